Source: an optimization exercise on an open RTL-to-GDS flow (aim: small area). Production flows keep margins and buffers that such runs may drop. Where RTL was checked, it was by simulation tests only, not by an equivalence proof against the original. Runs are listed by start time; runs that overlapped did not see each other's results, and the first one shown may already differ from the original design. The series may have gaps, and a smaller design here may also do less where the tests do not look. The RTL of run 6 was laid out without a check of its function. Power figures rest on the tool's default switching activity, not on a simulated workload.

### design/flow/run.sh
#!/bin/bash
# synth_recipe.tcl (not shown) runs the flow's synth.tcl, then flattens the netlist and writes it again
# the make line also repeats each setting of config.mk as NAME=value (left out here)
make -C /OpenROAD-flow-scripts/flow DESIGN_CONFIG=/design/flow/config.mk WORK_HOME=/design/flow/orfs CLKGATE_MAP_FILE= SYNTH_SCRIPT=/design/flow/synth_recipe.tcl finish
### design/flow/config.mk
export PLATFORM = sky130hd
export DESIGN_NAME = lasersync_core
export DESIGN_NICKNAME = lasersync_core
export VERILOG_FILES = /design/flow/design.v
export SDC_FILE = /design/flow/constraint.sdc
export NUM_CORES = 4
export LEC_CHECK = 0
export CAP_MARGIN = 20
export CORE_MARGIN = 2
export CORE_UTILIZATION = 40
export PLACE_DENSITY = 0.6
export SLEW_MARGIN = 20
### design/flow/constraint.sdc
create_clock -name core_clock -period 8.0 [get_ports {clk}]
set_input_delay 1.6000 -clock core_clock [delete_from_list [all_inputs] [get_ports {clk}]]
set_output_delay 1.6000 -clock core_clock [all_outputs]
set_load 0.01 [all_outputs]
### design/flow/design.v
module ls_transport #(
    parameter WORD_W = 32,
    parameter DEPTH  = 16
) (
    input  wire              clk,
    input  wire              rst,
    input  wire              wr_en,
    input  wire [WORD_W-1:0] wr_data,
    input  wire              wr_commit_en,
    input  wire              rd_req,
    input  wire              rd_commit,
    input  wire              rd_discard,
    output reg  [WORD_W-1:0] read_data,
    output wire              empty,
    output wire              full
);
    localparam AW = $clog2(DEPTH);
    localparam PW = AW + 1;
    reg [WORD_W-1:0] mem [0:DEPTH-1];
    reg [PW-1:0] wr_ptr;
    reg [PW-1:0] wr_commit;
    reg [PW-1:0] rd_ptr;
    reg [PW-1:0] rd_commit_ptr;
    wire [PW-1:0] used = wr_ptr - rd_commit_ptr;
    assign empty = (rd_ptr == wr_commit);
    assign full  = (used == DEPTH[PW-1:0]);
    always @(posedge clk) begin
        if (!rst && wr_en && !full)
            mem[wr_ptr[AW-1:0]] <= wr_data;
    end
    always @(posedge clk) begin
        if (rst) begin
            wr_ptr    <= {PW{1'b0}};
            wr_commit <= {PW{1'b0}};
        end else begin
            if (wr_en && !full)
                wr_ptr <= wr_ptr + 1'b1;
            if (wr_commit_en)
                wr_commit <= wr_ptr;
        end
    end
    always @(posedge clk) begin
        if (rst) begin
            rd_ptr        <= {PW{1'b0}};
            rd_commit_ptr <= {PW{1'b0}};
            read_data     <= {WORD_W{1'b0}};
        end else begin
            if (rd_req) begin
                read_data <= mem[rd_ptr[AW-1:0]];
                if (!empty)
                    rd_ptr <= rd_ptr + 1'b1;
            end else if (rd_commit) begin
                rd_commit_ptr <= rd_ptr;
            end else if (rd_discard) begin
                rd_ptr <= rd_commit_ptr;
            end
        end
    end
endmodule
module ls_pwm #(
    parameter PP = 25
) (
    input  wire clk,
    input  wire rst,
    output reg  pwm_out
);
    localparam CW = (PP > 1) ? $clog2(PP) : 1;
    reg [CW-1:0] pwm_counter;
    always @(posedge clk) begin
        if (rst) begin
            pwm_counter <= {CW{1'b0}};
            pwm_out     <= 1'b0;
        end else if (pwm_counter == {CW{1'b0}}) begin
            pwm_out     <= ~pwm_out;
            pwm_counter <= PP - 1;
        end else begin
            pwm_counter <= pwm_counter - 1'b1;
        end
    end
endmodule
module ls_stepgen #(
    parameter STEP_W = 23
) (
    input  wire              clk,
    input  wire              rst,
    input  wire              armed,
    input  wire [STEP_W-1:0] half_period,
    output reg               step_out
);
    reg [STEP_W-1:0] step_counter;
    always @(posedge clk) begin
        if (rst) begin
            step_counter <= {STEP_W{1'b0}};
            step_out     <= 1'b0;
        end else if (armed) begin
            if (step_counter >= half_period) begin
                step_out     <= ~step_out;
                step_counter <= {STEP_W{1'b0}};
            end else begin
                step_counter <= step_counter + 1'b1;
            end
        end else begin
            step_counter <= {STEP_W{1'b0}};
        end
    end
endmodule
module lasersync_core (
    input  wire        clk,
    input  wire        rst,             
    input  wire        pd_in,           
    input  wire        synchronize,
    input  wire        expose_start,
    input  wire        single_facet,
    input  wire        single_line,
    input  wire        wr_en,
    input  wire [31:0] wr_data,
    input  wire        wr_commit,
    output reg  [1:0]  laser,
    output wire        pwm_out,
    output reg         motor_enable,
    output wire        step_out,
    output reg         direction,
    output reg         synced,
    output reg         error,
    output reg         expose_finished,
    output wire [2:0]  state,
    output wire        empty,
    output wire        full
);
    localparam WORD_W  = 32;
    localparam DEPTH   = 16;
    localparam LASER_N = 2;
    localparam STEP_W  = WORD_W - 9;
    localparam F    = 4;      
    localparam T    = 300;    
    localparam J    = 5;      
    localparam L    = 3;      
    localparam B    = 80;     
    localparam SPIN = 50;     
    localparam STAB = 1000;   
    localparam LOCK = 400;    
    localparam PP   = 25;     
    localparam S0   = 20;     
    localparam WIN_LO   = T - 1 - J;
    localparam WIN_HI   = T - 1 + J;
    localparam END_TICK = T - J - 2;
    localparam [LASER_N-1:0] ALL_ON = {LASER_N{1'b1}};
    localparam TICK_W   = $clog2(T + STAB + 1);
    localparam STABLE_W = $clog2(((SPIN > STAB) ? SPIN : STAB) + 1);
    localparam FACET_W  = (F > 1) ? $clog2(F) : 1;
    localparam BITCD_W  = $clog2(L);
    localparam SCAN_W   = $clog2(B + 1);
    localparam WBIT_W   = $clog2(WORD_W);
    localparam [2:0] S_RESET       = 3'd0;
    localparam [2:0] S_STOP        = 3'd1;
    localparam [2:0] S_SPINUP      = 3'd2;
    localparam [2:0] S_WAITSTABLE  = 3'd3;
    localparam [2:0] S_READINSTR   = 3'd4;
    localparam [2:0] S_WAITDATARUN = 3'd5;
    localparam [2:0] S_DATARUN     = 3'd6;
    localparam [2:0] S_WAITEND     = 3'd7;
    reg [2:0]          fsm_state;
    reg [FACET_W-1:0]  facet_index;
    reg [TICK_W-1:0]   tick_counter;
    reg [STABLE_W-1:0] stable_counter;
    reg [STABLE_W-1:0] stable_threshold;
    reg [STEP_W-1:0]   step_half_period;
    reg                processing_lines;
    reg                armed_move;
    reg [BITCD_W-1:0]  bit_countdown;
    reg [SCAN_W-1:0]   scan_bit;
    reg [WBIT_W-1:0]   word_bit;
    reg [WORD_W-1:0]   word_cache;
    reg                pd_prev;
    reg                expose_start_prev;
    reg rd_req;
    reg rd_commit;
    reg rd_discard;
    wire [WORD_W-1:0] read_data;
    assign state = fsm_state;
    ls_transport #(
        .WORD_W (WORD_W),
        .DEPTH  (DEPTH)
    ) u_transport (
        .clk          (clk),
        .rst          (rst),
        .wr_en        (wr_en),
        .wr_data      (wr_data),
        .wr_commit_en (wr_commit),
        .rd_req       (rd_req),
        .rd_commit    (rd_commit),
        .rd_discard   (rd_discard),
        .read_data    (read_data),
        .empty        (empty),
        .full         (full)
    );
    ls_pwm #(
        .PP (PP)
    ) u_pwm (
        .clk     (clk),
        .rst     (rst),
        .pwm_out (pwm_out)
    );
    ls_stepgen #(
        .STEP_W (STEP_W)
    ) u_step (
        .clk         (clk),
        .rst         (rst),
        .armed       (armed_move),
        .half_period (step_half_period),
        .step_out    (step_out)
    );
    wire pd_edge     = pd_prev & ~pd_in;
    wire expose_rise = expose_start & ~expose_start_prev;
    wire in_window = (tick_counter >= WIN_LO) && (tick_counter <= WIN_HI);
    wire [7:0] opcode = read_data[7:0];
    wire [WORD_W-1:0] cur_word = (word_bit == {WBIT_W{1'b0}}) ? read_data : word_cache;
    always @(*) begin
        rd_req     = 1'b0;
        rd_commit  = 1'b0;
        rd_discard = 1'b0;
        case (fsm_state)
            S_WAITSTABLE: begin
                if (stable_counter < stable_threshold && pd_edge && in_window &&
                    !((single_facet && facet_index != 0) || empty || !processing_lines))
                    rd_req = 1'b1;
            end
            S_READINSTR: begin
                if (opcode == 8'd1)
                    rd_commit = 1'b1;
            end
            S_WAITDATARUN: begin
                if (tick_counter >= S0)
                    rd_req = 1'b1;
            end
            S_DATARUN: begin
                if (bit_countdown != 0) begin
                    if (bit_countdown == 1 && word_bit == 0 && scan_bit < B)
                        rd_req = 1'b1;
                end else if (scan_bit >= B) begin
                    if (single_line && empty)
                        rd_discard = 1'b1;
                    else
                        rd_commit = 1'b1;
                end
            end
            default: ;
        endcase
    end
    always @(posedge clk) begin
        if (rst) begin
            fsm_state         <= S_RESET;
            error             <= 1'b0;
            synced            <= 1'b0;
            expose_finished   <= 1'b0;
            processing_lines  <= 1'b0;
            armed_move        <= 1'b0;
            facet_index       <= {FACET_W{1'b0}};
            tick_counter      <= {TICK_W{1'b0}};
            stable_counter    <= {STABLE_W{1'b0}};
            stable_threshold  <= {STABLE_W{1'b0}};
            laser             <= {LASER_N{1'b0}};
            motor_enable      <= 1'b0;
            direction         <= 1'b0;
            step_half_period  <= {STEP_W{1'b0}};
            bit_countdown     <= {BITCD_W{1'b0}};
            scan_bit          <= {SCAN_W{1'b0}};
            word_bit          <= {WBIT_W{1'b0}};
            word_cache        <= {WORD_W{1'b0}};
            pd_prev           <= 1'b0;
            expose_start_prev <= 1'b0;
        end else begin
            pd_prev           <= pd_in;
            expose_start_prev <= expose_start;
            if (expose_rise) begin
                processing_lines <= 1'b1;
                expose_finished  <= 1'b0;
            end
            case (fsm_state)
                S_RESET: begin
                    error     <= 1'b0;
                    fsm_state <= S_STOP;
                end
                S_STOP: begin
                    tick_counter     <= {TICK_W{1'b0}};
                    facet_index      <= {FACET_W{1'b0}};
                    stable_counter   <= {STABLE_W{1'b0}};
                    synced           <= 1'b0;
                    laser            <= {LASER_N{1'b0}};
                    motor_enable     <= 1'b0;
                    stable_threshold <= STAB;
                    if (synchronize && !error) begin
                        if (!pd_in) begin
                            error <= 1'b1;            
                        end else begin
                            error        <= 1'b0;
                            motor_enable <= 1'b1;
                            fsm_state    <= S_SPINUP;
                        end
                    end
                end
                S_SPINUP: begin
                    if (stable_counter >= SPIN) begin
                        laser          <= ALL_ON;
                        stable_counter <= {STABLE_W{1'b0}};
                        fsm_state      <= S_WAITSTABLE;
                    end else begin
                        stable_counter <= stable_counter + 1'b1;
                    end
                end
                S_WAITSTABLE: begin
                    if (stable_counter >= stable_threshold) begin
                        error     <= 1'b1;                
                        fsm_state <= S_STOP;
                    end else if (pd_edge) begin
                        laser        <= {LASER_N{1'b0}};
                        tick_counter <= {TICK_W{1'b0}};
                        if (in_window) begin
                            synced <= 1'b1;
                            if (facet_index == F - 1)
                                facet_index <= {FACET_W{1'b0}};
                            else
                                facet_index <= facet_index + 1'b1;
                            if ((single_facet && facet_index != 0) || empty || !processing_lines) begin
                                armed_move <= 1'b0;
                                fsm_state  <= S_WAITEND;
                            end else begin
                                stable_threshold <= LOCK;
                                fsm_state        <= S_READINSTR;
                            end
                        end else begin
                            synced <= 1'b0;             
                            armed_move   <= 1'b0;
                            fsm_state    <= S_WAITEND;
                        end
                    end else begin
                        stable_counter <= stable_counter + 1'b1;
                        tick_counter   <= tick_counter + 1'b1;
                    end
                end
                S_READINSTR: begin
                    tick_counter <= tick_counter + 1'b1;
                    if (opcode == 8'd0) begin                 
                        direction        <= read_data[8];
                        step_half_period <= read_data[WORD_W-1:9];
                        armed_move       <= 1'b1;
                        fsm_state        <= S_WAITDATARUN;
                    end else if (opcode == 8'd1) begin        
                        expose_finished  <= 1'b1;
                        armed_move       <= 1'b0;
                        processing_lines <= 1'b0;
                        fsm_state        <= S_WAITEND;
                    end else begin                            
                        error <= 1'b1;
                    end
                end
                S_WAITDATARUN: begin
                    tick_counter <= tick_counter + 1'b1;
                    if (tick_counter >= S0) begin
                        scan_bit      <= {SCAN_W{1'b0}};
                        word_bit      <= {WBIT_W{1'b0}};
                        bit_countdown <= {BITCD_W{1'b0}};
                        fsm_state     <= S_DATARUN;
                    end
                end
                S_DATARUN: begin
                    tick_counter <= tick_counter + 1'b1;
                    if (bit_countdown != 0) begin
                        bit_countdown <= bit_countdown - 1'b1;
                    end else if (scan_bit < B) begin
                        laser <= {{(LASER_N-1){1'b0}}, cur_word[word_bit]};
                        if (word_bit == 0)
                            word_cache <= read_data;
                        if (word_bit == WORD_W - 1)
                            word_bit <= {WBIT_W{1'b0}};
                        else
                            word_bit <= word_bit + 1'b1;
                        scan_bit      <= scan_bit + 1'b1;
                        bit_countdown <= L - 1;
                    end else begin
                        laser     <= {LASER_N{1'b0}};
                        fsm_state <= S_WAITEND;
                    end
                end
                S_WAITEND: begin
                    tick_counter <= tick_counter + 1'b1;
                    if (!synchronize) begin
                        fsm_state <= S_STOP;
                    end else if (tick_counter >= END_TICK) begin
                        laser          <= ALL_ON;
                        stable_counter <= {STABLE_W{1'b0}};
                        fsm_state      <= S_WAITSTABLE;
                    end
                end
            endcase
        end
    end
endmodule
==> results of run 1 <==
metal layers:
metal	share of wire, %	up-vias	global-route usage, %
met5	0	-	0
met4	2.1	0	4.93
met3	5.3	88	3.37
met2	45	419	25.8
met1	48	8221	24.9
li1	-	7343	-
critical path, stage by stage (launching register included):
cell	delay [ns]
dfxtp_4	0.33
buf_4	0.79
xnor2_1	0.19
nand3_1	0.08
or2_2	0.37
inv_1	0.12
clkdlybuf4s50_1	0.56
cell usage after synthesis (all sizes together) (25+ instances only):
cell and instances:
buf 29, dfxtp 191, edfxtp 512, nor2 154, clkbuf 67, o21ai 42, nand3 31, or3 25
mux4 164, a21oi 92, inv 68, nand2 127, ha 57, mux2i 74
layout make-up:
| type | count | area, µm² | area share [%] |
|---|---|---|---|
| Timing Repair Buffer | 64 | 626 | 1.90 |
| Clock buffer | 98 | 2030 | 6.14 |
| Sequential cell | 703 | 19200 | 58.2 |
| Inverter | 68 | 255 | 0.773 |
| Tap cell | 950 | 1190 | 3.60 |
| Antenna cell | 2 | 5.00 | 0.0152 |
| Multi-Input combinational cell | 1025 | 9180 | 27.8 |
| Clock inverter | 35 | 523 | 1.58 |
through the flow:
step	hold WS (ns)	util, %	power [W]	area (µm²)	setup slack, ns
6_report	0.448	46.1	0.00844	33000	3.33
5_1_grt	0.467	46.1	0.00874	33000	3.14
4_1_cts	0.451	46.1	0.00852	33000	3.24
3_5_place_dp	0.442	42.5	0.00494	30500	3.60
3_3_place_gp	0.440	42.5	0.00492	30500	3.68
2_1_floorplan	0.426	-	0.00464	29000	4.57
kinds of logic after synthesis:
| family | synth area share (%) |
|---|---|
| and+or+nand+nor | 7.90 |
| adders and majority gates | 2.46 |
| buffers and inverters | 2.27 |
| DFF | 66.2 |
| xor gates and xnor gates | 1.33 |
| AOI/OAI and AO/OA | 4.32 |
| muxes | 15.5 |
path summary, 6_finish.rpt:
check	from	end	slack [ns]
max	u_transport.rd_ptr[1]$_SDFFE_PP0P_	empty	3.33
min	word_cache[20]$_SDFFE_PP0P_	word_cache[20]$_SDFFE_PP0P_	0.45
max reg2reg	u_transport.wr_ptr[1]$_SDFFE_PP0P_	u_transport.mem[5][17]$_DFFE_PP_	4.23
min reg2reg	word_cache[20]$_SDFFE_PP0P_	word_cache[20]$_SDFFE_PP0P_	0.45
flip-flops by register name, indices dropped and copies added (netlist names), 3 cells and up:
register	cells
word_cache	32
tick_counter	11
u_transport.mem	512
u_transport.read_data	32
stable_threshold	3
step_half_period	23
fsm_state	3
u_step.step_counter	23
u_transport.rd_ptr	5
stable_counter	10
scan_bit	7
u_transport.rd_commit_ptr	5
word_bit	5
u_transport.wr_ptr	5
u_pwm.pwm_counter	5
u_transport.wr_commit	5
power groups by stage:
stage | logic, W | registers (W) | clock network (W)
floorplan | 0.000569 | 0.00407 | 0
detailed placement | 0.000835 | 0.00410 | 0
finish | 0.000840 | 0.00402 | 0.00358
CTS | 0.000839 | 0.00403 | 0.00365
global placement | 0.000823 | 0.00410 | 0
global route | 0.000916 | 0.00403 | 0.00380
==> results.py, run 1 <==
metrics = {
    "run_status": {
        "status": "timing/DRC/antenna clean",
    },
    "synthesis": {
        "synth.distinct_cells": 67,
        "synth_top_area_cell": "edfxtp_1",
        "syn_inst": 1892,
        "synth_warnings": 4,
        "syn-num-nets": 1990,
        "seq_area_frac_synth_pct": 66.2,
        "synth.area.top_cells": "edfxtp_1, dfxtp_1, mux4_2",
        "synthFlopType": "edfxtp_1",
        "syn_area_um2": 29000,
        "ys_seq_elements": 703,
        "async_reset_ff_share_pct": 0,
        "synth_edf_count": 512,
        "syn_area_per_cell_um2": 15.3,
        "synth_top_cell_area_share_pct": 53.0,
    },
    "hold_path": {
        "hold_depth": 2,
        "hp-class": "reg -> reg",
    },
    "timing": {
        "finalCriticalPeriod_ns": 4.67,
        "skew_ns": 0.0269,
        "final-setup-viol-count": 0,
        "fin_crit_sh_pct": 58.4,
        "rsz0062_at_grt": "false",
        "max_slew_margin_pct": 24.9,
        "tns_ns": 0,
        "hold_viol": 0,
        "drv_slew": 0,
        "fmax_mhz": 214,
        "worst_pin_slew_ns": 1.13,
    },
    "critical_path": {
        "crit_path_end_kind": "primary output",
        "path_class": "reg -> out",
        "critPathLaunchType": "flop",
        "crit_required_ns": 6.40,
        "cp_max_fo": 72,
        "rr_worst_depth": 8,
        "worstPathArrival_ns": 3.07,
    },
    "grt": {
        "grt_pass1_vias": 16059,
        "gr-total-overflow": 0,
        "grt_pass1_wl_um": 96700,
        "grt_use_total_pct": 17.0,
        "antenna_found_initial": 3,
        "grt_max_degree": 93,
    },
    "clock_network": {
        "clkSlewWorstSetupHoldPaths_ns": 0.06,
        "cts_root_buf": "clkbuf_16",
        "cts_max_path_buffers": 3,
        "hold_buffers": 0,
        "clock_latency_ns": 0.62,
        "cts_buffers": 74,
        "post_cts_buffers": 0,
        "cts_resized": 0,
        "clock-sinks": 703,
        "ctsHtreeMaxLevel": 3,
        "cts_tree": "built",
    },
    "power_and_ir_drop": {
        "seqPwrFrac_pct": 47.7,
        "power.leakage_nw": 10.6,
        "combPwrFrac_pct": 10.0,
        "max-vdd-ir-drop_v": 0.000181,
        "p_switching_w": 0.00201,
        "p_int_w": 0.00643,
        "powerDensity_nw_per_um2": 256,
        "p_sw_share_pct": 23.9,
        "clkPwrFrac_pct": 42.4,
    },
    "placement": {
        "dp_hpwl_um": 39500,
        "portBuffers": 54,
        "placed_cells": 2810,
        "gp_congestion": 0.850,
    },
    "route": {
        "drt_iter0_drc": 1556,
        "drc": 0,
        "firstDrtPassIters": 5,
        "ant_nets": 0,
        "wl_per_cell_um": 21.4,
        "via_per_inst": 5.46,
        "wl_um": 63100,
        "vias": 16071,
    },
    "die": {
        "start_util_pct": 40.5,
        "die_area_um2": 74600,
        "fp-row-count": 98,
        "die_h_um": 273,
        "die_x_um": 273,
        "coreArea_um2": 71600,
        "ioPinCount": 55,
    },
    "final_layout": {
        "final_cell_count_no_fill": 2945,
        "mostFrequentLayoutCells": "edfxtp_1, dfxtp_1, mux4_2, nor2_1, nand2_1",
        "nets": 2034,
        "syn2layout_area_growth_pct": 13.9,
        "nFillCells": 6269,
        "final_common_cell": "edfxtp_1",
        "drive_above_1_share_pct": 16.0,
    },
    "flow_run": {
        "drv_cap": 0,
    },
}
==> run 2, diff against run 1 <==
--- a/design/flow/design.v
+++ b/design/flow/design.v
@@ -10,7 +10,7 @@
     input  wire              rd_req,
     input  wire              rd_commit,
     input  wire              rd_discard,
-    output reg  [WORD_W-1:0] read_data,
+    output wire [WORD_W-1:0] read_data,
     output wire              empty,
     output wire              full
 );
@@ -21,12 +21,14 @@
     reg [PW-1:0] wr_commit;
     reg [PW-1:0] rd_ptr;
     reg [PW-1:0] rd_commit_ptr;
-    wire [PW-1:0] used = wr_ptr - rd_commit_ptr;
+    wire [PW-1:0] wr_next = wr_ptr + 1'b1;
+    wire [PW-1:0] used    = wr_ptr - rd_commit_ptr;
     assign empty = (rd_ptr == wr_commit);
     assign full  = (used == DEPTH[PW-1:0]);
+    assign read_data = mem[rd_ptr[AW-1:0]];
     always @(posedge clk) begin
-        if (!rst && wr_en && !full)
-            mem[wr_ptr[AW-1:0]] <= wr_data;
+        if (wr_en && !full)
+            mem[wr_next[AW-1:0]] <= wr_data;
     end
     always @(posedge clk) begin
         if (rst) begin
@@ -34,7 +36,7 @@
             wr_commit <= {PW{1'b0}};
         end else begin
             if (wr_en && !full)
-                wr_ptr <= wr_ptr + 1'b1;
+                wr_ptr <= wr_next;
             if (wr_commit_en)
                 wr_commit <= wr_ptr;
         end
@@ -43,10 +45,8 @@
         if (rst) begin
             rd_ptr        <= {PW{1'b0}};
             rd_commit_ptr <= {PW{1'b0}};
-            read_data     <= {WORD_W{1'b0}};
         end else begin
             if (rd_req) begin
-                read_data <= mem[rd_ptr[AW-1:0]];
                 if (!empty)
                     rd_ptr <= rd_ptr + 1'b1;
             end else if (rd_commit) begin
@@ -146,7 +146,6 @@
     localparam END_TICK = T - J - 2;
     localparam [LASER_N-1:0] ALL_ON = {LASER_N{1'b1}};
     localparam TICK_W   = $clog2(T + STAB + 1);
-    localparam STABLE_W = $clog2(((SPIN > STAB) ? SPIN : STAB) + 1);
     localparam FACET_W  = (F > 1) ? $clog2(F) : 1;
     localparam BITCD_W  = $clog2(L);
     localparam SCAN_W   = $clog2(B + 1);
@@ -162,15 +161,13 @@
     reg [2:0]          fsm_state;
     reg [FACET_W-1:0]  facet_index;
     reg [TICK_W-1:0]   tick_counter;
-    reg [STABLE_W-1:0] stable_counter;
-    reg [STABLE_W-1:0] stable_threshold;
+    reg                lock_thr;
+    reg                from_end;
     reg [STEP_W-1:0]   step_half_period;
     reg                processing_lines;
     reg                armed_move;
     reg [BITCD_W-1:0]  bit_countdown;
     reg [SCAN_W-1:0]   scan_bit;
-    reg [WBIT_W-1:0]   word_bit;
-    reg [WORD_W-1:0]   word_cache;
     reg                pd_prev;
     reg                expose_start_prev;
     reg rd_req;
@@ -213,16 +210,20 @@
     wire pd_edge     = pd_prev & ~pd_in;
     wire expose_rise = expose_start & ~expose_start_prev;
     wire in_window = (tick_counter >= WIN_LO) && (tick_counter <= WIN_HI);
+    localparam END_BASE = END_TICK + 1;
+    wire timeout = from_end ? (lock_thr ? (tick_counter >= END_BASE + LOCK)
+                                        : (tick_counter >= END_BASE + STAB))
+                            : (tick_counter >= STAB);
+    wire no_line = (single_facet && facet_index != 0) || empty || !processing_lines;
     wire [7:0] opcode = read_data[7:0];
-    wire [WORD_W-1:0] cur_word = (word_bit == {WBIT_W{1'b0}}) ? read_data : word_cache;
+    wire cur_bit = read_data[scan_bit[WBIT_W-1:0]];
     always @(*) begin
         rd_req     = 1'b0;
         rd_commit  = 1'b0;
         rd_discard = 1'b0;
         case (fsm_state)
             S_WAITSTABLE: begin
-                if (stable_counter < stable_threshold && pd_edge && in_window &&
-                    !((single_facet && facet_index != 0) || empty || !processing_lines))
+                if (!timeout && pd_edge && in_window && !no_line)
                     rd_req = 1'b1;
             end
             S_READINSTR: begin
@@ -235,7 +236,7 @@
             end
             S_DATARUN: begin
                 if (bit_countdown != 0) begin
-                    if (bit_countdown == 1 && word_bit == 0 && scan_bit < B)
+                    if (bit_countdown == 1 && scan_bit[WBIT_W-1:0] == 0 && scan_bit < B)
                         rd_req = 1'b1;
                 end else if (scan_bit >= B) begin
                     if (single_line && empty)
@@ -257,16 +258,14 @@
             armed_move        <= 1'b0;
             facet_index       <= {FACET_W{1'b0}};
             tick_counter      <= {TICK_W{1'b0}};
-            stable_counter    <= {STABLE_W{1'b0}};
-            stable_threshold  <= {STABLE_W{1'b0}};
+            lock_thr          <= 1'b0;
+            from_end          <= 1'b0;
             laser             <= {LASER_N{1'b0}};
             motor_enable      <= 1'b0;
             direction         <= 1'b0;
             step_half_period  <= {STEP_W{1'b0}};
             bit_countdown     <= {BITCD_W{1'b0}};
             scan_bit          <= {SCAN_W{1'b0}};
-            word_bit          <= {WBIT_W{1'b0}};
-            word_cache        <= {WORD_W{1'b0}};
             pd_prev           <= 1'b0;
             expose_start_prev <= 1'b0;
         end else begin
@@ -284,11 +283,10 @@
                 S_STOP: begin
                     tick_counter     <= {TICK_W{1'b0}};
                     facet_index      <= {FACET_W{1'b0}};
-                    stable_counter   <= {STABLE_W{1'b0}};
                     synced           <= 1'b0;
                     laser            <= {LASER_N{1'b0}};
                     motor_enable     <= 1'b0;
-                    stable_threshold <= STAB;
+                    lock_thr         <= 1'b0;
                     if (synchronize && !error) begin
                         if (!pd_in) begin
                             error <= 1'b1;            
@@ -300,16 +298,17 @@
                     end
                 end
                 S_SPINUP: begin
-                    if (stable_counter >= SPIN) begin
-                        laser          <= ALL_ON;
-                        stable_counter <= {STABLE_W{1'b0}};
-                        fsm_state      <= S_WAITSTABLE;
+                    if (tick_counter >= SPIN) begin
+                        laser        <= ALL_ON;
+                        tick_counter <= {TICK_W{1'b0}};
+                        from_end     <= 1'b0;
+                        fsm_state    <= S_WAITSTABLE;
                     end else begin
-                        stable_counter <= stable_counter + 1'b1;
+                        tick_counter <= tick_counter + 1'b1;
                     end
                 end
                 S_WAITSTABLE: begin
-                    if (stable_counter >= stable_threshold) begin
+                    if (timeout) begin
                         error     <= 1'b1;                
                         fsm_state <= S_STOP;
                     end else if (pd_edge) begin
@@ -317,16 +316,13 @@
                         tick_counter <= {TICK_W{1'b0}};
                         if (in_window) begin
                             synced <= 1'b1;
-                            if (facet_index == F - 1)
-                                facet_index <= {FACET_W{1'b0}};
-                            else
-                                facet_index <= facet_index + 1'b1;
-                            if ((single_facet && facet_index != 0) || empty || !processing_lines) begin
+                            facet_index <= facet_index + 1'b1;
+                            if (no_line) begin
                                 armed_move <= 1'b0;
                                 fsm_state  <= S_WAITEND;
                             end else begin
-                                stable_threshold <= LOCK;
-                                fsm_state        <= S_READINSTR;
+                                lock_thr  <= 1'b1;
+                                fsm_state <= S_READINSTR;
                             end
                         end else begin
                             synced <= 1'b0;             
@@ -334,7 +330,6 @@
                             fsm_state    <= S_WAITEND;
                         end
                     end else begin
-                        stable_counter <= stable_counter + 1'b1;
                         tick_counter   <= tick_counter + 1'b1;
                     end
                 end
@@ -358,7 +353,6 @@
                     tick_counter <= tick_counter + 1'b1;
                     if (tick_counter >= S0) begin
                         scan_bit      <= {SCAN_W{1'b0}};
-                        word_bit      <= {WBIT_W{1'b0}};
                         bit_countdown <= {BITCD_W{1'b0}};
                         fsm_state     <= S_DATARUN;
                     end
@@ -368,13 +362,7 @@
                     if (bit_countdown != 0) begin
                         bit_countdown <= bit_countdown - 1'b1;
                     end else if (scan_bit < B) begin
-                        laser <= {{(LASER_N-1){1'b0}}, cur_word[word_bit]};
-                        if (word_bit == 0)
-                            word_cache <= read_data;
-                        if (word_bit == WORD_W - 1)
-                            word_bit <= {WBIT_W{1'b0}};
-                        else
-                            word_bit <= word_bit + 1'b1;
+                        laser         <= {{(LASER_N-1){1'b0}}, cur_bit};
                         scan_bit      <= scan_bit + 1'b1;
                         bit_countdown <= L - 1;
                     end else begin
@@ -387,9 +375,9 @@
                     if (!synchronize) begin
                         fsm_state <= S_STOP;
                     end else if (tick_counter >= END_TICK) begin
-                        laser          <= ALL_ON;
-                        stable_counter <= {STABLE_W{1'b0}};
-                        fsm_state      <= S_WAITSTABLE;
+                        laser     <= ALL_ON;
+                        from_end  <= 1'b1;
+                        fsm_state <= S_WAITSTABLE;
                     end
                 end
             endcase
==> run 2 against run 1 <==
Against the previous run: still clean; clock power down 13%; die area down 10%; first-iteration DRC count down 17%; combinational power down 56%; worst hold slack better by 0.013 ns; design area down 10%; utilization about the same; sequential cell count down 76; global-route usage up 0.70 points; clock skew down 0.0044 ns.
==> results.py, run 2 <==
metrics = {
    "final_layout": {
        "syn2layout_area_growth_pct": 14.4,
        "fin_area_um2": 29700,
        "mostFrequentLayoutCells": "edfxtp_1, mux4_2, dfxtp_1, nor2_1, clkbuf_16",
        "nets": 1738,
        "largest_reg_flops": 512,
        "insertedDiodeCount": 0,
        "drive_above_1_share_pct": 17.4,
        "final_common_cell": "edfxtp_1",
        "nFillCells": 5494,
    },
    "grt": {
        "grt_use_met1_pct": 24.1,
        "grt_pass1_vias": 14182,
        "busiest_layer": "met2",
        "grt_pass1_wl_um": 89300,
        "grt_max_degree": 87,
        "grt_use_total_pct": 17.7,
        "grt.met3_usage_pct": 3.83,
        "gr-usage-met2_pct": 29.1,
        "gr-total-overflow": 0,
        "antenna_found_initial": 4,
    },
    "power_and_ir_drop": {
        "clkPwrFrac_pct": 43.7,
        "combPwrFrac_pct": 5.2,
        "p_switching_w": 0.00155,
        "p_int_w": 0.00559,
        "power.leakage_nw": 9.61,
        "powerDensity_nw_per_um2": 240,
        "seqPwrFrac_pct": 51.2,
        "power_w": 0.00714,
        "max-vdd-ir-drop_v": 0.000151,
        "p_sw_share_pct": 21.7,
    },
    "clock_network": {
        "hold_buffers": 0,
        "cts_buffers": 68,
        "post_cts_buffers": 0,
        "ctsHtreeMaxLevel": 3,
        "cts_tree": "built",
        "clock_latency_ns": 0.61,
        "cts_resized": 0,
        "cts_root_buf": "clkbuf_16",
        "cts_max_path_buffers": 3,
        "clkSlewWorstSetupHoldPaths_ns": 0.06,
        "clock-sinks": 627,
    },
    "synthesis": {
        "synth_compound_area_share_pct": 4.72,
        "synthTopCellsByCount": "edfxtp_1, mux4_2, dfxtp_1, nor2_1, inv_1",
        "syn_inst": 1583,
        "syn_area_per_cell_um2": 16.4,
        "seq_area_frac_synth_pct": 68.1,
        "ys_seq_elements": 627,
        "synth_top_cell_area_share_pct": 59.3,
        "synth_fa_ha_area_share_pct": 2.17,
        "async_reset_ff_share_pct": 0,
        "synthFlopType": "edfxtp_1",
        "synth_top_area_cell": "edfxtp_1",
        "synth_warnings": 4,
        "syn_area_um2": 25900,
        "synthMuxAreaShare_pct": 14.3,
        "synthXorXnorAreaFrac_pct": 1.59,
        "synth_most_common_cell": "edfxtp_1",
        "synth.distinct_cells": 71,
        "syn-num-nets": 1669,
        "synth_edf_count": 512,
        "synth.area.top_cells": "edfxtp_1, mux4_2, dfxtp_1",
        "synth-simple-area-share_pct": 6.75,
        "synth_comb_area_leader": "multiplexers",
    },
    "die": {
        "die_area_um2": 66900,
        "die_x_um": 259,
        "fp-row-count": 93,
        "start_util_pct": 40.3,
        "die_h_um": 259,
        "ioPinCount": 55,
        "coreArea_um2": 64300,
    },
    "run_status": {
        "status": "timing/DRC/antenna clean",
    },
    "critical_path": {
        "cp_max_fo": 7,
        "r2r-end": "step_half_period[15]$_SDFFE_PP0P_",
        "worst-r2r-setup-slack_ns": 3.60,
        "path_class": "reg -> out",
        "worstPathArrival_ns": 3.28,
        "critPathLaunchType": "flop",
        "crit_path_end_kind": "primary output",
        "crit_required_ns": 6.40,
        "rr_worst_depth": 10,
    },
    "timing": {
        "whs_ns": 0.461,
        "max_slew_margin_pct": 27.8,
        "finalCriticalPeriod_ns": 4.88,
        "rsz0062_at_grt": "false",
        "final-setup-viol-count": 0,
        "worst_pin_slew_ns": 1.08,
        "skew_ns": 0.0225,
        "fmax_mhz": 205,
        "hold_viol": 0,
        "fin_crit_sh_pct": 61.0,
        "tns_ns": 0,
        "drv_slew": 0,
    },
    "hold_path": {
        "hp-class": "reg -> reg",
        "min-delay-start": "step_half_period[4]$_SDFFE_PP0P_",
        "holdPathEnd": "step_half_period[4]$_SDFFE_PP0P_",
        "hold_depth": 2,
    },
    "route": {
        "drt_iter0_drc": 1285,
        "firstDrtPassIters": 6,
        "via_per_inst": 5.56,
        "ant_nets": 0,
        "drc": 0,
        "wl_per_cell_um": 23.0,
        "vias": 14216,
        "wl_um": 58900,
    },
    "placement": {
        "gp_congestion": 0.832,
        "portBuffers": 54,
        "dpl_cell_area_um2": 27400,
        "dp_hpwl_um": 32700,
    },
    "flow_run": {
        "drv_cap": 0,
    },
}
-- run 2: worst max-delay path by stage --
| stage | depth (start not counted) | start | endpoint |
|---|---|---|---|
| after CTS | 8 | u_transport.wr_ptr[1]$_SDFFE_PP0P_ | full |
| after global routing | 8 | u_transport.wr_ptr[1]$_SDFFE_PP0P_ | full |
| after global placement | 10 | flop | step_half_period[7]$_SDFFE_PP0P_ |
| final | 8 | u_transport.wr_ptr[1]$_SDFFE_PP0P_ | full |
| after detailed placement | 10 | flop | step_half_period[15]$_SDFFE_PP0P_ |
| after floorplan | 5 | wr_en | u_transport.mem[0][0]$_DFFE_PP_ |
-- run 2: cell families (layout without fill, tap and decap cells) --
kind of cell	Yosys count	count (layout)
AO/OA/AOI/OAI	178	178
XOR/XNOR	47	47
adder cells (fa/ha/maj)	45	45
buffers and inverters	141	262
flip-flops	627	627
multiplexers	197	197
AND/OR/NAND/NOR	348	348
-- run 2: through the flow --
step	util, %	setup WS, ns	cells
global placement	42.7	3.68	2437
floorplan	-	3.94	1583
global route	46.1	2.92	2559
CTS	46.1	3.09	2559
finish	46.1	3.12	2559
detailed placement	42.7	3.57	2437
-- run 2: critical path: stages (launching register included) --
cell and delay [ns]:
dfxtp_1 0.45, ha_1 0.29, nor2b_1 0.13, o21a_1 0.18, or4b_2 0.60, a21oi_1 0.14, o2111ai_1 0.25, inv_1 0.11
clkdlybuf4s50_1 0.54
-- run 2: final cells by class --
class	count	area, µm²	share of cell area, %
timing repair buffer	83	766	2.58
multi-input combinational	815	7710	26.0
sequential	627	17700	59.6
clock inverter	37	432	1.45
tap	855	1070	3.60
clock buffer	85	1810	6.09
inverter	57	214	0.721
-- run 2: power by group through the flow --
stage	Clock [W]	Sequential, W	Combinational, W
2_1_floorplan	0	0.00370	0.000231
3_3_place_gp	0	0.00372	0.000362
3_5_place_dp	0	0.00372	0.000369
4_1_cts	0.00320	0.00365	0.000372
5_1_grt	0.00332	0.00366	0.000414
6_report	0.00312	0.00365	0.000368
-- run 2: layer usage --
layer	up-vias	share of wire [%]
li1	6348	-
met1	7388	43
met2	381	49
met3	91	5.8
met4	8	2.1
met5	-	0.090
==> run 3, diff against run 2 <==
--- a/design/flow/config.mk
+++ b/design/flow/config.mk
@@ -8,5 +8,7 @@
 export CAP_MARGIN = 20
 export CORE_MARGIN = 2
 export CORE_UTILIZATION = 40
+export CTS_BUF_LIST = sky130_fd_sc_hd__clkbuf_4
+export CTS_CLUSTER_SIZE = 30
 export PLACE_DENSITY = 0.6
 export SLEW_MARGIN = 20
==> run 3 against run 2 <==
Against the previous run: clock skew rose by 0.038 ns; clock power fell by 13%; combinational power barely moved; utilization fell by 0.31 points; synthesized cell count did not move; global-route usage rose by 0.44 points; sequential cell count did not move; via count rose by 4.0%.
==> results.py, run 3 <==
metrics = {
    "timing": {
        "whs_ns": 0.459,
        "final-setup-viol-count": 0,
        "finalCriticalPeriod_ns": 5.25,
        "fin_ws_ns": 2.75,
        "fmax_mhz": 190,
        "skew_ns": 0.0603,
        "hold_viol": 0,
        "max_slew_margin_pct": 28.2,
        "drv_slew": 0,
        "worst_pin_slew_ns": 1.07,
        "tns_ns": 0,
        "fin_crit_sh_pct": 65.6,
        "rsz0062_at_grt": "false",
    },
    "run_status": {
        "status": "timing/DRC/antenna clean",
    },
    "route": {
        "ant_nets": 0,
        "wl_per_cell_um": 21.9,
        "vias": 14781,
        "firstDrtPassIters": 6,
        "drc": 0,
        "via_per_inst": 5.43,
        "wl_um": 59600,
        "drt_iter0_drc": 1161,
    },
    "critical_path": {
        "cp_max_fo": 7,
        "crit_required_ns": 6.40,
        "worst-r2r-setup-slack_ns": 3.56,
        "crit_path_end_kind": "primary output",
        "r2r-end": "step_half_period[7]$_SDFFE_PP0P_",
        "worstPathArrival_ns": 3.65,
        "path_class": "reg -> out",
        "critPathLaunchType": "flop",
        "crit_path_start": "u_transport.wr_ptr[1]$_SDFFE_PP0P_",
        "timing.critical_path.to": "full",
        "rr_worst_depth": 10,
    },
    "final_layout": {
        "final_common_cell": "edfxtp_1",
        "multi_input_comb_area_um2": 7710,
        "mostFrequentLayoutCells": "edfxtp_1, clkbuf_4, mux4_2, dfxtp_1, nor2_1",
        "drive_above_1_share_pct": 24.3,
        "syn2layout_area_growth_pct": 13.7,
        "fin_area_um2": 29500,
        "regArea_um2": 17700,
        "nets": 1832,
        "nFillCells": 5621,
        "largest_reg_flops": 512,
    },
    "synthesis": {
        "synth.distinct_cells": 71,
        "synthFlopType": "edfxtp_1",
        "synth_top_cell_area_share_pct": 59.3,
        "async_reset_ff_share_pct": 0,
        "synth_most_common_cell": "edfxtp_1",
        "synth_warnings": 4,
        "syn_area_um2": 25900,
        "ys_seq_elements": 627,
        "syn_area_per_cell_um2": 16.4,
        "synth_top_area_cell": "edfxtp_1",
        "syn_inst": 1583,
        "synthTopCellsByCount": "edfxtp_1, mux4_2, dfxtp_1, nor2_1, inv_1",
        "synth_edf_count": 512,
        "syn-num-nets": 1669,
        "seq_area_frac_synth_pct": 68.1,
        "synth.area.top_cells": "edfxtp_1, mux4_2, dfxtp_1",
    },
    "grt": {
        "gr-total-overflow": 0,
        "grt_pass1_vias": 15003,
        "grt_use_total_pct": 18.2,
        "grt_max_degree": 87,
        "antenna_found_initial": 5,
        "grt_pass1_wl_um": 90800,
    },
    "clock_network": {
        "cts_max_path_buffers": 3,
        "ctsHtreeMaxLevel": 4,
        "post_cts_buffers": 0,
        "cts_tree": "built",
        "clock-sinks": 627,
        "cts_root_buf": "clkbuf_4",
        "hold_buffers": 0,
        "clkSlewWorstSetupHoldPaths_ns": 0.06,
        "clock_latency_ns": 1.01,
        "cts_buffers": 162,
        "cts_resized": 0,
    },
    "placement": {
        "gp_congestion": 0.832,
        "portBuffers": 54,
        "dp_hpwl_um": 32700,
        "pre_cts_slack_ns": 3.57,
        "dpl_cell_area_um2": 27400,
    },
    "die": {
        "start_util_pct": 40.3,
        "die_x_um": 259,
        "ioPinCount": 55,
        "fp-row-count": 93,
        "die_h_um": 259,
        "die_area_um2": 66900,
        "coreArea_um2": 64300,
    },
    "power_and_ir_drop": {
        "power_w": 0.00672,
        "powerDensity_nw_per_um2": 228,
        "power.leakage_nw": 9.72,
        "max-vdd-ir-drop_v": 0.000115,
    },
    "hold_path": {
        "hp-class": "reg -> reg",
    },
    "flow_run": {
        "drv_cap": 0,
    },
}
run 3: worst max-delay path, cell delays in order (launching register included):
cell             delay, ns
dfxtp_1               0.45
ha_1                  0.29
nor2b_1               0.13
o21a_1                0.18
or4b_2                0.60
a21oi_1               0.14
o2111ai_1             0.25
inv_1                 0.11
clkdlybuf4s50_1       0.54
run 3: layout make-up:
class,count,area share (%)
timing repair buffer,83,2.60
tap,855,3.63
multi-input combinational,815,26.1
clock inverter,48,0.972
antenna,6,0.0509
inverter,57,0.726
sequential,627,60.0
clock buffer,232,5.91
run 3: worst min path at each step:
stage / from / end / slack (ns) / cells after the start
after global routing: step_half_period[7]$_SDFFE_PP0P_ / step_half_period[7]$_SDFFE_PP0P_ / 0.49 / 2
after floorplan: processing_lines$_SDFF_PP0_ / processing_lines$_SDFF_PP0_ / 0.43 / 2
final: step_half_period[4]$_SDFFE_PP0P_ / step_half_period[4]$_SDFFE_PP0P_ / 0.46 / 2
after global placement: processing_lines$_SDFF_PP0_ / processing_lines$_SDFF_PP0_ / 0.44 / 2
after CTS: step_half_period[4]$_SDFFE_PP0P_ / step_half_period[4]$_SDFFE_PP0P_ / 0.46 / 2
after detailed placement: step_half_period[4]$_SDFFE_PP0P_ / step_half_period[4]$_SDFFE_PP0P_ / 0.45 / 2
run 3: power breakdown:
part	total (W)	switching [W]	internal [W]	leakage [nW]
clock network	0.00270	0.00130	0.00140	1.19
registers	0.00365	0.0000573	0.00359	5.56
logic	0.000370	0.000220	0.000150	2.97
total	0.00672	0.00157	0.00515	9.72
run 3: cell families (layout without fill, tap and decap cells):
family                     count (synthesis)  count (layout)  synth area share [%]
muxes                                    197             197                  14.3
adders and majority gates                 45              45                  2.17
DFF                                      627             627                  68.1
other                                      0               6                     0
and+or+nand+nor                          348             348                  6.75
AOI/OAI and AO/OA                        178             178                  4.72
buffers and inverters                    141             420                  2.32
xor gates and xnor gates                  47              47                  1.59
run 3: metal layers:
layer	GRT usage [%]	share of wire (%)	vias to the layer above
met5	0	0.065	-
met4	6.34	1.8	6
met3	5.25	6.6	95
li1	-	-	6640
met1	23.8	43	7587
met2	29.0	48	453
run 3: through the flow:
| step | utilization, % | cells |
|---|---|---|
| 2_1_floorplan | - | 1583 |
| 3_3_place_gp | 42.7 | 2437 |
| 3_5_place_dp | 42.7 | 2437 |
| 4_1_cts | 45.8 | 2717 |
| 5_1_grt | 45.8 | 2722 |
| 6_report | 45.8 | 2723 |
==> run 4, diff against run 3 <==
--- a/design/flow/design.v
+++ b/design/flow/design.v
@@ -1,6 +1,7 @@
 module ls_transport #(
     parameter WORD_W = 32,
-    parameter DEPTH  = 16
+    parameter DEPTH  = 16,
+    parameter SLOT_W = 27
 ) (
     input  wire              clk,
     input  wire              rst,
@@ -10,33 +11,57 @@
     input  wire              rd_req,
     input  wire              rd_commit,
     input  wire              rd_discard,
-    output wire [WORD_W-1:0] read_data,
+    input  wire              rd_p3,
+    output wire [SLOT_W-1:0] read_data,
     output wire              empty,
     output wire              full
 );
     localparam AW = $clog2(DEPTH);
     localparam PW = AW + 1;
-    reg [WORD_W-1:0] mem [0:DEPTH-1];
+    reg [SLOT_W-1:0] mem [0:DEPTH-1];
     reg [PW-1:0] wr_ptr;
     reg [PW-1:0] wr_commit;
     reg [PW-1:0] rd_ptr;
     reg [PW-1:0] rd_commit_ptr;
+    reg [1:0]    wr_pos;
+    reg [9:0]    stage;
     wire [PW-1:0] wr_next = wr_ptr + 1'b1;
-    wire [PW-1:0] used    = wr_ptr - rd_commit_ptr;
+    wire          wr_ok   = wr_en && !full;
     assign empty = (rd_ptr == wr_commit);
-    assign full  = (used == DEPTH[PW-1:0]);
-    assign read_data = mem[rd_ptr[AW-1:0]];
+    assign full  = (wr_ptr[AW-1:0] == rd_commit_ptr[AW-1:0]) &&
+                   (wr_ptr[AW] != rd_commit_ptr[AW]);
+    wire op_scan = (wr_data[7:0] == 8'd0);
+    wire op_last = (wr_data[7:0] == 8'd1);
+    wire is_ins  = (wr_pos == 2'd0);
+    wire is_p3   = (wr_pos == 2'd3);
+    wire [SLOT_W-1:0] wr_slot = {
+        wr_data[26],
+        is_p3  ? stage : wr_data[25:16],
+        wr_data[15:8],
+        wr_data[7],
+        is_ins ? {op_last, op_scan, wr_data[31:27]} : wr_data[6:0]
+    };
+    always @(posedge clk) begin
+        if (wr_ok)
+            mem[wr_next[AW-1:0]] <= wr_slot;
+    end
     always @(posedge clk) begin
-        if (wr_en && !full)
-            mem[wr_next[AW-1:0]] <= wr_data;
+        if (wr_ok)
+            stage <= {wr_data[31:27], stage[9:5]};
     end
     always @(posedge clk) begin
         if (rst) begin
             wr_ptr    <= {PW{1'b0}};
             wr_commit <= {PW{1'b0}};
+            wr_pos    <= 2'd0;
         end else begin
-            if (wr_en && !full)
+            if (wr_ok) begin
                 wr_ptr <= wr_next;
+                if (is_ins)
+                    wr_pos <= op_scan ? 2'd1 : 2'd0;
+                else
+                    wr_pos <= wr_pos + 2'd1;
+            end
             if (wr_commit_en)
                 wr_commit <= wr_ptr;
         end
@@ -56,6 +81,40 @@
             end
         end
     end
+    wire [AW-1:0] rd_addr = rd_p3 ? {rd_commit_ptr[AW-1:2] + 1'b1, rd_commit_ptr[1:0]}
+                                  : rd_ptr[AW-1:0];
+    wire [DEPTH-1:0] rd_sel;
+    wire [DEPTH*SLOT_W-1:0] mem_flat;
+    genvar g;
+    generate
+        for (g = 0; g < DEPTH; g = g + 1) begin : g_rd
+            assign rd_sel[g] = (rd_addr == g);
+            assign mem_flat[g*SLOT_W +: SLOT_W] = mem[g];
+        end
+    endgenerate
+    ls_rdmux #(
+        .WORD_W (SLOT_W),
+        .DEPTH  (DEPTH)
+    ) u_rdmux (
+        .sel  (rd_sel),
+        .din  (mem_flat),
+        .dout (read_data)
+    );
+endmodule
+module ls_rdmux #(
+    parameter WORD_W = 32,
+    parameter DEPTH  = 16
+) (
+    input  wire [DEPTH-1:0]        sel,
+    input  wire [DEPTH*WORD_W-1:0] din,
+    output reg  [WORD_W-1:0]       dout
+);
+    integer i;
+    always @(*) begin
+        dout = {WORD_W{1'b0}};
+        for (i = 0; i < DEPTH; i = i + 1)
+            dout = dout | (din[i*WORD_W +: WORD_W] & {WORD_W{sel[i]}});
+    end
 endmodule
 module ls_pwm #(
     parameter PP = 25
@@ -88,12 +147,20 @@
     output reg               step_out
 );
     reg [STEP_W-1:0] step_counter;
+    reg ge;
+    integer i;
+    always @(*) begin
+        ge = 1'b1;
+        for (i = 0; i < STEP_W; i = i + 1)
+            ge = (step_counter[i] & ~half_period[i]) |
+                 (~(step_counter[i] ^ half_period[i]) & ge);
+    end
     always @(posedge clk) begin
         if (rst) begin
             step_counter <= {STEP_W{1'b0}};
             step_out     <= 1'b0;
         end else if (armed) begin
-            if (step_counter >= half_period) begin
+            if (ge) begin
                 step_out     <= ~step_out;
                 step_counter <= {STEP_W{1'b0}};
             end else begin
@@ -158,22 +225,27 @@
     localparam [2:0] S_WAITDATARUN = 3'd5;
     localparam [2:0] S_DATARUN     = 3'd6;
     localparam [2:0] S_WAITEND     = 3'd7;
+    localparam C0 = 100;
+    localparam CW = 11;
+    function [CW-1:0] TK(input integer t);
+        TK = C0 + 4 * (t / 3) + (t % 3);
+    endfunction
     reg [2:0]          fsm_state;
     reg [FACET_W-1:0]  facet_index;
-    reg [TICK_W-1:0]   tick_counter;
+    reg [CW-1:0]       tick;
     reg                lock_thr;
     reg                from_end;
     reg [STEP_W-1:0]   step_half_period;
     reg                processing_lines;
     reg                armed_move;
-    reg [BITCD_W-1:0]  bit_countdown;
-    reg [SCAN_W-1:0]   scan_bit;
     reg                pd_prev;
     reg                expose_start_prev;
     reg rd_req;
     reg rd_commit;
     reg rd_discard;
-    wire [WORD_W-1:0] read_data;
+    localparam SLOT_W = 27;
+    wire [SLOT_W-1:0] read_data;
+    wire              rd_p3;
     assign state = fsm_state;
     ls_transport #(
         .WORD_W (WORD_W),
@@ -187,6 +259,7 @@
         .rd_req       (rd_req),
         .rd_commit    (rd_commit),
         .rd_discard   (rd_discard),
+        .rd_p3        (rd_p3),
         .read_data    (read_data),
         .empty        (empty),
         .full         (full)
@@ -207,16 +280,29 @@
         .half_period (step_half_period),
         .step_out    (step_out)
     );
+    wire [CW-1:0] tick_inc = (tick[1:0] == 2'd2) ? {tick[CW-1:2] + 1'b1, 2'd0}
+                                                 : {tick[CW-1:2], tick[1:0] + 2'd1};
+    wire [1:0] phase    = tick[1:0];
+    wire       run_end  = (tick[8:6] == 3'b111);           
+    wire       word_end = (tick[6:2] == 5'b11111);         
     wire pd_edge     = pd_prev & ~pd_in;
     wire expose_rise = expose_start & ~expose_start_prev;
-    wire in_window = (tick_counter >= WIN_LO) && (tick_counter <= WIN_HI);
+    wire in_window = (tick >= TK(WIN_LO)) && (tick <= TK(WIN_HI));
     localparam END_BASE = END_TICK + 1;
-    wire timeout = from_end ? (lock_thr ? (tick_counter >= END_BASE + LOCK)
-                                        : (tick_counter >= END_BASE + STAB))
-                            : (tick_counter >= STAB);
+    wire timeout = from_end ? (lock_thr ? (tick >= TK(END_BASE + LOCK))
+                                        : (tick >= TK(END_BASE + STAB)))
+                            : (tick >= TK(STAB));
     wire no_line = (single_facet && facet_index != 0) || empty || !processing_lines;
-    wire [7:0] opcode = read_data[7:0];
-    wire cur_bit = read_data[scan_bit[WBIT_W-1:0]];
+    wire              op_scan = read_data[5];
+    wire              op_last = read_data[6];
+    wire              ins_dir = read_data[8];
+    wire [STEP_W-1:0] ins_hp  = {read_data[4:0], read_data[26:9]};
+    wire [WBIT_W-1:0] wbit   = tick[WBIT_W+1:2];
+    wire              wbit_hi = (wbit >= 5'd27);
+    assign rd_p3 = (fsm_state == S_DATARUN) && wbit_hi && !(tick[8] && tick[7]);
+    wire [31:0] bit_vec = {tick[8] ? read_data[25:21] : read_data[20:16],
+                           read_data[26:0]};
+    wire cur_bit = bit_vec[wbit];
     always @(*) begin
         rd_req     = 1'b0;
         rd_commit  = 1'b0;
@@ -227,18 +313,18 @@
                     rd_req = 1'b1;
             end
             S_READINSTR: begin
-                if (opcode == 8'd1)
+                if (op_last)
                     rd_commit = 1'b1;
             end
             S_WAITDATARUN: begin
-                if (tick_counter >= S0)
+                if (tick >= TK(S0))
                     rd_req = 1'b1;
             end
             S_DATARUN: begin
-                if (bit_countdown != 0) begin
-                    if (bit_countdown == 1 && scan_bit[WBIT_W-1:0] == 0 && scan_bit < B)
+                if (phase == 2'd2) begin
+                    if (word_end)
                         rd_req = 1'b1;
-                end else if (scan_bit >= B) begin
+                end else if (phase == 2'd0 && run_end) begin
                     if (single_line && empty)
                         rd_discard = 1'b1;
                     else
@@ -249,6 +335,10 @@
         endcase
     end
     always @(posedge clk) begin
+        if (fsm_state == S_READINSTR && op_scan)
+            step_half_period <= ins_hp;
+    end
+    always @(posedge clk) begin
         if (rst) begin
             fsm_state         <= S_RESET;
             error             <= 1'b0;
@@ -257,15 +347,12 @@
             processing_lines  <= 1'b0;
             armed_move        <= 1'b0;
             facet_index       <= {FACET_W{1'b0}};
-            tick_counter      <= {TICK_W{1'b0}};
+            tick              <= TK(0);
             lock_thr          <= 1'b0;
             from_end          <= 1'b0;
             laser             <= {LASER_N{1'b0}};
             motor_enable      <= 1'b0;
             direction         <= 1'b0;
-            step_half_period  <= {STEP_W{1'b0}};
-            bit_countdown     <= {BITCD_W{1'b0}};
-            scan_bit          <= {SCAN_W{1'b0}};
             pd_prev           <= 1'b0;
             expose_start_prev <= 1'b0;
         end else begin
@@ -281,7 +368,7 @@
                     fsm_state <= S_STOP;
                 end
                 S_STOP: begin
-                    tick_counter     <= {TICK_W{1'b0}};
+                    tick             <= TK(0);
                     facet_index      <= {FACET_W{1'b0}};
                     synced           <= 1'b0;
                     laser            <= {LASER_N{1'b0}};
@@ -298,13 +385,13 @@
                     end
                 end
                 S_SPINUP: begin
-                    if (tick_counter >= SPIN) begin
-                        laser        <= ALL_ON;
-                        tick_counter <= {TICK_W{1'b0}};
-                        from_end     <= 1'b0;
-                        fsm_state    <= S_WAITSTABLE;
+                    if (tick >= TK(SPIN)) begin
+                        laser     <= ALL_ON;
+                        tick      <= TK(0);
+                        from_end  <= 1'b0;
+                        fsm_state <= S_WAITSTABLE;
                     end else begin
-                        tick_counter <= tick_counter + 1'b1;
+                        tick <= tick_inc;
                     end
                 end
                 S_WAITSTABLE: begin
@@ -312,8 +399,8 @@
                         error     <= 1'b1;                
                         fsm_state <= S_STOP;
                     end else if (pd_edge) begin
-                        laser        <= {LASER_N{1'b0}};
-                        tick_counter <= {TICK_W{1'b0}};
+                        laser <= {LASER_N{1'b0}};
+                        tick  <= TK(0);
                         if (in_window) begin
                             synced <= 1'b1;
                             facet_index <= facet_index + 1'b1;
@@ -330,17 +417,16 @@
                             fsm_state    <= S_WAITEND;
                         end
                     end else begin
-                        tick_counter   <= tick_counter + 1'b1;
+                        tick <= tick_inc;
                     end
                 end
                 S_READINSTR: begin
-                    tick_counter <= tick_counter + 1'b1;
-                    if (opcode == 8'd0) begin                 
-                        direction        <= read_data[8];
-                        step_half_period <= read_data[WORD_W-1:9];
+                    tick <= tick_inc;
+                    if (op_scan) begin                        
+                        direction        <= ins_dir;
                         armed_move       <= 1'b1;
                         fsm_state        <= S_WAITDATARUN;
-                    end else if (opcode == 8'd1) begin        
+                    end else if (op_last) begin               
                         expose_finished  <= 1'b1;
                         armed_move       <= 1'b0;
                         processing_lines <= 1'b0;
@@ -350,31 +436,26 @@
                     end
                 end
                 S_WAITDATARUN: begin
-                    tick_counter <= tick_counter + 1'b1;
-                    if (tick_counter >= S0) begin
-                        scan_bit      <= {SCAN_W{1'b0}};
-                        bit_countdown <= {BITCD_W{1'b0}};
-                        fsm_state     <= S_DATARUN;
-                    end
+                    tick <= tick_inc;
+                    if (tick >= TK(S0))
+                        fsm_state <= S_DATARUN;
                 end
                 S_DATARUN: begin
-                    tick_counter <= tick_counter + 1'b1;
-                    if (bit_countdown != 0) begin
-                        bit_countdown <= bit_countdown - 1'b1;
-                    end else if (scan_bit < B) begin
-                        laser         <= {{(LASER_N-1){1'b0}}, cur_bit};
-                        scan_bit      <= scan_bit + 1'b1;
-                        bit_countdown <= L - 1;
-                    end else begin
-                        laser     <= {LASER_N{1'b0}};
-                        fsm_state <= S_WAITEND;
+                    tick <= tick_inc;
+                    if (phase == 2'd0) begin
+                        if (!run_end) begin
+                            laser <= {{(LASER_N-1){1'b0}}, cur_bit};
+                        end else begin
+                            laser     <= {LASER_N{1'b0}};
+                            fsm_state <= S_WAITEND;
+                        end
                     end
                 end
                 S_WAITEND: begin
-                    tick_counter <= tick_counter + 1'b1;
+                    tick <= tick_inc;
                     if (!synchronize) begin
                         fsm_state <= S_STOP;
-                    end else if (tick_counter >= END_TICK) begin
+                    end else if (tick >= TK(END_TICK)) begin
                         laser     <= ALL_ON;
                         from_end  <= 1'b1;
                         fsm_state <= S_WAITSTABLE;
--- a/design/flow/config.mk
+++ b/design/flow/config.mk
@@ -8,7 +8,6 @@
 export CAP_MARGIN = 20
 export CORE_MARGIN = 2
 export CORE_UTILIZATION = 40
-export CTS_BUF_LIST = sky130_fd_sc_hd__clkbuf_4
-export CTS_CLUSTER_SIZE = 30
 export PLACE_DENSITY = 0.6
 export SLEW_MARGIN = 20
+export SYNTH_HIERARCHICAL = 1
==> run 4 against run 3 <==
Against the previous run: worst hold slack worse by 0.014 ns; routed wire length decreased by 4.2%; utilization decreased by 0.37 points; total power fell by 8.4%; first-iteration DRC count grew 3.3%; maximum frequency fell by 1.6%; largest power group unchanged.
==> results.py, run 4 <==
metrics = {
    "critical_path": {
        "crit_family": "compound AO/OA/AOI/OAI gates",
        "crit_chain": "ha_1 > a211oi_1 > nor4b_4 > nor3b_1 > a31oi_1 > nor2_2 > buf_4 > a22o_1 > a221oi_1 > nand4_1 > mux4_2 > o2111ai_1 > o211ai_1 > nor4_1 > nor3b_1",
        "critical_path_buf_inv_count": 1,
        "worstPathArrival_ns": 5.80,
        "crit_required_ns": 8.46,
        "path_class": "reg -> reg",
        "crit_path_end_kind": "flop",
        "max_stage_delay_ns": 0.80,
        "slowest_stage": "dfxtp_1",
        "crit_path_frequent_cell": "nor3b_1",
        "critPathLaunchType": "flop",
        "cp_max_fo": 27,
    },
    "synthesis": {
        "syn_area_um2": 22600,
        "async_reset_ff_share_pct": 0,
        "synthTopCellsByCount": "edfxtp_1, a221oi_1, a22o_1",
        "synth_edf_count": 465,
        "syn_area_per_cell_um2": 14.9,
        "synth_warnings": 11,
        "syn-num-nets": 1595,
        "synth.distinct_cells": 86,
        "synthFlopType": "edfxtp_1",
        "syn_inst": 1517,
        "seq_area_frac_synth_pct": 69.1,
        "synth.area.top_cells": "edfxtp_1, dfxtp_1, a221oi_1",
        "synth_most_common_cell": "edfxtp_1",
        "synth_top_cell_area_share_pct": 61.9,
        "synth_top_area_cell": "edfxtp_1",
        "ys_seq_elements": 546,
    },
    "grt": {
        "antenna_found_initial": 1,
        "gr-total-overflow": 0,
        "grt_max_degree": 51,
        "grt_use_total_pct": 19.9,
        "grt_pass1_wl_um": 86200,
        "grt_pass1_vias": 13572,
    },
    "route": {
        "firstDrtPassIters": 5,
        "wl_per_cell_um": 24.2,
        "wl_um": 57100,
        "drc": 0,
        "ant_nets": 0,
        "drt_iter0_drc": 1199,
        "vias": 13620,
        "via_per_inst": 5.78,
    },
    "clock_network": {
        "cts_resized": 0,
        "clkSlewWorstSetupHoldPaths_ns": 0.06,
        "ctsHtreeMaxLevel": 2,
        "cts_tree": "built",
        "cts_buffers": 56,
        "clock_latency_ns": 0.62,
        "post_cts_buffers": 0,
        "clock-sinks": 546,
        "cts_root_buf": "clkbuf_16",
        "hold_buffers": 0,
        "cts_max_path_buffers": 3,
    },
    "final_layout": {
        "largest_reg_flops": 432,
        "multi_input_comb_area_um2": 6210,
        "insertedDiodeCount": 0,
        "regArea_um2": 15600,
        "final_common_cell": "edfxtp_1",
        "nFillCells": 4893,
        "drive_above_1_share_pct": 11.4,
        "syn2layout_area_growth_pct": 13.0,
        "mostFrequentLayoutCells": "edfxtp_1, a221oi_1, a22o_1, dfxtp_1, nor2_1",
        "fin_area_um2": 25500,
        "nets": 1633,
    },
    "die": {
        "start_util_pct": 40.2,
        "coreArea_um2": 56100,
        "die_area_um2": 58300,
        "die_h_um": 241,
        "ioPinCount": 55,
        "fp-row-count": 87,
        "die_x_um": 241,
    },
    "placement": {
        "dp_hpwl_um": 33500,
        "portBuffers": 54,
        "gp_congestion": 0.847,
        "dpl_cell_area_um2": 23600,
    },
    "timing": {
        "finalCriticalPeriod_ns": 5.34,
        "rsz0062_at_grt": "false",
        "fin_crit_sh_pct": 66.7,
        "fmax_mhz": 187,
        "final-setup-viol-count": 0,
        "drv_slew": 0,
        "max_slew_margin_pct": 34.3,
        "hold_viol": 0,
        "tns_ns": 0,
        "worst_pin_slew_ns": 0.986,
        "skew_ns": 0.0273,
    },
    "power_and_ir_drop": {
        "max-vdd-ir-drop_v": 0.000142,
        "power.leakage_nw": 8.27,
        "powerDensity_nw_per_um2": 242,
    },
    "flow_run": {
        "drv_cap": 0,
    },
    "hold_path": {
        "hp-class": "reg -> reg",
    },
    "run_status": {
        "status": "timing/DRC/antenna clean",
    },
}
[run 4: metal layers]
| metal | track usage (%) | part of all wire [%] |
|---|---|---|
| met5 | 0 | 0 |
| met2 | 32.9 | 48 |
| met4 | 6.62 | 2.7 |
| met3 | 3.53 | 6.4 |
| met1 | 26.6 | 42 |
[run 4: logic make-up after synthesis]
group	after synthesis	synth area share, %
simple gates	323	7.68
flops	546	69.1
compound gates	386	13.8
buf+inv	150	3.74
mux	40	2.21
xor+xnor	35	1.43
fa+ha+maj	37	2.05
[run 4: path summary, 6_finish.rpt]
| path | startpoint | end | slack [ns] | depth (start not counted) |
|---|---|---|---|---|
| worst max-delay path | tick[2]$_SDFFE_PP1P_ | laser[0]$_SDFFE_PP0P_ | 2.66 | 15 |
| worst min register to register | u_transport.stage[9]$_DFFE_PP_ | u_transport.stage[4]$_DFFE_PP_ | 0.45 | 0 |
| worst max register to register | tick[2]$_SDFFE_PP1P_ | laser[0]$_SDFFE_PP0P_ | 2.66 | 15 |
| worst min-delay path | u_transport.stage[9]$_DFFE_PP_ | u_transport.stage[4]$_DFFE_PP_ | 0.45 | 0 |
[run 4: power breakdown]
| group | switching (W) | total [W] | leakage [nW] | internal (W) |
|---|---|---|---|---|
| clock network | 0.00110 | 0.00261 | 0.896 | 0.00151 |
| registers | 0.0000532 | 0.00321 | 4.87 | 0.00316 |
| logic | 0.000209 | 0.000333 | 2.51 | 0.000124 |
| total | 0.00136 | 0.00616 | 8.27 | 0.00479 |
[run 4: per-stage QoR]
stage / utilization [%] / hold WS (ns) / worst slack [ns] / total power [W] / instances
after global routing: 45.5 / 0.458 / 2.39 / 0.00636 / 2357
after CTS: 45.4 / 0.446 / 2.46 / 0.00619 / 2356
after floorplan: - / 0.420 / 3.96 / 0.00347 / 1517
after global placement: 42.1 / 0.428 / 2.60 / 0.00359 / 2252
final: 45.5 / 0.445 / 2.66 / 0.00616 / 2357
after detailed placement: 42.1 / 0.432 / 2.49 / 0.00360 / 2252
[run 4: cell type report]
type | count | area share [%]
Sequential cell | 546 | 61.2
Clock inverter | 36 | 1.44
Tap cell | 756 | 3.71
Multi-Input combinational cell | 821 | 24.4
Inverter | 54 | 0.795
Timing Repair Buffer | 76 | 2.75
Clock buffer | 68 | 5.80
==> run 5, diff against run 4 <==
==> design/flow/flow/run.sh (new file) <==
#!/bin/bash
# Standard layout (standard.sh), with a leaner clock tree: no dummy
# loads and larger sink clusters driven by clkbuf_16; and buf_1 port buffers.
set -euo pipefail
export CTS_ARGS="-sink_clustering_enable -repair_clock_nets -dont_use_dummy_load -sink_clustering_size 28 -sink_clustering_max_diameter 100 -buf_list sky130_fd_sc_hd__clkbuf_16"
export BUFFER_PORTS_ARGS="-buffer_cell sky130_fd_sc_hd__buf_1"
bash standard.sh > standard.log 2>&1
==> design/flow/standard.sh (new file) <==
#!/bin/bash
# synth_recipe.tcl (not shown) runs the flow's synth.tcl, then flattens the netlist and writes it again
# the make line also repeats each setting of config.mk as NAME=value (left out here)
make -C /OpenROAD-flow-scripts/flow DESIGN_CONFIG=/design/flow/config.mk WORK_HOME=/design/flow/orfs CLKGATE_MAP_FILE= SYNTH_SCRIPT=/design/flow/synth_recipe.tcl "${@:-finish}"
removed: design/flow/run.sh
==> run 5 against run 4 <==
Against the previous run: routed wire length fell by 0.75%; area after synthesis is the same; sequential cell count is the same; critical endpoint unchanged; maximum frequency fell by 0.72%; register-to-register slack got worse by 0.04 ns; still clean; clock power decreased by 48%.
==> results.py, run 5 <==
metrics = {
    "final_layout": {
        "mostFrequentLayoutCells": "edfxtp_1, a221oi_1, a22o_1, dfxtp_1, nor2_1",
        "drive_above_1_share_pct": 8.48,
        "multi_input_comb_area_um2": 6210,
        "nFillCells": 5008,
        "nets": 1601,
        "final_common_cell": "edfxtp_1",
        "largest_reg_flops": 432,
        "syn2layout_area_growth_pct": 6.06,
        "regArea_um2": 15600,
    },
    "synthesis": {
        "async_reset_ff_share_pct": 0,
        "syn_inst": 1517,
        "synth_warnings": 11,
        "synth.distinct_cells": 86,
        "seq_area_frac_synth_pct": 69.1,
        "synth_most_common_cell": "edfxtp_1",
        "synthTopCellsByCount": "edfxtp_1, a221oi_1, a22o_1",
        "synth_top_area_cell": "edfxtp_1",
        "syn_area_um2": 22600,
        "syn_area_per_cell_um2": 14.9,
        "ys_seq_elements": 546,
        "synth_edf_count": 465,
        "syn-num-nets": 1595,
        "synth.area.top_cells": "edfxtp_1, dfxtp_1, a221oi_1",
        "synthFlopType": "edfxtp_1",
        "synth_top_cell_area_share_pct": 61.9,
    },
    "clock_network": {
        "clock_latency_ns": 0.61,
        "clkSlewWorstSetupHoldPaths_ns": 0.11,
        "cts_resized": 0,
        "cts_buffers": 24,
        "clock-sinks": 546,
        "cts_root_buf": "clkbuf_16",
        "post_cts_buffers": 0,
        "cts_tree": "built",
        "cts_max_path_buffers": 3,
        "hold_buffers": 0,
        "ctsHtreeMaxLevel": 1,
    },
    "grt": {
        "antenna_found_initial": 1,
        "grt_use_total_pct": 19.4,
        "grt_pass1_wl_um": 84000,
        "grt_pass1_vias": 13062,
        "grt_max_degree": 51,
        "gr-total-overflow": 0,
    },
    "timing": {
        "drv_slew": 0,
        "fmax_mhz": 186,
        "final-setup-viol-count": 0,
        "max_slew_margin_pct": 28.2,
        "worst_pin_slew_ns": 1.08,
        "hold_viol": 0,
        "tns_ns": 0,
        "rsz0062_at_grt": "false",
        "fin_crit_sh_pct": 67.2,
        "finalCriticalPeriod_ns": 5.37,
        "skew_ns": 0.0803,
    },
    "die": {
        "die_area_um2": 58300,
        "ioPinCount": 55,
        "fp-row-count": 87,
        "die_x_um": 241,
        "start_util_pct": 40.2,
        "coreArea_um2": 56100,
        "die_h_um": 241,
    },
    "route": {
        "firstDrtPassIters": 5,
        "via_per_inst": 5.92,
        "wl_um": 56700,
        "ant_nets": 0,
        "vias": 13491,
        "drt_iter0_drc": 1356,
        "drc": 0,
        "wl_per_cell_um": 24.9,
    },
    "placement": {
        "dp_hpwl_um": 34100,
        "portBuffers": 54,
        "gp_congestion": 0.848,
    },
    "power_and_ir_drop": {
        "power_w": 0.00488,
        "max-vdd-ir-drop_v": 0.000132,
        "powerDensity_nw_per_um2": 204,
        "power.leakage_nw": 7.54,
    },
    "critical_path": {
        "crit_chain": "ha_1 > a211oi_1 > nor4b_4 > nor3b_1 > a31oi_1 > nor2_2 > buf_4 > a221oi_1 > nand4_1 > mux4_2 > o2111ai_1 > o211ai_1 > nor4_1 > nor3b_1",
        "crit_required_ns": 8.43,
        "crit_path_end_kind": "flop",
        "path_class": "reg -> reg",
        "cp_max_fo": 20,
        "slowest_stage": "dfxtp_1",
        "crit_path_frequent_cell": "nor3b_1",
        "max_stage_delay_ns": 0.79,
        "worstPathArrival_ns": 5.81,
        "critPathLaunchType": "flop",
    },
    "run_status": {
        "status": "timing/DRC/antenna clean",
    },
    "flow_run": {
        "drv_cap": 0,
    },
    "hold_path": {
        "hp-class": "reg -> reg",
    },
}
==> run 5: logic make-up (layout without fill, tap and decap cells) <==
group / count (synthesis) / after routing / share of synthesized area, %
and+or+nand+nor: 323 / 323 / 7.68
other: 0 / 1 / 0
buffers and inverters: 150 / 154 / 3.74
xor gates and xnor gates: 35 / 35 / 1.43
DFF: 546 / 546 / 69.1
AOI/OAI and AO/OA: 386 / 386 / 13.8
adders and majority gates: 37 / 37 / 2.05
muxes: 40 / 40 / 2.21
==> run 5: final timing paths <==
| path | start | to | slack [ns] | depth (start not counted) |
|---|---|---|---|---|
| max reg2reg | tick[2]$_SDFFE_PP1P_ | laser[0]$_SDFFE_PP0P_ | 2.63 | 14 |
| max | tick[2]$_SDFFE_PP1P_ | laser[0]$_SDFFE_PP0P_ | 2.63 | 14 |
| min reg2reg | u_pwm.pwm_counter[0]$_SDFF_PP0_ | u_pwm.pwm_counter[0]$_SDFF_PP0_ | 0.47 | 1 |
| min | u_pwm.pwm_counter[0]$_SDFF_PP0_ | u_pwm.pwm_counter[0]$_SDFF_PP0_ | 0.47 | 1 |
==> run 5: per-layer routing <==
layer | share of wire (%) | wire length, µm | GRT usage, %
met1 | 43 | 24200 | 26.8
met2 | 49 | 27600 | 32.8
met3 | 6.6 | 3730 | 2.72
met4 | 2.1 | 1170 | 4.12
met5 | 0 | 0 | 0
==> run 5: report_power, final <==
part	internal [W]	total [W]	switching, W
Combinational	0.000105	0.000321	0.000216
Sequential	0.00315	0.00320	0.0000437
Clock	0.000539	0.00136	0.000826
==> run 5: critical path, delay by kind of cell (launching register included) <==
kind                       cells  cell delay (ns)
and+or+nand+nor                6             1.86
AOI/OAI and AO/OA              5             1.38
DFF                            1             0.79
muxes                          1             0.57
adders and majority gates      1             0.34
buffers and inverters          1             0.33
==> run 5: per-stage QoR <==
stage               util (%)  std cells  hold WS, ns  area [µm²]  setup WS, ns
floorplan                  -       1517        0.420       22600          3.96
global placement        41.6       2253        0.445       23300          2.51
detailed placement      41.6       2253        0.450       23300          2.29
CTS                     42.6       2277        0.466       23900          2.30
global route            42.7       2277        0.504       23900          2.20
finish                  42.7       2278        0.473       23900          2.63
==> run 5: layout make-up <==
| cell class | instances | area share (%) |
|---|---|---|
| clock buffer | 24 | 2.51 |
| inverter | 54 | 0.847 |
| multi-input combinational | 821 | 26.0 |
| sequential | 546 | 65.2 |
| antenna | 1 | 0.0105 |
| tap | 756 | 3.95 |
| timing repair buffer | 76 | 1.54 |
==> run 6, diff against run 5 <==
--- a/design/flow/design.v
+++ b/design/flow/design.v
@@ -147,14 +147,20 @@
     output reg               step_out
 );
     reg [STEP_W-1:0] step_counter;
-    reg ge;
-    integer i;
-    always @(*) begin
-        ge = 1'b1;
-        for (i = 0; i < STEP_W; i = i + 1)
-            ge = (step_counter[i] & ~half_period[i]) |
-                 (~(step_counter[i] ^ half_period[i]) & ge);
-    end
+    wire [STEP_W:0] ge_chain;
+    assign ge_chain[0] = 1'b1;
+    genvar g;
+    generate
+        for (g = 0; g < STEP_W; g = g + 1) begin : g_ge
+            ls_ge_bit u_ge (
+                .a  (step_counter[g]),
+                .b  (half_period[g]),
+                .ci (ge_chain[g]),
+                .co (ge_chain[g+1])
+            );
+        end
+    endgenerate
+    wire ge = ge_chain[STEP_W];
     always @(posedge clk) begin
         if (rst) begin
             step_counter <= {STEP_W{1'b0}};
@@ -171,6 +177,14 @@
         end
     end
 endmodule
+module ls_ge_bit (
+    input  wire a,
+    input  wire b,
+    input  wire ci,
+    output wire co
+);
+    assign co = (a & ~b) | ((a | ~b) & ci);
+endmodule
 module lasersync_core (
     input  wire        clk,
     input  wire        rst,             
==> design/flow/flow/run.sh (replaced) <==
#!/bin/bash
# Standard layout (standard.sh) with three changes: combinational
# cells downsized right after floorplan (flow/downsize.tcl); a leaner clock
# tree (no dummy loads, larger sink clusters on clkbuf_16); buf_1 port buffers.
set -euo pipefail
here=$(pwd)
export POST_FLOORPLAN_TCL="$here/flow/downsize.tcl"
export RECOVER_POWER=100
export CTS_ARGS="-sink_clustering_enable -repair_clock_nets -dont_use_dummy_load -sink_clustering_size 28 -sink_clustering_max_diameter 100 -buf_list sky130_fd_sc_hd__clkbuf_16"
export BUFFER_PORTS_ARGS="-buffer_cell sky130_fd_sc_hd__buf_1"
bash standard.sh > standard.log 2>&1
==> design/flow/flow/downsize.tcl (new file) <==
# Downsize every combinational cell to the smallest variant of the same
# function (same base name, other drive strength); repair_design later in the
# flow buffers whatever then breaks a slew or capacitance limit.
set db [ord::get_db]
set block [ord::get_db_block]
set n 0
set saved 0.0
foreach inst [$block getInsts] {
  set m [$inst getMaster]
  if {[$m getType] ne "CORE"} { continue }
  set name [$m getName]
  if {![regexp {^(sky130_fd_sc_hd__[a-z0-9]+)_([0-9]+)$} $name -> base sz]} { continue }
  if {[string match "*clk*" $base] || [string match "*dly*" $base]} { continue }
  set best $m
  set best_area [expr {[$m getWidth] * [$m getHeight]}]
  foreach s {0 1 2} {
    set cand [$db findMaster ${base}_$s]
    if {$cand eq "NULL" || $cand eq ""} { continue }
    set lc [get_lib_cells -quiet ${base}_$s]
    if {[llength $lc] == 0} { continue }
    if {[get_property [lindex $lc 0] dont_use]} { continue }
    set a [expr {[$cand getWidth] * [$cand getHeight]}]
    if {$a < $best_area} { set best $cand; set best_area $a }
  }
  if {$best ne $m} {
    set saved [expr {$saved + [$m getWidth] * [$m getHeight] - $best_area}]
    replace_cell [$inst getName] [$best getName]
    incr n
  }
}
puts "downsize: $n cells, [expr {$saved / 1e6}] um2"
--- a/design/flow/config.mk
+++ b/design/flow/config.mk
@@ -5,9 +5,9 @@
 export SDC_FILE = /design/flow/constraint.sdc
 export NUM_CORES = 4
 export LEC_CHECK = 0
-export CAP_MARGIN = 20
+export CAP_MARGIN = 5
 export CORE_MARGIN = 2
 export CORE_UTILIZATION = 40
 export PLACE_DENSITY = 0.6
-export SLEW_MARGIN = 20
+export SLEW_MARGIN = 5
 export SYNTH_HIERARCHICAL = 1
==> run 6 against run 5 <==
Against the previous run: the layout now fails its checks (max-capacitance violations, max-slew violations, negative setup slack); count of clock-buffer cells in the layout stayed put; global-route usage is 0.57 points higher; sequential power is essentially flat; clock power barely moved; critical endpoint is now u_step.step_counter[18]$_SDFF_PP0_.
==> results.py, run 6 <==
metrics = {
    "final_layout": {
        "syn2layout_area_growth_pct": 6.22,
        "final_common_cell": "edfxtp_1",
        "largest_reg_flops": 432,
        "drive_above_1_share_pct": 8.26,
        "regArea_um2": 15600,
        "mostFrequentLayoutCells": "edfxtp_1, a221oi_1, a22o_1, dfxtp_1, nor2_1",
        "insertedDiodeCount": 0,
        "nFillCells": 4952,
        "multi_input_comb_area_um2": 6000,
        "nets": 1583,
    },
    "critical_path": {
        "cp_max_fo": 7,
        "critPathLaunchType": "flop",
        "worstPathArrival_ns": 8.60,
        "crit_required_ns": 8.54,
        "worst-r2r-setup-slack_ns": -0.06,
        "crit_path_end_kind": "flop",
        "path_class": "reg -> reg",
    },
    "timing": {
        "drv_slew": 507,
        "max_slew_margin_pct": -43.0,
        "fin_ws_ns": -0.0577,
        "tns_ns": -0.739,
        "fmax_mhz": 124,
        "final-setup-viol-count": 21,
        "hold_viol": 0,
        "fin_crit_sh_pct": 101,
        "whs_ns": 0.471,
        "finalCriticalPeriod_ns": 8.06,
        "worst_pin_slew_ns": 2.14,
        "rsz0062_at_grt": "true",
        "skew_ns": 0.0466,
    },
    "hold_path": {
        "hp-class": "reg -> reg",
    },
    "placement": {
        "portBuffers": 54,
        "pre_cts_slack_ns": -1.34,
        "dp_hpwl_um": 31700,
        "gp_congestion": 0.828,
    },
    "power_and_ir_drop": {
        "powerDensity_nw_per_um2": 205,
        "max-vdd-ir-drop_v": 0.000188,
        "power.leakage_nw": 7.39,
    },
    "synthesis": {
        "syn_area_um2": 22400,
        "synth_edf_count": 465,
        "syn_inst": 1510,
        "synthTopCellsByCount": "edfxtp_1, a221oi_1, a22o_1",
        "synth.area.top_cells": "edfxtp_1, dfxtp_1, a221oi_1",
        "ys_seq_elements": 546,
        "synthFlopType": "edfxtp_1",
        "synth.distinct_cells": 89,
        "synth_top_cell_area_share_pct": 62.3,
        "async_reset_ff_share_pct": 0,
        "syn_area_per_cell_um2": 14.8,
        "synth_top_area_cell": "edfxtp_1",
        "synth_warnings": 11,
        "seq_area_frac_synth_pct": 69.5,
        "synth_most_common_cell": "edfxtp_1",
        "syn-num-nets": 1566,
    },
    "die": {
        "start_util_pct": 40.6,
        "die_h_um": 241,
        "die_x_um": 241,
        "fp-row-count": 86,
        "ioPinCount": 55,
        "die_area_um2": 58000,
        "coreArea_um2": 55200,
    },
    "grt": {
        "grt_max_degree": 51,
        "grt_pass1_wl_um": 85700,
        "gr-total-overflow": 0,
        "grt_pass1_vias": 12926,
        "antenna_found_initial": 1,
        "grt_use_total_pct": 20.0,
    },
    "route": {
        "via_per_inst": 5.90,
        "drt_iter0_drc": 1519,
        "wl_per_cell_um": 25.6,
        "ant_nets": 0,
        "wl_um": 58200,
        "firstDrtPassIters": 5,
        "drc": 0,
        "vias": 13420,
    },
    "clock_network": {
        "clock_latency_ns": 0.59,
        "cts_max_path_buffers": 3,
        "cts_buffers": 24,
        "clock-sinks": 546,
        "cts_root_buf": "clkbuf_16",
        "clkSlewWorstSetupHoldPaths_ns": 0.11,
        "cts_tree": "built",
        "ctsHtreeMaxLevel": 1,
        "hold_buffers": 0,
    },
    "run_status": {
        "so_faults": "max-capacitance violations, max-slew violations, negative setup slack",
        "status": "failed layout checks",
    },
    "flow_run": {
        "drv_cap": 18,
    },
}
## run 6: per-stage QoR
| stage | cell area (µm²) | power, W | utilization (%) | std cells |
|---|---|---|---|---|
| 2_1_floorplan | 22400 | 0.00347 | - | 1510 |
| 3_3_place_gp | 23100 | 0.00355 | 41.8 | 2247 |
| 3_5_place_dp | 23100 | 0.00356 | 41.8 | 2247 |
| 4_1_cts | 23800 | 0.00490 | 43.1 | 2272 |
| 5_1_grt | 23800 | 0.00503 | 43.1 | 2273 |
| 6_report | 23800 | 0.00487 | 43.1 | 2273 |
## run 6: area by class of cell
cell class / instances / share of cell area, %
multi-input combinational: 811 / 25.2
timing repair buffer: 88 / 2.00
inverter: 56 / 0.883
tap: 748 / 3.93
clock buffer: 24 / 2.52
sequential: 546 / 65.5
## run 6: timing repair
action                                  in CTS  in global routing
endpoints found under the hold margin        0                  0
resized for setup                           45                 11
setup buffers                                0                  1
cloned                                       1                  0
pin swaps                                   37                 12
endpoints found under the setup margin      24                 23
## run 6: routing by layer
metal	vias up	global-route usage, %	part of all wire (%)
li1	6049	-	-
met1	6828	27.6	43
met2	464	34.4	49
met3	79	1.57	5.9
met4	0	4.88	2.2
met5	-	0	0
## run 6: Yosys stat by module, one instance, submodules excluded, a selection
module	cells	copies in the design	flops+latches
ls_ge_bit	2	23	0
lasersync_core	329	1	52
## run 6: logic make-up after synthesis
| family | count (synthesis) | share of synthesized area (%) |
|---|---|---|
| mux | 40 | 2.22 |
| compound gates | 382 | 13.6 |
| xor+xnor | 26 | 1.08 |
| simple gates | 324 | 7.84 |
| flops | 546 | 69.5 |
| fa+ha+maj | 38 | 1.99 |
| buf+inv | 153 | 3.78 |
| other cells | 1 | 0.0167 |
## run 6: path summary, 6_finish.rpt
check / depth (start not counted) / startpoint / end
max reg2reg: 26 / u_step.step_counter[0]$_SDFF_PP0_ / u_step.step_counter[18]$_SDFF_PP0_
min: 1 / u_pwm.pwm_counter[0]$_SDFF_PP0_ / u_pwm.pwm_counter[0]$_SDFF_PP0_
min reg2reg: 1 / u_pwm.pwm_counter[0]$_SDFF_PP0_ / u_pwm.pwm_counter[0]$_SDFF_PP0_
max: 26 / u_step.step_counter[0]$_SDFF_PP0_ / u_step.step_counter[18]$_SDFF_PP0_
## run 6: report_power, final
| group | switching [W] | internal (W) | total, W | leakage [nW] |
|---|---|---|---|---|
| sequential | 0.0000498 | 0.00315 | 0.00320 | 4.87 |
| combinational | 0.000197 | 0.0000917 | 0.000289 | 2.22 |
| clock | 0.000837 | 0.000540 | 0.00138 | 0.296 |
| total | 0.00108 | 0.00379 | 0.00487 | 7.39 |
## run 6: worst max-delay path, stage by stage, from the launching register on
cell and delay, ns:
dfxtp_2 0.34, maj3_2 0.30, maj3_2 0.31, maj3_2 0.31
maj3_2 0.30, maj3_2 0.30, maj3_2 0.31, maj3_2 0.30
maj3_2 0.30, maj3_2 0.31, maj3_2 0.30, maj3_2 0.31
maj3_2 0.29, maj3_2 0.29, maj3_2 0.29, maj3_2 0.29
maj3_2 0.29, maj3_2 0.29, maj3_2 0.30, maj3_2 0.29
maj3_2 0.29, maj3_2 0.29, maj3_2 0.29, maj3_2 0.32
or3b_4 0.48, nor2_1 0.13, a31o_2 0.16
==> run 7, diff against run 6 <==
--- a/design/flow/design.v
+++ b/design/flow/design.v
@@ -147,20 +147,14 @@
     output reg               step_out
 );
     reg [STEP_W-1:0] step_counter;
-    wire [STEP_W:0] ge_chain;
-    assign ge_chain[0] = 1'b1;
-    genvar g;
-    generate
-        for (g = 0; g < STEP_W; g = g + 1) begin : g_ge
-            ls_ge_bit u_ge (
-                .a  (step_counter[g]),
-                .b  (half_period[g]),
-                .ci (ge_chain[g]),
-                .co (ge_chain[g+1])
-            );
-        end
-    endgenerate
-    wire ge = ge_chain[STEP_W];
+    reg ge;
+    integer i;
+    always @(*) begin
+        ge = 1'b1;
+        for (i = 0; i < STEP_W; i = i + 1)
+            ge = (step_counter[i] & ~half_period[i]) |
+                 (~(step_counter[i] ^ half_period[i]) & ge);
+    end
     always @(posedge clk) begin
         if (rst) begin
             step_counter <= {STEP_W{1'b0}};
@@ -177,14 +171,6 @@
         end
     end
 endmodule
-module ls_ge_bit (
-    input  wire a,
-    input  wire b,
-    input  wire ci,
-    output wire co
-);
-    assign co = (a & ~b) | ((a | ~b) & ci);
-endmodule
 module lasersync_core (
     input  wire        clk,
     input  wire        rst,             
--- a/design/flow/flow/run.sh
+++ b/design/flow/flow/run.sh
@@ -5,7 +5,6 @@
 set -euo pipefail
 here=$(pwd)
 export POST_FLOORPLAN_TCL="$here/flow/downsize.tcl"
-export RECOVER_POWER=100
 export CTS_ARGS="-sink_clustering_enable -repair_clock_nets -dont_use_dummy_load -sink_clustering_size 28 -sink_clustering_max_diameter 100 -buf_list sky130_fd_sc_hd__clkbuf_16"
 export BUFFER_PORTS_ARGS="-buffer_cell sky130_fd_sc_hd__buf_1"
 bash standard.sh > standard.log 2>&1
--- a/design/flow/config.mk
+++ b/design/flow/config.mk
@@ -5,9 +5,9 @@
 export SDC_FILE = /design/flow/constraint.sdc
 export NUM_CORES = 4
 export LEC_CHECK = 0
-export CAP_MARGIN = 5
+export CAP_MARGIN = 20
 export CORE_MARGIN = 2
 export CORE_UTILIZATION = 40
 export PLACE_DENSITY = 0.6
-export SLEW_MARGIN = 5
+export SLEW_MARGIN = 20
 export SYNTH_HIERARCHICAL = 1
==> run 7 against run 6 <==
Against the previous run: critical path type unchanged; synthesized cell count up 0.46%; area after synthesis up 0.60%; maximum frequency rose by 55%; clock skew increased by 0.0023 ns; the run now finishes clean; setup slack gained 2.9 ns; via count is 0.54% lower; highest routed layer unchanged; worst hold slack worse by 0.013 ns.
==> results.py, run 7 <==
metrics = {
    "clock_network": {
        "clock_latency_ns": 0.59,
        "cts_tree": "built",
        "cts_buffers": 23,
        "cts_max_path_buffers": 3,
        "ctsHtreeMaxLevel": 1,
        "clock-sinks": 546,
        "clkSlewWorstSetupHoldPaths_ns": 0.11,
        "hold_buffers": 0,
        "cts_root_buf": "clkbuf_16",
        "post_cts_buffers": 0,
        "cts_resized": 0,
    },
    "synthesis": {
        "syn-num-nets": 1595,
        "synth.area.top_cells": "edfxtp_1, dfxtp_1, a221oi_1",
        "syn_area_um2": 22600,
        "synth_warnings": 11,
        "synth_compound_area_share_pct": 13.8,
        "synth_comb_area_leader": "compound AO/OA/AOI/OAI gates",
        "synth_edf_count": 465,
        "syn_area_per_cell_um2": 14.9,
        "synthMuxAreaShare_pct": 2.21,
        "seq_area_frac_synth_pct": 69.1,
        "synthTopCellsByCount": "edfxtp_1, a221oi_1, a22o_1",
        "ys_seq_elements": 546,
        "synth_top_area_cell": "edfxtp_1",
        "async_reset_ff_share_pct": 0,
        "syn_inst": 1517,
        "synth-simple-area-share_pct": 7.68,
        "synthFlopType": "edfxtp_1",
        "synth_fa_ha_area_share_pct": 2.05,
        "synth.distinct_cells": 86,
        "synthXorXnorAreaFrac_pct": 1.43,
        "synth_top_cell_area_share_pct": 61.9,
        "synth_most_common_cell": "edfxtp_1",
    },
    "critical_path": {
        "crit_required_ns": 8.42,
        "cp_max_fo": 27,
        "crit_chain": "ha_1 > a211oi_1 > nor4b_4 > nor3_1 > a31oi_1 > nor2_2 > buf_4 > a22o_1 > a221oi_1 > nand4_1 > mux4_2 > and2_1 > a211oi_1 > a211oi_1 > nor4_1 > nor3b_1",
        "crit_path_frequent_cell": "a211oi_1",
        "path_class": "reg -> reg",
        "critPathLaunchType": "flop",
        "worst-r2r-setup-slack_ns": 2.80,
        "worstPathArrival_ns": 5.63,
        "slowest_stage": "dfxtp_1",
        "max_stage_delay_ns": 0.80,
        "crit_path_end_kind": "flop",
    },
    "die": {
        "coreArea_um2": 56100,
        "die_h_um": 241,
        "start_util_pct": 40.2,
        "die_x_um": 241,
        "ioPinCount": 55,
        "fp-row-count": 87,
        "die_area_um2": 58300,
    },
    "timing": {
        "tns_ns": 0,
        "max_slew_margin_pct": 29.5,
        "final-setup-viol-count": 0,
        "fmax_mhz": 192,
        "worst_pin_slew_ns": 1.06,
        "rsz0062_at_grt": "false",
        "hold_viol": 0,
        "skew_ns": 0.0488,
        "finalCriticalPeriod_ns": 5.20,
        "drv_slew": 0,
        "fin_crit_sh_pct": 65.1,
    },
    "hold_path": {
        "hp-class": "reg -> reg",
    },
    "grt": {
        "antenna_found_initial": 0,
        "grt_max_degree": 51,
        "grt_pass1_vias": 13017,
        "gr-total-overflow": 0,
        "grt_pass1_wl_um": 82400,
        "grt_use_total_pct": 19.0,
    },
    "power_and_ir_drop": {
        "power.leakage_nw": 7.49,
        "power_w": 0.00484,
        "max-vdd-ir-drop_v": 0.000150,
        "powerDensity_nw_per_um2": 204,
    },
    "route": {
        "wl_per_cell_um": 24.3,
        "drc": 0,
        "vias": 13348,
        "ant_nets": 0,
        "drt_iter0_drc": 1258,
        "firstDrtPassIters": 6,
        "via_per_inst": 5.86,
        "wl_um": 55400,
    },
    "placement": {
        "dpl_cell_area_um2": 23200,
        "dp_hpwl_um": 32100,
        "gp_congestion": 0.854,
        "portBuffers": 54,
    },
    "final_layout": {
        "regArea_um2": 15600,
        "nets": 1603,
        "fin_area_um2": 23800,
        "largest_reg_flops": 432,
        "mostFrequentLayoutCells": "edfxtp_1, a221oi_1, a22o_1, dfxtp_1, nor2_1",
        "nFillCells": 5051,
        "drive_above_1_share_pct": 7.09,
        "multi_input_comb_area_um2": 6070,
        "final_common_cell": "edfxtp_1",
        "syn2layout_area_growth_pct": 5.40,
        "insertedDiodeCount": 0,
    },
    "flow_run": {
        "drv_cap": 0,
    },
    "run_status": {
        "status": "timing/DRC/antenna clean",
    },
}
[run 7: cell count changes in the layout (fill, tap and decap cells not counted), moves of 7 or more]
cell      delta
maj3_2      -23
clkbuf_1    -17
and3_2      +10
xor2_1       +8
mux2_2      +14
nor2_4      -10
buf_1       +12
ha_1        +22
nor2b_1      +7
mux2_1      -13
nor2_1      +17
[run 7: area by class of cell]
cell class	count	area share, %
clock buffer	23	2.42
timing repair buffer	79	1.65
tap	756	3.98
multi-input combinational	821	25.5
sequential	546	65.6
inverter	54	0.853
[run 7: per-layer routing]
metal / wire (µm) / track usage, % / vias up
li1: - / - / 6050
met1: 23100 / 24.8 / 6807
met2: 27500 / 33.4 / 412
met3: 3500 / 3.10 / 79
met4: 1250 / 4.36 / 0
met5: 0 / 0 / -
[run 7: critical path, delay by kind of cell (launching register included)]
kind / cells / cell delay (ns)
adder cells (fa/ha/maj): 1 / 0.33
AO/OA/AOI/OAI: 6 / 1.39
multiplexers: 1 / 0.54
AND/OR/NAND/NOR: 7 / 1.71
buffers and inverters: 1 / 0.27
flip-flops: 1 / 0.80
[run 7: cell families (layout without fill, tap and decap cells)]
kind of cell    count (synthesis)  in the layout
compound gates                386            386
xor+xnor                       35             35
fa+ha+maj                      37             37
buf+inv                       150            156
flops                         546            546
mux                            40             40
simple gates                  323            323
[run 7: metrics by stage]
step           utilization, %  setup WS, ns  hold slack, ns  std cells
2_1_floorplan               -          3.96           0.420       1517
3_3_place_gp             41.4          2.68           0.423       2256
3_5_place_dp             41.4          2.56           0.433       2256
4_1_cts                  42.4          2.54           0.459       2279
5_1_grt                  42.4          2.30           0.471       2279
6_report                 42.4          2.80           0.457       2279
[run 7: power breakdown]
group	internal, W	total, W	switching (W)
registers	0.00315	0.00320	0.0000500
clock network	0.000519	0.00134	0.000821
logic	0.0000980	0.000298	0.000200
[run 7: path summary, 6_finish.rpt]
check                                                     start                               to  cells past startpoint
worst max register to register             tick[2]$_SDFFE_PP1P_            laser[0]$_SDFFE_PP0P_                     16
worst max-delay path                       tick[2]$_SDFFE_PP1P_            laser[0]$_SDFFE_PP0P_                     16
worst min-delay path            u_pwm.pwm_counter[0]$_SDFF_PP0_  u_pwm.pwm_counter[0]$_SDFF_PP0_                      1
worst min register to register  u_pwm.pwm_counter[0]$_SDFF_PP0_  u_pwm.pwm_counter[0]$_SDFF_PP0_                      1
==> run 8, diff against run 7 <==
--- a/design/flow/config.mk
+++ b/design/flow/config.mk
@@ -5,9 +5,9 @@
 export SDC_FILE = /design/flow/constraint.sdc
 export NUM_CORES = 4
 export LEC_CHECK = 0
-export CAP_MARGIN = 20
+export CAP_MARGIN = 5
 export CORE_MARGIN = 2
 export CORE_UTILIZATION = 40
 export PLACE_DENSITY = 0.6
-export SLEW_MARGIN = 20
+export SLEW_MARGIN = 5
 export SYNTH_HIERARCHICAL = 1
==> run 8 against run 7 <==
Against the previous run: clock skew down 0.00066 ns; non-clock buffer count stayed put; cell count is the same; combinational power barely moved; sequential share of layout area hardly changed; routed wire length grew 0.12%; setup slack lost 0.30 ns; die area did not move; maximum frequency decreased by 5.4%; critical path depth down 1; count of clock-buffer cells in the layout unchanged.
==> results.py, run 8 <==
metrics = {
    "clock_network": {
        "clkSlewWorstSetupHoldPaths_ns": 0.11,
        "hold_buffers": 0,
        "cts_buffers": 23,
        "cts_max_path_buffers": 3,
        "cts_resized": 0,
        "cts_root_buf": "clkbuf_16",
        "cts_tree": "built",
        "clock-sinks": 546,
        "ctsHtreeMaxLevel": 1,
        "clock_latency_ns": 0.59,
        "post_cts_buffers": 0,
    },
    "synthesis": {
        "seq_area_frac_synth_pct": 69.1,
        "synth_edf_count": 465,
        "synth_top_area_cell": "edfxtp_1",
        "synth.area.top_cells": "edfxtp_1, dfxtp_1, a221oi_1",
        "syn_area_um2": 22600,
        "synthFlopType": "edfxtp_1",
        "syn_inst": 1517,
        "synth_top_cell_area_share_pct": 61.9,
        "syn-num-nets": 1595,
        "synthTopCellsByCount": "edfxtp_1, a221oi_1, a22o_1",
        "synth.distinct_cells": 86,
        "ys_seq_elements": 546,
        "async_reset_ff_share_pct": 0,
        "synth_warnings": 11,
        "syn_area_per_cell_um2": 14.9,
        "synth_most_common_cell": "edfxtp_1",
    },
    "timing": {
        "finalCriticalPeriod_ns": 5.50,
        "skew_ns": 0.0482,
        "final-setup-viol-count": 0,
        "fmax_mhz": 182,
        "drv_slew": 0,
        "max_slew_margin_pct": 15.1,
        "rsz0062_at_grt": "false",
        "tns_ns": 0,
        "fin_crit_sh_pct": 68.8,
        "hold_viol": 0,
        "worst_pin_slew_ns": 1.27,
    },
    "die": {
        "die_area_um2": 58300,
        "ioPinCount": 55,
        "coreArea_um2": 56100,
        "die_x_um": 241,
        "fp-row-count": 87,
        "start_util_pct": 40.2,
        "die_h_um": 241,
    },
    "critical_path": {
        "critPathLaunchType": "flop",
        "path_class": "reg -> reg",
        "cp_max_fo": 27,
        "crit_path_end_kind": "flop",
        "crit_required_ns": 8.42,
        "worstPathArrival_ns": 5.93,
    },
    "placement": {
        "gp_congestion": 0.854,
        "dp_hpwl_um": 32100,
        "portBuffers": 54,
    },
    "route": {
        "drt_iter0_drc": 1240,
        "drc": 0,
        "wl_per_cell_um": 24.3,
        "via_per_inst": 5.85,
        "vias": 13321,
        "firstDrtPassIters": 5,
        "wl_um": 55500,
        "ant_nets": 0,
    },
    "power_and_ir_drop": {
        "p_switching_w": 0.00107,
        "p_sw_share_pct": 22.1,
        "power_w": 0.00484,
        "p_int_w": 0.00377,
        "seqPwrFrac_pct": 66.2,
        "combPwrFrac_pct": 6.1,
        "power.leakage_nw": 7.49,
        "powerDensity_nw_per_um2": 204,
        "clkPwrFrac_pct": 27.7,
        "max-vdd-ir-drop_v": 0.000149,
    },
    "hold_path": {
        "hp-class": "reg -> reg",
    },
    "final_layout": {
        "nets": 1603,
        "drive_above_1_share_pct": 7.03,
        "mostFrequentLayoutCells": "edfxtp_1, a221oi_1, a22o_1, dfxtp_1, nor2_1",
        "final_common_cell": "edfxtp_1",
        "insertedDiodeCount": 0,
        "syn2layout_area_growth_pct": 5.34,
        "largest_reg_flops": 432,
        "nFillCells": 5053,
    },
    "grt": {
        "grt_max_degree": 51,
        "grt_use_total_pct": 19.0,
        "gr-total-overflow": 0,
        "grt_pass1_vias": 13017,
        "grt_pass1_wl_um": 82400,
        "antenna_found_initial": 0,
    },
    "flow_run": {
        "drv_cap": 0,
    },
    "run_status": {
        "status": "timing/DRC/antenna clean",
    },
}
## run 8: cell count changes in the layout (fill, tap and decap cells not counted)
cell,delta
nor4b_2,+1
nor4b_4,-1
o22ai_1,+1
o22ai_2,-1
## run 8: final cells by class
class                      count  area, µm²  share of cell area (%)
multi-input combinational    821       6060                    25.5
sequential                   546      15600                    65.6
timing repair buffer          79        392                    1.65
clock buffer                  23        576                    2.42
tap                          756        946                    3.98
inverter                      54        203                   0.853
## run 8: critical path, stage by stage, from the launching register on
cell,delay (ns)
dfxtp_1,0.79
ha_1,0.33
a211oi_1,0.07
nor4b_2,1.02
nor3_1,0.10
a31oi_1,0.50
nor2_2,0.08
buf_4,0.28
a22o_1,0.25
a221oi_1,0.25
nand4_1,0.28
mux4_2,0.51
o2111ai_1,0.39
o211ai_1,0.15
nor4_1,0.26
nor3b_1,0.09
## run 8: final timing paths
path	startpoint	end	cells past startpoint	slack [ns]
setup / recovery	tick[2]$_SDFFE_PP1P_	laser[0]$_SDFFE_PP0P_	15	2.50
hold / removal	u_pwm.pwm_counter[0]$_SDFF_PP0_	u_pwm.pwm_counter[0]$_SDFF_PP0_	1	0.46
setup reg to reg	tick[2]$_SDFFE_PP1P_	laser[0]$_SDFFE_PP0P_	15	2.50
hold reg to reg	u_pwm.pwm_counter[0]$_SDFF_PP0_	u_pwm.pwm_counter[0]$_SDFF_PP0_	1	0.46
## run 8: cell families (layout without fill, tap and decap cells)
family | Yosys count | count (layout) | synth area share, %
flops | 546 | 546 | 69.1
compound gates | 386 | 386 | 13.8
simple gates | 323 | 323 | 7.68
buf+inv | 150 | 156 | 3.74
mux | 40 | 40 | 2.21
fa+ha+maj | 37 | 37 | 2.05
xor+xnor | 35 | 35 | 1.43
## run 8: power groups by stage
stage / sequential [W] / clock, W / combinational (W)
3_3_place_gp: 0.00326 / 0 / 0.000288
5_1_grt: 0.00321 / 0.00145 / 0.000331
2_1_floorplan: 0.00324 / 0 / 0.000228
6_report: 0.00320 / 0.00134 / 0.000297
3_5_place_dp: 0.00327 / 0 / 0.000296
4_1_cts: 0.00320 / 0.00137 / 0.000297
## run 8: per-layer routing
layer | GRT usage, % | routed length [µm]
met5 | 0 | 0
met2 | 33.4 | 27600
met1 | 24.8 | 23600
met4 | 4.36 | 1240
met3 | 3.10 | 3070
## run 8: metrics by stage
stage,util [%],instances,setup slack (ns),hold WS [ns],area (µm²)
6_report,42.4,2279,2.50,0.457,23800
3_3_place_gp,41.4,2256,2.68,0.423,23200
4_1_cts,42.4,2279,2.54,0.459,23800
5_1_grt,42.4,2279,1.94,0.471,23800
2_1_floorplan,-,1517,3.96,0.420,22600
3_5_place_dp,41.4,2256,2.56,0.433,23200
==> run 9, diff against run 8 <==
--- a/design/flow/design.v
+++ b/design/flow/design.v
@@ -107,14 +107,35 @@
 ) (
     input  wire [DEPTH-1:0]        sel,
     input  wire [DEPTH*WORD_W-1:0] din,
-    output reg  [WORD_W-1:0]       dout
+    output wire [WORD_W-1:0]       dout
 );
-    integer i;
-    always @(*) begin
-        dout = {WORD_W{1'b0}};
-        for (i = 0; i < DEPTH; i = i + 1)
-            dout = dout | (din[i*WORD_W +: WORD_W] & {WORD_W{sel[i]}});
-    end
+    genvar b, k;
+    generate
+        for (b = 0; b < WORD_W; b = b + 1) begin : g_bit
+            wire [5:0] t;
+            for (k = 0; k < 5; k = k + 1) begin : g_aoi
+                ls_aoi222 u_aoi (
+                    .a0 (din[(3*k+0)*WORD_W + b]), .s0 (sel[3*k+0]),
+                    .a1 (din[(3*k+1)*WORD_W + b]), .s1 (sel[3*k+1]),
+                    .a2 (din[(3*k+2)*WORD_W + b]), .s2 (sel[3*k+2]),
+                    .y  (t[k])
+                );
+            end
+            assign t[5]    = ~(din[15*WORD_W + b] & sel[15]);
+            assign dout[b] = ~(&t);
+        end
+    endgenerate
+endmodule
+module ls_aoi222 (
+    input  wire a0,
+    input  wire s0,
+    input  wire a1,
+    input  wire s1,
+    input  wire a2,
+    input  wire s2,
+    output wire y
+);
+    assign y = ~((a0 & s0) | (a1 & s1) | (a2 & s2));
 endmodule
 module ls_pwm #(
     parameter PP = 25
==> design/flow/config.mk (replaced) <==
export PLATFORM = sky130hd
export DESIGN_NAME = lasersync_core
export DESIGN_NICKNAME = lasersync_core
export VERILOG_FILES = /design/flow/design.v
export SDC_FILE = /design/flow/constraint.sdc
export NUM_CORES = 4
export LEC_CHECK = 0
export CAP_MARGIN = 20
export CORE_MARGIN = 2
export CORE_UTILIZATION = 65
export PLACE_DENSITY = 0.75
export SLEW_MARGIN = 20
export SYNTH_HIERARCHICAL = 1
==> run 9 against run 8 <==
Against the previous run: critical path type unchanged; first-iteration DRC count rose by 58%; non-clock buffer count rose by 15; sequential share of layout area rose by 1.5 points; synthesized cell count down 4.7%; via count up 2.1%; highest routed layer unchanged; setup slack improved by 0.011 ns; clock skew decreased by 0.015 ns; largest power group unchanged; clock power down 3%; register-to-register slack is essentially flat; global-route usage is 9.5 points higher.
==> results.py, run 9 <==
metrics = {
    "power_and_ir_drop": {
        "combPwrFrac_pct": 7.7,
        "max-vdd-ir-drop_v": 0.000162,
        "p_int_w": 0.00380,
        "clkPwrFrac_pct": 26.5,
        "seqPwrFrac_pct": 65.9,
        "powerDensity_nw_per_um2": 211,
        "p_sw_share_pct": 22.3,
        "p_switching_w": 0.00109,
        "power.leakage_nw": 7.51,
    },
    "clock_network": {
        "cts_tree": "built",
        "clkSlewWorstSetupHoldPaths_ns": 0.10,
        "hold_buffers": 0,
        "clock-sinks": 546,
        "cts_buffers": 23,
        "clock_latency_ns": 0.56,
        "cts_resized": 0,
        "ctsHtreeMaxLevel": 1,
        "cts_max_path_buffers": 3,
        "post_cts_buffers": 0,
        "cts_root_buf": "clkbuf_16",
    },
    "timing": {
        "fin_crit_sh_pct": 68.7,
        "finalCriticalPeriod_ns": 5.49,
        "fmax_mhz": 182,
        "tns_ns": 0,
        "hold_viol": 0,
        "drv_slew": 0,
        "fin_ws_ns": 2.51,
        "rsz0062_at_grt": "false",
        "final-setup-viol-count": 0,
        "worst_pin_slew_ns": 1.15,
        "max_slew_margin_pct": 21.7,
        "skew_ns": 0.0327,
    },
    "route": {
        "via_per_inst": 6.93,
        "ant_nets": 0,
        "vias": 13598,
        "wl_um": 50800,
        "firstDrtPassIters": 10,
        "drt_iter0_drc": 1955,
        "wl_per_cell_um": 25.9,
        "drc": 0,
    },
    "critical_path": {
        "critical_path_buf_inv_count": 2,
        "worstPathArrival_ns": 5.94,
        "slowest_stage": "dfxtp_1",
        "critPathLaunchType": "flop",
        "crit_family": "simple AND/OR/NAND/NOR gates",
        "crit_chain": "nor2b_1 > nand4_1 > nor2_1 > buf_4 > nor3_1 > a31oi_1 > nor2_2 > buf_4 > a222oi_1 > and3_1 > nand4_1 > mux4_2 > and3_1 > nor4_1 > nor3_1 > or3_1 > o221a_1",
        "crit_required_ns": 8.45,
        "crit_path_end_kind": "flop",
        "max_stage_delay_ns": 0.88,
        "cp_max_fo": 27,
        "r2r_start": "fsm_state[1]$_SDFFE_PP0P_",
        "crit_path_start": "fsm_state[1]$_SDFFE_PP0P_",
        "path_class": "reg -> reg",
    },
    "synthesis": {
        "synth.distinct_cells": 85,
        "synth_warnings": 10,
        "synthTopCellsByCount": "edfxtp_1, a222oi_1, nor2_1",
        "seq_area_frac_synth_pct": 71.0,
        "ys_seq_elements": 546,
        "synthFlopType": "edfxtp_1",
        "synth_top_area_cell": "edfxtp_1",
        "syn_area_per_cell_um2": 15.2,
        "synth.area.top_cells": "edfxtp_1, dfxtp_1, a222oi_1",
        "syn_inst": 1446,
        "async_reset_ff_share_pct": 0,
        "syn-num-nets": 1524,
        "syn_area_um2": 22000,
        "synth_most_common_cell": "edfxtp_1",
        "synth_top_cell_area_share_pct": 63.6,
        "synth_edf_count": 465,
    },
    "placement": {
        "dp_hpwl_um": 31100,
        "pre_cts_slack_ns": 2.29,
        "gp_congestion": 0.860,
        "portBuffers": 54,
    },
    "flow_run": {
        "drv_cap": 0,
    },
    "final_layout": {
        "syn2layout_area_growth_pct": 5.66,
        "drive_above_1_share_pct": 7.01,
        "nets": 1593,
        "insertedDiodeCount": 0,
        "final_common_cell": "edfxtp_1",
        "nFillCells": 2335,
        "largest_reg_flops": 432,
        "mostFrequentLayoutCells": "edfxtp_1, a222oi_1, nor2_1, dfxtp_1, nand2_1",
    },
    "die": {
        "fp-row-count": 67,
        "die_h_um": 188,
        "die_x_um": 188,
        "coreArea_um2": 33400,
        "start_util_pct": 65.8,
        "die_area_um2": 35300,
        "ioPinCount": 55,
    },
    "grt": {
        "antenna_found_initial": 1,
        "gr-total-overflow": 0,
        "grt_pass1_wl_um": 76400,
        "grt_use_total_pct": 28.5,
        "grt_pass1_vias": 13002,
        "grt_max_degree": 58,
    },
    "hold_path": {
        "min-delay-start": "u_transport.stage[8]$_DFFE_PP_",
        "hp-class": "reg -> reg",
    },
    "run_status": {
        "status": "timing/DRC/antenna clean",
    },
}
[run 9: through the flow]
stage	utilization [%]	total power (W)	area, µm²	hold slack, ns	instances
CTS	69.5	0.00490	23200	0.448	1960
detailed placement	67.8	0.00365	22600	0.445	1937
global route	69.6	0.00504	23200	0.469	1961
finish	69.6	0.00489	23200	0.463	1961
global placement	67.8	0.00364	22600	0.431	1936
floorplan	-	0.00354	22000	0.420	1446
[run 9: cell type report]
| class | count | area, µm² | share of cell area, % |
|---|---|---|---|
| clock buffers | 23 | 576 | 2.48 |
| inverters | 56 | 210 | 0.906 |
| well taps | 448 | 561 | 2.42 |
| repair buffers | 94 | 504 | 2.17 |
| multi-input cells | 794 | 5770 | 24.9 |
| flip-flops and latches | 546 | 15600 | 67.2 |
[run 9: logic make-up (layout without fill, tap and decap cells)]
logic type               Yosys count  count (layout)  synth area share, %
AO/OA/AOI/OAI                    301             301                 11.8
XOR/XNOR                          35              35                 1.46
AND/OR/NAND/NOR                  382             382                 9.15
adder cells (fa/ha/maj)           37              37                 2.11
flip-flops                       546             546                 71.0
buffers and inverters            106             173                 2.22
multiplexers                      39              39                 2.32
[run 9: final timing paths]
check | to | slack [ns] | cells past startpoint
worst max-delay path | laser[0]$_SDFFE_PP0P_ | 2.51 | 17
worst min register to register | u_transport.stage[3]$_DFFE_PP_ | 0.46 | 0
worst min-delay path | u_transport.stage[3]$_DFFE_PP_ | 0.46 | 0
worst max register to register | laser[0]$_SDFFE_PP0P_ | 2.51 | 17
[run 9: metal layers]
| layer | vias to the layer above | global-route usage, % | wire (µm) |
|---|---|---|---|
| met2 | 746 | 46.4 | 24300 |
| met3 | 71 | 5.30 | 5220 |
| li1 | 6012 | - | - |
| met4 | 0 | 6.84 | 969 |
| met1 | 6769 | 40.6 | 20300 |
| met5 | - | 0 | 0 |
[run 9: power by group through the flow]
stage                     clock network (W)  registers, W  logic (W)
after CTS                           0.00131       0.00322   0.000369
after floorplan                           0       0.00326   0.000283
after global routing                0.00139       0.00323   0.000414
after detailed placement                  0       0.00329   0.000367
final                               0.00130       0.00322   0.000375
after global placement                    0       0.00328   0.000355
[run 9: per-module statistics from Yosys (local to each module, per instance), excerpt]
module,flip-flops and latches,cells
lasersync_core,52,330
ls_aoi222,0,1
==> run 10, diff against run 9 <==
--- a/design/flow/config.mk
+++ b/design/flow/config.mk
@@ -7,7 +7,7 @@
 export LEC_CHECK = 0
 export CAP_MARGIN = 20
 export CORE_MARGIN = 2
-export CORE_UTILIZATION = 65
-export PLACE_DENSITY = 0.75
+export CORE_UTILIZATION = 40
+export PLACE_DENSITY = 0.6
 export SLEW_MARGIN = 20
 export SYNTH_HIERARCHICAL = 1
==> run 10 against run 9 <==
Against the previous run: sequential share of layout area is 0.90 points lower; maximum frequency is 8.2% lower; via count is 1.2% lower; count of clock-buffer cells in the layout stayed put; clock skew is 0.0054 ns higher; critical path type unchanged.
==> results.py, run 10 <==
metrics = {
    "run_status": {
        "status": "timing/DRC/antenna clean",
    },
    "timing": {
        "worst_pin_slew_ns": 1.09,
        "finalCriticalPeriod_ns": 5.98,
        "final-setup-viol-count": 0,
        "skew_ns": 0.0381,
        "fmax_mhz": 167,
        "rsz0062_at_grt": "false",
        "max_slew_margin_pct": 27.6,
        "tns_ns": 0,
        "hold_viol": 0,
        "drv_slew": 0,
        "fin_crit_sh_pct": 74.8,
    },
    "synthesis": {
        "async_reset_ff_share_pct": 0,
        "syn-num-nets": 1524,
        "synth_top_cell_area_share_pct": 63.6,
        "ys_seq_elements": 546,
        "synthFlopType": "edfxtp_1",
        "synth_top_area_cell": "edfxtp_1",
        "synthTopCellsByCount": "edfxtp_1, a222oi_1, nor2_1",
        "seq_area_frac_synth_pct": 71.0,
        "syn_area_per_cell_um2": 15.2,
        "syn_area_um2": 22000,
        "synth_edf_count": 465,
        "syn_inst": 1446,
        "synth_most_common_cell": "edfxtp_1",
        "synth.area.top_cells": "edfxtp_1, dfxtp_1, a222oi_1",
        "synth.distinct_cells": 85,
        "synth_warnings": 10,
    },
    "grt": {
        "grt_pass1_wl_um": 82800,
        "grt_use_total_pct": 19.3,
        "grt_max_degree": 55,
        "antenna_found_initial": 0,
        "gr-total-overflow": 0,
        "grt_pass1_vias": 13160,
    },
    "final_layout": {
        "nets": 1592,
        "final_common_cell": "edfxtp_1",
        "fin_area_um2": 23500,
        "insertedDiodeCount": 0,
        "mostFrequentLayoutCells": "edfxtp_1, a222oi_1, nor2_1, dfxtp_1, nand2_1",
        "fin_util_pct": 43.5,
        "drive_above_1_share_pct": 6.88,
        "largest_reg_flops": 432,
        "syn2layout_area_growth_pct": 7.10,
    },
    "power_and_ir_drop": {
        "p_switching_w": 0.00113,
        "powerDensity_nw_per_um2": 210,
        "p_sw_share_pct": 23.0,
        "clkPwrFrac_pct": 27.0,
        "seqPwrFrac_pct": 65.3,
        "power.leakage_nw": 7.50,
        "p_int_w": 0.00380,
        "combPwrFrac_pct": 7.7,
        "power_w": 0.00493,
        "max-vdd-ir-drop_v": 0.000172,
    },
    "hold_path": {
        "hp-class": "reg -> reg",
    },
    "critical_path": {
        "slowest_stage": "dfxtp_1",
        "crit_path_end_kind": "flop",
        "crit_chain": "nor2b_1 > nand4_1 > nor2_1 > nor3b_1 > a31oi_1 > nor2_2 > buf_4 > a222oi_1 > and3_1 > nand4_1 > mux4_2 > mux2i_1 > o311ai_0 > or3_1 > o221a_1",
        "worstPathArrival_ns": 6.45,
        "cp_max_fo": 27,
        "crit_path_frequent_cell": "nand4_1",
        "critPathLaunchType": "flop",
        "max_stage_delay_ns": 0.89,
        "path_class": "reg -> reg",
        "critical_path_buf_inv_count": 1,
        "crit_required_ns": 8.46,
        "crit_family": "simple AND/OR/NAND/NOR gates",
    },
    "route": {
        "firstDrtPassIters": 8,
        "vias": 13436,
        "via_per_inst": 6.09,
        "ant_nets": 0,
        "wl_um": 55800,
        "wl_per_cell_um": 25.3,
        "drc": 0,
        "drt_iter0_drc": 1984,
    },
    "clock_network": {
        "cts_root_buf": "clkbuf_16",
        "hold_buffers": 0,
        "cts_tree": "built",
        "cts_max_path_buffers": 3,
        "ctsHtreeMaxLevel": 1,
        "cts_buffers": 23,
        "post_cts_buffers": 0,
        "clkSlewWorstSetupHoldPaths_ns": 0.11,
        "clock_latency_ns": 0.58,
        "cts_resized": 0,
        "clock-sinks": 546,
    },
    "placement": {
        "dpl_cell_area_um2": 22900,
        "gp_congestion": 0.850,
        "dp_hpwl_um": 33900,
        "portBuffers": 54,
    },
    "die": {
        "die_x_um": 238,
        "start_util_pct": 40.7,
        "die_area_um2": 56800,
        "die_h_um": 238,
        "ioPinCount": 55,
        "coreArea_um2": 54000,
        "fp-row-count": 85,
    },
    "flow_run": {
        "drv_cap": 0,
    },
}
run 10: changes by cell type in the layout (fill, tap and decap cells not counted):
cell | previous run | this run
and3_2 | 1 | 0
nor2_4 | 0 | 3
buf_4 | 40 | 39
and3_1 | 55 | 56
nor2_2 | 16 | 13
run 10: logic make-up after synthesis:
logic type	after synthesis	synth area share [%]
flops	546	71.0
compound gates	301	11.8
simple gates	382	9.15
buf+inv	106	2.22
xor+xnor	35	1.46
mux	39	2.32
fa+ha+maj	37	2.11
run 10: modules after synthesis, one instance, submodules excluded, excerpt:
module          times used  cells inside  flip-flops and latches
ls_aoi222              135             1                       0
lasersync_core           1           330                      52
run 10: cell type report:
class / count / area [µm²]
timing repair buffer: 93 / 497
sequential: 546 / 15600
tap: 696 / 871
clock buffer: 23 / 576
inverter: 56 / 210
multi-input combinational: 794 / 5790
fill: 4806 / 30500
run 10: power by group through the flow:
stage	combinational [W]	sequential (W)	clock (W)
after floorplan	0.000283	0.00326	0
after global placement	0.000367	0.00328	0
after detailed placement	0.000379	0.00329	0
after CTS	0.000381	0.00322	0.00136
after global routing	0.000425	0.00323	0.00144
final	0.000381	0.00322	0.00133
run 10: worst paths after layout:
path	slack, ns	cells past startpoint	endpoint	start
setup / recovery	2.02	15	laser[0]$_SDFFE_PP0P_	fsm_state[1]$_SDFFE_PP0P_
setup reg to reg	2.02	15	laser[0]$_SDFFE_PP0P_	fsm_state[1]$_SDFFE_PP0P_
hold / removal	0.46	0	u_transport.stage[4]$_DFFE_PP_	u_transport.stage[9]$_DFFE_PP_
hold reg to reg	0.46	0	u_transport.stage[4]$_DFFE_PP_	u_transport.stage[9]$_DFFE_PP_
run 10: metrics by stage:
step,setup slack (ns),cells,hold WS (ns)
after floorplan,3.69,1446,0.420
after global placement,2.23,2185,0.431
after detailed placement,2.14,2185,0.442
after CTS,2.11,2208,0.466
after global routing,1.60,2208,0.479
final,2.02,2208,0.463
run 10: routing by layer:
metal	track usage, %	routed length, µm	up-vias	share of wire (%)
li1	-	-	6022	-
met1	26.3	23400	6797	42
met2	32.8	27000	558	48
met3	2.93	4200	59	7.5
met4	4.30	1120	0	2.0
met5	0	0	-	0
==> run 11, diff against run 10 <==
--- a/design/flow/design.v
+++ b/design/flow/design.v
@@ -144,17 +144,19 @@
     input  wire rst,
     output reg  pwm_out
 );
-    localparam CW = (PP > 1) ? $clog2(PP) : 1;
-    reg [CW-1:0] pwm_counter;
+    reg  [4:0] pwm_state;
+    wire       at_zero = (pwm_state == 5'd0);
+    wire       fb      = ~(pwm_state[4] ^ pwm_state[2]);
+    wire [4:0] nxt     = {pwm_state[3] | at_zero, pwm_state[2:1],
+                          pwm_state[0] | at_zero, fb & ~at_zero};
     always @(posedge clk) begin
         if (rst) begin
-            pwm_counter <= {CW{1'b0}};
-            pwm_out     <= 1'b0;
-        end else if (pwm_counter == {CW{1'b0}}) begin
-            pwm_out     <= ~pwm_out;
-            pwm_counter <= PP - 1;
+            pwm_state <= 5'd0;
+            pwm_out   <= 1'b0;
         end else begin
-            pwm_counter <= pwm_counter - 1'b1;
+            pwm_state <= nxt;
+            if (at_zero)
+                pwm_out <= ~pwm_out;
         end
     end
 endmodule
@@ -310,9 +312,9 @@
     wire expose_rise = expose_start & ~expose_start_prev;
     wire in_window = (tick >= TK(WIN_LO)) && (tick <= TK(WIN_HI));
     localparam END_BASE = END_TICK + 1;
-    wire timeout = from_end ? (lock_thr ? (tick >= TK(END_BASE + LOCK))
-                                        : (tick >= TK(END_BASE + STAB)))
-                            : (tick >= TK(STAB));
+    wire timeout = from_end ? (lock_thr ? (tick == TK(END_BASE + LOCK))
+                                        : (tick == TK(END_BASE + STAB)))
+                            : (tick == TK(STAB));
     wire no_line = (single_facet && facet_index != 0) || empty || !processing_lines;
     wire              op_scan = read_data[5];
     wire              op_last = read_data[6];
@@ -338,7 +340,7 @@
                     rd_commit = 1'b1;
             end
             S_WAITDATARUN: begin
-                if (tick >= TK(S0))
+                if (tick == TK(S0))
                     rd_req = 1'b1;
             end
             S_DATARUN: begin
@@ -406,7 +408,7 @@
                     end
                 end
                 S_SPINUP: begin
-                    if (tick >= TK(SPIN)) begin
+                    if (tick == TK(SPIN)) begin
                         laser     <= ALL_ON;
                         tick      <= TK(0);
                         from_end  <= 1'b0;
@@ -458,7 +460,7 @@
                 end
                 S_WAITDATARUN: begin
                     tick <= tick_inc;
-                    if (tick >= TK(S0))
+                    if (tick == TK(S0))
                         fsm_state <= S_DATARUN;
                 end
                 S_DATARUN: begin
@@ -476,7 +478,7 @@
                     tick <= tick_inc;
                     if (!synchronize) begin
                         fsm_state <= S_STOP;
-                    end else if (tick >= TK(END_TICK)) begin
+                    end else if (tick == TK(END_TICK)) begin
                         laser     <= ALL_ON;
                         from_end  <= 1'b1;
                         fsm_state <= S_WAITSTABLE;
==> run 11 against run 10 <==
Against the previous run: total power down 3.8%; critical path depth up 2; via count down 3.3%; sequential share of layout area up 0.27 points; design area down 0.40%; non-clock buffer count up 4; clock skew down 0.0018 ns; worst hold slack better by 0.0076 ns; global-route usage down 1.2 points; critical path type unchanged; die area down 0.91%; register-to-register slack better by 0.18 ns; sequential power about the same; largest cell class unchanged.
==> results.py, run 11 <==
metrics = {
    "run_status": {
        "status": "timing/DRC/antenna clean",
    },
    "route": {
        "dr_wl_met3_um": 3410,
        "met1_length_um": 22200,
        "top_layer": "met4",
        "ant_nets": 0,
        "wl_met2_um": 25000,
        "via_per_inst": 5.95,
        "drc": 0,
        "drt_iter0_drc": 1663,
        "vias": 12998,
        "wl_um": 51800,
        "wl_per_cell_um": 23.7,
        "firstDrtPassIters": 9,
    },
    "power_and_ir_drop": {
        "combPwrFrac_pct": 5.2,
        "p_switching_w": 0.00100,
        "clkPwrFrac_pct": 27.7,
        "p_sw_share_pct": 21.2,
        "max-vdd-ir-drop_v": 0.000158,
        "p_int_w": 0.00374,
        "powerDensity_nw_per_um2": 203,
        "power.leakage_nw": 7.47,
        "seqPwrFrac_pct": 67.1,
    },
    "clock_network": {
        "hold_buffers": 0,
        "ctsHtreeMaxLevel": 1,
        "cts_root_buf": "clkbuf_16",
        "cts_resized": 0,
        "cts_tree": "built",
        "cts_buffers": 23,
        "clkSlewWorstSetupHoldPaths_ns": 0.11,
        "clock-sinks": 546,
        "post_cts_buffers": 0,
        "clock_latency_ns": 0.58,
        "cts_max_path_buffers": 3,
    },
    "critical_path": {
        "max_stage_delay_ns": 0.85,
        "worstPathArrival_ns": 6.25,
        "cp_max_fo": 27,
        "crit_family": "compound AO/OA/AOI/OAI gates",
        "critical_path_buf_inv_count": 3,
        "slowest_stage": "a2111oi_0",
        "worst-r2r-setup-slack_ns": 2.20,
        "r2r_start": "fsm_state[1]$_SDFFE_PP0P_",
        "crit_path_frequent_cell": "buf_4",
        "rr_worst_depth": 17,
        "crit_path_end_kind": "flop",
        "crit_chain": "inv_1 > nor2_1 > nand2_1 > a2111oi_2 > buf_4 > nor3_1 > a31oi_1 > nor2_2 > buf_4 > a222oi_1 > and3_1 > nand4_1 > mux4_2 > a2111oi_0 > o21ai_0 > a31o_2 > o311a_1",
        "path_class": "reg -> reg",
        "critPathLaunchType": "flop",
        "crit_required_ns": 8.45,
        "r2r-end": "laser[0]$_SDFFE_PP0P_",
    },
    "synthesis": {
        "synth_top_area_cell": "edfxtp_1",
        "ys_seq_elements": 546,
        "syn_area_um2": 21800,
        "synthFlopType": "edfxtp_1",
        "synth_edf_count": 465,
        "syn-num-nets": 1486,
        "seq_area_frac_synth_pct": 71.6,
        "syn_area_per_cell_um2": 15.4,
        "synth_top_cell_area_share_pct": 64.2,
        "synthTopCellsByCount": "edfxtp_1, a222oi_1, nor2_1",
        "synth_warnings": 10,
        "synth_most_common_cell": "edfxtp_1",
        "synth.distinct_cells": 89,
        "async_reset_ff_share_pct": 0,
        "syn_inst": 1409,
        "synth.area.top_cells": "edfxtp_1, dfxtp_1, a222oi_1",
    },
    "hold_path": {
        "min-delay-start": "u_transport.stage[5]$_DFFE_PP_",
        "holdPathEnd": "u_transport.stage[0]$_DFFE_PP_",
        "hold_depth": 0,
        "hp-class": "reg -> reg",
    },
    "timing": {
        "fin_ws_ns": 2.20,
        "drv_slew": 0,
        "final-setup-viol-count": 0,
        "rsz0062_at_grt": "false",
        "hold_viol": 0,
        "finalCriticalPeriod_ns": 5.80,
        "fin_crit_sh_pct": 72.5,
        "tns_ns": 0,
        "max_slew_margin_pct": 37.6,
        "fmax_mhz": 172,
        "skew_ns": 0.0363,
        "worst_pin_slew_ns": 0.912,
    },
    "final_layout": {
        "syn2layout_area_growth_pct": 7.66,
        "nFillCells": 4823,
        "largest_reg_flops": 432,
        "final_cell_count_no_fill": 2186,
        "final_common_cell": "edfxtp_1",
        "nets": 1567,
        "drive_above_1_share_pct": 7.66,
        "mostFrequentLayoutCells": "edfxtp_1, a222oi_1, dfxtp_1, nor2_1, nand2_1",
    },
    "placement": {
        "portBuffers": 54,
        "gp_congestion": 0.848,
        "dp_hpwl_um": 32200,
        "pre_cts_slack_ns": 2.42,
        "placed_cells": 2161,
    },
    "die": {
        "ioPinCount": 55,
        "coreArea_um2": 53800,
        "fp-row-count": 85,
        "die_x_um": 237,
        "die_area_um2": 56300,
        "start_util_pct": 40.4,
        "die_h_um": 237,
    },
    "grt": {
        "grt_pass1_vias": 12947,
        "antenna_found_initial": 1,
        "grt_use_total_pct": 18.1,
        "grt_pass1_wl_um": 78100,
        "gr-total-overflow": 0,
        "grt_max_degree": 56,
    },
    "flow_run": {
        "drv_cap": 0,
    },
}
run 11: cell type report:
class	count	area (µm²)	area share (%)
Sequential cell	546	15600	66.5
Multi-Input combinational cell	772	5680	24.2
Tap cell	696	871	3.72
Clock buffer	23	576	2.46
Timing Repair Buffer	97	527	2.25
Inverter	50	188	0.801
Antenna cell	2	5.00	0.0214
run 11: how the worst max path moves through the flow:
stage / slack, ns / endpoint / cells after the start / from
floorplan: 2.29 / direction$_SDFFE_PP0P_ / 15 / fsm_state[2]$_SDFFE_PP0P_
global placement: 2.57 / laser[0]$_SDFFE_PP0P_ / 17 / fsm_state[1]$_SDFFE_PP0P_
detailed placement: 2.42 / laser[0]$_SDFFE_PP0P_ / 17 / fsm_state[1]$_SDFFE_PP0P_
CTS: 2.35 / laser[0]$_SDFFE_PP0P_ / 17 / fsm_state[1]$_SDFFE_PP0P_
global route: 1.95 / laser[0]$_SDFFE_PP0P_ / 17 / fsm_state[1]$_SDFFE_PP0P_
finish: 2.20 / laser[0]$_SDFFE_PP0P_ / 17 / fsm_state[1]$_SDFFE_PP0P_
run 11: power groups by stage:
stage / combinational [W] / clock [W] / sequential, W
finish: 0.000249 / 0.00131 / 0.00319
global route: 0.000274 / 0.00144 / 0.00319
CTS: 0.000248 / 0.00135 / 0.00319
detailed placement: 0.000248 / 0 / 0.00325
global placement: 0.000241 / 0 / 0.00325
floorplan: 0.000169 / 0 / 0.00324
run 11: routing by layer:
layer	up-vias	track usage (%)
met5	-	0
met4	0	4.54
li1	5918	-
met3	57	2.71
met2	451	30.6
met1	6572	24.7
run 11: per-module statistics from Yosys (local to each module, per instance), excerpt:
module          flip-flops and latches  cells
ls_aoi222                            0      1
lasersync_core                      52    302
run 11: cell families after synthesis:
logic type	share of synthesized area, %
flops	71.6
buf+inv	1.89
simple gates	9.36
fa+ha+maj	2.07
compound gates	11.0
mux	2.36
xor+xnor	1.68
run 11: through the flow:
stage                     total power [W]  instance area [µm²]  hold WS [ns]  utilization (%)
after detailed placement          0.00350                22800         0.441             42.5
after global placement            0.00349                22800         0.437             42.5
after global routing              0.00490                23400         0.487             43.5
final                             0.00475                23400         0.471             43.5
after CTS                         0.00478                23400         0.469             43.5
after floorplan                   0.00341                21800         0.420                -
==> run 12, diff against run 11 <==
--- a/design/flow/flow/downsize.tcl
+++ b/design/flow/flow/downsize.tcl
@@ -1,6 +1,7 @@
 # Downsize every combinational cell to the smallest variant of the same
-# function (same base name, other drive strength); repair_design later in the
-# flow buffers whatever then breaks a slew or capacitance limit.
+# function (same base name, other drive strength), except cells that drive
+# eight or more pins; repair_design later in the flow buffers whatever then
+# breaks a slew or capacitance limit.
 set db [ord::get_db]
 set block [ord::get_db_block]
 set n 0
@@ -11,6 +12,14 @@
   set name [$m getName]
   if {![regexp {^(sky130_fd_sc_hd__[a-z0-9]+)_([0-9]+)$} $name -> base sz]} { continue }
   if {[string match "*clk*" $base] || [string match "*dly*" $base]} { continue }
+  set fanout 0
+  foreach it [$inst getITerms] {
+    if {[$it isOutputSignal]} {
+      set net [$it getNet]
+      if {$net ne "NULL"} { set fanout [expr {max($fanout, [llength [$net getITerms]] - 1)}] }
+    }
+  }
+  if {$fanout >= 8} { continue }
   set best $m
   set best_area [expr {[$m getWidth] * [$m getHeight]}]
   foreach s {0 1 2} {
==> run 12 against run 11 <==
Against the previous run: clock skew grew 0.029 ns; sequential power hardly changed; worst hold slack worse by 0.0086 ns; total power grew 1.5%; setup slack better by 0.36 ns; critical path type unchanged; largest cell class unchanged; largest power group unchanged.
==> results.py, run 12 <==
metrics = {
    "grt": {
        "antenna_found_initial": 1,
        "grt_pass1_wl_um": 83500,
        "gr-total-overflow": 0,
        "grt_pass1_vias": 13054,
        "grt_use_total_pct": 19.7,
        "grt_max_degree": 56,
    },
    "power_and_ir_drop": {
        "max-vdd-ir-drop_v": 0.000150,
        "power.leakage_nw": 7.49,
        "powerDensity_nw_per_um2": 206,
    },
    "critical_path": {
        "timing.critical_path.to": "laser[0]$_SDFFE_PP0P_",
        "max_stage_delay_ns": 0.91,
        "r2r-end": "laser[0]$_SDFFE_PP0P_",
        "slowest_stage": "dfxtp_1",
        "path_class": "reg -> reg",
        "crit_required_ns": 8.46,
        "r2r_start": "tick[3]$_SDFFE_PP0P_",
        "critPathLaunchType": "flop",
        "cp_max_fo": 27,
        "crit_path_frequent_cell": "buf_4",
        "rr_worst_depth": 16,
        "crit_path_end_kind": "flop",
        "worstPathArrival_ns": 5.91,
        "crit_path_start": "tick[3]$_SDFFE_PP0P_",
        "crit_chain": "ha_1 > nor2_1 > a2111oi_2 > buf_4 > nor3_1 > a31oi_1 > nor2_2 > buf_4 > a222oi_1 > and3_1 > nand4_1 > mux4_2 > mux2i_1 > o211ai_1 > a31o_2 > o311a_1",
        "worst-r2r-setup-slack_ns": 2.56,
    },
    "synthesis": {
        "async_reset_ff_share_pct": 0,
        "synth.distinct_cells": 89,
        "syn_area_um2": 21800,
        "syn-num-nets": 1486,
        "syn_inst": 1409,
        "ys_seq_elements": 546,
        "synthFlopType": "edfxtp_1",
        "syn_area_per_cell_um2": 15.4,
        "synth_warnings": 10,
        "synthTopCellsByCount": "edfxtp_1, a222oi_1, nor2_1",
        "synth_edf_count": 465,
        "seq_area_frac_synth_pct": 71.6,
        "synth_top_cell_area_share_pct": 64.2,
        "synth_most_common_cell": "edfxtp_1",
        "synth_top_area_cell": "edfxtp_1",
        "synth.area.top_cells": "edfxtp_1, dfxtp_1, a222oi_1",
    },
    "timing": {
        "final-setup-viol-count": 0,
        "rsz0062_at_grt": "false",
        "fin_crit_sh_pct": 68.1,
        "fmax_mhz": 184,
        "tns_ns": 0,
        "max_slew_margin_pct": 28.4,
        "drv_slew": 0,
        "worst_pin_slew_ns": 1.07,
        "fin_ws_ns": 2.56,
        "finalCriticalPeriod_ns": 5.44,
        "skew_ns": 0.0657,
        "hold_viol": 0,
    },
    "clock_network": {
        "cts_resized": 0,
        "cts_buffers": 25,
        "clock-sinks": 546,
        "cts_tree": "built",
        "clkSlewWorstSetupHoldPaths_ns": 0.11,
        "post_cts_buffers": 0,
        "hold_buffers": 0,
        "clock_latency_ns": 0.60,
        "ctsHtreeMaxLevel": 1,
        "cts_max_path_buffers": 3,
        "cts_root_buf": "clkbuf_16",
    },
    "run_status": {
        "status": "timing/DRC/antenna clean",
    },
    "final_layout": {
        "syn2layout_area_growth_pct": 7.80,
        "final_cell_count_no_fill": 2184,
        "final_common_cell": "edfxtp_1",
        "mostFrequentLayoutCells": "edfxtp_1, a222oi_1, dfxtp_1, nor2_1, nand2_1",
        "fin_util_pct": 43.6,
        "largest_reg_flops": 432,
        "nets": 1567,
        "insertedDiodeCount": 0,
        "drive_above_1_share_pct": 7.66,
    },
    "route": {
        "drt_iter0_drc": 1852,
        "vias": 13215,
        "wl_um": 56000,
        "wl_per_cell_um": 25.6,
        "via_per_inst": 6.05,
        "drc": 0,
        "firstDrtPassIters": 10,
        "ant_nets": 0,
    },
    "die": {
        "die_area_um2": 56300,
        "fp-row-count": 85,
        "ioPinCount": 55,
        "die_x_um": 237,
        "start_util_pct": 40.4,
        "die_h_um": 237,
        "coreArea_um2": 53800,
    },
    "hold_path": {
        "hp-class": "reg -> reg",
    },
    "placement": {
        "placed_cells": 2159,
        "gp_congestion": 0.864,
        "pre_cts_slack_ns": 2.61,
        "portBuffers": 54,
        "dp_hpwl_um": 34200,
    },
    "flow_run": {
        "drv_cap": 0,
    },
}
-- run 12: cell counts after synthesis --
No cell type changed its count.
-- run 12: per-stage QoR --
stage	power, W	hold slack [ns]	cell area (µm²)
finish	0.00482	0.462	23500
global route	0.00499	0.471	23500
CTS	0.00486	0.460	23500
detailed placement	0.00350	0.430	22800
global placement	0.00350	0.427	22800
floorplan	0.00341	0.420	21800
-- run 12: critical path, delay by kind of cell, from the launching register on --
family | cells | cell delay (ns)
AO/OA/AOI/OAI | 6 | 1.84
adder cells (fa/ha/maj) | 1 | 0.36
buffers and inverters | 2 | 0.56
AND/OR/NAND/NOR | 5 | 0.83
flip-flops | 1 | 0.91
multiplexers | 2 | 0.77
-- run 12: modules after synthesis, one instance, submodules excluded, a selection --
module | cells inside | flops+latches
ls_aoi222 | 1 | 0
lasersync_core | 302 | 52
-- run 12: cell families (layout without fill, tap and decap cells) --
| group | after synthesis | count (layout) | share of synthesized area, % |
|---|---|---|---|
| compound gates | 279 | 279 | 11.0 |
| xor+xnor | 40 | 40 | 1.68 |
| fa+ha+maj | 36 | 36 | 2.07 |
| buf+inv | 91 | 170 | 1.89 |
| flops | 546 | 546 | 71.6 |
| mux | 40 | 40 | 2.36 |
| simple gates | 377 | 377 | 9.36 |
-- run 12: worst min path at each step --
stage / startpoint / end / depth (start not counted) / slack [ns]
finish: u_pwm.pwm_state[3]$_SDFF_PP0_ / u_pwm.pwm_state[4]$_SDFF_PP0_ / 1 / 0.46
global route: u_transport.stage[5]$_DFFE_PP_ / u_transport.stage[0]$_DFFE_PP_ / 0 / 0.47
detailed placement: u_transport.stage[9]$_DFFE_PP_ / u_transport.stage[4]$_DFFE_PP_ / 0 / 0.43
global placement: u_transport.stage[9]$_DFFE_PP_ / u_transport.stage[4]$_DFFE_PP_ / 0 / 0.43
CTS: u_transport.stage[9]$_DFFE_PP_ / u_transport.stage[4]$_DFFE_PP_ / 0 / 0.46
floorplan: u_transport.stage[5]$_DFFE_PP_ / u_transport.stage[0]$_DFFE_PP_ / 0 / 0.42
-- run 12: where the power goes --
part           internal (W)  switching [W]
logic             0.0000757       0.000176
registers           0.00315      0.0000351
clock network      0.000560       0.000825
total               0.00379        0.00104
-- run 12: final cells by class --
cell class	count	area (µm²)
clock buffers	25	626
well taps	696	871
flip-flops and latches	546	15600
multi-input cells	772	5680
fillers	4774	30400
inverters	50	188
repair buffers	95	512
-- run 12: per-layer routing --
layer	track usage, %	part of all wire (%)
met5	0	0.021
met4	4.84	2.2
met3	1.90	7.2
met2	33.9	49
met1	26.9	41
==> run 13, diff against run 12 <==
==> design/flow/flow/run.sh (replaced) <==
#!/bin/bash
# The standard layout (standard.sh) with these changes:
#  - synthesis is the standard one (synth_recipe.tcl, ORFS synth.tcl) except
#    that ABC maps the combinational logic with flow/abc_area.script, an
#    area-oriented script (delay relaxed), in place of ORFS's speed script;
#    registers, their names and cell types are untouched by ABC;
#  - combinational cells are downsized right after floorplan
#    (flow/downsize.tcl);
#  - a leaner clock tree (no dummy loads, larger sink clusters on clkbuf_16);
#  - buf_1 port buffers.
# Each step's output goes to its own log here; ORFS keeps its logs under orfs/.
set -euo pipefail
here=$(pwd)
rm -rf "$here/synth_scripts"
cp -r "$FLOW_HOME/scripts" "$here/synth_scripts"
cp "$here/flow/abc_area.script" "$here/synth_scripts/abc_speed.script"
SCRIPTS_DIR="$here/synth_scripts" bash standard.sh synth > synth.log 2>&1
export POST_FLOORPLAN_TCL="$here/flow/downsize.tcl"
export CTS_ARGS="-sink_clustering_enable -repair_clock_nets -dont_use_dummy_load -sink_clustering_size 28 -sink_clustering_max_diameter 100 -buf_list sky130_fd_sc_hd__clkbuf_16"
export BUFFER_PORTS_ARGS="-buffer_cell sky130_fd_sc_hd__buf_1"
bash standard.sh > standard.log 2>&1
==> design/flow/flow/abc_area.script (new file) <==
&get -n
&st
&syn2
&dch -f
&nf -R 1000 -p
&st
&dch -f
&nf -R 1000 -p
&st
&dch -f
&nf -R 1000 -p
&put
--- a/design/flow/flow/downsize.tcl
+++ b/design/flow/flow/downsize.tcl
@@ -1,7 +1,6 @@
 # Downsize every combinational cell to the smallest variant of the same
-# function (same base name, other drive strength), except cells that drive
-# eight or more pins; repair_design later in the flow buffers whatever then
-# breaks a slew or capacitance limit.
+# function (same base name, other drive strength); repair_design later in the
+# flow buffers whatever then breaks a slew or capacitance limit.
 set db [ord::get_db]
 set block [ord::get_db_block]
 set n 0
@@ -12,14 +11,6 @@
   set name [$m getName]
   if {![regexp {^(sky130_fd_sc_hd__[a-z0-9]+)_([0-9]+)$} $name -> base sz]} { continue }
   if {[string match "*clk*" $base] || [string match "*dly*" $base]} { continue }
-  set fanout 0
-  foreach it [$inst getITerms] {
-    if {[$it isOutputSignal]} {
-      set net [$it getNet]
-      if {$net ne "NULL"} { set fanout [expr {max($fanout, [llength [$net getITerms]] - 1)}] }
-    }
-  }
-  if {$fanout >= 8} { continue }
   set best $m
   set best_area [expr {[$m getWidth] * [$m getHeight]}]
   foreach s {0 1 2} {
==> run 13 against run 12 <==
Against the previous run: worst hold slack gained 0.0076 ns; maximum frequency grew 1.0%; utilization grew 0.91 points; non-clock buffer count shrank 4; clock skew shrank 0.026 ns; count of clock-buffer cells in the layout shrank 1; total power shrank 0.75%; first-iteration DRC count shrank 4.9%; sequential power is essentially flat.
==> results.py, run 13 <==
metrics = {
    "run_status": {
        "status": "timing/DRC/antenna clean",
    },
    "grt": {
        "grt_pass1_wl_um": 75600,
        "antenna_found_initial": 1,
        "grt_max_degree": 52,
        "grt_pass1_vias": 12052,
        "gr-total-overflow": 0,
        "grt_use_total_pct": 18.6,
    },
    "synthesis": {
        "synthTopCellsByCount": "edfxtp_1, a222oi_1, nor2_1",
        "synth.area.top_cells": "edfxtp_1, dfxtp_1, a222oi_1",
        "synth_most_common_cell": "edfxtp_1",
        "synth.distinct_cells": 44,
        "synth_top_area_cell": "edfxtp_1",
        "syn-num-nets": 1398,
        "synth_edf_count": 465,
        "syn_area_per_cell_um2": 15.8,
        "synth_warnings": 10,
        "syn_area_um2": 20900,
        "syn_inst": 1321,
        "synth_top_cell_area_share_pct": 67.0,
        "seq_area_frac_synth_pct": 74.7,
        "async_reset_ff_share_pct": 0,
        "synthFlopType": "edfxtp_1",
        "ys_seq_elements": 546,
    },
    "final_layout": {
        "mostFrequentLayoutCells": "edfxtp_1, a222oi_1, dfxtp_1, nor2_1, nand2_1",
        "nets": 1515,
        "largest_reg_flops": 432,
        "final_common_cell": "edfxtp_1",
        "insertedDiodeCount": 0,
        "nFillCells": 4520,
        "final_cell_count_no_fill": 2116,
        "drive_above_1_share_pct": 7.10,
        "syn2layout_area_growth_pct": 9.69,
    },
    "timing": {
        "fin_crit_sh_pct": 67.4,
        "skew_ns": 0.0400,
        "fmax_mhz": 186,
        "worst_pin_slew_ns": 0.942,
        "tns_ns": 0,
        "hold_viol": 0,
        "finalCriticalPeriod_ns": 5.39,
        "rsz0062_at_grt": "false",
        "drv_slew": 0,
        "final-setup-viol-count": 0,
        "whs_ns": 0.470,
        "max_slew_margin_pct": 37.1,
    },
    "route": {
        "vias": 12418,
        "ant_nets": 0,
        "wl_per_cell_um": 23.8,
        "wl_um": 50400,
        "via_per_inst": 5.87,
        "firstDrtPassIters": 11,
        "drt_iter0_drc": 1762,
        "drc": 0,
    },
    "power_and_ir_drop": {
        "powerDensity_nw_per_um2": 209,
        "power_w": 0.00479,
        "max-vdd-ir-drop_v": 0.000112,
        "power.leakage_nw": 7.24,
    },
    "critical_path": {
        "worstPathArrival_ns": 5.89,
        "critPathLaunchType": "flop",
        "cp_max_fo": 27,
        "path_class": "reg -> reg",
        "crit_required_ns": 8.50,
        "crit_path_end_kind": "flop",
    },
    "placement": {
        "portBuffers": 54,
        "placed_cells": 2092,
        "gp_congestion": 0.820,
        "dp_hpwl_um": 31200,
    },
    "die": {
        "die_h_um": 232,
        "fp-row-count": 83,
        "start_util_pct": 40.6,
        "coreArea_um2": 51400,
        "ioPinCount": 55,
        "die_area_um2": 54000,
        "die_x_um": 232,
    },
    "clock_network": {
        "cts_buffers": 24,
        "clkSlewWorstSetupHoldPaths_ns": 0.11,
        "clock_latency_ns": 0.58,
        "cts_root_buf": "clkbuf_16",
        "post_cts_buffers": 0,
        "cts_resized": 0,
        "cts_max_path_buffers": 3,
        "hold_buffers": 0,
        "ctsHtreeMaxLevel": 1,
        "clock-sinks": 546,
        "cts_tree": "built",
    },
    "hold_path": {
        "hp-class": "reg -> reg",
    },
    "flow_run": {
        "drv_cap": 0,
    },
}
run 13: critical path, cell delays in order (launching register included):
cell and delay [ns]:
dfxtp_1 0.81, clkinv_1 0.29, nor2_1 0.25, o31ai_1 0.09
nor2_1 0.55, mux2_1 0.40, nand2_1 0.19, nor2_2 0.05
buf_4 0.25, a222oi_1 0.36, nand2_1 0.10, a21oi_1 0.29
nand4_1 0.27, nand2_1 0.18, o21ai_0 0.18, or3b_1 0.44
nand2_1 0.26, nor2_1 0.08, a211oi_1 0.21
run 13: per-module statistics from Yosys (local to each module, per instance), excerpt:
module          flops+latches  copies in the design  cells inside
lasersync_core             52                     1           265
ls_aoi222                   0                   135             1
run 13: routing by layer:
metal | up-vias | global-route usage [%] | routed length, µm
met4 | 0 | 4.41 | 1020
li1 | 5639 | - | -
met5 | - | 0 | 0
met2 | 467 | 30.7 | 24100
met1 | 6263 | 26.1 | 21500
met3 | 49 | 2.49 | 3840
run 13: report_power, final:
part	leakage [nW]	internal (W)	switching, W
sequential	4.87	0.00315	0.0000417
clock	0.296	0.000539	0.000812
combinational	2.07	0.0000714	0.000172
run 13: stage by stage:
step,utilization (%),instance area [µm²],worst slack (ns)
floorplan,-,20900,3.44
global placement,43.3,22300,2.82
detailed placement,43.3,22300,2.67
CTS,44.5,22900,2.62
global route,44.5,22900,2.16
finish,44.5,22900,2.61
run 13: layout make-up:
type	instances	area, µm²	share of cell area, %
inverters	42	158	0.689
repair buffers	91	489	2.14
multi-input cells	733	5190	22.7
clock buffers	24	601	2.63
flip-flops and latches	546	15600	68.1
well taps	680	851	3.72
run 13: cell families (layout without fill, tap and decap cells):
| family | Yosys count | in the layout | share of synthesized area (%) |
|---|---|---|---|
| multiplexers | 37 | 37 | 2.35 |
| AND/OR/NAND/NOR | 348 | 348 | 8.18 |
| flip-flops | 546 | 546 | 74.7 |
| XOR/XNOR | 27 | 27 | 1.13 |
| AO/OA/AOI/OAI | 285 | 285 | 10.7 |
| adder cells (fa/ha/maj) | 36 | 36 | 2.16 |
| buffers and inverters | 42 | 157 | 0.756 |
run 13: worst paths after layout:
check / from / end / slack (ns) / cells after the start
max: tick[2]$_SDFFE_PP1P_ / u_transport.rd_ptr[1]$_SDFFE_PP0P_ / 2.61 / 18
min: u_pwm.pwm_state[1]$_SDFF_PP0_ / u_pwm.pwm_state[2]$_SDFF_PP0_ / 0.47 / 1
max reg2reg: tick[2]$_SDFFE_PP1P_ / u_transport.rd_ptr[1]$_SDFFE_PP0P_ / 2.61 / 18
min reg2reg: u_pwm.pwm_state[1]$_SDFF_PP0_ / u_pwm.pwm_state[2]$_SDFF_PP0_ / 0.47 / 1
==> run 14, diff against run 13 <==
--- a/design/flow/flow/run.sh
+++ b/design/flow/flow/run.sh
@@ -16,6 +16,6 @@
 cp "$here/flow/abc_area.script" "$here/synth_scripts/abc_speed.script"
 SCRIPTS_DIR="$here/synth_scripts" bash standard.sh synth > synth.log 2>&1
 export POST_FLOORPLAN_TCL="$here/flow/downsize.tcl"
-export CTS_ARGS="-sink_clustering_enable -repair_clock_nets -dont_use_dummy_load -sink_clustering_size 28 -sink_clustering_max_diameter 100 -buf_list sky130_fd_sc_hd__clkbuf_16"
+export CTS_ARGS="-sink_clustering_enable -repair_clock_nets -dont_use_dummy_load -sink_clustering_size 32 -sink_clustering_max_diameter 60 -buf_list sky130_fd_sc_hd__clkbuf_16"
 export BUFFER_PORTS_ARGS="-buffer_cell sky130_fd_sc_hd__buf_1"
 bash standard.sh > standard.log 2>&1
==> run 14 against run 13 <==
Against the previous run: clock skew up 0.043 ns; register-to-register slack worse by 0.03 ns; setup slack worse by 0.031 ns; first-iteration DRC count down 2.0%; non-clock buffer count unchanged; area after synthesis unchanged; total power up 7.7%; maximum frequency down 0.58%; cell count up 0.66%; via count up 0.80%; highest routed layer unchanged.
==> results.py, run 14 <==
metrics = {
    "route": {
        "wl_met2_um": 24200,
        "vias": 12517,
        "via_per_inst": 5.88,
        "drt_iter0_drc": 1726,
        "top_layer": "met4",
        "drc": 0,
        "wl_um": 50900,
        "ant_nets": 0,
        "dr_wl_met3_um": 3870,
        "firstDrtPassIters": 9,
        "met1_length_um": 21600,
        "wl_per_cell_um": 23.9,
    },
    "die": {
        "ioPinCount": 55,
        "fp-row-count": 83,
        "die_area_um2": 54000,
        "die_x_um": 232,
        "coreArea_um2": 51400,
        "die_h_um": 232,
        "start_util_pct": 40.6,
    },
    "synthesis": {
        "synth.area.top_cells": "edfxtp_1, dfxtp_1, a222oi_1",
        "synth_warnings": 10,
        "seq_area_frac_synth_pct": 74.7,
        "ys_seq_elements": 546,
        "syn_inst": 1321,
        "synth_top_area_cell": "edfxtp_1",
        "async_reset_ff_share_pct": 0,
        "synth.distinct_cells": 44,
        "syn_area_per_cell_um2": 15.8,
        "synthTopCellsByCount": "edfxtp_1, a222oi_1, nor2_1",
        "synth_edf_count": 465,
        "syn-num-nets": 1398,
        "synthFlopType": "edfxtp_1",
        "synth_most_common_cell": "edfxtp_1",
        "syn_area_um2": 20900,
        "synth_top_cell_area_share_pct": 67.0,
    },
    "timing": {
        "skew_ns": 0.0831,
        "rsz0062_at_grt": "false",
        "fmax_mhz": 185,
        "finalCriticalPeriod_ns": 5.42,
        "hold_viol": 0,
        "fin_crit_sh_pct": 67.7,
        "worst_pin_slew_ns": 0.958,
        "tns_ns": 0,
        "whs_ns": 0.450,
        "final-setup-viol-count": 0,
        "drv_slew": 0,
        "max_slew_margin_pct": 36.1,
    },
    "placement": {
        "portBuffers": 54,
        "dp_hpwl_um": 31200,
        "gp_congestion": 0.820,
        "placed_cells": 2092,
    },
    "clock_network": {
        "clkSlewWorstSetupHoldPaths_ns": 0.08,
        "post_cts_buffers": 0,
        "cts_tree": "built",
        "clock_latency_ns": 0.59,
        "cts_max_path_buffers": 3,
        "cts_buffers": 38,
        "hold_buffers": 0,
        "cts_resized": 0,
        "cts_root_buf": "clkbuf_16",
        "ctsHtreeMaxLevel": 2,
        "clock-sinks": 546,
    },
    "grt": {
        "grt_use_total_pct": 18.9,
        "grt_pass1_wl_um": 76200,
        "antenna_found_initial": 1,
        "gr-total-overflow": 0,
        "grt_max_degree": 52,
        "grt_pass1_vias": 12174,
    },
    "critical_path": {
        "path_class": "reg -> reg",
        "slowest_stage": "dfxtp_1",
        "crit_required_ns": 8.43,
        "worstPathArrival_ns": 5.85,
        "crit_path_end_kind": "flop",
        "cp_max_fo": 27,
        "max_stage_delay_ns": 0.61,
        "critPathLaunchType": "flop",
        "crit_path_frequent_cell": "nand2_1",
        "crit_chain": "nor2b_1 > and2_0 > nand3_1 > nor2_1 > mux2_1 > nand2_1 > nor2_2 > buf_4 > a222oi_1 > nand2_1 > a21oi_1 > nand4_1 > nand2_1 > o21ai_0 > or3b_1 > nand2_1 > o211ai_1 > a21oi_1",
    },
    "power_and_ir_drop": {
        "max-vdd-ir-drop_v": 0.000131,
        "power_w": 0.00516,
        "power.leakage_nw": 7.41,
        "powerDensity_nw_per_um2": 222,
    },
    "final_layout": {
        "largest_reg_flops": 432,
        "syn2layout_area_growth_pct": 11.4,
        "final_common_cell": "edfxtp_1",
        "nets": 1529,
        "drive_above_1_share_pct": 8.00,
        "insertedDiodeCount": 0,
        "final_cell_count_no_fill": 2130,
        "mostFrequentLayoutCells": "edfxtp_1, a222oi_1, dfxtp_1, nor2_1, nand2_1",
    },
    "flow_run": {
        "drv_cap": 0,
    },
    "run_status": {
        "status": "timing/DRC/antenna clean",
    },
    "hold_path": {
        "hp-class": "reg -> reg",
    },
}
run 14: cell counts after synthesis:
No cell type changed its count.
run 14: per-stage QoR:
step	setup WS (ns)	instance area (µm²)	util, %
global placement	2.82	22300	43.3
global route	2.17	23200	45.2
CTS	2.63	23200	45.2
floorplan	3.44	20900	-
detailed placement	2.67	22300	43.3
finish	2.58	23200	45.2
run 14: power by group:
part | total [W] | switching (W) | leakage [nW] | internal (W)
logic | 0.000243 | 0.000172 | 2.07 | 0.0000714
registers | 0.00319 | 0.0000415 | 4.87 | 0.00315
clock network | 0.00172 | 0.000878 | 0.468 | 0.000841
run 14: cell type report:
class	instances	area, µm²
clock buffer	38	951
fill	4491	28200
timing repair buffer	91	489
inverter	42	158
sequential	546	15600
multi-input combinational	733	5190
tap	680	851
run 14: cell families (layout without fill, tap and decap cells):
logic type / Yosys count / after routing / synth area share [%]
flops: 546 / 546 / 74.7
xor+xnor: 27 / 27 / 1.13
buf+inv: 42 / 171 / 0.756
compound gates: 285 / 285 / 10.7
simple gates: 348 / 348 / 8.18
mux: 37 / 37 / 2.35
fa+ha+maj: 36 / 36 / 2.16
run 14: modules after synthesis, one instance, submodules excluded, a selection:
module / times used / cells / flip-flops and latches
lasersync_core: 1 / 265 / 52
ls_aoi222: 135 / 1 / 0
run 14: path summary, 6_finish.rpt:
kind	start	endpoint	cells past startpoint	slack, ns
setup / recovery	fsm_state[1]$_SDFFE_PP0P_	u_transport.rd_ptr[2]$_SDFFE_PP0P_	18	2.58
hold / removal	u_transport.stage[5]$_DFFE_PP_	u_transport.stage[0]$_DFFE_PP_	0	0.45
hold reg to reg	u_transport.stage[5]$_DFFE_PP_	u_transport.stage[0]$_DFFE_PP_	0	0.45
setup reg to reg	fsm_state[1]$_SDFFE_PP0P_	u_transport.rd_ptr[2]$_SDFFE_PP0P_	18	2.58
run 14: worst max-delay path, delay by kind of cell (launching register included):
| family | cells | cell delay (ns) |
|---|---|---|
| and+or+nand+nor | 11 | 2.88 |
| AOI/OAI and AO/OA | 5 | 1.14 |
| DFF | 1 | 0.61 |
| muxes | 1 | 0.40 |
| buffers and inverters | 1 | 0.25 |
run 14: routing by layer:
metal | track usage, % | vias to the layer above
met3 | 3.38 | 71
met5 | 0 | -
met2 | 30.6 | 460
met4 | 5.21 | 0
li1 | - | 5669
met1 | 26.2 | 6317
==> run 15, diff against run 14 <==
--- a/design/flow/flow/run.sh
+++ b/design/flow/flow/run.sh
@@ -16,6 +16,6 @@
 cp "$here/flow/abc_area.script" "$here/synth_scripts/abc_speed.script"
 SCRIPTS_DIR="$here/synth_scripts" bash standard.sh synth > synth.log 2>&1
 export POST_FLOORPLAN_TCL="$here/flow/downsize.tcl"
-export CTS_ARGS="-sink_clustering_enable -repair_clock_nets -dont_use_dummy_load -sink_clustering_size 32 -sink_clustering_max_diameter 60 -buf_list sky130_fd_sc_hd__clkbuf_16"
+export CTS_ARGS="-sink_clustering_enable -repair_clock_nets -dont_use_dummy_load -sink_clustering_size 30 -sink_clustering_max_diameter 80 -buf_list sky130_fd_sc_hd__clkbuf_16"
 export BUFFER_PORTS_ARGS="-buffer_cell sky130_fd_sc_hd__buf_1"
 bash standard.sh > standard.log 2>&1
==> run 15 against run 14 <==
Against the previous run: die area unchanged; count of clock-buffer cells in the layout decreased by 10; sequential power about the same; utilization decreased by 0.49 points; register-to-register slack improved by 0.04 ns; sequential cell count unchanged; setup slack improved by 0.042 ns; worst hold slack improved by 0.016 ns; total power decreased by 5.3%; clock power decreased by 16%; combinational power about the same; largest cell class unchanged.
==> results.py, run 15 <==
metrics = {
    "run_status": {
        "status": "timing/DRC/antenna clean",
    },
    "timing": {
        "drv_slew": 0,
        "fin_crit_sh_pct": 67.2,
        "skew_ns": 0.0618,
        "final-setup-viol-count": 0,
        "finalCriticalPeriod_ns": 5.38,
        "whs_ns": 0.466,
        "tns_ns": 0,
        "worst_pin_slew_ns": 0.967,
        "hold_viol": 0,
        "max_slew_margin_pct": 35.5,
        "fmax_mhz": 186,
        "rsz0062_at_grt": "false",
    },
    "synthesis": {
        "syn_inst": 1321,
        "synth_most_common_cell": "edfxtp_1",
        "synth_top_area_cell": "edfxtp_1",
        "synth_edf_count": 465,
        "syn-num-nets": 1398,
        "syn_area_um2": 20900,
        "synth.distinct_cells": 44,
        "synthTopCellsByCount": "edfxtp_1, a222oi_1, nor2_1",
        "seq_area_frac_synth_pct": 74.7,
        "ys_seq_elements": 546,
        "synth_top_cell_area_share_pct": 67.0,
        "async_reset_ff_share_pct": 0,
        "synth_warnings": 10,
        "synth.area.top_cells": "edfxtp_1, dfxtp_1, a222oi_1",
        "syn_area_per_cell_um2": 15.8,
        "synthFlopType": "edfxtp_1",
    },
    "placement": {
        "dp_hpwl_um": 31200,
        "portBuffers": 54,
        "gp_congestion": 0.820,
    },
    "power_and_ir_drop": {
        "max-vdd-ir-drop_v": 0.000154,
        "powerDensity_nw_per_um2": 213,
        "power.leakage_nw": 7.28,
    },
    "grt": {
        "grt_use_total_pct": 18.6,
        "gr-total-overflow": 0,
        "grt_pass1_wl_um": 75800,
        "grt_pass1_vias": 12025,
        "grt_max_degree": 52,
        "antenna_found_initial": 1,
    },
    "die": {
        "die_area_um2": 54000,
        "die_h_um": 232,
        "die_x_um": 232,
        "ioPinCount": 55,
        "coreArea_um2": 51400,
        "start_util_pct": 40.6,
        "fp-row-count": 83,
    },
    "route": {
        "ant_nets": 0,
        "firstDrtPassIters": 7,
        "drt_iter0_drc": 1890,
        "drc": 0,
        "wl_per_cell_um": 23.9,
        "vias": 12529,
        "via_per_inst": 5.91,
        "wl_um": 50700,
    },
    "critical_path": {
        "r2r-end": "u_transport.rd_ptr[4]$_SDFFE_PP0P_",
        "worstPathArrival_ns": 5.84,
        "r2r_start": "fsm_state[1]$_SDFFE_PP0P_",
        "rr_worst_depth": 18,
        "worst-r2r-setup-slack_ns": 2.62,
        "crit_required_ns": 8.46,
        "crit_path_start": "fsm_state[1]$_SDFFE_PP0P_",
        "path_class": "reg -> reg",
        "crit_path_end_kind": "flop",
        "critPathLaunchType": "flop",
        "cp_max_fo": 27,
    },
    "clock_network": {
        "cts_resized": 0,
        "post_cts_buffers": 0,
        "cts_max_path_buffers": 3,
        "cts_tree": "built",
        "cts_buffers": 28,
        "cts_root_buf": "clkbuf_16",
        "clock_latency_ns": 0.60,
        "clock-sinks": 546,
        "clkSlewWorstSetupHoldPaths_ns": 0.08,
        "hold_buffers": 0,
        "ctsHtreeMaxLevel": 1,
    },
    "hold_path": {
        "hp-class": "reg -> reg",
        "min-delay-start": "u_pwm.pwm_state[1]$_SDFF_PP0_",
        "holdPathEnd": "u_pwm.pwm_state[2]$_SDFF_PP0_",
        "hold_depth": 1,
    },
    "final_layout": {
        "insertedDiodeCount": 0,
        "largest_reg_flops": 432,
        "nets": 1519,
        "drive_above_1_share_pct": 7.36,
        "mostFrequentLayoutCells": "edfxtp_1, a222oi_1, dfxtp_1, nor2_1, nand2_1",
        "final_common_cell": "edfxtp_1",
        "syn2layout_area_growth_pct": 10.2,
        "nFillCells": 4508,
        "regArea_um2": 15600,
        "multi_input_comb_area_um2": 5190,
    },
    "flow_run": {
        "drv_cap": 0,
    },
}
[run 15: cell type report]
| cell class | instances | area share [%] |
|---|---|---|
| flip-flops and latches | 546 | 67.8 |
| multi-input cells | 733 | 22.6 |
| well taps | 680 | 3.70 |
| clock buffers | 28 | 3.05 |
| repair buffers | 91 | 2.13 |
| inverters | 42 | 0.686 |
[run 15: Yosys stat by module (local to each module, per instance), excerpt]
module / cells inside / cell area [µm²] / flip-flops and latches
ls_aoi222: 1 / 10.0 / 0
lasersync_core: 265 / 2610 / 52
[run 15: through the flow]
step / instance area, µm² / utilization, % / cells / setup WS (ns) / total power, W
finish: 23000 / 44.7 / 2120 / 2.62 / 0.00488
global route: 23000 / 44.7 / 2120 / 2.15 / 0.00505
CTS: 23000 / 44.7 / 2120 / 2.61 / 0.00492
detailed placement: 22300 / 43.3 / 2092 / 2.67 / 0.00350
global placement: 22300 / 43.3 / 2091 / 2.82 / 0.00349
floorplan: 20900 / - / 1321 / 3.44 / 0.00339
[run 15: per-layer routing]
layer  wire length, µm  track usage (%)  up-vias
li1                  -                -     5646
met2             24300             30.7      481
met1             21700             26.6     6346
met3              3660             2.23       56
met4               988             3.97        0
met5                 0                0        -
[run 15: how the worst max path moves through the flow]
| stage | endpoint | cells past startpoint |
|---|---|---|
| floorplan | direction$_SDFFE_PP0P_ | 14 |
| global placement | u_transport.rd_ptr[3]$_SDFFE_PP0P_ | 19 |
| detailed placement | u_transport.rd_ptr[1]$_SDFFE_PP0P_ | 18 |
| CTS | u_transport.rd_ptr[1]$_SDFFE_PP0P_ | 18 |
| global route | u_transport.rd_ptr[3]$_SDFFE_PP0P_ | 18 |
| finish | u_transport.rd_ptr[4]$_SDFFE_PP0P_ | 18 |
[run 15: power breakdown]
part           total [W]  internal, W  switching [W]
clock            0.00145     0.000622       0.000829
combinational   0.000243    0.0000714       0.000172
sequential       0.00319      0.00315      0.0000412
total            0.00488      0.00384        0.00104
[run 15: cells by family after synthesis]
group           after synthesis  share of synthesized area, %
buf+inv                      42                         0.756
fa+ha+maj                    36                          2.16
mux                          37                          2.35
compound gates              285                          10.7
xor+xnor                     27                          1.13
flops                       546                          74.7
simple gates                348                          8.18
[run 15: worst max-delay path, cell delays in order, from the launching register on]
cell and delay (ns):
dfxtp_1 0.62, nor2b_1 0.35, and2_0 0.36, nand3_1 0.12
nor2_1 0.53, mux2_1 0.40, nand2_1 0.19, nor2_2 0.05
buf_4 0.25, a222oi_1 0.37, nand2_1 0.10, a21oi_1 0.29
nand4_1 0.25, nand2_1 0.17, o21ai_0 0.17, or3b_1 0.44
nand2_1 0.25, o21ai_0 0.13, a21oi_1 0.16
==> run 16, diff against run 15 <==
--- a/design/flow/flow/run.sh
+++ b/design/flow/flow/run.sh
@@ -16,6 +16,6 @@
 cp "$here/flow/abc_area.script" "$here/synth_scripts/abc_speed.script"
 SCRIPTS_DIR="$here/synth_scripts" bash standard.sh synth > synth.log 2>&1
 export POST_FLOORPLAN_TCL="$here/flow/downsize.tcl"
-export CTS_ARGS="-sink_clustering_enable -repair_clock_nets -dont_use_dummy_load -sink_clustering_size 30 -sink_clustering_max_diameter 80 -buf_list sky130_fd_sc_hd__clkbuf_16"
+export CTS_ARGS="-sink_clustering_enable -repair_clock_nets -dont_use_dummy_load -sink_clustering_size 30 -sink_clustering_max_diameter 150 -buf_list sky130_fd_sc_hd__clkbuf_16"
 export BUFFER_PORTS_ARGS="-buffer_cell sky130_fd_sc_hd__buf_1"
 bash standard.sh > standard.log 2>&1
==> run 16 against run 15 <==
Against the previous run: still clean on timing, DRC and antenna; routed wire length decreased by 0.46%; maximum frequency decreased by 0.37%; via count decreased by 0.61%; register-to-register slack got worse by 0.02 ns; global-route usage about the same; clock power decreased by about 10%; highest routed layer unchanged.
==> results.py, run 16 <==
metrics = {
    "run_status": {
        "status": "timing/DRC/antenna clean",
    },
    "critical_path": {
        "r2r-end": "laser[0]$_SDFFE_PP0P_",
        "crit_path_start": "tick[2]$_SDFFE_PP1P_",
        "slowest_stage": "dfxtp_1",
        "path_class": "reg -> reg",
        "rr_worst_depth": 18,
        "crit_required_ns": 8.42,
        "crit_path_end_kind": "flop",
        "worstPathArrival_ns": 5.82,
        "r2r_start": "tick[2]$_SDFFE_PP1P_",
        "cp_max_fo": 27,
        "worst-r2r-setup-slack_ns": 2.60,
        "critPathLaunchType": "flop",
        "crit_chain": "clkinv_1 > nor2_1 > o31ai_1 > nor2_1 > mux2_1 > nand2_1 > nor2_2 > buf_4 > a222oi_1 > nand2_1 > a21oi_1 > nand4_1 > mux4_2 > or3_1 > o311ai_0 > o221ai_1 > nand4_1 > a211oi_1",
        "max_stage_delay_ns": 0.82,
    },
    "synthesis": {
        "synthFlopType": "edfxtp_1",
        "synth_fa_ha_area_share_pct": 2.16,
        "synth-simple-area-share_pct": 8.18,
        "synth.area.top_cells": "edfxtp_1, dfxtp_1, a222oi_1",
        "synth_top_cell_area_share_pct": 67.0,
        "synth_most_common_cell": "edfxtp_1",
        "seq_area_frac_synth_pct": 74.7,
        "syn_area_um2": 20900,
        "synth_comb_area_leader": "compound AO/OA/AOI/OAI gates",
        "ys_seq_elements": 546,
        "synth_edf_count": 465,
        "synth_compound_area_share_pct": 10.7,
        "async_reset_ff_share_pct": 0,
        "synth_top_area_cell": "edfxtp_1",
        "synth_warnings": 10,
        "synthXorXnorAreaFrac_pct": 1.13,
        "synthMuxAreaShare_pct": 2.35,
        "syn_inst": 1321,
        "syn-num-nets": 1398,
        "synth.distinct_cells": 44,
        "syn_area_per_cell_um2": 15.8,
        "synthTopCellsByCount": "edfxtp_1, a222oi_1, nor2_1",
    },
    "clock_network": {
        "cts_root_buf": "clkbuf_16",
        "clock-sinks": 546,
        "hold_buffers": 0,
        "cts_tree": "built",
        "clock_latency_ns": 0.58,
        "post_cts_buffers": 0,
        "ctsHtreeMaxLevel": 1,
        "clkSlewWorstSetupHoldPaths_ns": 0.12,
        "cts_buffers": 22,
        "cts_resized": 0,
        "cts_max_path_buffers": 3,
    },
    "die": {
        "die_h_um": 232,
        "die_area_um2": 54000,
        "start_util_pct": 40.6,
        "die_x_um": 232,
        "coreArea_um2": 51400,
        "ioPinCount": 55,
        "fp-row-count": 83,
    },
    "placement": {
        "portBuffers": 54,
        "dp_hpwl_um": 31200,
        "gp_congestion": 0.820,
        "pre_cts_slack_ns": 2.67,
    },
    "final_layout": {
        "insertedDiodeCount": 0,
        "multi_input_comb_area_um2": 5190,
        "drive_above_1_share_pct": 6.97,
        "regArea_um2": 15600,
        "largest_reg_flops": 432,
        "nFillCells": 4526,
        "syn2layout_area_growth_pct": 9.45,
        "final_common_cell": "edfxtp_1",
        "nets": 1513,
        "mostFrequentLayoutCells": "edfxtp_1, a222oi_1, dfxtp_1, nor2_1, nand2_1",
    },
    "timing": {
        "hold_viol": 0,
        "whs_ns": 0.412,
        "skew_ns": 0.0550,
        "finalCriticalPeriod_ns": 5.40,
        "fmax_mhz": 185,
        "final-setup-viol-count": 0,
        "max_slew_margin_pct": 37.2,
        "tns_ns": 0,
        "fin_crit_sh_pct": 67.5,
        "drv_slew": 0,
        "worst_pin_slew_ns": 0.941,
        "rsz0062_at_grt": "false",
        "fin_ws_ns": 2.60,
    },
    "grt": {
        "busiest_layer": "met2",
        "antenna_found_initial": 1,
        "grt_use_met1_pct": 26.4,
        "gr-total-overflow": 0,
        "grt_pass1_vias": 11996,
        "grt_pass1_wl_um": 75700,
        "gr-usage-met2_pct": 30.5,
        "grt.met3_usage_pct": 2.57,
        "grt_use_total_pct": 18.6,
        "grt_max_degree": 52,
    },
    "hold_path": {
        "min-delay-start": "u_transport.stage[6]$_DFFE_PP_",
        "hp-class": "reg -> reg",
        "holdPathEnd": "u_transport.stage[1]$_DFFE_PP_",
        "hold_depth": 0,
    },
    "route": {
        "vias": 12452,
        "via_per_inst": 5.89,
        "firstDrtPassIters": 9,
        "wl_um": 50400,
        "drt_iter0_drc": 1888,
        "wl_per_cell_um": 23.9,
        "drc": 0,
        "ant_nets": 0,
    },
    "power_and_ir_drop": {
        "max-vdd-ir-drop_v": 0.000158,
        "powerDensity_nw_per_um2": 207,
        "power.leakage_nw": 7.21,
    },
    "flow_run": {
        "drv_cap": 0,
    },
}
-- run 16: critical path, delay by kind of cell, from the launching register on --
kind	cells	cell delay, ns
flip-flops	1	0.82
AO/OA/AOI/OAI	6	1.13
buffers and inverters	2	0.55
multiplexers	2	0.89
AND/OR/NAND/NOR	8	1.83
-- run 16: modules after synthesis (local to each module, per instance), excerpt --
module | area [µm²] | flip-flops and latches | times used | cells inside
lasersync_core | 2610 | 52 | 1 | 265
ls_aoi222 | 10.0 | 0 | 135 | 1
-- run 16: area by class of cell --
| type | instances | area share (%) |
|---|---|---|
| inverters | 42 | 0.691 |
| flip-flops and latches | 546 | 68.3 |
| well taps | 680 | 3.73 |
| multi-input cells | 733 | 22.8 |
| clock buffers | 22 | 2.41 |
| repair buffers | 91 | 2.14 |
-- run 16: worst max path at each step --
| stage | to | slack [ns] | cells after the start |
|---|---|---|---|
| 3_3_place_gp | u_transport.rd_ptr[3]$_SDFFE_PP0P_ | 2.82 | 19 |
| 2_1_floorplan | direction$_SDFFE_PP0P_ | 3.44 | 14 |
| 4_1_cts | u_transport.rd_ptr[1]$_SDFFE_PP0P_ | 2.62 | 18 |
| 3_5_place_dp | u_transport.rd_ptr[1]$_SDFFE_PP0P_ | 2.67 | 18 |
| 6_report | laser[0]$_SDFFE_PP0P_ | 2.60 | 18 |
| 5_1_grt | u_transport.rd_ptr[3]$_SDFFE_PP0P_ | 2.16 | 18 |
-- run 16: logic make-up (layout without fill, tap and decap cells) --
family | count (synthesis) | count (layout)
XOR/XNOR | 27 | 27
flip-flops | 546 | 546
AND/OR/NAND/NOR | 348 | 348
multiplexers | 37 | 37
buffers and inverters | 42 | 155
adder cells (fa/ha/maj) | 36 | 36
AO/OA/AOI/OAI | 285 | 285
-- run 16: power breakdown --
group	switching, W	internal (W)	total [W]
clock	0.000802	0.000498	0.00130
sequential	0.0000414	0.00315	0.00319
combinational	0.000172	0.0000714	0.000244
-- run 16: layer usage --
| layer | vias to the layer above | share of wire [%] |
|---|---|---|
| met4 | 0 | 2.1 |
| li1 | 5640 | - |
| met2 | 474 | 48 |
| met5 | - | 0 |
| met3 | 57 | 7.4 |
| met1 | 6281 | 43 |
-- run 16: through the flow --
stage / cell area (µm²) / total power [W] / std cells / utilization (%)
floorplan: 20900 / 0.00339 / 1321 / -
global placement: 22300 / 0.00349 / 2091 / 43.3
detailed placement: 22300 / 0.00350 / 2092 / 43.3
CTS: 22800 / 0.00478 / 2114 / 44.4
global route: 22800 / 0.00490 / 2114 / 44.4
finish: 22800 / 0.00473 / 2114 / 44.4
==> run 17, diff against run 16 <==
--- a/design/flow/flow/run.sh
+++ b/design/flow/flow/run.sh
@@ -16,6 +16,6 @@
 cp "$here/flow/abc_area.script" "$here/synth_scripts/abc_speed.script"
 SCRIPTS_DIR="$here/synth_scripts" bash standard.sh synth > synth.log 2>&1
 export POST_FLOORPLAN_TCL="$here/flow/downsize.tcl"
-export CTS_ARGS="-sink_clustering_enable -repair_clock_nets -dont_use_dummy_load -sink_clustering_size 30 -sink_clustering_max_diameter 150 -buf_list sky130_fd_sc_hd__clkbuf_16"
+export CTS_ARGS="-sink_clustering_enable -repair_clock_nets -dont_use_dummy_load -sink_clustering_size 28 -sink_clustering_max_diameter 100 -buf_list sky130_fd_sc_hd__clkbuf_16"
 export BUFFER_PORTS_ARGS="-buffer_cell sky130_fd_sc_hd__buf_1"
 bash standard.sh > standard.log 2>&1
==> design/flow/flow/downsize.tcl (replaced) <==
# Resize combinational cells after floorplan: every cell goes to the smallest
# variant of its function (same base name, other drive strength), except that
# a cell driving 20 or more pins goes to its _4 variant, which can drive that
# load without the buffer repair_design would otherwise add.
set db [ord::get_db]
set block [ord::get_db_block]
set n 0
set delta 0.0
proc variant_ok {db name} {
  set cand [$db findMaster $name]
  if {$cand eq "NULL" || $cand eq ""} { return "" }
  set lc [get_lib_cells -quiet $name]
  if {[llength $lc] == 0} { return "" }
  if {[get_property [lindex $lc 0] dont_use]} { return "" }
  return $cand
}
foreach inst [$block getInsts] {
  set m [$inst getMaster]
  if {[$m getType] ne "CORE"} { continue }
  set name [$m getName]
  if {![regexp {^(sky130_fd_sc_hd__[a-z0-9]+)_([0-9]+)$} $name -> base sz]} { continue }
  if {[string match "*clk*" $base] || [string match "*dly*" $base]} { continue }
  if {[string match "*df*" $base] || [string match "*conb*" $base]} { continue }
  set fanout 0
  foreach it [$inst getITerms] {
    if {[$it isOutputSignal]} {
      set net [$it getNet]
      if {$net ne "NULL"} { set fanout [expr {max($fanout, [llength [$net getITerms]] - 1)}] }
    }
  }
  set best $m
  set best_area [expr {[$m getWidth] * [$m getHeight]}]
  if {$fanout >= 20} {
    set cand [variant_ok $db ${base}_4]
    if {$cand ne ""} { set best $cand; set best_area [expr {[$cand getWidth] * [$cand getHeight]}] }
  } else {
    foreach s {0 1 2} {
      set cand [variant_ok $db ${base}_$s]
      if {$cand eq ""} { continue }
      set a [expr {[$cand getWidth] * [$cand getHeight]}]
      if {$a < $best_area} { set best $cand; set best_area $a }
    }
  }
  if {$best ne $m} {
    set delta [expr {$delta + $best_area - [$m getWidth] * [$m getHeight]}]
    replace_cell [$inst getName] [$best getName]
    incr n
  }
}
puts "resize after floorplan: $n cells, [expr {$delta / 1e6}] um2"
==> run 17 against run 16 <==
Against the previous run: utilization down 0.078 points; design area fell by 0.18%; count of clock-buffer cells in the layout increased by 1.
==> results.py, run 17 <==
metrics = {
    "run_status": {
        "status": "timing/DRC/antenna clean",
    },
    "critical_path": {
        "path_class": "reg -> reg",
        "r2r_start": "tick[2]$_SDFFE_PP1P_",
        "cp_max_fo": 27,
        "worst-r2r-setup-slack_ns": 2.37,
        "critPathLaunchType": "flop",
        "worstPathArrival_ns": 6.07,
        "crit_required_ns": 8.44,
        "crit_path_end_kind": "flop",
        "r2r-end": "fsm_state[1]$_SDFFE_PP0P_",
        "rr_worst_depth": 20,
    },
    "synthesis": {
        "synthFlopType": "edfxtp_1",
        "synthTopCellsByCount": "edfxtp_1, a222oi_1, nor2_1",
        "synth.area.top_cells": "edfxtp_1, dfxtp_1, a222oi_1",
        "synth.distinct_cells": 44,
        "synth_top_cell_area_share_pct": 67.0,
        "synth_top_area_cell": "edfxtp_1",
        "ys_seq_elements": 546,
        "syn-num-nets": 1398,
        "syn_inst": 1321,
        "synth_warnings": 10,
        "synth_most_common_cell": "edfxtp_1",
        "async_reset_ff_share_pct": 0,
        "synth_edf_count": 465,
        "seq_area_frac_synth_pct": 74.7,
        "syn_area_per_cell_um2": 15.8,
        "syn_area_um2": 20900,
    },
    "timing": {
        "worst_pin_slew_ns": 1.13,
        "tns_ns": 0,
        "fin_crit_sh_pct": 70.4,
        "drv_slew": 0,
        "whs_ns": 0.455,
        "finalCriticalPeriod_ns": 5.63,
        "final-setup-viol-count": 0,
        "hold_viol": 0,
        "skew_ns": 0.0281,
        "rsz0062_at_grt": "false",
        "max_slew_margin_pct": 24.2,
        "fmax_mhz": 178,
    },
    "route": {
        "vias": 12261,
        "wl_per_cell_um": 23.6,
        "drc": 0,
        "via_per_inst": 5.89,
        "ant_nets": 0,
        "wl_um": 49200,
        "firstDrtPassIters": 9,
        "drt_iter0_drc": 1544,
    },
    "grt": {
        "grt_max_degree": 52,
        "grt_use_total_pct": 18.2,
        "antenna_found_initial": 0,
        "busiest_layer": "met2",
        "gr-total-overflow": 0,
        "gr-usage-met2_pct": 30.7,
        "grt.met3_usage_pct": 1.57,
        "grt_pass1_wl_um": 74900,
        "grt_use_met1_pct": 25.5,
        "grt_pass1_vias": 12159,
    },
    "clock_network": {
        "post_cts_buffers": 0,
        "clock_latency_ns": 0.58,
        "cts_root_buf": "clkbuf_16",
        "cts_max_path_buffers": 3,
        "ctsHtreeMaxLevel": 1,
        "cts_resized": 0,
        "clock-sinks": 546,
        "cts_tree": "built",
        "cts_buffers": 23,
        "clkSlewWorstSetupHoldPaths_ns": 0.11,
        "hold_buffers": 0,
    },
    "final_layout": {
        "syn2layout_area_growth_pct": 9.26,
        "drive_above_1_share_pct": 5.06,
        "nets": 1481,
        "mostFrequentLayoutCells": "edfxtp_1, a222oi_1, dfxtp_1, nor2_1, nand2_1",
        "insertedDiodeCount": 0,
        "final_common_cell": "edfxtp_1",
        "largest_reg_flops": 432,
    },
    "placement": {
        "portBuffers": 54,
        "gp_congestion": 0.844,
        "dp_hpwl_um": 29400,
    },
    "die": {
        "fp-row-count": 83,
        "start_util_pct": 40.6,
        "die_area_um2": 54000,
        "die_x_um": 232,
        "die_h_um": 232,
        "coreArea_um2": 51400,
        "ioPinCount": 55,
    },
    "hold_path": {
        "holdPathEnd": "processing_lines$_SDFF_PP0_",
        "hp-class": "reg -> reg",
        "hold_depth": 2,
        "min-delay-start": "processing_lines$_SDFF_PP0_",
    },
    "power_and_ir_drop": {
        "max-vdd-ir-drop_v": 0.000154,
        "power.leakage_nw": 7.06,
        "powerDensity_nw_per_um2": 209,
    },
    "flow_run": {
        "drv_cap": 0,
    },
}
[run 17: worst max path at each step]
stage                               startpoint                         to  slack (ns)
after global routing      tick[2]$_SDFFE_PP1P_  fsm_state[0]$_SDFFE_PP0P_        1.88
final                     tick[2]$_SDFFE_PP1P_  fsm_state[1]$_SDFFE_PP0P_        2.37
after global placement    tick[2]$_SDFFE_PP1P_      laser[0]$_SDFFE_PP0P_        2.72
after floorplan           tick[2]$_SDFFE_PP1P_     direction$_SDFFE_PP0P_        3.44
after detailed placement  tick[2]$_SDFFE_PP1P_  fsm_state[1]$_SDFFE_PP0P_        2.53
after CTS                 tick[2]$_SDFFE_PP1P_  fsm_state[1]$_SDFFE_PP0P_        2.48
[run 17: critical path, cell delays in order, from the launching register on]
cell	delay, ns
dfxtp_1	0.81
clkinv_1	0.32
nor2_1	0.25
o31ai_1	0.10
nor2_1	0.68
nand2_1	0.15
o21ai_0	0.14
nand2_1	0.30
nor2_4	0.74
a222oi_1	0.24
nand2_1	0.19
a21oi_1	0.06
nand4_1	0.27
nor3_1	0.11
nand2_1	0.11
o21ai_0	0.09
a211oi_1	0.19
nand4_1	0.15
a21oi_1	0.28
mux2i_1	0.23
nor3_1	0.06
[run 17: layout make-up]
class	instances	area (µm²)
Clock buffer	23	576
Multi-Input combinational cell	733	5360
Sequential cell	546	15600
Inverter	42	158
Tap cell	680	851
Fill cell	4496	28600
Timing Repair Buffer	58	254
[run 17: metrics by stage]
step | instances | instance area [µm²] | utilization, % | total power, W | setup slack (ns)
4_1_cts | 2081 | 22800 | 44.3 | 0.00479 | 2.48
3_5_place_dp | 2058 | 22200 | 43.2 | 0.00349 | 2.53
3_3_place_gp | 2058 | 22200 | 43.2 | 0.00349 | 2.72
6_report | 2082 | 22800 | 44.3 | 0.00476 | 2.37
5_1_grt | 2082 | 22800 | 44.3 | 0.00492 | 1.88
2_1_floorplan | 1321 | 20900 | - | 0.00339 | 3.44
[run 17: Yosys stat by module (local to each module, per instance), excerpt]
| module | cells inside | flops+latches | copies in the design |
|---|---|---|---|
| lasersync_core | 265 | 52 | 1 |
| ls_aoi222 | 1 | 0 | 135 |
[run 17: cells by family after synthesis]
group / count (synthesis) / share of synthesized area [%]
flip-flops: 546 / 74.7
adder cells (fa/ha/maj): 36 / 2.16
multiplexers: 37 / 2.35
AND/OR/NAND/NOR: 348 / 8.18
AO/OA/AOI/OAI: 285 / 10.7
XOR/XNOR: 27 / 1.13
buffers and inverters: 42 / 0.756
[run 17: power breakdown]
group          leakage (nW)  internal [W]  switching (W)
clock                 0.283      0.000519       0.000815
sequential             4.87       0.00315      0.0000381
combinational          1.91     0.0000700       0.000173
[run 17: layer usage]
| metal | up-vias | routed length, µm |
|---|---|---|
| li1 | 5587 | - |
| met1 | 6190 | 21200 |
| met2 | 439 | 23900 |
| met3 | 45 | 3160 |
| met4 | 0 | 853 |
| met5 | - | 0 |
==> run 18, diff against run 17 <==
--- a/design/flow/flow/run.sh
+++ b/design/flow/flow/run.sh
@@ -16,6 +16,6 @@
 cp "$here/flow/abc_area.script" "$here/synth_scripts/abc_speed.script"
 SCRIPTS_DIR="$here/synth_scripts" bash standard.sh synth > synth.log 2>&1
 export POST_FLOORPLAN_TCL="$here/flow/downsize.tcl"
-export CTS_ARGS="-sink_clustering_enable -repair_clock_nets -dont_use_dummy_load -sink_clustering_size 28 -sink_clustering_max_diameter 100 -buf_list sky130_fd_sc_hd__clkbuf_16"
+export CTS_ARGS="-sink_clustering_enable -repair_clock_nets -dont_use_dummy_load -sink_clustering_size 30 -sink_clustering_max_diameter 150 -buf_list sky130_fd_sc_hd__clkbuf_16"
 export BUFFER_PORTS_ARGS="-buffer_cell sky130_fd_sc_hd__buf_1"
 bash standard.sh > standard.log 2>&1
==> run 18 against run 17 <==
Against the previous run: global-route usage decreased by 0.075 points; critical endpoint unchanged; synthesized cell count unchanged; setup slack improved by 0.011 ns; highest routed layer unchanged; count of clock-buffer cells in the layout decreased by 1; design area about the same; via count increased by 0.43%; utilization about the same.
==> results.py, run 18 <==
metrics = {
    "final_layout": {
        "final_common_cell": "edfxtp_1",
        "mostFrequentLayoutCells": "edfxtp_1, a222oi_1, dfxtp_1, nor2_1, nand2_1",
        "largest_reg_flops": 432,
        "drive_above_1_share_pct": 5.06,
        "nFillCells": 4503,
        "insertedDiodeCount": 0,
        "multi_input_comb_area_um2": 5360,
        "syn2layout_area_growth_pct": 9.23,
        "nets": 1481,
        "regArea_um2": 15600,
    },
    "critical_path": {
        "critPathLaunchType": "flop",
        "crit_required_ns": 8.43,
        "path_class": "reg -> reg",
        "worstPathArrival_ns": 6.05,
        "cp_max_fo": 27,
        "crit_path_end_kind": "flop",
    },
    "synthesis": {
        "ys_seq_elements": 546,
        "syn-num-nets": 1398,
        "synthTopCellsByCount": "edfxtp_1, a222oi_1, nor2_1",
        "synth_warnings": 10,
        "async_reset_ff_share_pct": 0,
        "synth.area.top_cells": "edfxtp_1, dfxtp_1, a222oi_1",
        "syn_area_um2": 20900,
        "synth.distinct_cells": 44,
        "synth_top_area_cell": "edfxtp_1",
        "synthFlopType": "edfxtp_1",
        "seq_area_frac_synth_pct": 74.7,
        "syn_area_per_cell_um2": 15.8,
        "synth_top_cell_area_share_pct": 67.0,
        "syn_inst": 1321,
        "synth_edf_count": 465,
        "synth_most_common_cell": "edfxtp_1",
    },
    "grt": {
        "grt_pass1_vias": 12136,
        "antenna_found_initial": 0,
        "gr-total-overflow": 0,
        "grt_pass1_wl_um": 74600,
        "grt_use_total_pct": 18.1,
        "grt_max_degree": 52,
    },
    "route": {
        "vias": 12314,
        "wl_per_cell_um": 23.5,
        "wl_um": 48900,
        "drt_iter0_drc": 1577,
        "ant_nets": 0,
        "firstDrtPassIters": 9,
        "drc": 0,
        "via_per_inst": 5.91,
    },
    "clock_network": {
        "ctsHtreeMaxLevel": 1,
        "hold_buffers": 0,
        "cts_root_buf": "clkbuf_16",
        "clock-sinks": 546,
        "clkSlewWorstSetupHoldPaths_ns": 0.11,
        "clock_latency_ns": 0.57,
        "cts_max_path_buffers": 3,
        "cts_resized": 0,
        "cts_buffers": 22,
        "post_cts_buffers": 0,
        "cts_tree": "built",
    },
    "power_and_ir_drop": {
        "max-vdd-ir-drop_v": 0.000157,
        "powerDensity_nw_per_um2": 208,
        "p_int_w": 0.00372,
        "p_switching_w": 0.00101,
        "power.leakage_nw": 7.06,
        "seqPwrFrac_pct": 67.4,
        "power_w": 0.00473,
        "combPwrFrac_pct": 5.1,
        "clkPwrFrac_pct": 27.5,
        "p_sw_share_pct": 21.4,
    },
    "timing": {
        "fmax_mhz": 178,
        "fin_crit_sh_pct": 70.3,
        "skew_ns": 0.0552,
        "worst_pin_slew_ns": 1.11,
        "hold_viol": 0,
        "finalCriticalPeriod_ns": 5.62,
        "tns_ns": 0,
        "final-setup-viol-count": 0,
        "rsz0062_at_grt": "false",
        "max_slew_margin_pct": 25.7,
        "drv_slew": 0,
    },
    "die": {
        "ioPinCount": 55,
        "coreArea_um2": 51400,
        "fp-row-count": 83,
        "die_x_um": 232,
        "start_util_pct": 40.6,
        "die_area_um2": 54000,
        "die_h_um": 232,
    },
    "placement": {
        "portBuffers": 54,
        "gp_congestion": 0.844,
        "dp_hpwl_um": 29400,
    },
    "flow_run": {
        "drv_cap": 0,
    },
    "hold_path": {
        "hp-class": "reg -> reg",
    },
    "run_status": {
        "status": "timing/DRC/antenna clean",
    },
}
-- run 18: per-layer routing --
layer  wire length [µm]  track usage [%]  vias to the layer above
met4                896             4.43                        0
met3               2970             1.50                       50
li1                   -                -                     5600
met2              23900             30.6                      450
met1              21200             25.3                     6214
met5                  0                0                        -
-- run 18: worst max-delay path, stage by stage, from the launching register on --
cell and delay, ns:
dfxtp_1 0.82, clkinv_1 0.33, nor2_1 0.25, o31ai_1 0.10, nor2_1 0.67, nand2_1 0.15, o21ai_0 0.15, nand2_1 0.30
nor2_4 0.72, a222oi_1 0.24, nand2_1 0.19, a21oi_1 0.06, nand4_1 0.27, nor3_1 0.11, nand2_1 0.12, o21ai_0 0.09
a211oi_1 0.19, nand4_1 0.16, a21oi_1 0.27, mux2i_1 0.23, nor3_1 0.06
-- run 18: cells by family after synthesis --
family,count (synthesis),share of synthesized area [%]
compound gates,285,10.7
xor+xnor,27,1.13
fa+ha+maj,36,2.16
buf+inv,42,0.756
flops,546,74.7
mux,37,2.35
simple gates,348,8.18
-- run 18: final cells by class --
| class | count | area share (%) |
|---|---|---|
| multi-input combinational | 733 | 23.5 |
| timing repair buffer | 59 | 1.20 |
| tap | 680 | 3.73 |
| clock buffer | 22 | 2.42 |
| inverter | 42 | 0.692 |
| sequential | 546 | 68.4 |
-- run 18: path summary, 6_finish.rpt --
kind / startpoint / end / slack [ns] / cells past startpoint
setup / recovery: tick[2]$_SDFFE_PP1P_ / fsm_state[1]$_SDFFE_PP0P_ / 2.38 / 20
hold / removal: processing_lines$_SDFF_PP0_ / processing_lines$_SDFF_PP0_ / 0.46 / 2
hold reg to reg: processing_lines$_SDFF_PP0_ / processing_lines$_SDFF_PP0_ / 0.46 / 2
setup reg to reg: tick[2]$_SDFFE_PP1P_ / fsm_state[1]$_SDFFE_PP0P_ / 2.38 / 20
-- run 18: modules after synthesis (local to each module, per instance), excerpt --
module	flops+latches	area (µm²)	cells inside
lasersync_core	52	2610	265
ls_aoi222	0	10.0	1
-- run 18: power by group through the flow --
| stage | Combinational [W] | Clock, W | Sequential (W) |
|---|---|---|---|
| 2_1_floorplan | 0.000140 | 0 | 0.00325 |
| 3_3_place_gp | 0.000238 | 0 | 0.00325 |
| 3_5_place_dp | 0.000242 | 0 | 0.00325 |
| 4_1_cts | 0.000243 | 0.00133 | 0.00319 |
| 5_1_grt | 0.000272 | 0.00142 | 0.00320 |
| 6_report | 0.000242 | 0.00130 | 0.00319 |
-- run 18: stage by stage --
step / instance area [µm²] / hold slack [ns] / worst slack (ns) / cells / utilization (%)
after CTS: 22700 / 0.460 / 2.49 / 2080 / 44.2
after detailed placement: 22200 / 0.434 / 2.53 / 2058 / 43.2
after global routing: 22800 / 0.492 / 1.87 / 2082 / 44.3
after global placement: 22200 / 0.427 / 2.72 / 2058 / 43.2
after floorplan: 20900 / 0.415 / 3.44 / 1321 / -
final: 22800 / 0.456 / 2.38 / 2082 / 44.3
==> run 19, diff against run 18 <==
==> design/flow/flow/run.sh (replaced) <==
#!/bin/bash
# The standard layout (standard.sh) with these changes:
#  - synthesis is the standard one (synth_recipe.tcl, ORFS synth.tcl) except
#    that ABC maps the combinational logic with flow/abc_area.script, an
#    area-oriented script (delay relaxed), in place of ORFS's speed script;
#    registers, their names and cell types are untouched by ABC;
#  - combinational cells are resized right after floorplan
#    (flow/downsize.tcl): to the smallest variant of their function, or to
#    the _4 variant for cells that drive 20 or more pins;
#  - a leaner clock tree (no dummy loads, larger sink clusters on clkbuf_16);
#  - buf_1 port buffers.
# Each step's output goes to its own log here; ORFS keeps its logs under orfs/.
set -euo pipefail
here=$(pwd)
rm -rf "$here/synth_scripts"
cp -r "$FLOW_HOME/scripts" "$here/synth_scripts"
cp "$here/flow/abc_area.script" "$here/synth_scripts/abc_speed.script"
SCRIPTS_DIR="$here/synth_scripts" bash standard.sh synth > synth.log 2>&1
export POST_FLOORPLAN_TCL="$here/flow/downsize.tcl"
export CTS_ARGS="-sink_clustering_enable -repair_clock_nets -dont_use_dummy_load -sink_clustering_size 28 -sink_clustering_max_diameter 100 -buf_list sky130_fd_sc_hd__clkbuf_16"
export BUFFER_PORTS_ARGS="-buffer_cell sky130_fd_sc_hd__buf_1"
bash standard.sh > standard.log 2>&1
==> run 19 against run 18 <==
Against the previous run: critical path depth unchanged; setup slack got worse by 0.011 ns; clock power about the same; clock skew decreased by 0.027 ns; synthesized cell count unchanged; routed wire length increased by 0.49%; cell count unchanged; combinational power about the same; total power increased by 0.70%; non-clock buffer count decreased by 1; critical endpoint unchanged; largest cell class unchanged.
==> results.py, run 19 <==
metrics = {
    "clock_network": {
        "clkSlewWorstSetupHoldPaths_ns": 0.11,
        "cts_tree": "built",
        "cts_resized": 0,
        "cts_buffers": 23,
        "hold_buffers": 0,
        "cts_max_path_buffers": 3,
        "cts_root_buf": "clkbuf_16",
        "ctsHtreeMaxLevel": 1,
        "clock_latency_ns": 0.58,
        "post_cts_buffers": 0,
        "clock-sinks": 546,
    },
    "timing": {
        "rsz0062_at_grt": "false",
        "worst_pin_slew_ns": 1.13,
        "final-setup-viol-count": 0,
        "skew_ns": 0.0281,
        "fin_crit_sh_pct": 70.4,
        "fmax_mhz": 178,
        "finalCriticalPeriod_ns": 5.63,
        "drv_slew": 0,
        "hold_viol": 0,
        "fin_ws_ns": 2.37,
        "tns_ns": 0,
        "max_slew_margin_pct": 24.2,
    },
    "critical_path": {
        "rr_worst_depth": 20,
        "slowest_stage": "dfxtp_1",
        "worstPathArrival_ns": 6.07,
        "cp_max_fo": 27,
        "crit_path_end_kind": "flop",
        "r2r_start": "tick[2]$_SDFFE_PP1P_",
        "crit_chain": "clkinv_1 > nor2_1 > o31ai_1 > nor2_1 > nand2_1 > o21ai_0 > nand2_1 > nor2_4 > a222oi_1 > nand2_1 > a21oi_1 > nand4_1 > nor3_1 > nand2_1 > o21ai_0 > a211oi_1 > nand4_1 > a21oi_1 > mux2i_1 > nor3_1",
        "critical_path_buf_inv_count": 1,
        "critPathLaunchType": "flop",
        "crit_family": "simple AND/OR/NAND/NOR gates",
        "crit_path_frequent_cell": "nand2_1",
        "crit_required_ns": 8.44,
        "worst-r2r-setup-slack_ns": 2.37,
        "path_class": "reg -> reg",
        "max_stage_delay_ns": 0.81,
        "r2r-end": "fsm_state[1]$_SDFFE_PP0P_",
    },
    "final_layout": {
        "syn2layout_area_growth_pct": 9.26,
        "fin_util_pct": 44.3,
        "final_cell_count_no_fill": 2082,
        "nFillCells": 4496,
        "final_common_cell": "edfxtp_1",
        "nets": 1481,
        "drive_above_1_share_pct": 5.06,
        "mostFrequentLayoutCells": "edfxtp_1, a222oi_1, dfxtp_1, nor2_1, nand2_1",
        "insertedDiodeCount": 0,
        "largest_reg_flops": 432,
    },
    "route": {
        "ant_nets": 0,
        "wl_per_cell_um": 23.6,
        "vias": 12261,
        "firstDrtPassIters": 9,
        "wl_um": 49200,
        "via_per_inst": 5.89,
        "drt_iter0_drc": 1544,
        "drc": 0,
    },
    "synthesis": {
        "seq_area_frac_synth_pct": 74.7,
        "synth_top_area_cell": "edfxtp_1",
        "synthXorXnorAreaFrac_pct": 1.13,
        "synth_top_cell_area_share_pct": 67.0,
        "synth_compound_area_share_pct": 10.7,
        "synth_warnings": 10,
        "synthFlopType": "edfxtp_1",
        "syn_area_per_cell_um2": 15.8,
        "syn_inst": 1321,
        "synth.distinct_cells": 44,
        "synth-simple-area-share_pct": 8.18,
        "async_reset_ff_share_pct": 0,
        "ys_seq_elements": 546,
        "synthTopCellsByCount": "edfxtp_1, a222oi_1, nor2_1",
        "synth_edf_count": 465,
        "syn-num-nets": 1398,
        "synth_comb_area_leader": "compound AO/OA/AOI/OAI gates",
        "synthMuxAreaShare_pct": 2.35,
        "synth.area.top_cells": "edfxtp_1, dfxtp_1, a222oi_1",
        "synth_most_common_cell": "edfxtp_1",
        "syn_area_um2": 20900,
        "synth_fa_ha_area_share_pct": 2.16,
    },
    "power_and_ir_drop": {
        "power_w": 0.00476,
        "powerDensity_nw_per_um2": 209,
        "max-vdd-ir-drop_v": 0.000154,
        "power.leakage_nw": 7.06,
    },
    "die": {
        "coreArea_um2": 51400,
        "die_h_um": 232,
        "die_x_um": 232,
        "start_util_pct": 40.6,
        "ioPinCount": 55,
        "die_area_um2": 54000,
        "fp-row-count": 83,
    },
    "grt": {
        "gr-usage-met2_pct": 30.7,
        "grt_use_met1_pct": 25.5,
        "busiest_layer": "met2",
        "grt_pass1_wl_um": 74900,
        "grt_pass1_vias": 12159,
        "antenna_found_initial": 0,
        "grt_max_degree": 52,
        "grt_use_total_pct": 18.2,
        "grt.met3_usage_pct": 1.57,
        "gr-total-overflow": 0,
    },
    "hold_path": {
        "holdPathEnd": "processing_lines$_SDFF_PP0_",
        "min-delay-start": "processing_lines$_SDFF_PP0_",
        "hp-class": "reg -> reg",
        "hold_depth": 2,
    },
    "placement": {
        "placed_cells": 2058,
        "portBuffers": 54,
        "gp_congestion": 0.844,
        "dp_hpwl_um": 29400,
        "pre_cts_slack_ns": 2.53,
    },
    "flow_run": {
        "drv_cap": 0,
    },
    "run_status": {
        "status": "timing/DRC/antenna clean",
    },
}
run 19: cell counts after synthesis:
Identical to the previous run, type by type.
run 19: worst register-to-register path, cell delays in order (launching register included):
cell      delay (ns)
dfxtp_1         0.81
clkinv_1        0.32
nor2_1          0.26
o31ai_1         0.10
nor2_1          0.68
nand2_1         0.16
o21ai_0         0.14
nand2_1         0.30
nor2_4          0.74
a222oi_1        0.24
nand2_1         0.19
a21oi_1         0.06
nand4_1         0.27
nor3_1          0.11
nand2_1         0.11
o21ai_0         0.09
a211oi_1        0.19
nand4_1         0.15
a21oi_1         0.28
mux2i_1         0.23
nor3_1          0.06
run 19: how the worst max path moves through the flow:
stage | from | to | slack [ns] | cells past startpoint
final | tick[2]$_SDFFE_PP1P_ | fsm_state[1]$_SDFFE_PP0P_ | 2.37 | 20
after CTS | tick[2]$_SDFFE_PP1P_ | fsm_state[1]$_SDFFE_PP0P_ | 2.48 | 20
after global routing | tick[2]$_SDFFE_PP1P_ | fsm_state[0]$_SDFFE_PP0P_ | 1.88 | 20
after floorplan | tick[2]$_SDFFE_PP1P_ | direction$_SDFFE_PP0P_ | 3.44 | 14
after global placement | tick[2]$_SDFFE_PP1P_ | laser[0]$_SDFFE_PP0P_ | 2.72 | 17
after detailed placement | tick[2]$_SDFFE_PP1P_ | fsm_state[1]$_SDFFE_PP0P_ | 2.53 | 20
run 19: cells by family (layout without fill, tap and decap cells):
kind of cell | count (synthesis) | after routing
and+or+nand+nor | 348 | 348
DFF | 546 | 546
xor gates and xnor gates | 27 | 27
buffers and inverters | 42 | 123
AOI/OAI and AO/OA | 285 | 285
muxes | 37 | 37
adders and majority gates | 36 | 36
run 19: per-stage QoR:
stage | instance area (µm²) | hold WS, ns
finish | 22800 | 0.455
global route | 22800 | 0.490
global placement | 22200 | 0.427
CTS | 22800 | 0.459
detailed placement | 22200 | 0.434
floorplan | 20900 | 0.415
run 19: power breakdown:
group | switching, W | total, W | internal [W] | leakage [nW]
sequential | 0.0000381 | 0.00319 | 0.00315 | 4.87
clock | 0.000815 | 0.00133 | 0.000519 | 0.283
combinational | 0.000173 | 0.000243 | 0.0000700 | 1.91
total | 0.00103 | 0.00476 | 0.00374 | 7.06
run 19: area by class of cell:
| class | count | area (µm²) | area share [%] |
|---|---|---|---|
| Sequential cell | 546 | 15600 | 68.4 |
| Inverter | 42 | 158 | 0.692 |
| Tap cell | 680 | 851 | 3.73 |
| Multi-Input combinational cell | 733 | 5360 | 23.5 |
| Clock buffer | 23 | 576 | 2.53 |
| Timing Repair Buffer | 58 | 254 | 1.11 |
run 19: routing by layer:
metal | vias up | wire (µm) | part of all wire, %
met5 | - | 0 | 0
met2 | 439 | 23900 | 49
met1 | 6190 | 21200 | 43
li1 | 5587 | - | -
met3 | 45 | 3160 | 6.4
met4 | 0 | 853 | 1.7
run 19: Yosys stat by module (local to each module, per instance), excerpt:
module	copies in the design	area (µm²)	flops+latches	cells inside
ls_aoi222	135	10.0	0	1
lasersync_core	1	2610	52	265
==> run 20, diff against run 19 <==
==> design/flow/flow/abc_area.script (replaced) <==
&get -n
&st
&syn2
&dch -f
&nf -R 1000 -p -k
&st
&dch -f
&nf -R 1000 -p -k
&st
&dch -f
&nf -R 1000 -p -k
&st
&dch -f
&nf -R 1000 -p -k
&put
==> run 20 against run 19 <==
Against the previous run: still clean; via count is 1.7% higher; sequential cell count stayed put; utilization is 0.12 points higher; sequential share of layout area is 0.18 points lower; worst hold slack worse by 0.031 ns; routed wire length is 2.0% higher; critical endpoint unchanged; largest power group unchanged.
==> results.py, run 20 <==
metrics = {
    "flow_run": {
        "drv_cap": 0,
    },
    "hold_path": {
        "hp-class": "reg -> reg",
    },
    "power_and_ir_drop": {
        "p_int_w": 0.00376,
        "seqPwrFrac_pct": 66.6,
        "p_sw_share_pct": 21.5,
        "max-vdd-ir-drop_v": 0.000191,
        "powerDensity_nw_per_um2": 210,
        "power.leakage_nw": 7.03,
        "p_switching_w": 0.00103,
        "power_w": 0.00480,
        "clkPwrFrac_pct": 28.1,
        "combPwrFrac_pct": 5.3,
    },
    "grt": {
        "grt_use_total_pct": 18.4,
        "grt_pass1_vias": 12336,
        "gr-total-overflow": 0,
        "busiest_layer": "met2",
        "grt_pass1_wl_um": 75300,
        "grt.met3_usage_pct": 2.39,
        "grt_max_degree": 52,
        "grt_use_met1_pct": 24.9,
        "antenna_found_initial": 0,
        "gr-usage-met2_pct": 31.5,
    },
    "route": {
        "drc": 0,
        "firstDrtPassIters": 10,
        "wl_per_cell_um": 23.8,
        "via_per_inst": 5.92,
        "wl_um": 50200,
        "vias": 12469,
        "ant_nets": 0,
        "drt_iter0_drc": 1571,
    },
    "placement": {
        "portBuffers": 54,
        "dp_hpwl_um": 30900,
        "gp_congestion": 0.834,
    },
    "synthesis": {
        "synth.area.top_cells": "edfxtp_1, dfxtp_1, a222oi_1",
        "synth.distinct_cells": 49,
        "seq_area_frac_synth_pct": 74.8,
        "syn-num-nets": 1414,
        "syn_area_um2": 20800,
        "syn_area_per_cell_um2": 15.6,
        "synth_warnings": 10,
        "synth_top_area_cell": "edfxtp_1",
        "synth_most_common_cell": "edfxtp_1",
        "async_reset_ff_share_pct": 0,
        "ys_seq_elements": 546,
        "synthFlopType": "edfxtp_1",
        "synth_edf_count": 465,
        "syn_inst": 1337,
        "synth_top_cell_area_share_pct": 67.0,
        "synthTopCellsByCount": "edfxtp_1, a222oi_1, nor2_1",
    },
    "critical_path": {
        "crit_chain": "clkinv_1 > nor2_1 > o21ai_0 > a21oi_1 > mux2_1 > nand2_1 > nor2_4 > a222oi_1 > nand2_1 > a21oi_1 > nand4_1 > or3_1 > nand2b_1 > nand4b_1 > nor3_1 > o211ai_1 > nor3_1 > a2111oi_0",
        "critPathLaunchType": "flop",
        "crit_required_ns": 8.44,
        "cp_max_fo": 27,
        "worstPathArrival_ns": 6.39,
        "critical_path_buf_inv_count": 1,
        "crit_path_end_kind": "flop",
        "crit_family": "simple AND/OR/NAND/NOR gates",
        "slowest_stage": "a21oi_1",
        "max_stage_delay_ns": 0.76,
        "path_class": "reg -> reg",
    },
    "timing": {
        "max_slew_margin_pct": 24.3,
        "finalCriticalPeriod_ns": 5.96,
        "hold_viol": 0,
        "skew_ns": 0.0571,
        "drv_slew": 0,
        "rsz0062_at_grt": "false",
        "worst_pin_slew_ns": 1.13,
        "fin_crit_sh_pct": 74.5,
        "tns_ns": 0,
        "fmax_mhz": 168,
        "final-setup-viol-count": 0,
    },
    "die": {
        "die_area_um2": 53900,
        "die_x_um": 232,
        "start_util_pct": 40.5,
        "coreArea_um2": 51400,
        "die_h_um": 232,
        "fp-row-count": 83,
        "ioPinCount": 55,
    },
    "final_layout": {
        "mostFrequentLayoutCells": "edfxtp_1, a222oi_1, dfxtp_1, a21oi_1, nand2_1",
        "insertedDiodeCount": 0,
        "final_common_cell": "edfxtp_1",
        "largest_reg_flops": 432,
        "drive_above_1_share_pct": 5.26,
        "nets": 1505,
        "syn2layout_area_growth_pct": 9.62,
        "nFillCells": 4548,
    },
    "clock_network": {
        "cts_buffers": 24,
        "ctsHtreeMaxLevel": 1,
        "cts_root_buf": "clkbuf_16",
        "clkSlewWorstSetupHoldPaths_ns": 0.10,
        "hold_buffers": 0,
        "clock-sinks": 546,
        "cts_tree": "built",
        "clock_latency_ns": 0.59,
        "cts_resized": 0,
        "cts_max_path_buffers": 3,
        "post_cts_buffers": 0,
    },
    "run_status": {
        "status": "timing/DRC/antenna clean",
    },
}
## run 20: kinds of logic (layout without fill, tap and decap cells)
| group | Yosys count | count (layout) | synth area share [%] |
|---|---|---|---|
| DFF | 546 | 546 | 74.8 |
| and+or+nand+nor | 366 | 366 | 8.61 |
| AOI/OAI and AO/OA | 295 | 295 | 11.0 |
| buffers and inverters | 42 | 131 | 0.756 |
| adders and majority gates | 36 | 36 | 2.16 |
| muxes | 28 | 28 | 1.68 |
| xor gates and xnor gates | 24 | 24 | 1.01 |
## run 20: final timing paths
check        slack, ns                            from  cells after the start                              to
max               2.04            tick[2]$_SDFFE_PP1P_                     18       fsm_state[1]$_SDFFE_PP0P_
min               0.42  u_transport.stage[9]$_DFFE_PP_                      0  u_transport.stage[4]$_DFFE_PP_
max reg2reg       2.04            tick[2]$_SDFFE_PP1P_                     18       fsm_state[1]$_SDFFE_PP0P_
min reg2reg       0.42  u_transport.stage[9]$_DFFE_PP_                      0  u_transport.stage[4]$_DFFE_PP_
## run 20: metrics by stage
stage	hold WS, ns	utilization [%]	instances	worst slack, ns	area (µm²)
6_report	0.424	44.4	2106	2.04	22800
2_1_floorplan	0.415	-	1337	3.00	20800
3_3_place_gp	0.437	43.2	2081	2.30	22200
5_1_grt	0.428	44.4	2106	1.37	22800
3_5_place_dp	0.436	43.2	2081	2.11	22200
4_1_cts	0.426	44.4	2105	2.09	22800
## run 20: power groups by stage
stage	Sequential (W)	Combinational [W]	Clock [W]
floorplan	0.00325	0.000146	0
global placement	0.00326	0.000249	0
detailed placement	0.00326	0.000253	0
CTS	0.00319	0.000253	0.00138
global route	0.00320	0.000281	0.00145
finish	0.00319	0.000254	0.00135
## run 20: area by class of cell
cell class                 instances  area [µm²]  share of cell area [%]
sequential                       546       15600                    68.2
multi-input combinational        749        5350                    23.4
tap                              680         851                    3.72
clock buffer                      24         601                    2.63
timing repair buffer              65         307                    1.34
inverter                          42         158                   0.690
## run 20: per-module statistics from Yosys (local to each module, per instance), a selection
module / copies in the design / area (µm²) / cells inside
lasersync_core: 1 / 2610 / 279
ls_aoi222: 135 / 10.0 / 1
## run 20: per-layer routing
metal,vias up,share of wire [%]
met5,-,0
met4,0,2.0
met3,63,6.7
met2,449,49
met1,6288,42
li1,5669,-
==> run 21, diff against run 20 <==
==> design/flow/flow/abc_area.script (replaced) <==
&get -n
&st
&syn2
&dch -f
&nf -R 1000 -p
&st
&dch -f
&nf -R 1000 -p
&st
&dch -f
&nf -R 1000 -p
&put
--- a/design/flow/flow/downsize.tcl
+++ b/design/flow/flow/downsize.tcl
@@ -30,7 +30,7 @@
   }
   set best $m
   set best_area [expr {[$m getWidth] * [$m getHeight]}]
-  if {$fanout >= 20} {
+  if {$fanout >= 14} {
     set cand [variant_ok $db ${base}_4]
     if {$cand ne ""} { set best $cand; set best_area [expr {[$cand getWidth] * [$cand getHeight]}] }
   } else {
==> run 21 against run 20 <==
Against the previous run: sequential share of layout area fell by 0.12 points; via count down 1.8%; die area about the same; still clean; setup slack better by 0.37 ns; global-route usage fell by 0.44 points; utilization rose by 0.080 points; critical path depth grew 2; total power shrank 0.68%; worst hold slack gained 0.038 ns; count of clock-buffer cells in the layout is 1 lower; critical endpoint is now fsm_state[0]$_SDFFE_PP0P_.
==> results.py, run 21 <==
metrics = {
    "route": {
        "firstDrtPassIters": 10,
        "drc": 0,
        "drt_iter0_drc": 1644,
        "wl_um": 48800,
        "vias": 12248,
        "wl_per_cell_um": 23.4,
        "via_per_inst": 5.88,
        "ant_nets": 0,
    },
    "clock_network": {
        "clock_latency_ns": 0.57,
        "ctsHtreeMaxLevel": 1,
        "cts_root_buf": "clkbuf_16",
        "cts_max_path_buffers": 3,
        "cts_tree": "built",
        "post_cts_buffers": 0,
        "clkSlewWorstSetupHoldPaths_ns": 0.10,
        "cts_resized": 0,
        "clock-sinks": 546,
        "hold_buffers": 0,
        "cts_buffers": 23,
    },
    "timing": {
        "hold_viol": 0,
        "final-setup-viol-count": 0,
        "finalCriticalPeriod_ns": 5.59,
        "rsz0062_at_grt": "false",
        "tns_ns": 0,
        "drv_slew": 0,
        "fin_crit_sh_pct": 69.9,
        "skew_ns": 0.0413,
        "max_slew_margin_pct": 25.9,
        "worst_pin_slew_ns": 1.11,
        "fmax_mhz": 179,
    },
    "synthesis": {
        "syn-num-nets": 1398,
        "syn_inst": 1321,
        "synthTopCellsByCount": "edfxtp_1, a222oi_1, nor2_1",
        "async_reset_ff_share_pct": 0,
        "ys_seq_elements": 546,
        "synthFlopType": "edfxtp_1",
        "seq_area_frac_synth_pct": 74.7,
        "synth_most_common_cell": "edfxtp_1",
        "synth.area.top_cells": "edfxtp_1, dfxtp_1, a222oi_1",
        "synth_top_cell_area_share_pct": 67.0,
        "synth_edf_count": 465,
        "synth.distinct_cells": 44,
        "syn_area_per_cell_um2": 15.8,
        "synth_top_area_cell": "edfxtp_1",
        "synth_warnings": 10,
        "syn_area_um2": 20900,
    },
    "grt": {
        "gr-total-overflow": 0,
        "grt_pass1_wl_um": 74300,
        "grt_pass1_vias": 12019,
        "grt_use_total_pct": 18.0,
        "antenna_found_initial": 0,
        "grt_max_degree": 52,
    },
    "die": {
        "ioPinCount": 55,
        "start_util_pct": 40.6,
        "die_h_um": 232,
        "die_x_um": 232,
        "coreArea_um2": 51400,
        "die_area_um2": 54000,
        "fp-row-count": 83,
    },
    "power_and_ir_drop": {
        "powerDensity_nw_per_um2": 208,
        "max-vdd-ir-drop_v": 0.000164,
        "power_w": 0.00476,
        "power.leakage_nw": 7.13,
    },
    "critical_path": {
        "crit_path_end_kind": "flop",
        "max_stage_delay_ns": 0.83,
        "crit_chain": "clkinv_1 > nor2_1 > o31ai_1 > nor2_1 > nand2_1 > o21ai_0 > nand2_1 > nor2_4 > a222oi_1 > nand2_1 > a21oi_1 > nand4_1 > nor3_1 > nand2_1 > o21ai_0 > a211oi_1 > nand4_1 > a21oi_1 > mux2i_1 > nor2_1",
        "slowest_stage": "dfxtp_1",
        "path_class": "reg -> reg",
        "crit_required_ns": 8.41,
        "worstPathArrival_ns": 6.00,
        "crit_path_frequent_cell": "nand2_1",
        "cp_max_fo": 27,
        "critPathLaunchType": "flop",
    },
    "placement": {
        "dp_hpwl_um": 29300,
        "gp_congestion": 0.833,
        "portBuffers": 54,
    },
    "run_status": {
        "status": "timing/DRC/antenna clean",
    },
    "final_layout": {
        "fin_util_pct": 44.5,
        "syn2layout_area_growth_pct": 9.74,
        "nets": 1481,
        "drive_above_1_share_pct": 6.28,
        "mostFrequentLayoutCells": "edfxtp_1, a222oi_1, dfxtp_1, nor2_1, nand2_1",
        "largest_reg_flops": 432,
        "final_common_cell": "edfxtp_1",
        "insertedDiodeCount": 0,
        "nFillCells": 4498,
    },
    "flow_run": {
        "drv_cap": 0,
    },
    "hold_path": {
        "hp-class": "reg -> reg",
    },
}
run 21: routing by layer:
metal  up-vias  part of all wire (%)  GRT usage, %
met4         0                   2.0          4.55
met2       434                    48          30.3
met1      6168                    44          25.1
met5         -                     0             0
met3        55                   6.2          1.74
li1       5591                     -             -
run 21: cells by family (layout without fill, tap and decap cells):
group                    count (synthesis)  after routing  synth area share, %
flip-flops                             546            546                 74.7
AO/OA/AOI/OAI                          285            285                 10.7
multiplexers                            37             37                 2.35
adder cells (fa/ha/maj)                 36             36                 2.16
buffers and inverters                   42            123                0.756
AND/OR/NAND/NOR                        348            348                 8.18
XOR/XNOR                                27             27                 1.13
run 21: through the flow:
stage          setup WS (ns)  cells  cell area [µm²]  hold WS (ns)
4_1_cts                 2.49   2080            22800         0.466
5_1_grt                 1.97   2082            22900         0.487
3_5_place_dp            2.52   2057            22300         0.437
6_report                2.41   2082            22900         0.462
3_3_place_gp            2.73   2057            22300         0.437
2_1_floorplan           3.44   1321            20900         0.415
run 21: power breakdown:
part | internal [W] | leakage (nW) | switching, W
Sequential | 0.00315 | 4.87 | 0.0000374
Clock | 0.000519 | 0.283 | 0.000812
Combinational | 0.0000747 | 1.97 | 0.000171
run 21: final cells by class:
| type | count | area [µm²] | share of cell area, % |
|---|---|---|---|
| Sequential cell | 546 | 15600 | 68.1 |
| Clock buffer | 23 | 576 | 2.51 |
| Inverter | 42 | 158 | 0.689 |
| Tap cell | 680 | 851 | 3.72 |
| Multi-Input combinational cell | 733 | 5450 | 23.8 |
| Timing Repair Buffer | 58 | 274 | 1.20 |
run 21: worst max-delay path, delay by kind of cell (launching register included):
family | cells | cell delay [ns]
AOI/OAI and AO/OA | 7 | 1.12
buffers and inverters | 1 | 0.30
DFF | 1 | 0.83
muxes | 1 | 0.23
and+or+nand+nor | 11 | 2.96
run 21: path summary, 6_finish.rpt:
path | from | end | slack [ns] | depth (start not counted)
max | tick[2]$_SDFFE_PP1P_ | fsm_state[0]$_SDFFE_PP0P_ | 2.41 | 20
min reg2reg | u_transport.stage[9]$_DFFE_PP_ | u_transport.stage[4]$_DFFE_PP_ | 0.46 | 0
min | u_transport.stage[9]$_DFFE_PP_ | u_transport.stage[4]$_DFFE_PP_ | 0.46 | 0
max reg2reg | tick[2]$_SDFFE_PP1P_ | fsm_state[0]$_SDFFE_PP0P_ | 2.41 | 20
run 21: modules after synthesis, one instance, submodules excluded, excerpt:
| module | cell area [µm²] | times used |
|---|---|---|
| ls_aoi222 | 10.0 | 135 |
| lasersync_core | 2610 | 1 |

-- separate check: timing with driven ports --
How much do the figures lean on ideal ports? The routed layouts below were timed once more, with nothing changed but the port constraints.
Step 1 (the two cells are an assumption about what drives the block):
set clk [get_ports {clk}]
set_driving_cell -lib_cell sky130_fd_sc_hd__clkbuf_16 $clk
set_driving_cell -lib_cell sky130_fd_sc_hd__buf_2 [delete_from_list [all_inputs] $clk]
Step 2, shift: input delay + t, output delay - t, t = (earliest + latest rising clock arrival at the registers) / 2. This alone moves slack from input paths to output paths.
Three values: no drivers, after step 1, after step 2; two values: the first two.
run | t (ns) | setup slack, ns | cell pins on the clock port's net
run 1 | 0.676 | 3.328 / 3.263 / 3.545 | 1
run 2 | 0.659 | 3.121 / 3.058 / 3.600 | 1
run 3 | 1.047 | 2.748 / 2.688 / 3.558 | 1
run 4 | 0.665 | 2.664 / 2.664 / 2.664 | 1
run 5 | 0.625 | 2.625 / 2.625 / 2.625 | 1
run 6 | 0.621 | -0.058 / -0.058 / -0.058 | 1
run 7 | 0.627 | 2.795 / 2.795 / 2.795 | 1
run 8 | 0.628 | 2.496 / 2.496 / 2.496 | 1
run 9 | 0.599 | 2.507 / 2.507 / 2.507 | 1
run 10 | 0.623 | 2.018 / 2.018 / 2.018 | 1
run 11 | 0.613 | 2.201 / 2.201 / 2.201 | 1
run 12 | 0.627 | 2.556 / 2.556 / 2.556 | 1
run 13 | 0.621 | 2.611 / 2.611 / 2.611 | 1
run 14 | 0.607 | 2.580 / 2.580 / 2.580 | 1
run 15 | 0.630 | 2.622 / 2.622 / 2.622 | 1
run 16 | 0.615 | 2.602 / 2.602 / 2.602 | 1
run 17 | 0.619 | 2.368 / 2.368 / 2.368 | 1
run 18 | 0.601 | 2.378 / 2.378 / 2.378 | 1
run 19 | 0.619 | 2.368 / 2.368 / 2.368 | 1
run 20 | 0.617 | 2.042 / 2.042 / 2.042 | 1
run 21 | 0.609 | 2.408 / 2.408 / 2.408 | 1
